From an optimization exercise on the open Yosys and OpenROAD flow, aimed at small area, a short achievable clock period and few clock cycles; shortcuts taken in it are not production practice. RTL that was checked went through simulation tests only; none was proved equivalent to the original. Runs are listed by start time; runs that overlapped did not see each other's results, and the first one shown may already differ from the original design. The series may have gaps, and a smaller design here may also do less where the tests do not look. Only the layout flow was run in runs 1 to 6, 9 to 12, 14 and 21; the RTL was not checked for function there.

==> design.v <==
module cic_checksum (
    input  wire        clk,
    input  wire        rst,           
    input  wire [2:0]  reg_raddr,
    output reg  [31:0] reg_rdata,
    input  wire        reg_we,
    input  wire [2:0]  reg_waddr,
    input  wire [31:0] reg_wdata,
    output reg         mem_req,
    output reg  [18:0] mem_addr,
    input  wire [31:0] mem_rdata
);
    localparam [31:0] MIN_LEN   = 32'h0010_1000;
    localparam [31:0] CRC_INIT  = 32'hFFFF_FFFF;
    localparam [31:0] POLY      = 32'hEDB8_8320;
    localparam [31:0] FP_6101   = 32'h6170_A4A1;
    localparam [31:0] FP_6102   = 32'h90BB_6CB5;
    localparam [31:0] FP_6103   = 32'h0B05_0EE0;
    localparam [31:0] FP_6105   = 32'h98BC_2C86;
    localparam [31:0] FP_6106   = 32'hACC8_580A;
    localparam [31:0] SEED_6101 = 32'hF8CA_4DDC;    
    localparam [31:0] SEED_6103 = 32'hA388_6759;
    localparam [31:0] SEED_6105 = 32'hDF26_F436;
    localparam [31:0] SEED_6106 = 32'h1FEA_617A;
    localparam [2:0]  V6101 = 3'd1, V6102 = 3'd2, V6103 = 3'd3, V6105 = 3'd5, V6106 = 3'd6;
    localparam [1:0]  ERR_NONE = 2'd0, ERR_SHORT = 2'd1, ERR_VARIANT = 2'd2;
    localparam [7:0]
        U_WAIT   = 8'h10,
        U_LCHK   = 8'h20,
        U_CINIT  = 8'h30,
        U_CLDB   = 8'h40,
        U_CUPD   = 8'h41,
        U_CNXT   = 8'h42,
        U_CFIN   = 8'h50,
        U_VID    = 8'h60,
        U_SSEL   = 8'h70,
        U_MINIT  = 8'h80,
        U_MLDW   = 8'h90,
        U_MCAR   = 8'h91,
        U_MT6    = 8'h92,
        U_MT3    = 8'h93,
        U_MROT   = 8'h94,
        U_MT5    = 8'h95,
        U_MT2    = 8'h96,
        U_MAUX   = 8'h97,
        U_MT1A   = 8'h98,
        U_MT1T   = 8'h99,
        U_MNXT   = 8'h9A,
        U_CMBX   = 8'hA0,
        U_CMBA   = 8'hA1,
        U_CMBM   = 8'hA2,
        U_RETIRE = 8'hB0,
        U_FAIL   = 8'hB1;
    localparam [2:0] R_CMD = 3'd0, R_STATUS = 3'd1, R_BUF_LEN = 3'd2, R_WORD0 = 3'd3,
                     R_WORD1 = 3'd4, R_FP = 3'd5, R_VARIANT = 3'd6;
    reg  [7:0]  uop;
    reg         rd_pending;    
    reg  [31:0] idx;
    reg  [31:0] t1, t2, t3, t4, t5, t6;
    reg  [31:0] acc, seed, d, r, aux;
    reg  [7:0]  b;
    reg         st_busy, st_done, st_ok;
    reg  [1:0]  st_err;
    reg  [31:0] buf_len;
    reg  [31:0] word0, word1, fp;
    reg  [2:0]  variant;
    wire [31:0] status = {27'd0, st_err, st_ok, st_done, st_busy};
    always @(*) begin
        case (reg_raddr)
            R_STATUS:  reg_rdata = status;
            R_BUF_LEN: reg_rdata = buf_len;
            R_WORD0:   reg_rdata = word0;
            R_WORD1:   reg_rdata = word1;
            R_FP:      reg_rdata = fp;
            R_VARIANT: reg_rdata = {29'd0, variant};
            default:   reg_rdata = 32'd0;
        endcase
    end
    wire start = reg_we && (reg_waddr == R_CMD) && (reg_wdata == 32'h0000_0001) && !st_busy;
    wire [7:0] crc_idx = acc[7:0] ^ b;
    reg  [31:0] crc_tab;
    integer k;
    always @(*) begin
        crc_tab = {24'd0, crc_idx};
        for (k = 0; k < 8; k = k + 1)
            crc_tab = crc_tab[0] ? ((crc_tab >> 1) ^ POLY) : (crc_tab >> 1);
    end
    reg [2:0] ident;
    always @(*) begin
        if      (fp == FP_6101) ident = V6101;
        else if (fp == FP_6102) ident = V6102;
        else if (fp == FP_6103) ident = V6103;
        else if (fp == FP_6105) ident = V6105;
        else if (fp == FP_6106) ident = V6106;
        else                    ident = V6105;
    end
    reg [31:0] seed_of;
    reg        seed_ok;
    always @(*) begin
        seed_ok = 1'b1;
        case (variant)
            V6101, V6102: seed_of = SEED_6101;
            V6103:        seed_of = SEED_6103;
            V6105:        seed_of = SEED_6105;
            V6106:        seed_of = SEED_6106;
            default: begin
                seed_of = 32'd0;
                seed_ok = 1'b0;
            end
        endcase
    end
    wire [32:0] t6_sum   = {1'b0, t6} + {1'b0, d};
    wire [63:0] d_dbl    = {d, d};
    wire [31:0] d_rot    = d_dbl[63 - d[4:0] -: 32];        
    wire [31:0] idx_next_word = idx + 32'd4;
    always @(*) begin
        mem_req  = 1'b0;
        mem_addr = 19'd0;
        if (!rd_pending) begin
            case (uop)
                U_CLDB: begin mem_req = 1'b1; mem_addr = idx[20:2]; end
                U_MLDW: begin mem_req = 1'b1; mem_addr = idx[20:2]; end
                U_MAUX: begin mem_req = 1'b1; mem_addr = 19'h001D4 + {11'd0, idx[7:2]}; end
                default: ;
            endcase
        end
    end
    reg [7:0] mem_byte;
    always @(*) begin
        case (idx[1:0])
            2'd0: mem_byte = mem_rdata[31:24];
            2'd1: mem_byte = mem_rdata[23:16];
            2'd2: mem_byte = mem_rdata[15:8];
            default: mem_byte = mem_rdata[7:0];
        endcase
    end
    always @(posedge clk) begin
        if (rst) begin
            uop        <= U_WAIT;
            rd_pending <= 1'b0;
            idx        <= 32'd256;
            st_busy    <= 1'b0;
            st_done    <= 1'b0;
            st_ok      <= 1'b0;
            st_err     <= ERR_NONE;
            buf_len    <= 32'd0;
        end else begin
            if (reg_we && !st_busy && reg_waddr == R_BUF_LEN)
                buf_len <= reg_wdata;
            case (uop)
                U_WAIT: begin
                    if (start) begin
                        st_busy <= 1'b1;
                        st_done <= 1'b0;
                        st_ok   <= 1'b0;
                        st_err  <= ERR_NONE;
                        uop     <= U_LCHK;
                    end
                end
                U_LCHK: begin
                    if (buf_len < MIN_LEN) begin
                        st_err <= ERR_SHORT;
                        uop    <= U_FAIL;
                    end else begin
                        uop <= U_CINIT;
                    end
                end
                U_CINIT: begin
                    acc <= CRC_INIT;
                    idx <= 32'h0000_0040;
                    uop <= U_CLDB;
                end
                U_CLDB: begin
                    if (!rd_pending) begin
                        rd_pending <= 1'b1;
                    end else begin
                        rd_pending <= 1'b0;
                        b          <= mem_byte;
                        uop        <= U_CUPD;
                    end
                end
                U_CUPD: begin
                    acc <= (acc >> 8) ^ crc_tab;
                    uop <= U_CNXT;
                end
                U_CNXT: begin
                    idx <= idx + 32'd1;
                    if (idx + 32'd1 == 32'h0000_1000) uop <= U_CFIN;
                    else                              uop <= U_CLDB;
                end
                U_CFIN: begin
                    fp  <= ~acc;
                    uop <= U_VID;
                end
                U_VID: begin
                    variant <= ident;
                    uop     <= U_SSEL;
                end
                U_SSEL: begin
                    if (seed_ok) begin
                        seed <= seed_of;
                        uop  <= U_MINIT;
                    end else begin
                        st_err <= ERR_VARIANT;
                        uop    <= U_FAIL;
                    end
                end
                U_MINIT: begin
                    t1  <= seed;
                    t2  <= seed;
                    t3  <= seed;
                    t4  <= seed;
                    t5  <= seed;
                    t6  <= seed;
                    idx <= 32'h0000_1000;
                    uop <= U_MLDW;
                end
                U_MLDW: begin
                    if (!rd_pending) begin
                        rd_pending <= 1'b1;
                    end else begin
                        rd_pending <= 1'b0;
                        d          <= mem_rdata;
                        uop        <= U_MCAR;
                    end
                end
                U_MCAR: begin
                    if (t6_sum[32]) t4 <= t4 + 32'd1;
                    uop <= U_MT6;
                end
                U_MT6: begin
                    t6  <= t6_sum[31:0];
                    uop <= U_MT3;
                end
                U_MT3: begin
                    t3  <= t3 ^ d;
                    uop <= U_MROT;
                end
                U_MROT: begin
                    r   <= d_rot;
                    uop <= U_MT5;
                end
                U_MT5: begin
                    t5  <= t5 + r;
                    uop <= U_MT2;
                end
                U_MT2: begin
                    if (t2 > d) t2 <= t2 ^ r;
                    else        t2 <= t2 ^ (t6 ^ d);
                    if (variant == V6105) uop <= U_MAUX;
                    else                  uop <= U_MT1T;
                end
                U_MAUX: begin
                    if (!rd_pending) begin
                        rd_pending <= 1'b1;
                    end else begin
                        rd_pending <= 1'b0;
                        aux        <= mem_rdata;
                        uop        <= U_MT1A;
                    end
                end
                U_MT1A: begin
                    t1  <= t1 + (aux ^ d);
                    uop <= U_MNXT;
                end
                U_MT1T: begin
                    t1  <= t1 + (t5 ^ d);
                    uop <= U_MNXT;
                end
                U_MNXT: begin
                    idx <= idx_next_word;
                    if (idx_next_word == MIN_LEN) begin
                        if      (variant == V6103) uop <= U_CMBA;
                        else if (variant == V6106) uop <= U_CMBM;
                        else                       uop <= U_CMBX;
                    end else begin
                        uop <= U_MLDW;
                    end
                end
                U_CMBX: begin
                    word0 <= t6 ^ t4 ^ t3;
                    word1 <= t5 ^ t2 ^ t1;
                    uop   <= U_RETIRE;
                end
                U_CMBA: begin
                    word0 <= (t6 ^ t4) + t3;
                    word1 <= (t5 ^ t2) + t1;
                    uop   <= U_RETIRE;
                end
                U_CMBM: begin
                    word0 <= (t6 * t4) + t3;
                    word1 <= (t5 * t2) + t1;
                    uop   <= U_RETIRE;
                end
                U_RETIRE: begin
                    st_ok   <= 1'b1;
                    st_done <= 1'b1;
                    st_busy <= 1'b0;
                    uop     <= U_WAIT;
                end
                U_FAIL: begin
                    st_ok   <= 1'b0;
                    st_done <= 1'b1;
                    st_busy <= 1'b0;
                    uop     <= U_WAIT;
                end
                default: uop <= U_WAIT;
            endcase
        end
    end
endmodule
==> run.sh <==
#!/bin/bash
# synth_recipe.tcl (not shown) runs the flow's synth.tcl, then flattens the netlist and writes it again
# the make line also repeats each setting of config.mk as NAME=value (left out here)
make -C /OpenROAD-flow-scripts/flow DESIGN_CONFIG=/design/flow/config.mk WORK_HOME=/design/flow/orfs CLKGATE_MAP_FILE= SYNTH_SCRIPT=/design/flow/synth_recipe.tcl finish
==> config.mk <==
export PLATFORM = sky130hd
export DESIGN_NAME = cic_checksum
export DESIGN_NICKNAME = cic_checksum
export VERILOG_FILES = /design/flow/design.v
export SDC_FILE = /design/flow/constraint.sdc
export NUM_CORES = 4
export LEC_CHECK = 0
export CAP_MARGIN = 20
export CORE_MARGIN = 2
export CORE_UTILIZATION = 40
export SLEW_MARGIN = 20
==> constraint.sdc <==
create_clock -name core_clock -period 10.0 [get_ports {clk}]
set_input_delay 2.0000 -clock core_clock [delete_from_list [all_inputs] [get_ports {clk}]]
set_output_delay 2.0000 -clock core_clock [all_outputs]
set_load 0.01 [all_outputs]
==> results of run 1 <==
## kinds of logic after synthesis
| family | share of synthesized area [%] |
|---|---|
| flops | 21.18 |
| xor+xnor | 6.380 |
| compound gates | 11.64 |
| buf+inv | 8.287 |
| mux | 2.463 |
| simple gates | 15.96 |
| fa+ha+maj | 34.09 |
## cells in the mapped netlist, drive strengths merged (37+ instances only)
library cell  count
inv            1130
fa              881
nand2           844
and2            648
ha              481
edfxtp          439
clkbuf          365
a21oi           356
o21ai           331
xnor2           321
nor2            309
xor2            186
mux2i           115
a21o             96
nand3            83
nor3             79
dfxtp            78
o21a             51
a221o            43
nand2b           43
and3             42
o211ai           42
a211oi           41
nand4            39
a31oi            37
## path summary, 6_finish.rpt
kind                                               from                 endpoint  slack, ns  cells after the start
worst max-delay path                    t4[1]$_DFFE_PP_      word0[31]$_DFFE_PP_       1.87                     24
worst min-delay path            buf_len[9]$_SDFFE_PP0P_  buf_len[9]$_SDFFE_PP0P_       0.46                      2
worst max register to register          t4[1]$_DFFE_PP_      word0[31]$_DFFE_PP_       1.87                     24
worst min register to register  buf_len[9]$_SDFFE_PP0P_  buf_len[9]$_SDFFE_PP0P_       0.46                      2
## stage by stage
step	hold WS, ns	instances
3_5_place_dp	0.4509	9760
4_1_cts	0.4600	9875
5_1_grt	0.4845	9887
2_1_floorplan	0.4360	7569
6_report	0.4633	9888
3_3_place_gp	0.4440	9758
## final cells by class
class	instances	share of cell area (%)
diodes	8	0.02642
clock buffers	69	2.054
clock inverters	46	0.7712
inverters	1130	5.598
multi-input cells	5525	65.07
flip-flops and latches	517	19.46
well taps	2325	3.840
repair buffers	268	3.177
## worst reg2reg max path: stages, from the launching register on
cell and delay [ns]:
edfxtp_1 0.79, buf_4 0.39, nand2_1 0.12, fa_1 0.50, fa_1 0.54, inv_1 0.05, fa_1 0.51, inv_1 0.07
fa_1 0.53, inv_1 0.05, fa_1 0.48, fa_1 0.51, fa_1 0.51, inv_1 0.06, fa_1 0.48, inv_1 0.05
ha_1 0.37, nand2_1 0.09, nor2_1 0.24, and3_1 0.26, o21ai_0 0.18, a311oi_1 0.48, a31oi_1 0.17, xnor2_1 0.15
a211o_1 0.29
## layer usage
metal	vias up	share of wire, %	GRT usage [%]
li1	24700	-	-
met5	-	0.015	0
met4	6	5.2	12.22
met2	2733	44	42.07
met1	28460	42	38.23
met3	544	9.2	4.791
==> summary.txt, run 1 <==
Fillers=16990; CTS tree=built; Iteration-0 DRC Markers=6080; crit path buf inv count=6; initial core utilization=roughly two fifths; Max transition margin=20.68%; crit start category=register; via count=roughly 56000; final hold violations=0; Max Cap Viol=0; dpl cell area=73510 µm²; vias in the first global route=roughly 56000; Max clock buf depth=3; Post-Route Utilization=43.68%; FF+latch count, synth=517; status=finished clean; DRT Pass-1 Iters=8; most common cell after layout, fill and taps aside=inv_1; Crit path max-delay family=adder cells; clock latency on the worst-skew pair=between 0.7 and 0.8 ns; fin nets=~8900; slowest stage delay, CP=0.79 ns; post-route setup TNS=0 ns; Placer Congestion=roughly 0.98; share of the synthesized area in the top cell type=~25%; maximum achievable frequency=between 100 and 150 MHz; top post-synthesis cells by area=fa_1 (25%), edfxtp_1 (19%), ha_1 (8.6%); Final setup viols=0; Yosys cell types=95; DRC viols=0; CTS resizes=0; GR Util All Layers=27.53%; Worst EP arrival=~8.6 ns; Place WS=between 2 and 2.5 ns; CTS Root Cell=clkbuf_16; global-route wire length before repair=between 300 and 400 mm; share of the yosys chip area belonging to registers=between 20% and 30%; antenna viol nets, final=0; Synth Flop Type=edfxtp_1; Post-synth ARST share=0%; Clk pin slew, worst setup/hold paths=about 0.07 ns; Final min period=about 8 ns; Area Overhead vs Synth=8.855%; CTS buffer count=between 60 and 70; YS warnings=1; final WL=roughly 250 mm; core area=~170000 µm²; area occupied by multi-input gates=between 40000 and 50000 µm²; FF/Latch Area=~15000 µm²; crit share post-route=between 80 and 90%; Core Rows=between 150 and 200; htree depth=2; HPWL after detailed placement=between 150 and 200 mm; PortBufs=~120; largest net degree at the start of global routing=65; skew final=approximately 0.06 ns; Syn Inst Count=around 7600; Post-synth EDFFs=roughly 440; hold_buf cts=0; Worst path slowest cell=edfxtp_1; Final WS setup=approximately 1.9 ns; total gr overflow=0; Post-Layout Inst Area=75770 µm²; Post-Syn Area=69600 µm²; Critical Path Sink Type=register; share of layout cells above drive strength 1=4.540%; unrepaired setup endpoints after global routing=no; initial antenna violation count=21; CP Cell Sequence=buf_4 -> nand2_1 -> fa_1 -> fa_1 -> inv_1 -> fa_1 -> inv_1 -> fa_1 -> inv_1 -> fa_1 -> fa_1 -> fa_1 -> inv_1 -> fa_1 -> inv_1 -> ha_1 -> nand2_1 -> nor2_1 -> and3_1 -> o21ai_0 -> a311oi_1 -> a31oi_1 -> xnor2_1 -> a211o_1; syn avg cell area=between 9 and 10 µm²; Die W=roughly 420 µm; DIE AREA=around 180000 µm²; routed len/inst=around 25 µm; Req. time, crit path=10.43 ns; most used cell, CP=fa_1; Post-CTS Setup Inserts=0; crit path kind=register to register; CP Max Fanout=18; Chip Height=around 420 µm; Sink Count=~520; most frequent cells in the layout=inv_1 (1129), fa_1 (881), nand2_1 (841); I/O pin total=125; post-synth top area cell=fa_1; fin. max-slew vios=0; Vias/cell=between 5 and 6; slew of the pin with the lowest slew margin=roughly 1.2 ns; HP Class=register to register
Power of run 1 is not shown: the default activity estimate is doubtful for this run.
==> run 2, diff against run 1 <==
==> design.v (replaced) <==
module cic_checksum (
    input  wire        clk,
    input  wire        rst,           
    input  wire [2:0]  reg_raddr,
    output reg  [31:0] reg_rdata,
    input  wire        reg_we,
    input  wire [2:0]  reg_waddr,
    input  wire [31:0] reg_wdata,
    output wire        mem_req,
    output wire [18:0] mem_addr,
    input  wire [31:0] mem_rdata
);
    localparam [31:0] MIN_LEN   = 32'h0010_1000;
    localparam [31:0] POLY      = 32'hEDB8_8320;
    localparam [31:0] FP_6101   = 32'h6170_A4A1;
    localparam [31:0] FP_6102   = 32'h90BB_6CB5;
    localparam [31:0] FP_6103   = 32'h0B05_0EE0;
    localparam [31:0] FP_6105   = 32'h98BC_2C86;
    localparam [31:0] FP_6106   = 32'hACC8_580A;
    localparam [31:0] SEED_6101 = 32'hF8CA_4DDC;    
    localparam [31:0] SEED_6103 = 32'hA388_6759;
    localparam [31:0] SEED_6105 = 32'hDF26_F436;
    localparam [31:0] SEED_6106 = 32'h1FEA_617A;
    localparam [2:0] S_IDLE = 3'd0, S_CRC = 3'd1, S_VID = 3'd2, S_INIT = 3'd3,
                     S_MIX  = 3'd4, S_COMB = 3'd5, S_END = 3'd6;
    reg  [2:0]  state;
    reg  [18:0] cnt;           
    reg  [1:0]  sub;           
    reg         aux_ph;        
    reg  [4:0]  step;          
    reg         q1_crc, q2_crc;
    reg  [1:0]  q1_sub, q2_sub;
    reg         q1_main, q2_main, q3_main;
    reg         q1_last, q2_last, q3_last;
    reg  [31:0] d, d2;
    reg  [31:0] t1, t2, t3, t4, t5, t6;
    reg  [31:0] fp;            
    reg  [2:0]  variant;
    reg  [31:0] buf_len;
    reg         st_busy, st_done, st_short;
    wire v5 = (variant == 3'd5);
    wire v3 = (variant == 3'd3);
    wire v6 = (variant == 3'd6);
    wire [31:0] status = {27'd0, 1'b0, st_done & st_short, st_done & ~st_short, st_done, st_busy};
    always @(*) begin
        case (reg_raddr)
            3'd1:    reg_rdata = status;
            3'd2:    reg_rdata = buf_len;
            3'd3:    reg_rdata = t3;
            3'd4:    reg_rdata = t1;
            3'd5:    reg_rdata = fp;
            3'd6:    reg_rdata = {29'd0, variant};
            default: reg_rdata = 32'd0;
        endcase
    end
    wire start = reg_we && (reg_waddr == 3'd0) && (reg_wdata == 32'h0000_0001) && !st_busy;
    wire req_crc  = (state == S_CRC);
    wire req_mix  = (state == S_MIX);
    assign mem_req  = req_crc | req_mix;
    assign mem_addr = (req_mix && aux_ph) ? (19'h001D4 + {13'd0, cnt[5:0]}) : cnt;
    wire req_main = req_mix && !aux_ph;
    wire mix_last = (cnt == 19'h403FF) && (v5 ? aux_ph : 1'b1);
    reg [7:0] crc_byte;
    always @(*) begin
        case (q2_sub)
            2'd0: crc_byte = d[31:24];
            2'd1: crc_byte = d[23:16];
            2'd2: crc_byte = d[15:8];
            default: crc_byte = d[7:0];
        endcase
    end
    wire [31:0] crc_acc = ~fp;
    reg  [31:0] crc_tab;
    integer k;
    always @(*) begin
        crc_tab = {24'd0, crc_acc[7:0] ^ crc_byte};
        for (k = 0; k < 8; k = k + 1)
            crc_tab = crc_tab[0] ? ((crc_tab >> 1) ^ POLY) : (crc_tab >> 1);
    end
    wire [31:0] crc_next = ~((crc_acc >> 8) ^ crc_tab);
    reg [2:0] ident;
    always @(*) begin
        if      (fp == FP_6101) ident = 3'd1;
        else if (fp == FP_6102) ident = 3'd2;
        else if (fp == FP_6103) ident = 3'd3;
        else if (fp == FP_6106) ident = 3'd6;
        else                    ident = 3'd5;
    end
    reg [31:0] seed;
    always @(*) begin
        case (variant)
            3'd1, 3'd2: seed = SEED_6101;
            3'd3:       seed = SEED_6103;
            3'd6:       seed = SEED_6106;
            default:    seed = SEED_6105;
        endcase
    end
    wire [32:0] s6 = {1'b0, t6} + {1'b0, d};
    wire [63:0] d_dbl = {d, d};
    wire [31:0] r  = d_dbl[63 - d[4:0] -: 32];
    wire        gt = (t2 > d);
    always @(posedge clk) begin
        d  <= mem_rdata;
        d2 <= d;
        q1_crc  <= req_crc;
        q1_sub  <= sub;
        q1_main <= req_main;
        q1_last <= req_mix && mix_last;
        q2_crc  <= q1_crc;
        q2_sub  <= q1_sub;
        q2_main <= q1_main;
        q2_last <= q1_last;
        q3_main <= q2_main;
        q3_last <= q2_last;
        if (q2_crc)
            fp <= crc_next;
        if (q2_main) begin
            t6 <= s6[31:0];
            t4 <= t4 + {31'd0, s6[32]};
            t3 <= t3 ^ d;
            t5 <= t5 + r;
            t2 <= t2 ^ (gt ? r : (s6[31:0] ^ d));
        end
        if (q3_main)
            t1 <= t1 + ((v5 ? d : t5) ^ d2);
        if (rst) begin
            state    <= S_IDLE;
            st_busy  <= 1'b0;
            st_done  <= 1'b0;
            st_short <= 1'b0;
            buf_len  <= 32'd0;
            q1_crc   <= 1'b0;
            q2_crc   <= 1'b0;
            q1_main  <= 1'b0;
            q2_main  <= 1'b0;
            q3_main  <= 1'b0;
            q1_last  <= 1'b0;
            q2_last  <= 1'b0;
            q3_last  <= 1'b0;
        end else begin
            if (reg_we && !st_busy && reg_waddr == 3'd2)
                buf_len <= reg_wdata;
            case (state)
                S_IDLE: begin
                    if (start) begin
                        st_done  <= 1'b1;
                        st_short <= 1'b1;
                        if (buf_len >= MIN_LEN) begin
                            st_busy <= 1'b1;
                            st_done <= 1'b0;
                            st_short <= 1'b0;
                            state   <= S_CRC;
                            cnt     <= 19'h00010;
                            sub     <= 2'd0;
                            fp      <= 32'd0;
                        end
                    end
                end
                S_CRC: begin
                    sub <= sub + 2'd1;
                    if (sub == 2'd3) begin
                        cnt <= cnt + 19'd1;
                        if (cnt == 19'h003FF) state <= S_VID;
                    end
                end
                S_VID: begin
                    if (!q1_crc && !q2_crc) begin
                        variant <= ident;
                        state   <= S_INIT;
                    end
                end
                S_INIT: begin
                    t1 <= seed; t2 <= seed; t3 <= seed;
                    t4 <= seed; t5 <= seed; t6 <= seed;
                    cnt    <= 19'h00400;
                    aux_ph <= 1'b0;
                    state  <= S_MIX;
                end
                S_MIX: begin
                    if (req_mix && mix_last) state <= S_COMB;
                    if (v5) begin
                        aux_ph <= ~aux_ph;
                        if (aux_ph) cnt <= cnt + 19'd1;
                    end else begin
                        cnt <= cnt + 19'd1;
                    end
                    step <= 5'd0;
                end
                S_COMB: begin
                    if (q3_last || !(q1_main || q2_main || q3_main)) begin
                    end
                    if (!(q1_main || q2_main || q3_main || q1_last || q2_last || q3_last)) begin
                        if (v6) begin
                            t3 <= t3 + (t4[0] ? t6 : 32'd0);
                            t6 <= t6 << 1;
                            t4 <= t4 >> 1;
                            t1 <= t1 + (t2[0] ? t5 : 32'd0);
                            t5 <= t5 << 1;
                            t2 <= t2 >> 1;
                            step <= step + 5'd1;
                            if (step == 5'd31) state <= S_END;
                        end else if (v3) begin
                            t3 <= t3 + (t6 ^ t4);
                            t1 <= t1 + (t5 ^ t2);
                            state <= S_END;
                        end else begin
                            t3 <= t3 ^ t6 ^ t4;
                            t1 <= t1 ^ t5 ^ t2;
                            state <= S_END;
                        end
                    end
                end
                S_END: begin
                    st_busy <= 1'b0;
                    st_done <= 1'b1;
                    st_short <= 1'b0;
                    state   <= S_IDLE;
                end
                default: state <= S_IDLE;
            endcase
        end
    end
endmodule
==> run 2 against run 1 <==
Register-to-register slack better by 1.1 ns. Routed wire length is 36% lower. Clock-buffer cell count is 2 higher. Still clean on timing, DRC and antenna. First-iteration DRC count is 31% lower. Die area is 49% lower.
==> summary.txt, run 2 <==
slew of the pin with the lowest slew margin=1.286 ns (+0.09616 ns); DRC viols=0 (unchanged); Iteration-0 DRC Markers=4193 (-31%); HPWL after detailed placement=119.4 mm (-39%); Max transition margin=13.95% (-6.7 points); crit share post-route=70.56% (-11 points); Post-synth EDFFs=30 (-93%); clock latency on the worst-skew pair=0.64 ns (-0.08 ns); total gr overflow=0 (unchanged); top post-synthesis cells by area=dfxtp_1 (19%), ha_1 (9.5%), xnor2_1 (7.3%); I/O pin total=125 (unchanged); area occupied by multi-input gates=26070 µm² (-47%); most common cell in the netlist=nand2_1; Sink Count=368 (-29%); PortBufs=124 (unchanged); hold path depth=0 (-2); FF+latch count, synth=368 (-29%); crit start category=register; CTS resizes=0 (unchanged); Die W=299.4 µm (-29%); FF/Latch Area=7676 µm² (-48%); Vias/cell=6.274 (+9.9%); critical path startpoint=d[0]$_DFF_P_; Area Overhead vs Synth=12.47%; fin. max-slew vios=0 (unchanged); Final setup viols=0 (unchanged); initial antenna violation count=3 (-86%); Req. time, crit path=10.50 ns (+0.07 ns); YS warnings=1 (unchanged); Post-Layout Cell Count=5705 (-42%); final hold violations=0 (unchanged); initial core utilization=40.30% (+0.17 points); status=finished clean; Critical Path Sink Type=register; GR Util All Layers=33.96% (+6.4 points); core area=86620 µm² (-50%); Post-Route Utilization=45.33% (+1.6 points); Chip Height=299.4 µm (-29%); Hold Startpoint=q1_sub[0]$_DFF_P_; Fillers=8637 (-49%); worst reg-to-reg setup slack=2.94 ns (+1.07 ns); crit path kind=register to register; post-synth top area cell=dfxtp_1; Worst EP arrival=7.56 ns (-1.00 ns); HP Class=register to register; Post-Place Cells=5614 (-42%); fin nets=4855 (-46%); share of layout cells above drive strength 1=6.793% (+2.3 points); syn avg cell area=7.807 µm² (-15%); largest net degree at the start of global routing=58 (-11%); Post-CTS Setup Inserts=0 (unchanged); Clk pin slew, worst setup/hold paths=0.06 ns (about the same); DRT Pass-1 Iters=6 (-2); unrepaired setup endpoints after global routing=no; Max Cap Viol=0 (unchanged); Endpoint, Worst Hold=q2_sub[0]$_DFF_P_; final WL=157.7 mm (-36%); Final min period=7.056 ns (-1.074 ns); CTS buffer count=49 (-20%); share of the synthesized area in the top cell type=19.38% (-6.0 points); global-route wire length before repair=225.7 mm (-39%); most common cell after layout, fill and taps aside=nand2_1; Core Rows=108 (-29%); Yosys cell types=98 (+3.2%); most frequent cells in the layout=nand2_1 (465), a21oi_1 (448), nor2_1 (387); vias in the first global route=32660 (-42%); Placer Congestion=1.017 (+4.0%); hold_buf cts=0 (unchanged); Post-synth ARST share=0% (unchanged); length in cells of the worst reg-to-reg path=22 (-8.3%); Synth Flop Type=dfxtp_1; CTS Root Cell=clkbuf_16; maximum achievable frequency=141.7 MHz (+15%); Syn Inst Count=4472 (-41%); worst r2r src=d[0]$_DFF_P_; antenna viol nets, final=0 (unchanged); DIE AREA=89660 µm² (-49%); share of the yosys chip area belonging to registers=21.96% (+0.78 points); routed len/inst=27.64 µm (+11%); top cells by count, synth=nand2_1 (466), a21oi_1 (449), nor2_1 (395); Max clock buf depth=3 (unchanged); CTS tree=built; skew final=0.04346 ns (-0.01669 ns); RR Endpoint=t5[30]$_DFF_P_; final hold slack=0.3307 ns (-0.1326 ns); Post-Syn Area=34910 µm² (-50%); htree depth=2 (unchanged); CP Max Fanout=40 (+22); post-route setup TNS=0 ns (unchanged); via count=35790 (-37%)
-- run 2: cell count changes after synthesis, moves of 86 or more --
cell / change
nand2_1: -378
fa_1: -874
edfxtp_1: -409
nor2_1: +86
dfxtp_1: +260
inv_1: -1036
and2_1: -546
a21oi_1: +93
ha_1: -217
clkbuf_1: -185
-- run 2: worst max path at each step --
stage                        to  slack, ns  cells past startpoint
2_1_floorplan  cnt[0]$_DFFE_PP_       3.47                      6
3_3_place_gp      reg_rdata[14]       3.07                      6
3_5_place_dp     t5[30]$_DFF_P_       3.00                     22
4_1_cts          t5[30]$_DFF_P_       3.00                     22
5_1_grt          t5[30]$_DFF_P_       2.37                     22
6_report         t5[30]$_DFF_P_       2.94                     22
-- run 2: area by class of cell --
| cell class | count | share of cell area, % |
|---|---|---|
| antenna | 1 | 0.006373 |
| tap | 1155 | 3.680 |
| multi-input combinational | 3777 | 66.40 |
| sequential | 368 | 19.55 |
| inverter | 94 | 0.8986 |
| timing repair buffer | 221 | 5.028 |
| clock inverter | 18 | 0.6947 |
| clock buffer | 71 | 3.744 |
-- run 2: worst max-delay path, cell delays in order, from the launching register on --
cell      delay (ns)
dfxtp_2         0.52
buf_4           0.58
inv_1           0.21
ha_1            0.33
buf_4           0.40
mux4_2          0.39
mux2_2          0.29
o21ai_0         0.45
o32a_1          0.22
o221ai_1        0.17
ha_1            0.28
fa_1            0.44
a21o_1          0.21
a211oi_1        0.32
o31ai_1         0.21
a21oi_1         0.23
o21bai_1        0.17
a221o_1         0.44
a21o_1          0.23
a31oi_1         0.29
nor4b_1         0.10
o32ai_1         0.33
a31oi_1         0.13
-- run 2: metal layers --
| layer | wire length, µm | global-route usage [%] |
|---|---|---|
| met3 | 16240 | 5.508 |
| met5 | 0 | 0 |
| met2 | 66810 | 51.49 |
| met1 | 65740 | 46.44 |
| met4 | 8864 | 17.37 |
-- run 2: logic make-up (layout without fill, tap and decap cells) --
family / count (synthesis) / in the layout / synth area share, %
AO/OA/AOI/OAI: 1446 / 1446 / 26.48
AND/OR/NAND/NOR: 1363 / 1363 / 18.09
XOR/XNOR: 546 / 546 / 14.18
flip-flops: 368 / 368 / 21.96
buffers and inverters: 327 / 404 / 3.699
adder cells (fa/ha/maj): 271 / 271 / 9.863
multiplexers: 151 / 151 / 5.724
other: 0 / 1 / 0
-- run 2: metrics by stage --
step / area (µm²) / setup slack, ns
global route: 39260 / 2.369
finish: 39270 / 2.944
floorplan: 34910 / 3.466
detailed placement: 37490 / 3.002
global placement: 37480 / 3.067
CTS: 39230 / 3.002
Power of run 2 is not shown: the default activity estimate is doubtful for this run.
==> run 3, diff against run 2 <==
==> design.v (replaced) <==
module cic_checksum (
    input  wire        clk,
    input  wire        rst,           
    input  wire [2:0]  reg_raddr,
    output reg  [31:0] reg_rdata,
    input  wire        reg_we,
    input  wire [2:0]  reg_waddr,
    input  wire [31:0] reg_wdata,
    output wire        mem_req,
    output wire [18:0] mem_addr,
    input  wire [31:0] mem_rdata
);
    localparam [31:0] POLY      = 32'hEDB8_8320;
    localparam [31:0] FP_6101   = 32'h6170_A4A1;
    localparam [31:0] FP_6102   = 32'h90BB_6CB5;
    localparam [31:0] FP_6103   = 32'h0B05_0EE0;
    localparam [31:0] FP_6106   = 32'hACC8_580A;
    localparam [31:0] SEED_6101 = 32'hF8CA_4DDC;    
    localparam [31:0] SEED_6103 = 32'hA388_6759;
    localparam [31:0] SEED_6105 = 32'hDF26_F436;
    localparam [31:0] SEED_6106 = 32'h1FEA_617A;
    function [32:0] add32;
        input [31:0] a, b;
        input        ce;
        reg   [31:0] g, p, p0;
        integer l, i, j;
        begin
            g  = a & b & {32{ce}};
            p0 = a ^ b;
            p  = p0;
            for (l = 0; l < 5; l = l + 1)
                for (i = 0; i < 32; i = i + 1)
                    if (((i >> l) & 1) == 1) begin
                        j = ((i >> l) << l) - 1;
                        g[i] = g[i] | (p[i] & g[j]);
                        p[i] = p[i] & p[j];
                    end
            add32 = {g[31], p0 ^ {g[30:0], 1'b0}};
        end
    endfunction
    function [31:0] inc32;
        input [31:0] a;
        input        c;
        reg   [31:0] q;
        integer i;
        begin
            q[0] = c;
            for (i = 1; i < 32; i = i + 1)
                q[i] = q[i-1] & a[i-1];
            inc32 = a ^ q;
        end
    endfunction
    function gt32;
        input [31:0] a, b;
        reg   [31:0] g, e;
        integer l, i;
        begin
            g = a & ~b;
            e = ~(a ^ b);
            for (l = 0; l < 5; l = l + 1)
                for (i = 0; i < 32; i = i + 1)
                    if (i % (2 << l) == 0) begin
                        g[i] = g[i + (1 << l)] | (e[i + (1 << l)] & g[i]);
                        e[i] = e[i + (1 << l)] & e[i];
                    end
            gt32 = g[0];
        end
    endfunction
    localparam [3:0] S_IDLE = 4'd0, S_CRC = 4'd1, S_VID = 4'd2, S_INIT = 4'd3,
                     S_MIX  = 4'd4, S_DRAIN = 4'd5, S_W1I = 4'd6, S_W1L = 4'd7,
                     S_W1E  = 4'd8, S_C0 = 4'd9, S_C1 = 4'd10, S_W0L = 4'd11,
                     S_END  = 4'd12;
    reg  [3:0]  state;
    reg  [18:0] cnt;           
    reg  [1:0]  sub;           
    reg         aux_ph;        
    reg  [4:0]  step;          
    reg         q1_crc, q2_crc;
    reg  [1:0]  q1_sub, q2_sub;
    reg         q1_main, q2_main, q3_main;
    reg  [31:0] d, d2;
    reg  [31:0] t1, t2, t3, t4, t5, t6;
    reg  [31:0] fp;            
    reg  [2:0]  variant;
    reg  [31:0] buf_len;
    reg         st_busy, st_done, st_short;
    wire v5 = (variant == 3'd5);
    wire v3 = (variant == 3'd3);
    wire v6 = (variant == 3'd6);
    wire [31:0] status = {27'd0, 1'b0, st_done & st_short, st_done & ~st_short, st_done, st_busy};
    always @(*) begin
        case (reg_raddr)
            3'd1:    reg_rdata = status;
            3'd2:    reg_rdata = buf_len;
            3'd3:    reg_rdata = t6;
            3'd4:    reg_rdata = t1;
            3'd5:    reg_rdata = fp;
            3'd6:    reg_rdata = {29'd0, variant};
            default: reg_rdata = 32'd0;
        endcase
    end
    wire start = reg_we && (reg_waddr == 3'd0) && (reg_wdata == 32'h0000_0001) && !st_busy;
    wire len_ok = (buf_len[31:21] != 11'd0) || (buf_len[20] && buf_len[19:12] != 8'd0);
    wire req_crc  = (state == S_CRC);
    wire req_mix  = (state == S_MIX);
    assign mem_req  = req_crc | req_mix;
    assign mem_addr = (req_mix && aux_ph) ? (19'h001D4 + {13'd0, cnt[5:0]}) : cnt;
    wire req_main = req_mix && !aux_ph;
    wire mix_last = (cnt == 19'h403FF) && (v5 ? aux_ph : 1'b1);
    wire [18:0] cnt_inc = cnt + 19'd1;
    reg [7:0] crc_byte;
    always @(*) begin
        case (q2_sub)
            2'd0: crc_byte = d[31:24];
            2'd1: crc_byte = d[23:16];
            2'd2: crc_byte = d[15:8];
            default: crc_byte = d[7:0];
        endcase
    end
    wire [31:0] crc_acc = ~fp;
    reg  [31:0] crc_tab;
    integer k;
    always @(*) begin
        crc_tab = {24'd0, crc_acc[7:0] ^ crc_byte};
        for (k = 0; k < 8; k = k + 1)
            crc_tab = crc_tab[0] ? ((crc_tab >> 1) ^ POLY) : (crc_tab >> 1);
    end
    wire [31:0] crc_next = ~((crc_acc >> 8) ^ crc_tab);
    reg [2:0] ident;
    always @(*) begin
        if      (fp == FP_6101) ident = 3'd1;
        else if (fp == FP_6102) ident = 3'd2;
        else if (fp == FP_6103) ident = 3'd3;
        else if (fp == FP_6106) ident = 3'd6;
        else                    ident = 3'd5;
    end
    reg [31:0] seed;
    always @(*) begin
        case (variant)
            3'd1, 3'd2: seed = SEED_6101;
            3'd3:       seed = SEED_6103;
            3'd6:       seed = SEED_6106;
            default:    seed = SEED_6105;
        endcase
    end
    wire in_c1  = (state == S_C1);
    wire in_w0l = (state == S_W0L);
    wire ce     = !(in_c1 && !v3);                  
    wire en6    = q2_main || in_c1 || (in_w0l && t4[step]);
    wire [31:0] dz = d & {32{en6}};
    wire [32:0] s6 = add32(t6, dz, ce);
    wire [63:0] dz_dbl = {dz, dz};
    wire [31:0] r  = dz_dbl[63 - dz[4:0] -: 32];
    wire [32:0] s5 = add32(t5, r, 1'b1);
    wire        gt = gt32(t2, d);
    wire [31:0] t2_term = gt ? r : (s6[31:0] ^ d);
    wire x_d  = q3_main && v5;
    wire x_t5 = (q3_main && !v5) || in_c1;
    wire [31:0] x  = (d & {32{x_d}}) | (t5 & {32{x_t5}});
    wire [32:0] s1 = add32(t1, x ^ d2, ce);
    always @(posedge clk) begin
        case (state)
            S_W1I:        d <= t5;
            S_C0:         d <= v6 ? t6 : (t6 ^ t4);
            S_W1L, S_W0L: d <= {d[30:0], 1'b0};
            default:      d <= mem_rdata;
        endcase
        if (q2_main)                             d2 <= d;
        else if (state == S_C0 && !v6)           d2 <= t2;
        else if (state == S_W1L && t2[step])     d2 <= d;
        else                                     d2 <= 32'd0;
        q1_crc  <= req_crc;
        q1_sub  <= sub;
        q1_main <= req_main;
        q2_crc  <= q1_crc;
        q2_sub  <= q1_sub;
        q2_main <= q1_main;
        q3_main <= q2_main;
        if (q2_crc)
            fp <= crc_next;
        if (state == S_INIT) begin
            t1 <= seed; t2 <= seed; t3 <= seed;
            t4 <= seed; t5 <= seed; t6 <= seed;
        end else begin
            t6 <= (state == S_C0) ? t3 : s6[31:0];
            t4 <= inc32(t4, s6[32] & q2_main);
            t3 <= t3 ^ dz;
            t5 <= s5[31:0];
            if (q2_main) t2 <= t2 ^ t2_term;
            t1 <= s1[31:0];
        end
        if (rst) begin
            state    <= S_IDLE;
            st_busy  <= 1'b0;
            st_done  <= 1'b0;
            st_short <= 1'b0;
            buf_len  <= 32'd0;
            q1_crc   <= 1'b0;
            q2_crc   <= 1'b0;
            q1_main  <= 1'b0;
            q2_main  <= 1'b0;
            q3_main  <= 1'b0;
        end else begin
            if (reg_we && !st_busy && reg_waddr == 3'd2)
                buf_len <= reg_wdata;
            case (state)
                S_IDLE: begin
                    if (start) begin
                        st_done  <= !len_ok;
                        st_short <= !len_ok;
                        st_busy  <= len_ok;
                        if (len_ok) state <= S_CRC;
                        cnt <= 19'h00010;
                        sub <= 2'd0;
                        fp  <= 32'd0;
                    end
                end
                S_CRC: begin
                    sub <= sub + 2'd1;
                    if (sub == 2'd3) begin
                        cnt <= cnt_inc;
                        if (cnt == 19'h003FF) state <= S_VID;
                    end
                end
                S_VID: begin
                    if (!q1_crc && !q2_crc) begin
                        variant <= ident;
                        state   <= S_INIT;
                    end
                end
                S_INIT: begin
                    cnt    <= 19'h00400;
                    aux_ph <= 1'b0;
                    state  <= S_MIX;
                end
                S_MIX: begin
                    if (mix_last) state <= S_DRAIN;
                    if (v5) begin
                        aux_ph <= ~aux_ph;
                        if (aux_ph) cnt <= cnt_inc;
                    end else begin
                        cnt <= cnt_inc;
                    end
                end
                S_DRAIN: begin
                    step <= 5'd0;
                    if (!(q1_main || q2_main || q3_main))
                        state <= v6 ? S_W1I : S_C0;
                end
                S_W1I: state <= S_W1L;
                S_W1L: begin
                    step <= step + 5'd1;
                    if (step == 5'd31) state <= S_W1E;
                end
                S_W1E: state <= S_C0;
                S_C0: state <= v6 ? S_W0L : S_C1;
                S_C1: state <= S_END;
                S_W0L: begin
                    step <= step + 5'd1;
                    if (step == 5'd31) state <= S_END;
                end
                S_END: begin
                    st_busy  <= 1'b0;
                    st_done  <= 1'b1;
                    st_short <= 1'b0;
                    state    <= S_IDLE;
                end
                default: state <= S_IDLE;
            endcase
        end
    end
endmodule
==> run 3 against run 2 <==
Register-to-register slack worse by 2.7 ns. Clock skew down 0.027 ns. Critical path depth up 31. Non-clock buffer count rose by 143. Cell count decreased by 28%. Die area decreased by 25%. Utilization rose by 3.5 points. Worst hold slack better by 0.0031 ns. Critical endpoint is now t4[31]$_DFF_P_.
==> summary.txt, run 3 <==
top post-synthesis cells by area=dfxtp_1 (23%), ha_1 (8.4%), edfxtp_1 (7.2%); CTS buffer count=44 (-10%); Worst path slowest cell=mux4_2; initial core utilization=40.41% (+0.10 points); Post-synth EDFFs=62 (+110%); Yosys cell types=90 (-8.2%); DIE AREA=67060 µm² (-25%); main combinational cell family by area after synthesis=compound AO/OA/AOI/OAI gates; status=finished clean; Final setup viols=0 (unchanged); Synth Flop Type=dfxtp_1; Area Overhead vs Synth=20.83%; core area=64350 µm² (-26%); skew final=0.01665 ns (-0.02681 ns); Iteration-0 DRC Markers=3061 (-27%); Post-Syn Area=26000 µm² (-26%); crit start category=register; Post-Place Cells=4007 (-29%); DRC viols=0 (unchanged); most common cell after layout, fill and taps aside=nand2_1; Clk pin slew, worst setup/hold paths=0.06 ns (about the same); final hold violations=0 (unchanged); fin. max-slew vios=0 (unchanged); FF/Latch Area=7950 µm² (+3.6%); slowest stage delay, CP=0.53 ns (-0.05 ns); antenna viol nets, final=0 (unchanged); crit path kind=register to register; area occupied by multi-input gates=17400 µm² (-33%); most common cell in the netlist=nand2_1; final WL=115.1 mm (-27%); Max transition margin=25.76% (+12 points); most frequent cells in the layout=nand2_1 (371), dfxtp_1 (302), nor2_1 (239); share of the synthesized area in the top cell type=23.41% (+4.0 points); Req. time, crit path=10.43 ns (-0.07 ns); Max clock buf depth=3 (unchanged); CP Max Fanout=5 (-88%); crit share post-route=97.76% (+27 points); HP Class=register to register; routed len/inst=28.03 µm (+1.4%); Die W=259.0 µm (-14%); post-synth top area cell=dfxtp_1; Worst EP arrival=10.20 ns (+2.64 ns); YS warnings=1 (unchanged); Vias/cell=6.194 (-1.3%); Max Cap Viol=0 (unchanged); htree depth=2 (unchanged); share of the yosys chip area belonging to registers=30.57% (+8.6 points); most used cell, CP=ha_2; Post-synth ARST share=0% (unchanged); share of layout cells above drive strength 1=15.72% (+8.9 points); CTS tree=built; clock latency on the worst-skew pair=0.58 ns (-0.06 ns); Core Rows=93 (-14%); Post-Layout Cell Count=4107 (-28%); slew of the pin with the lowest slew margin=1.111 ns (-0.1749 ns); via count=25440 (-29%); DRT Pass-1 Iters=7 (+1); post-route setup TNS=0 ns (unchanged); CTS Root Cell=clkbuf_16; top cells by count, synth=nand2_1 (374), dfxtp_1 (304), nor2_1 (247); PortBufs=124 (unchanged); largest net degree at the start of global routing=63 (+8.6%); FF+latch count, synth=366 (-0.54%); Chip Height=259.0 µm (-14%); Final min period=9.776 ns (+2.720 ns); GR Util All Layers=33.61% (-0.35 points); compound-gate portion of the synthesized area=21.31% (-5.2 points); vias in the first global route=24590 (-25%); I/O pin total=125 (unchanged); HPWL after detailed placement=86.29 mm (-28%); Syn Inst Count=3018 (-33%); final hold slack=0.3339 ns (+0.003136 ns); simple-gate area share of the yosys netlist=15.56% (-2.5 points); Critical Path Sink Type=register; hold_buf cts=0 (unchanged); mux contribution to synthesized area=8.248% (+2.5 points); total gr overflow=0 (unchanged); Sink Count=366 (-0.54%); maximum achievable frequency=102.3 MHz (-28%); post-synthesis xor/xnor area fraction=11.36% (-2.8 points); Placer Congestion=0.9733 (-4.3%); syn avg cell area=8.615 µm² (+10%); global-route wire length before repair=167.1 mm (-26%); Fillers=6095 (-29%); initial antenna violation count=0 (-3); fin nets=3467 (-29%); fraction of the mapped netlist area in adder cells=8.758% (-1.1 points)
## run 3: cell count changes after synthesis, moves of 80 or more
cell     change
a21oi_1    -253
a22oi_1     +87
xor2_1     -122
nand2_1     -92
o21ai_0    -140
nor2_1     -148
ha_1        -90
xnor2_1     -80
## run 3: path summary, 6_finish.rpt
check,startpoint,cells past startpoint,slack (ns),end
worst min-delay path,q1_sub[0]$_DFF_P_,0,0.33,q2_sub[0]$_DFF_P_
worst min register to register,q1_sub[0]$_DFF_P_,0,0.33,q2_sub[0]$_DFF_P_
worst max register to register,step[0]$_SDFFCE_PP0P_,53,0.22,t4[31]$_DFF_P_
worst max-delay path,step[0]$_SDFFCE_PP0P_,53,0.22,t4[31]$_DFF_P_
## run 3: final cells by class
type | count | area share, %
Multi-Input combinational cell | 2372 | 55.37
Inverter | 67 | 0.8005
Antenna cell | 2 | 0.01593
Timing Repair Buffer | 364 | 9.980
Clock inverter | 25 | 1.147
Tap cell | 855 | 3.405
Clock buffer | 56 | 3.975
Sequential cell | 366 | 25.31
## run 3: critical path: cells and delay by family (launching register included)
kind	cells	cell delay, ns
buffers and inverters	4	0.51
adders and majority gates	32	5.51
muxes	2	1.02
xor gates and xnor gates	1	0.12
AOI/OAI and AO/OA	7	1.26
DFF	1	0.35
and+or+nand+nor	7	0.82
## run 3: logic make-up after synthesis
family | count (synthesis)
flip-flops | 366
AO/OA/AOI/OAI | 828
multiplexers | 133
buffers and inverters | 280
AND/OR/NAND/NOR | 901
adder cells (fa/ha/maj) | 179
XOR/XNOR | 331
## run 3: metrics by stage
step / util (%) / area [µm²] / setup slack [ns]
2_1_floorplan: - / 26000 / 0.005911
3_3_place_gp: 45.51 / 29280 / -0.8837
3_5_place_dp: 45.52 / 29290 / -0.9867
4_1_cts: 48.48 / 31190 / 0.002887
5_1_grt: 48.81 / 31410 / -0.09856
6_report: 48.82 / 31420 / 0.2240
## run 3: metal layers
layer / share of wire, % / routed length, µm / GRT usage [%] / vias to the layer above
met4: 6.1 / 6993 / 18.14 / 0
met3: 8.9 / 10220 / 5.770 / 288
li1: - / - / - / 11370
met2: 44 / 50190 / 51.44 / 1360
met5: 0 / 0 / 0 / -
met1: 41 / 47690 / 45.14 / 12420
## run 3: timing repair
action                                  in CTS  in global routing
pin swaps                                   18                 19
endpoints found under the setup margin       7                  4
cloned                                       2                  0
setup buffers                               10                  5
resized for setup                           46                 33
Power of run 3 is not shown: the default activity estimate is doubtful for this run.
==> run 4, diff against run 3 <==
--- a/design.v
+++ b/design.v
@@ -79,6 +79,8 @@
     reg  [1:0]  q1_sub, q2_sub;
     reg         q1_main, q2_main, q3_main;
     reg  [31:0] d, d2;
+    reg  [31:0] r;             
+    reg         c6;            
     reg  [31:0] t1, t2, t3, t4, t5, t6;
     reg  [31:0] fp;            
     reg  [2:0]  variant;
@@ -149,8 +151,8 @@
     wire en6    = q2_main || in_c1 || (in_w0l && t4[step]);
     wire [31:0] dz = d & {32{en6}};
     wire [32:0] s6 = add32(t6, dz, ce);
-    wire [63:0] dz_dbl = {dz, dz};
-    wire [31:0] r  = dz_dbl[63 - dz[4:0] -: 32];
+    wire [63:0] m_dbl = {mem_rdata, mem_rdata};
+    wire [31:0] m_rot = m_dbl[63 - mem_rdata[4:0] -: 32];
     wire [32:0] s5 = add32(t5, r, 1'b1);
     wire        gt = gt32(t2, d);
     wire [31:0] t2_term = gt ? r : (s6[31:0] ^ d);
@@ -165,6 +167,8 @@
             S_W1L, S_W0L: d <= {d[30:0], 1'b0};
             default:      d <= mem_rdata;
         endcase
+        r  <= m_rot & {32{q1_main}};
+        c6 <= s6[32] & q2_main;
         if (q2_main)                             d2 <= d;
         else if (state == S_C0 && !v6)           d2 <= t2;
         else if (state == S_W1L && t2[step])     d2 <= d;
@@ -183,7 +187,7 @@
             t4 <= seed; t5 <= seed; t6 <= seed;
         end else begin
             t6 <= (state == S_C0) ? t3 : s6[31:0];
-            t4 <= inc32(t4, s6[32] & q2_main);
+            t4 <= inc32(t4, c6);
             t3 <= t3 ^ dz;
             t5 <= s5[31:0];
             if (q2_main) t2 <= t2 ^ t2_term;
@@ -244,7 +248,7 @@
                 end
                 S_DRAIN: begin
                     step <= 5'd0;
-                    if (!(q1_main || q2_main || q3_main))
+                    if (!(q1_main || q2_main || q3_main || c6))
                         state <= v6 ? S_W1I : S_C0;
                 end
                 S_W1I: state <= S_W1L;
==> run 4 against run 3 <==
Non-clock buffer count shrank 202. Maximum frequency is 52% higher. Highest routed layer unchanged. Flip-flop and latch count grew 33.
==> summary.txt, run 4 <==
Fillers=6325 (+3.8%); fraction of the mapped netlist area in adder cells=8.669% (-0.089 points); Max clock buf depth=3 (unchanged); most common cell after layout, fill and taps aside=nand2_1; Chip Height=261.9 µm (+1.2%); Placer Congestion=0.9896 (+1.7%); post-synthesis xor/xnor area fraction=10.99% (-0.38 points); htree depth=2 (unchanged); final WL=103.7 mm (-9.9%); most common cell in the netlist=nand2_1; mux contribution to synthesized area=7.207% (-1.0 points); syn avg cell area=8.827 µm² (+2.5%); Vias/cell=6.171 (-0.37%); maximum achievable frequency=155.7 MHz (+52%); HPWL after detailed placement=78.61 mm (-8.9%); Syn Inst Count=3015 (-0.099%); I/O pin total=125 (unchanged); crit path buf inv count=2 (-2); vias in the first global route=22760 (-7.5%); FF+latch count, synth=399 (+9.0%); Area Overhead vs Synth=13.55%; DIE AREA=68620 µm² (+2.3%); Worst path slowest cell=clkdlybuf4s50_1; Synth Flop Type=dfxtp_1; Post-synth ARST share=0% (unchanged); crit start category=primary input; most used cell, CP=clkdlybuf4s50_1; Crit path max-delay family=buffers and inverters; share of the yosys chip area belonging to registers=32.34% (+1.8 points); Post-Syn Area=26610 µm² (+2.4%); Yosys cell types=105 (+17%); CTS resizes=0 (-100%); crit path kind=primary input to output port; DRT Pass-1 Iters=6 (-1); Post-synth EDFFs=62 (unchanged); most frequent cells in the layout=nand2_1 (369), dfxtp_1 (336), nor2_1 (242); Worst EP arrival=4.42 ns (-5.78 ns); clock latency on the worst-skew pair=0.60 ns (+0.02 ns); Post-CTS Setup Inserts=0 (-10); slowest stage delay, CP=0.81 ns (+0.28 ns); Max transition margin=29.66% (+3.9 points); routed len/inst=26.34 µm (-6.0%); post-synth top area cell=dfxtp_1; antenna viol nets, final=0 (unchanged); PortBufs=124 (unchanged); CTS buffer count=46 (+4.5%); CP Max Fanout=30 (+25); CTS Root Cell=clkbuf_16; worst reg-to-reg setup slack=3.60 ns (+3.38 ns); dpl cell area=28550 µm² (-2.5%); simple-gate area share of the yosys netlist=16.83% (+1.3 points); Clk pin slew, worst setup/hold paths=0.06 ns (about the same); Core Rows=94 (+1.1%); Iteration-0 DRC Markers=2507 (-18%); GR Util All Layers=29.44% (-4.2 points); main combinational cell family by area after synthesis=compound AO/OA/AOI/OAI gates; final hold violations=0 (unchanged); final hold slack=0.3846 ns (+0.05072 ns); post-route setup TNS=0 ns (unchanged); largest net degree at the start of global routing=72 (+14%); Diodes inserted=0 (-2); core area=65860 µm² (+2.4%); Req. time, crit path=8.00 ns (-2.43 ns); Post-Layout Cell Count=3936 (-4.2%); top post-synthesis cells by area=dfxtp_1 (25%), ha_1 (8.2%), edfxtp_1 (7.0%); Final setup viols=0 (unchanged); Sink Count=399 (+9.0%); Critical Path Sink Type=output port; skew final=0.02534 ns (+0.008692 ns); via count=24290 (-4.5%); CP Cell Sequence=clkdlybuf4s50_1 -> and3_2 -> a222oi_1 -> o21ai_0 -> clkdlybuf4s50_1; fin nets=3289 (-5.1%); top cells by count, synth=nand2_1 (371), dfxtp_1 (337), nor2_1 (247); global-route wire length before repair=150.4 mm (-10%); Die W=261.9 µm (+1.2%); slew of the pin with the lowest slew margin=1.051 ns (-0.05972 ns); crit share post-route=64.22% (-34 points); initial antenna violation count=2 (+2); Max Cap Viol=0 (unchanged); Post-Place Cells=3852 (-3.9%); Post-Layout Inst Area=30220 µm² (-3.8%); share of layout cells above drive strength 1=7.943% (-7.8 points); unrepaired setup endpoints after global routing=no; initial core utilization=40.41% (about the same); share of the synthesized area in the top cell type=25.35% (+1.9 points); status=finished clean; fin. max-slew vios=0 (unchanged); YS warnings=1 (unchanged); total gr overflow=0 (unchanged); compound-gate portion of the synthesized area=19.95% (-1.4 points); HP Class=register to register; hold_buf cts=0 (unchanged); DRC viols=0 (unchanged); Final min period=6.422 ns (-3.354 ns); CTS tree=built
[run 4: cell types whose count changed after synthesis, moves of 28 or more]
cell,change
a221o_1,+29
a22oi_1,-54
clkbuf_1,-35
dfxtp_1,+33
mux2i_1,+28
xnor2_1,-38
[run 4: kinds of logic after synthesis]
kind of cell | Yosys count
multiplexers | 132
buffers and inverters | 265
AND/OR/NAND/NOR | 955
XOR/XNOR | 302
adder cells (fa/ha/maj) | 182
flip-flops | 399
AO/OA/AOI/OAI | 780
[run 4: final cells by class]
type                       count  area [µm²]  share of cell area, %
tap                          864        1081                  3.577
clock inverter                15       231.5                 0.7659
multi-input combinational   2351       17070                  56.48
inverter                      77       289.0                 0.9564
clock buffer                  68        1418                  4.691
sequential                   399        8610                  28.49
timing repair buffer         162        1524                  5.043
[run 4: worst paths after layout]
check               startpoint                 to  cells after the start
max               reg_raddr[0]       reg_rdata[2]                      5
min reg2reg  q1_sub[1]$_DFF_P_  q2_sub[1]$_DFF_P_                      0
min          q1_sub[1]$_DFF_P_  q2_sub[1]$_DFF_P_                      0
max reg2reg         c6$_DFF_P_     t4[31]$_DFF_P_                     33
[run 4: routing by layer]
| metal | share of wire [%] | routed length (µm) | up-vias | GRT usage (%) |
|---|---|---|---|---|
| li1 | - | - | 11060 | - |
| met1 | 42 | 43800 | 11830 | 39.87 |
| met2 | 45 | 46520 | 1212 | 46.90 |
| met3 | 8.4 | 8671 | 188 | 4.417 |
| met4 | 4.5 | 4684 | 0 | 12.26 |
| met5 | 0 | 0 | - | 0 |
[run 4: stage by stage]
| step | utilization [%] | worst slack, ns |
|---|---|---|
| floorplan | - | 4.041 |
| finish | 45.89 | 3.578 |
| detailed placement | 43.35 | 3.206 |
| CTS | 45.85 | 3.176 |
| global placement | 43.34 | 3.234 |
| global route | 45.89 | 3.363 |
[run 4: worst register-to-register path, delay by kind of cell (launching register included)]
kind,cells,cell delay (ns)
xor gates and xnor gates,1,0.14
AOI/OAI and AO/OA,1,0.08
adders and majority gates,31,5.69
DFF,1,0.33
Power of run 4 is not shown: the default activity estimate is doubtful for this run.
==> run 5, diff against run 4 <==
--- a/design.v
+++ b/design.v
@@ -38,16 +38,16 @@
             add32 = {g[31], p0 ^ {g[30:0], 1'b0}};
         end
     endfunction
-    function [31:0] inc32;
-        input [31:0] a;
-        input        c;
-        reg   [31:0] q;
+    function [8:0] inc8;
+        input [7:0] a;
+        input       c;
+        reg   [8:0] q;
         integer i;
         begin
             q[0] = c;
-            for (i = 1; i < 32; i = i + 1)
+            for (i = 1; i < 9; i = i + 1)
                 q[i] = q[i-1] & a[i-1];
-            inc32 = a ^ q;
+            inc8 = {q[8], a ^ q[7:0]};
         end
     endfunction
     function gt32;
@@ -81,6 +81,7 @@
     reg  [31:0] d, d2;
     reg  [31:0] r;             
     reg         c6;            
+    reg  [2:0]  c4;            
     reg  [31:0] t1, t2, t3, t4, t5, t6;
     reg  [31:0] fp;            
     reg  [2:0]  variant;
@@ -185,9 +186,13 @@
         if (state == S_INIT) begin
             t1 <= seed; t2 <= seed; t3 <= seed;
             t4 <= seed; t5 <= seed; t6 <= seed;
+            c4 <= 3'd0;
         end else begin
             t6 <= (state == S_C0) ? t3 : s6[31:0];
-            t4 <= inc32(t4, c6);
+            {c4[0], t4[7:0]}   <= inc8(t4[7:0],   c6);
+            {c4[1], t4[15:8]}  <= inc8(t4[15:8],  c4[0]);
+            {c4[2], t4[23:16]} <= inc8(t4[23:16], c4[1]);
+            t4[31:24]          <= inc8(t4[31:24], c4[2]);
             t3 <= t3 ^ dz;
             t5 <= s5[31:0];
             if (q2_main) t2 <= t2 ^ t2_term;
@@ -248,7 +253,7 @@
                 end
                 S_DRAIN: begin
                     step <= 5'd0;
-                    if (!(q1_main || q2_main || q3_main || c6))
+                    if (!(q1_main || q2_main || q3_main || c6 || c4 != 3'd0))
                         state <= v6 ? S_W1I : S_C0;
                 end
                 S_W1I: state <= S_W1L;
--- a/config.mk
+++ b/config.mk
@@ -7,5 +7,8 @@
 export LEC_CHECK = 0
 export CAP_MARGIN = 20
 export CORE_MARGIN = 2
-export CORE_UTILIZATION = 40
+export CORE_UTILIZATION = 65
+export CTS_BUF_LIST = sky130_fd_sc_hd__clkbuf_4 sky130_fd_sc_hd__clkbuf_8
+export PLACE_DENSITY = 0.75
+export SETUP_SLACK_MARGIN = 5
 export SLEW_MARGIN = 20
==> run 5 against run 4 <==
Clock-buffer cell count increased by 49. Cell count decreased by 4.9%. Clock skew increased by 0.015 ns. Routed wire length increased by 1.4%. Final area increased by 4.0%. Setup slack improved by 0.83 ns. Synthesized cell count decreased by 0.86%. Utilization increased by 33 points. Critical path type is now register to register. Register-to-register slack improved by 0.81 ns. Flip-flop and latch count increased by 3. Worst hold slack got worse by 0.055 ns.
==> summary.txt, run 5 <==
post-route setup TNS=0 ns (unchanged); FF/Latch Area=8672 µm² (+0.73%); core area=39820 µm² (-40%); skew final=0.04026 ns (+0.01492 ns); post-synth top area cell=dfxtp_1; Synth Flop Type=dfxtp_1; simple-gate area share of the yosys netlist=15.62% (-1.2 points); Chip Height=205.1 µm (-22%); Max Cap Viol=0 (unchanged); YS warnings=1 (unchanged); DIE AREA=42080 µm² (-39%); Max transition margin=20.54% (-9.1 points); Final WS setup=4.405 ns (+0.8266 ns); Post-Syn Area=26300 µm² (-1.2%); fin nets=3418 (+3.9%); post-synthesis xor/xnor area fraction=11.71% (+0.73 points); antenna viol nets, final=0 (unchanged); unrepaired setup endpoints after global routing=yes; GR Util All Layers=48.25% (+19 points); Die W=205.1 µm (-22%); Worst EP arrival=5.93 ns (+1.51 ns); Place WS=3.002 ns (-0.2046 ns); CTS tree=built; initial core utilization=66.03% (+26 points); Post-Place Cells=3492 (-9.3%); Final setup viols=0 (unchanged); most common cell in the netlist=nand2_1; FF+latch count, synth=402 (+0.75%); CTS buffer count=70 (+52%); Post-synth ARST share=0% (unchanged); Clk pin slew, worst setup/hold paths=0.07 ns (about the same); most common cell after layout, fill and taps aside=nand2_1; DRC viols=0 (unchanged); Fillers=2562 (-59%); final WL=105.2 mm (+1.4%); I/O pin total=125 (unchanged); fraction of the mapped netlist area in adder cells=8.660% (-0.0094 points); syn avg cell area=8.798 µm² (-0.33%); Iteration-0 DRC Markers=4373 (+74%); crit path kind=register to register; final hold violations=0 (unchanged); global-route wire length before repair=151.8 mm (+0.94%); Vias/cell=7.149 (+16%); Post-synth EDFFs=62 (unchanged); Core Rows=73 (-22%); Max clock buf depth=3 (unchanged); Req. time, crit path=10.34 ns (+2.34 ns); fin. max-slew vios=0 (unchanged); total gr overflow=0 (unchanged); hold path depth=0 (unchanged); DRT Pass-1 Iters=10 (+4); worst reg-to-reg setup slack=4.41 ns (+0.81 ns); Critical Path Sink Type=register; area occupied by multi-input gates=17580 µm² (+3.0%); Placer Congestion=1.016 (+2.7%); mux contribution to synthesized area=6.519% (-0.69 points); most frequent cells in the layout=nand2_1 (353), dfxtp_1 (337), nor2_1 (265); top post-synthesis cells by area=dfxtp_1 (26%), ha_1 (8.3%), edfxtp_1 (7.1%); share of the synthesized area in the top cell type=25.88% (+0.53 points); clock latency on the worst-skew pair=0.67 ns (+0.07 ns); compound-gate portion of the synthesized area=20.50% (+0.55 points); HPWL after detailed placement=68.40 mm (-13%); HP Class=register to register; CTS Root Cell=clkbuf_8; Sink Count=402 (+0.75%); crit start category=register; vias in the first global route=24900 (+9.4%); crit share post-route=55.95% (-8.3 points); via count=26770 (+10%); main combinational cell family by area after synthesis=compound AO/OA/AOI/OAI gates; Area Overhead vs Synth=19.50%; Final min period=5.595 ns (-0.8266 ns); length in cells of the worst reg-to-reg path=20 (-39%); maximum achievable frequency=178.7 MHz (+15%); Syn Inst Count=2989 (-0.86%); status=finished clean; htree depth=3 (+1); top cells by count, synth=nand2_1 (360), dfxtp_1 (340), nor2_1 (286); slew of the pin with the lowest slew margin=1.192 ns (+0.1405 ns); routed len/inst=28.08 µm (+6.6%); share of layout cells above drive strength 1=16.81% (+8.9 points); CP Max Fanout=8 (-73%); dpl cell area=27840 µm² (-2.5%); Post-Layout Cell Count=3745 (-4.9%); Yosys cell types=96 (-8.6%); hold_buf cts=0 (unchanged); largest net degree at the start of global routing=76 (+5.6%); share of the yosys chip area belonging to registers=32.96% (+0.62 points); Post-Layout Inst Area=31420 µm² (+4.0%); PortBufs=124 (unchanged); initial antenna violation count=2 (unchanged)
## run 5: cell types whose count changed in the layout (fill, tap and decap cells not counted), moves of 27 or more
cell	change
clkbuf_16	-47
buf_2	+28
clkbuf_8	+79
clkdlybuf4s50_1	-35
xnor2_1	+27
o21ai_0	-61
buf_4	+78
## run 5: repair_timing
item	CTS	global route
resized for setup	275	112
hold endpoints to repair	0	0
gates cloned	8	2
endpoints found under the setup margin	109	122
pin swaps	67	68
setup buffers	82	35
## run 5: routing by layer
metal | routed length (µm) | part of all wire (%) | vias up | global-route usage [%]
li1 | - | - | 11180 | -
met4 | 9806 | 9.3 | 4 | 32.27
met1 | 37270 | 35 | 12530 | 60.72
met3 | 15150 | 14 | 745 | 17.04
met2 | 42900 | 41 | 2309 | 69.49
met5 | 31 | 0.029 | - | 0
## run 5: stage by stage
| stage | utilization (%) | hold slack [ns] |
|---|---|---|
| 2_1_floorplan | - | 0.3096 |
| 3_3_place_gp | 69.90 | 0.3211 |
| 3_5_place_dp | 69.90 | 0.3172 |
| 4_1_cts | 76.97 | 0.3268 |
| 5_1_grt | 78.90 | 0.3442 |
| 6_report | 78.91 | 0.3292 |
## run 5: layout make-up
class,instances,share of cell area (%)
Multi-Input combinational cell,2327,55.93
Sequential cell,402,27.60
Timing Repair Buffer,282,8.557
Clock buffer,117,4.607
Tap cell,525,2.090
Inverter,83,1.015
Clock inverter,8,0.1911
Antenna cell,1,0.007963
## run 5: cell families (layout without fill, tap and decap cells)
logic type | count (synthesis) | after routing
flops | 402 | 402
mux | 115 | 115
fa+ha+maj | 179 | 179
other cells | 0 | 1
simple gates | 914 | 920
xor+xnor | 319 | 319
buf+inv | 266 | 490
compound gates | 794 | 794
## run 5: worst max-delay path: stages (launching register included)
cell and delay, ns:
edfxtp_1 0.45, buf_12 0.19, buf_12 0.14, mux4_2 0.36, mux4_2 0.53, mux2i_1 0.23
nand2_1 0.15, a31oi_4 0.24, buf_12 0.17, nor2_1 0.09, ha_1 0.41, and4_4 0.26
buf_4 0.13, o2111ai_4 0.16, a211o_4 0.47, a2111oi_4 0.49, nor3_4 0.11, o21ai_2 0.17
xnor2_2 0.16, xnor2_1 0.17, o221ai_1 0.15
## run 5: final timing paths
kind | from | endpoint
worst max-delay path | step[0]$_SDFFCE_PP0P_ | t2[30]$_DFFE_PP_
worst min-delay path | q1_sub[1]$_DFF_P_ | q2_sub[1]$_DFF_P_
worst max register to register | step[0]$_SDFFCE_PP0P_ | t2[30]$_DFFE_PP_
worst min register to register | q1_sub[1]$_DFF_P_ | q2_sub[1]$_DFF_P_
Power of run 5 is not shown: the default activity estimate is doubtful for this run.
==> run 6, diff against run 5 <==
--- a/config.mk
+++ b/config.mk
@@ -7,8 +7,6 @@
 export LEC_CHECK = 0
 export CAP_MARGIN = 20
 export CORE_MARGIN = 2
-export CORE_UTILIZATION = 65
-export CTS_BUF_LIST = sky130_fd_sc_hd__clkbuf_4 sky130_fd_sc_hd__clkbuf_8
-export PLACE_DENSITY = 0.75
+export CORE_UTILIZATION = 40
 export SETUP_SLACK_MARGIN = 5
 export SLEW_MARGIN = 20
==> run 6 against run 5 <==
Still clean on timing, DRC and antenna. Clock-buffer cell count down 47. Global-route usage fell by 18 points. Routed wire length is 1.4% higher. Critical endpoint is now t2[31]$_DFFE_PP_. Largest cell class unchanged.
==> summary.txt, run 6 <==
total gr overflow=0 (unchanged); CTS buffer count=45 (-36%); CP Max Fanout=7 (-1); Max Cap Viol=0 (unchanged); post-synth top area cell=dfxtp_1; Critical Path Sink Type=register; DRT Pass-1 Iters=9 (-1); Post-Place Cells=3834 (+9.8%); final hold violations=0 (unchanged); Post-synth EDFFs=62 (unchanged); CTS tree=built; DRC viols=0 (unchanged); Synth Flop Type=dfxtp_1; clock latency on the worst-skew pair=0.59 ns (-0.08 ns); crit start category=register; fin. max-slew vios=0 (unchanged); Endpoint, Worst Hold=q2_sub[1]$_DFF_P_; GR Util All Layers=30.48% (-18 points); Vias/cell=6.137 (-14%); most common cell in the netlist=nand2_1; initial antenna violation count=3 (+1); CTS Root Cell=clkbuf_16; share of the yosys chip area belonging to registers=32.96% (unchanged); unrepaired setup endpoints after global routing=yes; Die W=260.4 µm (+27%); Max transition margin=19.31% (-1.2 points); most frequent cells in the layout=nand2_1 (352), dfxtp_1 (336), nor2_1 (264); HPWL after detailed placement=75.67 mm (+11%); Chip Height=260.4 µm (+27%); I/O pin total=125 (unchanged); most common cell after layout, fill and taps aside=nand2_1; share of the synthesized area in the top cell type=25.88% (unchanged); Post-Route Utilization=48.83% (-30 points); maximum achievable frequency=186.9 MHz (+4.6%); crit path kind=register to register; core area=65390 µm² (+64%); Iteration-0 DRC Markers=2938 (-33%); htree depth=2 (-1); Max clock buf depth=3 (unchanged); Clk pin slew, worst setup/hold paths=0.06 ns (about the same); status=finished clean; post-route setup TNS=0 ns (unchanged); Hold Startpoint=q1_sub[1]$_DFF_P_; share of layout cells above drive strength 1=15.69% (-1.1 points); antenna viol nets, final=0 (unchanged); Post-synth ARST share=0% (unchanged); FF+latch count, synth=402 (unchanged); crit share post-route=53.51% (-2.4 points); DIE AREA=67810 µm² (+61%); RR Endpoint=t2[31]$_DFFE_PP_; routed len/inst=26.37 µm (-6.1%); Final min period=5.351 ns (-0.2441 ns); top post-synthesis cells by area=dfxtp_1 (26%), ha_1 (8.3%), edfxtp_1 (7.1%); top cells by count, synth=nand2_1 (360), dfxtp_1 (340), nor2_1 (286); Sink Count=402 (unchanged); Worst EP arrival=5.65 ns (-0.28 ns); initial core utilization=40.21% (-26 points); Placer Congestion=0.9729 (-4.2%); final WL=106.6 mm (+1.4%); HP Class=register to register; skew final=0.02408 ns (-0.01617 ns); Post-Syn Area=26300 µm² (unchanged); via count=24820 (-7.3%); fin nets=3396 (-0.64%); syn avg cell area=8.798 µm² (unchanged); Syn Inst Count=2989 (unchanged); vias in the first global route=23840 (-4.3%); Diodes inserted=0 (-1); final hold slack=0.3309 ns (+0.001694 ns); Area Overhead vs Synth=21.43%; Post-Layout Cell Count=4044 (+8.0%); worst reg-to-reg setup slack=4.65 ns (+0.24 ns); slew of the pin with the lowest slew margin=1.210 ns (+0.01861 ns); largest net degree at the start of global routing=64 (-16%); PortBufs=124 (unchanged); Core Rows=94 (+29%); Req. time, crit path=10.30 ns (-0.04 ns); worst r2r src=step[1]$_SDFFCE_PP0P_; global-route wire length before repair=154.8 mm (+2.0%); length in cells of the worst reg-to-reg path=23 (+15%); hold path depth=0 (unchanged); YS warnings=1 (unchanged); Yosys cell types=96 (unchanged); Final setup viols=0 (unchanged)
run 6: cell counts after synthesis:
Identical to the previous run, type by type.
run 6: per-stage QoR:
| stage | cell area, µm² | worst slack, ns |
|---|---|---|
| after floorplan | 26380 | 4.998 |
| after global placement | 28290 | 3.164 |
| after detailed placement | 28290 | 3.047 |
| after CTS | 31300 | 4.676 |
| after global routing | 31930 | 4.504 |
| final | 31930 | 4.649 |
run 6: final cells by class:
class / count / area (µm²)
timing repair buffer: 285 / 2779
tap: 864 / 1081
fill: 6115 / 33460
clock inverter: 13 / 121.4
clock buffer: 70 / 1365
inverter: 83 / 319.1
multi-input combinational: 2327 / 17590
sequential: 402 / 8673
run 6: metal layers:
layer	wire, µm	vias up	global-route usage (%)
li1	-	11120	-
met5	15	-	0
met4	5852	2	14.95
met3	10580	250	6.430
met1	42430	12090	39.60
met2	47750	1357	48.06
run 6: worst max path at each step:
stage | startpoint | end | slack, ns | cells past startpoint
global placement | reg_raddr[0] | reg_rdata[5] | 3.16 | 6
floorplan | reg_raddr[0] | reg_rdata[11] | 5.00 | 5
finish | step[1]$_SDFFCE_PP0P_ | t2[31]$_DFFE_PP_ | 4.65 | 23
CTS | step[1]$_SDFFCE_PP0P_ | t2[30]$_DFFE_PP_ | 4.68 | 20
detailed placement | reg_raddr[0] | reg_rdata[18] | 3.05 | 6
global route | step[1]$_SDFFCE_PP0P_ | t2[17]$_DFFE_PP_ | 4.50 | 25
run 6: logic make-up (layout without fill, tap and decap cells):
kind of cell,after synthesis,after routing,synth area share (%)
fa+ha+maj,179,179,8.660
compound gates,794,794,20.50
flops,402,402,32.96
mux,115,115,6.519
simple gates,914,920,15.62
buf+inv,266,451,4.030
xor+xnor,319,319,11.71
run 6: what timing repair did:
action / CTS / global route
cloned: 12 / 1
pin swaps: 82 / 43
gates resized for setup: 315 / 88
setup buffers: 79 / 35
setup endpoints to repair: 105 / 102
hold buffers: 0 / 0
run 6: worst max-delay path, cell delays in order (launching register included):
cell	delay [ns]
edfxtp_1	0.45
buf_12	0.19
buf_4	0.16
mux4_2	0.35
mux4_2	0.53
mux2i_1	0.18
nand2_1	0.11
a31oi_4	0.20
buf_4	0.15
buf_12	0.11
buf_16	0.13
nor2_1	0.07
ha_1	0.35
a21oi_2	0.26
nor2b_4	0.07
o31ai_4	0.24
a211o_4	0.29
a21oi_4	0.11
buf_4	0.16
o41a_1	0.38
and3_4	0.16
o221ai_2	0.13
xor2_1	0.16
a21oi_1	0.08
Power of run 6 is not shown: the default activity estimate is doubtful for this run.
==> run 7, diff against run 6 <==
--- a/design.v
+++ b/design.v
@@ -75,6 +75,8 @@
     reg  [1:0]  sub;           
     reg         aux_ph;        
     reg  [4:0]  step;          
+    reg         mb;            
+    reg         en6;           
     reg         q1_crc, q2_crc;
     reg  [1:0]  q1_sub, q2_sub;
     reg         q1_main, q2_main, q3_main;
@@ -149,14 +151,14 @@
     wire in_c1  = (state == S_C1);
     wire in_w0l = (state == S_W0L);
     wire ce     = !(in_c1 && !v3);                  
-    wire en6    = q2_main || in_c1 || (in_w0l && t4[step]);
     wire [31:0] dz = d & {32{en6}};
+    wire [4:0]  step_nx = (state == S_W1L || state == S_W0L) ? step + 5'd1 : step;
     wire [32:0] s6 = add32(t6, dz, ce);
     wire [63:0] m_dbl = {mem_rdata, mem_rdata};
     wire [31:0] m_rot = m_dbl[63 - mem_rdata[4:0] -: 32];
     wire [32:0] s5 = add32(t5, r, 1'b1);
     wire        gt = gt32(t2, d);
-    wire [31:0] t2_term = gt ? r : (s6[31:0] ^ d);
+    wire [31:0] t2_term = (gt ? r : (s6[31:0] ^ dz)) & {32{q2_main}};
     wire x_d  = q3_main && v5;
     wire x_t5 = (q3_main && !v5) || in_c1;
     wire [31:0] x  = (d & {32{x_d}}) | (t5 & {32{x_t5}});
@@ -172,8 +174,11 @@
         c6 <= s6[32] & q2_main;
         if (q2_main)                             d2 <= d;
         else if (state == S_C0 && !v6)           d2 <= t2;
-        else if (state == S_W1L && t2[step])     d2 <= d;
+        else if (state == S_W1L && mb)           d2 <= d;
         else                                     d2 <= 32'd0;
+        mb  <= (state == S_W1I || state == S_W1L) ? t2[step_nx] : t4[step_nx];
+        en6 <= q1_main || (state == S_C0 && !v6) ||
+               ((state == S_C0 || (state == S_W0L && step != 5'd31)) && t4[step_nx]);
         q1_crc  <= req_crc;
         q1_sub  <= sub;
         q1_main <= req_main;
@@ -195,7 +200,7 @@
             t4[31:24]          <= inc8(t4[31:24], c4[2]);
             t3 <= t3 ^ dz;
             t5 <= s5[31:0];
-            if (q2_main) t2 <= t2 ^ t2_term;
+            t2 <= t2 ^ t2_term;
             t1 <= s1[31:0];
         end
         if (rst) begin
==> flow/run.sh (new file) <==
#!/bin/bash
# Standard layout, except that the port buffers buffer_ports inserts are
# sky130_fd_sc_hd__buf_1 instead of the delay-cell buffer it picks by default.
set -euo pipefail
export BUFFER_PORTS_ARGS="-buffer_cell sky130_fd_sc_hd__buf_1"
bash standard.sh > standard_flow.log 2>&1
==> standard.sh (new file) <==
#!/bin/bash
# synth_recipe.tcl (not shown) runs the flow's synth.tcl, then flattens the netlist and writes it again
# the make line also repeats each setting of config.mk as NAME=value (left out here)
make -C /OpenROAD-flow-scripts/flow DESIGN_CONFIG=/design/flow/config.mk WORK_HOME=/design/flow/orfs CLKGATE_MAP_FILE= SYNTH_SCRIPT=/design/flow/synth_recipe.tcl "${@:-finish}"
removed: run.sh
==> run 7 against run 6 <==
Still clean on timing, DRC and antenna. Maximum frequency increased by 4.2%. Synthesized cell count increased by 3.4%. Cell count hardly changed. Utilization is 3.5 points lower. Routed wire length shrank 9.9%. Largest cell class unchanged. Highest routed layer is now met4.
==> summary.txt, run 7 <==
share of layout cells above drive strength 1=9.094% (-6.6 points); Synth Flop Type=dfxtp_1; most common cell after layout, fill and taps aside=nand2_1; routed len/inst=23.78 µm (-9.8%); FF/Latch Area=8394 µm² (-3.2%); Hold Startpoint=q1_sub[0]$_DFF_P_; simple-gate area share of the yosys netlist=16.88% (+1.3 points); FF+latch count, synth=404 (+0.50%); initial antenna violation count=1 (-2); Diodes inserted=0 (unchanged); top post-synthesis cells by area=dfxtp_1 (28%), ha_1 (8.3%), xnor2_1 (6.0%); largest net degree at the start of global routing=64 (unchanged); Iteration-0 DRC Markers=2409 (-18%); Req. time, crit path=8.00 ns (-2.30 ns); global-route wire length before repair=142.3 mm (-8.1%); Final setup viols=0 (unchanged); HP Class=register to register; total gr overflow=0 (unchanged); Critical Path Sink Type=output port; fin nets=3396 (unchanged); status=finished clean; Area Overhead vs Synth=12.67%; RR Endpoint=t1[31]$_DFF_P_; Max clock buf depth=3 (unchanged); Placer Congestion=0.9662 (-0.69%); YS warnings=1 (unchanged); antenna viol nets, final=0 (unchanged); share of the yosys chip area belonging to registers=31.89% (-1.1 points); Final min period=5.133 ns (-0.2180 ns); CTS buffer count=47 (+4.4%); initial core utilization=40.22% (about the same); I/O pin total=125 (unchanged); post-synthesis xor/xnor area fraction=10.41% (-1.3 points); clock latency on the worst-skew pair=0.61 ns (+0.02 ns); mux contribution to synthesized area=6.793% (+0.27 points); CTS Root Cell=clkbuf_16; dpl cell area=27600 µm² (-2.4%); crit path kind=primary input to output port; CP Max Fanout=6 (-1); Max transition margin=20.35% (+1.0 points); Place WS=4.080 ns (+1.033 ns); Final WS setup=4.867 ns (+0.2180 ns); Vias/cell=5.972 (-2.7%); vias in the first global route=21790 (-8.6%); CTS tree=built; syn avg cell area=8.509 µm² (-3.3%); crit start category=primary input; Yosys cell types=88 (-8.3%); top cells by count, synth=nand2_1 (397), dfxtp_1 (374), nor2_1 (247); area occupied by multi-input gates=17000 µm² (-3.4%); core area=65390 µm² (unchanged); crit share post-route=51.33% (-2.2 points); Fillers=6492 (+6.2%); Die W=260.4 µm (about the same); Chip Height=260.4 µm (about the same); hold path depth=0 (unchanged); most common cell in the netlist=nand2_1; main combinational cell family by area after synthesis=compound AO/OA/AOI/OAI gates; worst r2r src=variant[1]$_SDFFCE_PP0P_; Post-synth EDFFs=30 (-52%); length in cells of the worst reg-to-reg path=18 (-22%); worst reg-to-reg setup slack=5.20 ns (+0.55 ns); compound-gate portion of the synthesized area=21.17% (+0.68 points); Syn Inst Count=3091 (+3.4%); post-route setup TNS=0 ns (unchanged); PortBufs=124 (unchanged); Worst EP arrival=3.13 ns (-2.52 ns); Post-Syn Area=26300 µm² (about the same); HPWL after detailed placement=72.01 mm (-4.8%); skew final=0.01978 ns (-0.004299 ns); GR Util All Layers=27.75% (-2.7 points); Post-synth ARST share=0% (unchanged); Max Cap Viol=0 (unchanged); Core Rows=94 (unchanged); slew of the pin with the lowest slew margin=1.195 ns (-0.01580 ns); DIE AREA=67820 µm² (about the same); maximum achievable frequency=194.8 MHz (+4.2%); DRT Pass-1 Iters=9 (unchanged); htree depth=2 (unchanged); unrepaired setup endpoints after global routing=yes; via count=24140 (-2.7%); final WL=96.11 mm (-9.9%); share of the synthesized area in the top cell type=28.47% (+2.6 points); fin. max-slew vios=0 (unchanged); fraction of the mapped netlist area in adder cells=8.658% (about the same); Endpoint, Worst Hold=q2_sub[0]$_DFF_P_; post-synth top area cell=dfxtp_1; Clk pin slew, worst setup/hold paths=0.06 ns (about the same); Sink Count=404 (+0.50%); DRC viols=0 (unchanged); final hold violations=0 (unchanged); most frequent cells in the layout=nand2_1 (396), dfxtp_1 (369), nor2_1 (240); Post-Layout Inst Area=29640 µm² (-7.2%)
## run 7: cells by family (layout without fill, tap and decap cells)
family                     count (synthesis)  after routing
DFF                                      404            404
AOI/OAI and AO/OA                        833            833
adders and majority gates                179            179
buffers and inverters                    284            371
xor gates and xnor gates                 298            298
and+or+nand+nor                          968            968
muxes                                    125            125
## run 7: through the flow
stage | utilization (%) | hold WS, ns | cells
CTS | 45.12 | 0.3752 | 4032
detailed placement | 42.21 | 0.3597 | 3936
floorplan | - | 0.3096 | 3091
finish | 45.32 | 0.3765 | 4042
global route | 45.32 | 0.3750 | 4042
global placement | 42.17 | 0.3634 | 3934
## run 7: worst max-delay path by stage
stage | start | endpoint | depth (start not counted)
floorplan | reg_raddr[1] | reg_rdata[11] | 6
CTS | reg_raddr[1] | reg_rdata[30] | 7
detailed placement | reg_raddr[0] | reg_rdata[28] | 7
global route | reg_raddr[1] | reg_rdata[23] | 7
global placement | reg_raddr[0] | reg_rdata[7] | 6
finish | reg_raddr[1] | reg_rdata[30] | 7
## run 7: layout make-up
| class | instances | area share (%) |
|---|---|---|
| timing repair buffer | 193 | 4.146 |
| clock inverter | 15 | 0.6122 |
| clock buffer | 68 | 4.682 |
| sequential | 404 | 28.32 |
| inverter | 95 | 1.241 |
| multi-input combinational | 2403 | 57.35 |
| tap | 864 | 3.648 |
## run 7: metal layers
metal	vias to the layer above	track usage [%]	share of wire, %
li1	11310	-	-
met2	1036	43.57	44
met4	0	9.429	3.3
met3	145	3.749	8.2
met1	11650	39.08	44
met5	-	0	0
## run 7: critical path, stage by stage
cell	delay, ns
buf_12	0.10
nor2b_4	0.12
nor2b_4	0.15
buf_12	0.15
a22o_1	0.20
a221o_1	0.27
buf_2	0.14
## run 7: repair_timing
item                                    4_1_cts  5_1_grt
hold buffers                                  0        0
cloned                                        2        0
pin swaps                                     2        1
endpoints found under the setup margin       40       64
gates resized for setup                      62       16
setup buffers                                11        9
Testbench counts for the RTL of run 7, summed over its fixed seeds: cycles 2,121,512.
Power of run 7 is not shown: the default activity estimate is doubtful for this run.
==> run 8, diff against run 7 <==
==> run.sh (new file) <==
#!/bin/bash
# synth_recipe.tcl (not shown) runs the flow's synth.tcl, then flattens the netlist and writes it again
# the make line also repeats each setting of config.mk as NAME=value (left out here)
make -C /OpenROAD-flow-scripts/flow DESIGN_CONFIG=/design/flow/config.mk WORK_HOME=/design/flow/orfs CLKGATE_MAP_FILE= SYNTH_SCRIPT=/design/flow/synth_recipe.tcl finish
removed: flow/run.sh
removed: standard.sh
==> run 8 against run 7 <==
Still clean on timing, DRC and antenna. First-iteration DRC count rose by 20%. Cell count barely moved. Synthesized cell count did not move. Register-to-register slack barely moved.
==> summary.txt, run 8 <==
Final min period=5.237 ns (+0.1045 ns); Vias/cell=6.114 (+2.4%); Diodes inserted=0 (unchanged); CTS buffer count=48 (+2.1%); DIE AREA=67820 µm² (unchanged); Yosys cell types=88 (unchanged); most common cell in the netlist=nand2_1; GR Util All Layers=29.78% (+2.0 points); Post-Syn Area=26300 µm² (unchanged); most frequent cells in the layout=nand2_1 (393), dfxtp_1 (370), nor2_1 (240); post-synth top area cell=dfxtp_1; global-route wire length before repair=151.6 mm (+6.5%); Post-synth ARST share=0% (unchanged); Chip Height=260.4 µm (unchanged); DRC viols=0 (unchanged); dpl cell area=28360 µm² (+2.8%); CTS tree=built; crit path kind=primary input to output port; core area=65390 µm² (unchanged); fin. max-slew vios=0 (unchanged); Req. time, crit path=8.00 ns (about the same); routed len/inst=25.53 µm (+7.4%); post-route setup TNS=0 ns (unchanged); slew of the pin with the lowest slew margin=1.242 ns (+0.04759 ns); top cells by count, synth=nand2_1 (397), dfxtp_1 (374), nor2_1 (247); Max clock buf depth=3 (unchanged); total gr overflow=0 (unchanged); Iteration-0 DRC Markers=2890 (+20%); final WL=103.3 mm (+7.5%); Clk pin slew, worst setup/hold paths=0.07 ns (about the same); Max transition margin=17.18% (-3.2 points); HPWL after detailed placement=76.81 mm (+6.7%); fin nets=3396 (unchanged); share of layout cells above drive strength 1=9.742% (+0.65 points); Max Cap Viol=0 (unchanged); syn avg cell area=8.509 µm² (unchanged); share of the synthesized area in the top cell type=28.47% (unchanged); initial core utilization=40.22% (unchanged); Post-Route Utilization=46.40% (+1.1 points); Synth Flop Type=dfxtp_1; CTS Root Cell=clkbuf_16; vias in the first global route=23150 (+6.2%); crit start category=primary input; I/O pin total=125 (unchanged); via count=24740 (+2.5%); maximum achievable frequency=190.9 MHz (-2.0%); HP Class=register to register; skew final=0.01842 ns (-0.001366 ns); antenna viol nets, final=0 (unchanged); DRT Pass-1 Iters=9 (unchanged); Placer Congestion=0.9737 (+0.78%); Syn Inst Count=3091 (unchanged); largest net degree at the start of global routing=75 (+17%); Core Rows=94 (unchanged); PortBufs=124 (unchanged); Die W=260.4 µm (unchanged); YS warnings=1 (unchanged); clock latency on the worst-skew pair=0.60 ns (about the same); Area Overhead vs Synth=15.36%; Fillers=6325 (-2.6%); Final setup viols=0 (unchanged); Sink Count=404 (unchanged); Worst EP arrival=3.24 ns (+0.11 ns); status=finished clean; htree depth=2 (unchanged); share of the yosys chip area belonging to registers=31.89% (unchanged); Post-Layout Inst Area=30340 µm² (+2.4%); unrepaired setup endpoints after global routing=yes; Post-synth EDFFs=30 (unchanged); FF+latch count, synth=404 (unchanged); final hold violations=0 (unchanged); Critical Path Sink Type=output port; top post-synthesis cells by area=dfxtp_1 (28%), ha_1 (8.3%), xnor2_1 (6.0%); most common cell after layout, fill and taps aside=nand2_1; CP Max Fanout=6 (unchanged); final hold slack=0.3743 ns (-0.002268 ns); crit share post-route=52.37% (+1.0 points); initial antenna violation count=3 (+2)
-- run 8: cell counts after synthesis --
No cell type changed its count.
-- run 8: layout make-up --
cell class	instances	area [µm²]	share of cell area [%]
Clock inverter	16	112.6	0.3711
Timing Repair Buffer	192	1851	6.098
Inverter	95	376.6	1.241
Multi-Input combinational cell	2403	17080	56.30
Clock buffer	72	1444	4.758
Sequential cell	404	8396	27.67
Tap cell	864	1081	3.563
-- run 8: worst max-delay path, stage by stage --
cell and delay (ns):
buf_12 0.10, nor2b_4 0.11, nor2b_4 0.12, buf_12 0.14, buf_12 0.14, buf_4 0.14
a221o_1 0.32, buf_2 0.15
-- run 8: metal layers --
metal | GRT usage [%] | routed length, µm | vias to the layer above
li1 | - | - | 11310
met1 | 39.69 | 42860 | 12070
met2 | 48.80 | 47780 | 1178
met3 | 4.691 | 8669 | 187
met4 | 10.56 | 3985 | 0
met5 | 0 | 0 | -
-- run 8: kinds of logic after synthesis --
| family | after synthesis | synth area share, % |
|---|---|---|
| xor+xnor | 298 | 10.41 |
| simple gates | 968 | 16.88 |
| mux | 125 | 6.793 |
| buf+inv | 284 | 4.200 |
| flops | 404 | 31.89 |
| compound gates | 833 | 21.17 |
| fa+ha+maj | 179 | 8.658 |
-- run 8: path summary, 6_finish.rpt --
kind	startpoint	end	slack [ns]	cells after the start
min reg2reg	q1_sub[0]$_DFF_P_	q2_sub[0]$_DFF_P_	0.37	0
max reg2reg	variant[0]$_SDFFCE_PP1P_	t1[27]$_DFF_P_	5.19	19
min	q1_sub[0]$_DFF_P_	q2_sub[0]$_DFF_P_	0.37	0
max	reg_raddr[1]	reg_rdata[25]	4.76	8
-- run 8: what timing repair did --
action | CTS | global route
cloned | 4 | 2
endpoints found under the hold margin | 0 | 0
setup buffers | 10 | 8
pin swaps | 4 | 5
hold buffers | 0 | 0
setup endpoints to repair | 82 | 75
gates resized for setup | 190 | 18
-- run 8: metrics by stage --
stage               std cells  worst slack [ns]
floorplan                3091             4.948
detailed placement       3934             3.377
global placement         3933             3.104
global route             4046             4.724
finish                   4046             4.763
CTS                      4036             4.741
Power of run 8 is not shown: the default activity estimate is doubtful for this run.
==> run 9, diff against run 8 <==
--- a/design.v
+++ b/design.v
@@ -156,27 +156,24 @@
     wire [32:0] s6 = add32(t6, dz, ce);
     wire [63:0] m_dbl = {mem_rdata, mem_rdata};
     wire [31:0] m_rot = m_dbl[63 - mem_rdata[4:0] -: 32];
-    wire [32:0] s5 = add32(t5, r, 1'b1);
+    wire [32:0] s5 = add32(t5, r & {32{q2_main}}, 1'b1);
     wire        gt = gt32(t2, d);
     wire [31:0] t2_term = (gt ? r : (s6[31:0] ^ dz)) & {32{q2_main}};
-    wire x_d  = q3_main && v5;
+    wire x_d  = (q3_main && v5) || (state == S_W1L && mb);
     wire x_t5 = (q3_main && !v5) || in_c1;
     wire [31:0] x  = (d & {32{x_d}}) | (t5 & {32{x_t5}});
     wire [32:0] s1 = add32(t1, x ^ d2, ce);
     always @(posedge clk) begin
         case (state)
-            S_W1I:        d <= t5;
+            S_W1I:        d <= t2;
             S_C0:         d <= v6 ? t6 : (t6 ^ t4);
             S_W1L, S_W0L: d <= {d[30:0], 1'b0};
             default:      d <= mem_rdata;
         endcase
-        r  <= m_rot & {32{q1_main}};
+        r  <= m_rot;
         c6 <= s6[32] & q2_main;
-        if (q2_main)                             d2 <= d;
-        else if (state == S_C0 && !v6)           d2 <= t2;
-        else if (state == S_W1L && mb)           d2 <= d;
-        else                                     d2 <= 32'd0;
-        mb  <= (state == S_W1I || state == S_W1L) ? t2[step_nx] : t4[step_nx];
+        d2 <= d & {32{q2_main || (state == S_C0 && !v6)}};
+        mb  <= (state == S_W1I || state == S_W1L) ? t5[step_nx] : t4[step_nx];
         en6 <= q1_main || (state == S_C0 && !v6) ||
                ((state == S_C0 || (state == S_W0L && step != 5'd31)) && t4[step_nx]);
         q1_crc  <= req_crc;
@@ -226,10 +223,10 @@
                         if (len_ok) state <= S_CRC;
                         cnt <= 19'h00010;
                         sub <= 2'd0;
-                        fp  <= 32'd0;
                     end
                 end
                 S_CRC: begin
+                    if (cnt == 19'h00010 && sub == 2'd0) fp <= 32'd0;
                     sub <= sub + 2'd1;
                     if (sub == 2'd3) begin
                         cnt <= cnt_inc;
@@ -259,14 +256,13 @@
                 S_DRAIN: begin
                     step <= 5'd0;
                     if (!(q1_main || q2_main || q3_main || c6 || c4 != 3'd0))
-                        state <= v6 ? S_W1I : S_C0;
-                end
-                S_W1I: state <= S_W1L;
+                        state <= S_W1I;
+                end
+                S_W1I: state <= v6 ? S_W1L : S_C0;
                 S_W1L: begin
                     step <= step + 5'd1;
-                    if (step == 5'd31) state <= S_W1E;
-                end
-                S_W1E: state <= S_C0;
+                    if (step == 5'd31) state <= S_C0;
+                end
                 S_C0: state <= v6 ? S_W0L : S_C1;
                 S_C1: state <= S_END;
                 S_W0L: begin
==> flow/run.sh (new file) <==
#!/bin/bash
# Standard layout, except that the port buffers buffer_ports inserts are
# sky130_fd_sc_hd__buf_1 instead of the delay-cell buffer it picks by default,
# and the fanout buffers ABC inserted are removed at floorplan (the resizer
# buffers what still needs it).
set -euo pipefail
export BUFFER_PORTS_ARGS="-buffer_cell sky130_fd_sc_hd__buf_1"
export REMOVE_ABC_BUFFERS=1
bash standard.sh > standard_flow.log 2>&1
==> standard.sh (new file) <==
#!/bin/bash
# synth_recipe.tcl (not shown) runs the flow's synth.tcl, then flattens the netlist and writes it again
# the make line also repeats each setting of config.mk as NAME=value (left out here)
make -C /OpenROAD-flow-scripts/flow DESIGN_CONFIG=/design/flow/config.mk WORK_HOME=/design/flow/orfs CLKGATE_MAP_FILE= SYNTH_SCRIPT=/design/flow/synth_recipe.tcl "${@:-finish}"
--- a/config.mk
+++ b/config.mk
@@ -8,5 +8,7 @@
 export CAP_MARGIN = 20
 export CORE_MARGIN = 2
 export CORE_UTILIZATION = 40
+export CTS_CLUSTER_DIAMETER = 100
+export CTS_CLUSTER_SIZE = 24
 export SETUP_SLACK_MARGIN = 5
 export SLEW_MARGIN = 20
removed: run.sh
==> run 9 against run 8 <==
Largest cell class unchanged. Global-route usage down 2.7 points. Still clean on timing, DRC and antenna. Highest routed layer unchanged. Sequential share of layout area up 1.3 points. Register-to-register slack better by 0.02 ns. Final area down 4.5%. Clock skew up 0.0088 ns. Critical path depth down 1. Area after synthesis down 0.64%.
==> summary.txt, run 9 <==
YS warnings=1 (unchanged); Max Cap Viol=0 (unchanged); DIE AREA=67390 µm² (-0.63%); final hold slack=0.3599 ns (-0.01433 ns); total gr overflow=0 (unchanged); Worst EP arrival=3.03 ns (-0.21 ns); CP Max Fanout=7 (+1); worst r2r src=variant[1]$_SDFFCE_PP0P_; share of the synthesized area in the top cell type=28.65% (+0.18 points); vias in the first global route=21470 (-7.3%); status=finished clean; Core Rows=93 (-1.1%); crit start category=primary input; final WL=95.65 mm (-7.4%); Chip Height=259.6 µm (-0.32%); Placer Congestion=0.9403 (-3.4%); htree depth=1 (-1); FF+latch count, synth=404 (unchanged); DRC viols=0 (unchanged); HPWL after detailed placement=70.19 mm (-8.6%); antenna viol nets, final=0 (unchanged); Worst path slowest cell=and2_4; crit share post-route=50.28% (-2.1 points); core area=64580 µm² (-1.2%); fin. max-slew vios=0 (unchanged); crit path kind=primary input to output port; CTS Root Cell=clkbuf_16; unrepaired setup endpoints after global routing=yes; syn avg cell area=8.398 µm² (-1.3%); initial core utilization=40.47% (+0.24 points); critical path startpoint=reg_raddr[0]; initial antenna violation count=1 (-2); Max transition margin=26.41% (+9.2 points); most frequent cells in the layout=nand2_1 (396), dfxtp_1 (369), nor2_1 (295); Synth Flop Type=dfxtp_1; Iteration-0 DRC Markers=2690 (-6.9%); HP Class=register to register; Post-synth EDFFs=30 (unchanged); Place WS=4.258 ns (+0.8807 ns); slowest stage delay, CP=0.20 ns (-0.12 ns); Yosys cell types=83 (-5.7%); Syn Inst Count=3112 (+0.68%); Final min period=5.028 ns (-0.2098 ns); Final setup viols=0 (unchanged); fin nets=3403 (+0.21%); most common cell in the netlist=nand2_1; hold_buf cts=0 (unchanged); slew of the pin with the lowest slew margin=1.100 ns (-0.1423 ns); global-route wire length before repair=139.0 mm (-8.3%); Post-synth ARST share=0% (unchanged); Post-Syn Area=26130 µm² (-0.64%); Area Overhead vs Synth=10.84%; top post-synthesis cells by area=dfxtp_1 (29%), ha_1 (8.5%), xnor2_1 (6.7%); CTS tree=built; Final WS setup=4.972 ns (+0.2098 ns); largest net degree at the start of global routing=72 (-4.0%); top cells by count, synth=nand2_1 (398), dfxtp_1 (374), nor2_1 (300); Sink Count=404 (unchanged); Fillers=6368 (+0.68%); Diodes inserted=0 (unchanged); Max clock buf depth=3 (unchanged); skew final=0.02719 ns (+0.008773 ns); Req. time, crit path=8.00 ns (about the same); Die W=259.6 µm (-0.32%); via count=23620 (-4.5%); share of layout cells above drive strength 1=9.353% (-0.39 points); PortBufs=124 (unchanged); CTS buffer count=21 (-56%); routed len/inst=23.86 µm (-6.5%); CP Cell Sequence=buf_12 -> nor2b_4 -> and2_4 -> clkbuf_16 -> a22oi_1 -> nand2_1 -> buf_2; maximum achievable frequency=198.9 MHz (+4.2%); Hold Startpoint=q1_sub[1]$_DFF_P_; clock latency on the worst-skew pair=0.58 ns (-0.02 ns); Clk pin slew, worst setup/hold paths=0.11 ns (+0.04 ns); DRT Pass-1 Iters=10 (+1); most common cell after layout, fill and taps aside=nand2_1; Critical Path Sink Type=output port; share of the yosys chip area belonging to registers=32.10% (+0.21 points); final hold violations=0 (unchanged); GR Util All Layers=27.12% (-2.7 points); post-route setup TNS=0 ns (unchanged); Vias/cell=5.891 (-3.6%); I/O pin total=125 (unchanged); post-synth top area cell=dfxtp_1
-- run 9: cell count changes after synthesis, sizes merged, moves of 7 or more --
cell and change:
inv +17, nor2 +53, a221o -25, nor3 -12, nand4 -7, o21ai -16, a22o -59, a22oi +55
a21o -7, xnor2 +15
-- run 9: per-layer routing --
layer / up-vias / wire length [µm] / track usage [%]
li1: 11150 / - / -
met1: 11290 / 42780 / 39.04
met2: 1035 / 42230 / 42.70
met3: 137 / 7454 / 3.489
met4: 0 / 3184 / 6.976
met5: - / 0 / 0
-- run 9: worst max-delay path, delay by kind of cell --
| family | cells | cell delay (ns) |
|---|---|---|
| AND/OR/NAND/NOR | 3 | 0.39 |
| AO/OA/AOI/OAI | 1 | 0.18 |
| buffers and inverters | 3 | 0.45 |
-- run 9: repair_timing --
action,in CTS,in global routing
gates cloned,4,9
pin swaps,1,35
hold endpoints to repair,0,0
setup buffers,6,14
resized for setup,72,81
setup endpoints to repair,43,46
-- run 9: final timing paths --
check | slack, ns | depth (start not counted) | end
min reg2reg | 0.36 | 0 | q2_sub[1]$_DFF_P_
max reg2reg | 5.21 | 14 | t2[30]$_DFF_P_
min | 0.36 | 0 | q2_sub[1]$_DFF_P_
max | 4.97 | 7 | reg_rdata[28]
-- run 9: cells by family after synthesis --
group / Yosys count / synth area share [%]
fa+ha+maj: 182 / 8.857
mux: 125 / 6.851
compound gates: 780 / 19.32
xor+xnor: 318 / 11.08
simple gates: 1003 / 17.33
buf+inv: 300 / 4.467
flops: 404 / 32.10
-- run 9: layout make-up --
class / instances / area [µm²] / share of cell area, %
repair buffers: 201 / 1470 / 5.075
multi-input cells: 2408 / 17020 / 58.77
clock inverters: 3 / 33.78 / 0.1166
well taps: 855 / 1070 / 3.693
inverters: 112 / 420.4 / 1.451
flip-flops and latches: 404 / 8394 / 28.98
clock buffers: 26 / 554.3 / 1.914
-- run 9: metrics by stage --
stage / util [%] / instances / area, µm²
2_1_floorplan: - / 2924 / 25390
4_1_cts: 43.83 / 3986 / 28300
3_5_place_dp: 42.38 / 3947 / 27370
5_1_grt: 44.85 / 4009 / 28970
3_3_place_gp: 42.38 / 3947 / 27370
6_report: 44.85 / 4009 / 28970
Power of run 9 is not shown: the default activity estimate is doubtful for this run.
==> run 10, diff against run 9 <==
--- a/design.v
+++ b/design.v
@@ -78,10 +78,9 @@
     reg         mb;            
     reg         en6;           
     reg         q1_crc, q2_crc;
-    reg  [1:0]  q1_sub, q2_sub;
+    wire [1:0]  q2_sub = {~sub[1], sub[0]};    
     reg         q1_main, q2_main, q3_main;
     reg  [31:0] d, d2;
-    reg  [31:0] r;             
     reg         c6;            
     reg  [2:0]  c4;            
     reg  [31:0] t1, t2, t3, t4, t5, t6;
@@ -93,17 +92,11 @@
     wire v3 = (variant == 3'd3);
     wire v6 = (variant == 3'd6);
     wire [31:0] status = {27'd0, 1'b0, st_done & st_short, st_done & ~st_short, st_done, st_busy};
-    always @(*) begin
-        case (reg_raddr)
-            3'd1:    reg_rdata = status;
-            3'd2:    reg_rdata = buf_len;
-            3'd3:    reg_rdata = t6;
-            3'd4:    reg_rdata = t1;
-            3'd5:    reg_rdata = fp;
-            3'd6:    reg_rdata = {29'd0, variant};
-            default: reg_rdata = 32'd0;
-        endcase
-    end
+    wire [31:0] rd_odd  = reg_raddr[2] ? (reg_raddr[1] ? 32'd0 : fp)
+                                       : (reg_raddr[1] ? t6 : status);           
+    wire [31:0] rd_even = reg_raddr[2] ? (reg_raddr[1] ? {29'd0, variant} : t1)
+                                       : (reg_raddr[1] ? buf_len : 32'd0);       
+    always @(*) reg_rdata = reg_raddr[0] ? rd_odd : rd_even;
     wire start = reg_we && (reg_waddr == 3'd0) && (reg_wdata == 32'h0000_0001) && !st_busy;
     wire len_ok = (buf_len[31:21] != 11'd0) || (buf_len[20] && buf_len[19:12] != 8'd0);
     wire req_crc  = (state == S_CRC);
@@ -154,8 +147,8 @@
     wire [31:0] dz = d & {32{en6}};
     wire [4:0]  step_nx = (state == S_W1L || state == S_W0L) ? step + 5'd1 : step;
     wire [32:0] s6 = add32(t6, dz, ce);
-    wire [63:0] m_dbl = {mem_rdata, mem_rdata};
-    wire [31:0] m_rot = m_dbl[63 - mem_rdata[4:0] -: 32];
+    wire [63:0] d_dbl = {d, d};
+    wire [31:0] r     = d_dbl[63 - d[4:0] -: 32];     
     wire [32:0] s5 = add32(t5, r & {32{q2_main}}, 1'b1);
     wire        gt = gt32(t2, d);
     wire [31:0] t2_term = (gt ? r : (s6[31:0] ^ dz)) & {32{q2_main}};
@@ -170,17 +163,14 @@
             S_W1L, S_W0L: d <= {d[30:0], 1'b0};
             default:      d <= mem_rdata;
         endcase
-        r  <= m_rot;
         c6 <= s6[32] & q2_main;
         d2 <= d & {32{q2_main || (state == S_C0 && !v6)}};
         mb  <= (state == S_W1I || state == S_W1L) ? t5[step_nx] : t4[step_nx];
         en6 <= q1_main || (state == S_C0 && !v6) ||
                ((state == S_C0 || (state == S_W0L && step != 5'd31)) && t4[step_nx]);
         q1_crc  <= req_crc;
-        q1_sub  <= sub;
         q1_main <= req_main;
         q2_crc  <= q1_crc;
-        q2_sub  <= q1_sub;
         q2_main <= q1_main;
         q3_main <= q2_main;
         if (q2_crc)
@@ -212,6 +202,7 @@
             q2_main  <= 1'b0;
             q3_main  <= 1'b0;
         end else begin
+            sub <= sub + 2'd1;
             if (reg_we && !st_busy && reg_waddr == 3'd2)
                 buf_len <= reg_wdata;
             case (state)
@@ -227,7 +218,6 @@
                 end
                 S_CRC: begin
                     if (cnt == 19'h00010 && sub == 2'd0) fp <= 32'd0;
-                    sub <= sub + 2'd1;
                     if (sub == 2'd3) begin
                         cnt <= cnt_inc;
                         if (cnt == 19'h003FF) state <= S_VID;
==> run 10 against run 9 <==
Still clean on timing, DRC and antenna. Utilization is 0.76 points higher. First-iteration DRC count grew 40%. Die area about the same. Flip-flop and latch count shrank 36. Cell count down 1.1%. Register-to-register slack worse by 0.10 ns. Maximum frequency down 1.1%. Worst hold slack improved by 0.10 ns. Critical path depth up 1. Via count increased by 6.5%. Critical path type unchanged. Critical endpoint is now reg_rdata[2]. Largest cell class unchanged.
==> summary.txt, run 10 <==
htree depth=1 (unchanged); via count=25150 (+6.5%); Fillers=6374 (+0.094%); CTS buffer count=23 (+9.5%); top cells by count, synth=nand2_1 (356), dfxtp_1 (338), nor2_1 (287); routed len/inst=26.95 µm (+13%); Placer Congestion=0.9883 (+5.1%); most used cell, CP=a21oi_1; HPWL after detailed placement=76.10 mm (+8.4%); crit share post-route=50.86% (+0.58 points); slew of the pin with the lowest slew margin=1.089 ns (-0.01116 ns); unrepaired setup endpoints after global routing=yes; hold_buf cts=0 (unchanged); Post-synth ARST share=0% (unchanged); fin nets=3351 (-1.5%); total gr overflow=0 (unchanged); syn avg cell area=8.509 µm² (+1.3%); I/O pin total=125 (unchanged); share of the synthesized area in the top cell type=25.88% (-2.8 points); Post-Syn Area=26150 µm² (about the same); core area=64580 µm² (unchanged); vias in the first global route=22950 (+6.9%); final WL=106.8 mm (+12%); Chip Height=259.7 µm (about the same); Max Cap Viol=0 (unchanged); fin. max-slew vios=0 (unchanged); Iteration-0 DRC Markers=3774 (+40%); top post-synthesis cells by area=dfxtp_1 (26%), ha_1 (8.6%), xnor2_1 (6.0%); Vias/cell=6.345 (+7.7%); Sink Count=368 (-8.9%); Worst path slowest cell=a21oi_1; Die W=259.7 µm (about the same); antenna viol nets, final=0 (unchanged); most common cell in the netlist=nand2_1; Syn Inst Count=3073 (-1.3%); Worst EP arrival=3.09 ns (+0.06 ns); PortBufs=124 (unchanged); FF/Latch Area=7689 µm² (-8.4%); share of layout cells above drive strength 1=12.71% (+3.4 points); crit start category=primary input; status=finished clean; most common cell after layout, fill and taps aside=nand2_1; FF+latch count, synth=368 (-8.9%); Final min period=5.086 ns (+0.05832 ns); Yosys cell types=103 (+24%); Core Rows=93 (unchanged); final hold violations=0 (unchanged); initial core utilization=40.49% (about the same); post-synth top area cell=dfxtp_1; CP Cell Sequence=buf_16 -> buf_12 -> nor3b_2 -> a21oi_1 -> nor2_1 -> a31oi_1 -> a21oi_1 -> buf_2; Final setup viols=0 (unchanged); Max clock buf depth=3 (unchanged); area occupied by multi-input gates=18160 µm² (+6.7%); slowest stage delay, CP=0.21 ns (about the same); CTS tree=built; skew final=0.03657 ns (+0.009379 ns); HP Class=register to register; GR Util All Layers=30.52% (+3.4 points); Clk pin slew, worst setup/hold paths=0.10 ns (about the same); dpl cell area=27230 µm² (-0.51%); DRT Pass-1 Iters=10 (unchanged); largest net degree at the start of global routing=133 (+85%); DIE AREA=67430 µm² (about the same); Post-Route Utilization=45.61% (+0.76 points); share of the yosys chip area belonging to registers=29.32% (-2.8 points); Final WS setup=4.914 ns (-0.05832 ns); CTS Root Cell=clkbuf_16; global-route wire length before repair=154.8 mm (+11%); maximum achievable frequency=196.6 MHz (-1.1%); Post-Layout Inst Area=29450 µm² (+1.7%); YS warnings=1 (unchanged); crit path kind=primary input to output port; clock latency on the worst-skew pair=0.60 ns (+0.02 ns); Max transition margin=27.34% (+0.94 points); initial antenna violation count=4 (+3); CP Max Fanout=11 (+4); Req. time, crit path=8.00 ns (about the same); Synth Flop Type=dfxtp_1; most frequent cells in the layout=nand2_1 (352), dfxtp_1 (329), nor2_1 (271); Critical Path Sink Type=output port; Area Overhead vs Synth=12.64%; Place WS=3.583 ns (-0.6744 ns); DRC viols=0 (unchanged); Post-synth EDFFs=30 (unchanged)
run 10: changes by cell type in the layout (fill, tap and decap cells not counted), moves of 14 or more:
cell	previous run	this run
dfxtp_1	369	329
nor2_1	295	271
a22oi_2	50	0
nand2_1	396	352
nor2b_1	32	16
inv_1	111	79
nor3_1	27	44
a22oi_1	59	45
a221oi_2	1	47
a21oi_1	223	194
o21ai_1	4	39
o21ai_0	146	103
xnor2_1	198	179
o22ai_1	25	6
run 10: final timing paths:
kind / depth (start not counted) / startpoint / end / slack (ns)
setup / recovery: 8 / reg_raddr[1] / reg_rdata[2] / 4.91
hold / removal: 2 / buf_len[1]$_SDFFE_PP0P_ / buf_len[1]$_SDFFE_PP0P_ / 0.46
hold reg to reg: 2 / buf_len[1]$_SDFFE_PP0P_ / buf_len[1]$_SDFFE_PP0P_ / 0.46
setup reg to reg: 16 / d[3]$_DFF_P_ / t5[19]$_DFF_P_ / 5.11
run 10: area by class of cell:
cell class / instances / share of cell area [%]
Timing Repair Buffer: 211 / 4.868
Tap cell: 855 / 3.632
Sequential cell: 368 / 26.10
Antenna cell: 1 / 0.008496
Inverter: 85 / 1.109
Multi-Input combinational cell: 2404 / 61.67
Timing Repair inverter: 1 / 0.02549
Clock inverter: 11 / 0.5437
Clock buffer: 27 / 2.039
run 10: critical path, delay by kind of cell:
family	cells	cell delay, ns
buffers and inverters	3	0.43
AND/OR/NAND/NOR	2	0.30
AO/OA/AOI/OAI	3	0.36
run 10: logic make-up (layout without fill, tap and decap cells):
family	count (synthesis)	after routing	synth area share, %
multiplexers	150	150	8.316
AND/OR/NAND/NOR	978	984	17.26
buffers and inverters	307	335	4.718
AO/OA/AOI/OAI	786	786	20.32
adder cells (fa/ha/maj)	184	184	8.948
other	0	1	0
XOR/XNOR	300	300	11.12
flip-flops	368	368	29.32
run 10: per-stage QoR:
stage	hold slack, ns	setup TNS (ns)	instances
2_1_floorplan	0.4278	-8.717	2851
3_3_place_gp	0.4440	0	3874
3_5_place_dp	0.4483	0	3875
4_1_cts	0.4619	0	3952
5_1_grt	0.4862	0	3963
6_report	0.4622	0	3963
run 10: what timing repair did:
| action | 4_1_cts | 5_1_grt |
|---|---|---|
| resized for setup | 107 | 118 |
| endpoints found under the setup margin | 83 | 59 |
| pin swaps | 11 | 21 |
| setup buffers | 28 | 10 |
| endpoints found under the hold margin | 0 | 0 |
| cloned | 11 | 0 |
run 10: routing by layer:
layer / share of wire (%) / track usage [%] / up-vias
met2: 41 / 44.40 / 1580
met5: 0.020 / 0.1425 / -
met3: 12 / 7.203 / 344
li1: - / - / 11240
met1: 41 / 42.25 / 11980
met4: 6.0 / 14.70 / 4
Power of run 10 is not shown: the default activity estimate is doubtful for this run.
==> run 11, diff against run 10 <==
--- a/design.v
+++ b/design.v
@@ -92,11 +92,17 @@
     wire v3 = (variant == 3'd3);
     wire v6 = (variant == 3'd6);
     wire [31:0] status = {27'd0, 1'b0, st_done & st_short, st_done & ~st_short, st_done, st_busy};
-    wire [31:0] rd_odd  = reg_raddr[2] ? (reg_raddr[1] ? 32'd0 : fp)
-                                       : (reg_raddr[1] ? t6 : status);           
-    wire [31:0] rd_even = reg_raddr[2] ? (reg_raddr[1] ? {29'd0, variant} : t1)
-                                       : (reg_raddr[1] ? buf_len : 32'd0);       
-    always @(*) reg_rdata = reg_raddr[0] ? rd_odd : rd_even;
+    always @(*) begin
+        case (reg_raddr)
+            3'd1:    reg_rdata = status;
+            3'd2:    reg_rdata = buf_len;
+            3'd3:    reg_rdata = t6;
+            3'd4:    reg_rdata = t1;
+            3'd5:    reg_rdata = fp;
+            3'd6:    reg_rdata = {29'd0, variant};
+            default: reg_rdata = 32'd0;
+        endcase
+    end
     wire start = reg_we && (reg_waddr == 3'd0) && (reg_wdata == 32'h0000_0001) && !st_busy;
     wire len_ok = (buf_len[31:21] != 11'd0) || (buf_len[20] && buf_len[19:12] != 8'd0);
     wire req_crc  = (state == S_CRC);
==> run 11 against run 10 <==
Critical path depth shrank 1. Clock-buffer cell count fell by 4. First-iteration DRC count fell by 14%. Clock skew increased by 0.016 ns. Maximum frequency fell by 2.2%. Flip-flop and latch count stayed put. Area after synthesis is 1.5% lower. Routed wire length shrank 7.4%. Sequential share of layout area is 0.66 points higher. Via count decreased by 4.0%. Critical endpoint is now reg_rdata[7].
==> summary.txt, run 11 <==
DRT Pass-1 Iters=7 (-3); top post-synthesis cells by area=dfxtp_1 (26%), ha_1 (8.7%), xnor2_1 (6.1%); HP Class=register to register; most common cell in the netlist=nand2_1; unrepaired setup endpoints after global routing=yes; CTS tree=built; Post-Syn Area=25750 µm² (-1.5%); fin. max-slew vios=0 (unchanged); Chip Height=257.7 µm (-0.75%); global-route wire length before repair=144.4 mm (-6.7%); status=finished clean; PortBufs=124 (unchanged); Endpoint, Worst Hold=buf_len[10]$_SDFFE_PP0P_; YS warnings=1 (unchanged); crit start category=primary input; Post-synth ARST share=0% (unchanged); clock latency on the worst-skew pair=0.58 ns (-0.02 ns); post-synth top area cell=dfxtp_1; syn avg cell area=8.471 µm² (-0.45%); RR Endpoint=t5[16]$_SDFF_PP0_; share of layout cells above drive strength 1=12.33% (-0.38 points); length in cells of the worst reg-to-reg path=25 (+9); DIE AREA=66430 µm² (-1.5%); total gr overflow=0 (unchanged); maximum achievable frequency=192.2 MHz (-2.2%); CTS Root Cell=clkbuf_16; Max clock buf depth=3 (unchanged); Yosys cell types=102 (-0.97%); core area=64000 µm² (-0.90%); initial core utilization=40.24% (-0.25 points); Max transition margin=18.80% (-8.5 points); fin nets=3349 (-0.060%); Synth Flop Type=dfxtp_1; most frequent cells in the layout=nand2_1 (353), dfxtp_1 (328), nor2_1 (289); slew of the pin with the lowest slew margin=1.213 ns (+0.1248 ns); Post-synth EDFFs=30 (unchanged); Area Overhead vs Synth=11.66%; I/O pin total=125 (unchanged); final WL=98.93 mm (-7.4%); Vias/cell=6.107 (-3.8%); share of the yosys chip area belonging to registers=29.77% (+0.45 points); DRC viols=0 (unchanged); antenna viol nets, final=0 (unchanged); post-route setup TNS=0 ns (unchanged); Die W=257.7 µm (-0.75%); Max Cap Viol=0 (unchanged); Worst EP arrival=3.20 ns (+0.11 ns); Req. time, crit path=8.00 ns (about the same); routed len/inst=25.03 µm (-7.1%); HPWL after detailed placement=70.97 mm (-6.7%); worst reg-to-reg setup slack=4.81 ns (-0.30 ns); hold path depth=2 (unchanged); crit share post-route=52.03% (+1.2 points); Final min period=5.203 ns (+0.1169 ns); CP Max Fanout=7 (-4); simple-gate area share of the yosys netlist=16.88% (-0.39 points); FF+latch count, synth=368 (unchanged); Iteration-0 DRC Markers=3238 (-14%); Critical Path Sink Type=output port; CTS buffer count=19 (-17%); Core Rows=93 (unchanged); Final setup viols=0 (unchanged); mux contribution to synthesized area=7.949% (-0.37 points); initial antenna violation count=5 (+1); vias in the first global route=22470 (-2.1%); Diodes inserted=0 (-1); Placer Congestion=0.9944 (+0.62%); worst r2r src=d[0]$_DFF_P_; most common cell after layout, fill and taps aside=nand2_1; largest net degree at the start of global routing=75 (-44%); Clk pin slew, worst setup/hold paths=0.10 ns (about the same); GR Util All Layers=28.49% (-2.0 points); Hold Startpoint=buf_len[10]$_SDFFE_PP0P_; via count=24140 (-4.0%); main combinational cell family by area after synthesis=compound AO/OA/AOI/OAI gates; skew final=0.05214 ns (+0.01557 ns); share of the synthesized area in the top cell type=26.28% (+0.40 points); htree depth=1 (unchanged); compound-gate portion of the synthesized area=20.25% (-0.071 points); top cells by count, synth=nand2_1 (360), dfxtp_1 (338), nor2_1 (303); crit path kind=primary input to output port; post-synthesis xor/xnor area fraction=11.10% (-0.018 points); Sink Count=368 (unchanged); final hold violations=0 (unchanged); fraction of the mapped netlist area in adder cells=9.086% (+0.14 points); Syn Inst Count=3040 (-1.1%)
-- run 11: how the worst max path moves through the flow --
stage / start / endpoint / slack, ns / cells past startpoint
CTS: reg_raddr[2] / reg_rdata[28] / 4.81 / 7
global placement: d[0]$_DFF_P_ / t5[23]$_DFF_P_ / 2.80 / 23
global route: d[0]$_DFF_P_ / t5[21]$_DFF_P_ / 4.61 / 27
floorplan: d[4]$_DFF_P_ / t2[8]$_DFF_P_ / 1.76 / 10
detailed placement: d[0]$_DFF_P_ / t5[21]$_DFF_P_ / 2.64 / 23
finish: reg_raddr[0] / reg_rdata[7] / 4.80 / 7
-- run 11: area by class of cell --
| cell class | count | area (µm²) |
|---|---|---|
| Fill cell | 6434 | 35240 |
| Timing Repair Buffer | 243 | 1719 |
| Inverter | 106 | 417.9 |
| Clock buffer | 23 | 490.5 |
| Clock inverter | 3 | 30.03 |
| Sequential cell | 368 | 7695 |
| Multi-Input combinational cell | 2354 | 17330 |
| Tap cell | 855 | 1070 |
-- run 11: critical path, cell delays in order --
cell	delay, ns
buf_16	0.11
nor3b_4	0.15
buf_6	0.14
buf_12	0.14
a22o_1	0.21
a221o_1	0.28
buf_2	0.15
-- run 11: metal layers --
metal  global-route usage, %  up-vias  wire, µm
li1                        -    11050         -
met1                   38.35    11590     40670
met2                   44.54     1247     43770
met3                   5.546      252      9419
met4                   12.03        4      5049
met5                       0        -        33
-- run 11: kinds of logic (layout without fill, tap and decap cells) --
group / count (synthesis) / in the layout
adders and majority gates: 184 / 184
xor gates and xnor gates: 308 / 308
DFF: 368 / 368
buffers and inverters: 319 / 375
muxes: 139 / 139
and+or+nand+nor: 963 / 964
AOI/OAI and AO/OA: 759 / 759
-- run 11: what timing repair did --
| action | in CTS | in global routing |
|---|---|---|
| resized for setup | 128 | 79 |
| hold buffers | 0 | 0 |
| endpoints found under the setup margin | 73 | 77 |
| hold endpoints to repair | 0 | 0 |
| pin swaps | 60 | 35 |
| gates cloned | 6 | 1 |
| setup buffers | 44 | 17 |
-- run 11: metrics by stage --
stage	hold slack (ns)	util [%]	instance area [µm²]	cells	worst slack (ns)
after global routing	0.4839	44.93	28760	3952	4.609
after floorplan	0.4278	-	24870	2827	1.765
after global placement	0.4459	42.00	26880	3858	2.799
final	0.4666	44.93	28760	3952	4.797
after CTS	0.4655	44.16	28260	3934	4.814
after detailed placement	0.4501	42.01	26880	3858	2.643
Power of run 11 is not shown: the default activity estimate is doubtful for this run.
==> run 12, diff against run 11 <==
--- a/config.mk
+++ b/config.mk
@@ -8,6 +8,7 @@
 export CAP_MARGIN = 20
 export CORE_MARGIN = 2
 export CORE_UTILIZATION = 40
+export CTS_BUF_LIST = sky130_fd_sc_hd__clkbuf_8 sky130_fd_sc_hd__clkbuf_16
 export CTS_CLUSTER_DIAMETER = 100
 export CTS_CLUSTER_SIZE = 24
 export SETUP_SLACK_MARGIN = 5
==> run 12 against run 11 <==
Still clean on timing, DRC and antenna. Worst hold slack got worse by 0.00083 ns. Global-route usage did not move. Clock skew fell by 0.0071 ns. Die area did not move. Utilization did not move. Routed wire length barely moved. Sequential share of layout area did not move. Non-clock buffer count did not move. Largest cell class unchanged. Highest routed layer unchanged.
==> summary.txt, run 12 <==
YS warnings=1 (unchanged); Yosys cell types=102 (unchanged); I/O pin total=125 (unchanged); Syn Inst Count=3040 (unchanged); Diodes inserted=0 (unchanged); crit path kind=primary input to output port; Req. time, crit path=8.00 ns (about the same); Vias/cell=6.096 (-0.18%); maximum achievable frequency=192.1 MHz (about the same); Max clock buf depth=3 (unchanged); Post-Place Cells=3858 (unchanged); total gr overflow=0 (unchanged); Final setup viols=0 (unchanged); CTS buffer count=19 (unchanged); Area Overhead vs Synth=11.66% (unchanged); worst r2r src=d[0]$_DFF_P_; final hold violations=0 (unchanged); core area=64000 µm² (unchanged); crit start category=primary input; HPWL after detailed placement=70.97 mm (unchanged); vias in the first global route=22470 (+0.0089%); fin nets=3349 (unchanged); unrepaired setup endpoints after global routing=yes; Max transition margin=21.73% (+2.9 points); dpl cell area=26880 µm² (unchanged); CTS Root Cell=clkbuf_16; Synth Flop Type=dfxtp_1; top cells by count, synth=nand2_1 (360), dfxtp_1 (338), nor2_1 (303); Chip Height=257.7 µm (unchanged); syn avg cell area=8.471 µm² (unchanged); DRT Pass-1 Iters=10 (+3); share of the synthesized area in the top cell type=26.28% (unchanged); global-route wire length before repair=144.4 mm (about the same); FF+latch count, synth=368 (unchanged); status=finished clean; largest net degree at the start of global routing=75 (unchanged); CTS tree=built; via count=24090 (-0.18%); most common cell after layout, fill and taps aside=nand2_1; initial core utilization=40.24% (unchanged); PortBufs=124 (unchanged); initial antenna violation count=5 (unchanged); top post-synthesis cells by area=dfxtp_1 (26%), ha_1 (8.7%), xnor2_1 (6.1%); most common cell in the netlist=nand2_1; HP Class=register to register; hold path depth=2 (unchanged); Die W=257.7 µm (unchanged); final WL=98.86 mm (about the same); htree depth=1 (unchanged); Worst EP arrival=3.21 ns (about the same); RR Endpoint=t5[16]$_SDFF_PP0_; Post-synth EDFFs=30 (unchanged); share of layout cells above drive strength 1=12.33% (unchanged); Sink Count=368 (unchanged); routed len/inst=25.02 µm (about the same); most frequent cells in the layout=nand2_1 (353), dfxtp_1 (328), nor2_1 (289); DRC viols=0 (unchanged); Placer Congestion=0.9944 (unchanged); hold_buf cts=0 (unchanged); post-synth top area cell=dfxtp_1; crit share post-route=52.07% (about the same); Clk pin slew, worst setup/hold paths=0.09 ns (about the same); Post-Layout Cell Count=3952 (unchanged); GR Util All Layers=28.49% (unchanged); share of the yosys chip area belonging to registers=29.77% (unchanged); Core Rows=93 (unchanged); fin. max-slew vios=0 (unchanged); length in cells of the worst reg-to-reg path=25 (unchanged); slew of the pin with the lowest slew margin=1.170 ns (-0.04382 ns); CP Max Fanout=7 (unchanged); Post-Syn Area=25750 µm² (unchanged); worst reg-to-reg setup slack=4.81 ns (about the same); Hold Startpoint=buf_len[10]$_SDFFE_PP0P_; DIE AREA=66430 µm² (unchanged); Final min period=5.207 ns (+0.004060 ns); skew final=0.04501 ns (-0.007133 ns); antenna viol nets, final=0 (unchanged); Post-synth ARST share=0% (unchanged); post-route setup TNS=0 ns (unchanged); Max Cap Viol=0 (unchanged); Endpoint, Worst Hold=buf_len[10]$_SDFFE_PP0P_; clock latency on the worst-skew pair=0.57 ns (about the same); Critical Path Sink Type=output port; Post-Layout Inst Area=28760 µm² (unchanged); Iteration-0 DRC Markers=3196 (-1.3%)
-- run 12: cell types whose count changed in the layout (fill, tap and decap cells not counted), sizes merged --
cell    delta
clkbuf     -4
inv        +4
-- run 12: how the worst max path moves through the flow --
stage | start | endpoint | slack [ns] | depth (start not counted)
finish | reg_raddr[0] | reg_rdata[7] | 4.79 | 7
global route | d[0]$_DFF_P_ | t5[21]$_DFF_P_ | 4.61 | 27
CTS | reg_raddr[2] | reg_rdata[28] | 4.81 | 7
detailed placement | d[0]$_DFF_P_ | t5[21]$_DFF_P_ | 2.64 | 23
global placement | d[0]$_DFF_P_ | t5[23]$_DFF_P_ | 2.80 | 23
floorplan | d[4]$_DFF_P_ | t2[8]$_DFF_P_ | 1.76 | 10
-- run 12: area by class of cell --
class,count,area (µm²)
Sequential cell,368,7695
Inverter,106,417.9
Tap cell,855,1070
Clock inverter,7,45.04
Timing Repair Buffer,243,1719
Fill cell,6434,35240
Clock buffer,19,475.5
Multi-Input combinational cell,2354,17330
-- run 12: per-stage QoR --
stage               setup WS [ns]  hold slack (ns)  utilization, %
CTS                         4.814           0.4655           44.16
floorplan                   1.765           0.4278               -
global route                4.609           0.4839           44.93
global placement            2.799           0.4459           42.00
detailed placement          2.643           0.4501           42.01
finish                      4.793           0.4657           44.93
-- run 12: worst max-delay path: stages --
cell	delay (ns)
buf_16	0.11
nor3b_4	0.15
buf_6	0.14
buf_12	0.14
a22o_1	0.21
a221o_1	0.29
buf_2	0.15
-- run 12: per-layer routing --
metal  GRT usage (%)  share of wire [%]
met2           44.54                 44
met1           38.35                 41
met4           12.03                5.1
met5               0              0.033
met3           5.546                9.4
-- run 12: cells by family (layout without fill, tap and decap cells) --
kind of cell             count (synthesis)  in the layout  synth area share (%)
AND/OR/NAND/NOR                        963            964                 16.88
AO/OA/AOI/OAI                          759            759                 20.25
flip-flops                             368            368                 29.77
buffers and inverters                  319            375                 4.970
XOR/XNOR                               308            308                 11.10
adder cells (fa/ha/maj)                184            184                 9.086
multiplexers                           139            139                 7.949
-- run 12: repair_timing --
item / in CTS / in global routing
gates resized for setup: 128 / 79
gates cloned: 6 / 1
setup buffers: 44 / 17
setup endpoints to repair: 73 / 77
hold endpoints to repair: 0 / 0
pin swaps: 60 / 35
Power of run 12 is not shown: the default activity estimate is doubtful for this run.
==> run 13, diff against run 12 <==
--- a/design.v
+++ b/design.v
@@ -78,7 +78,7 @@
     reg         mb;            
     reg         en6;           
     reg         q1_crc, q2_crc;
-    wire [1:0]  q2_sub = {~sub[1], sub[0]};    
+    reg  [1:0]  q1_sub, q2_sub;
     reg         q1_main, q2_main, q3_main;
     reg  [31:0] d, d2;
     reg         c6;            
@@ -175,8 +175,10 @@
         en6 <= q1_main || (state == S_C0 && !v6) ||
                ((state == S_C0 || (state == S_W0L && step != 5'd31)) && t4[step_nx]);
         q1_crc  <= req_crc;
+        q1_sub  <= sub;
         q1_main <= req_main;
         q2_crc  <= q1_crc;
+        q2_sub  <= q1_sub;
         q2_main <= q1_main;
         q3_main <= q2_main;
         if (q2_crc)
@@ -208,7 +210,6 @@
             q2_main  <= 1'b0;
             q3_main  <= 1'b0;
         end else begin
-            sub <= sub + 2'd1;
             if (reg_we && !st_busy && reg_waddr == 3'd2)
                 buf_len <= reg_wdata;
             case (state)
@@ -224,6 +225,7 @@
                 end
                 S_CRC: begin
                     if (cnt == 19'h00010 && sub == 2'd0) fp <= 32'd0;
+                    sub <= sub + 2'd1;
                     if (sub == 2'd3) begin
                         cnt <= cnt_inc;
                         if (cnt == 19'h003FF) state <= S_VID;
--- a/config.mk
+++ b/config.mk
@@ -8,7 +8,6 @@
 export CAP_MARGIN = 20
 export CORE_MARGIN = 2
 export CORE_UTILIZATION = 40
-export CTS_BUF_LIST = sky130_fd_sc_hd__clkbuf_8 sky130_fd_sc_hd__clkbuf_16
 export CTS_CLUSTER_DIAMETER = 100
 export CTS_CLUSTER_SIZE = 24
 export SETUP_SLACK_MARGIN = 5
==> run 13 against run 12 <==
Still clean. Die area decreased by 0.81%. Utilization grew 0.45 points. Setup slack improved by 0.16 ns. Synthesized cell count grew 0.13%. Flip-flop and latch count rose by 4. Register-to-register slack gained 0.30 ns.
==> summary.txt, run 13 <==
status=finished clean; Diodes inserted=0 (unchanged); Max clock buf depth=3 (unchanged); Max Cap Viol=0 (unchanged); Placer Congestion=0.9426 (-5.2%); Critical Path Sink Type=output port; antenna viol nets, final=0 (unchanged); Yosys cell types=88 (-14%); top cells by count, synth=nand2_1 (377), dfxtp_1 (342), nor2_1 (310); CTS tree=built; initial core utilization=40.49% (+0.25 points); FF+latch count, synth=372 (+1.1%); Final setup viols=0 (unchanged); share of the synthesized area in the top cell type=26.81% (+0.53 points); crit share post-route=50.44% (-1.6 points); length in cells of the worst reg-to-reg path=23 (-8.0%); Post-synth ARST share=0% (unchanged); vias in the first global route=23880 (+6.3%); clock latency on the worst-skew pair=0.58 ns (about the same); Sink Count=372 (+1.1%); Syn Inst Count=3044 (+0.13%); Endpoint, Worst Hold=q2_sub[1]$_DFF_P_; simple-gate area share of the yosys netlist=17.01% (+0.13 points); most frequent cells in the layout=nand2_1 (369), dfxtp_1 (333), nor2_1 (306); slowest stage delay, CP=0.29 ns (about the same); unrepaired setup endpoints after global routing=yes; worst r2r src=d[0]$_DFF_P_; post-route setup TNS=0 ns (unchanged); Final min period=5.044 ns (-0.1627 ns); total gr overflow=0 (unchanged); most common cell after layout, fill and taps aside=nand2_1; GR Util All Layers=31.09% (+2.6 points); Synth Flop Type=dfxtp_1; Post-Layout Inst Area=28630 µm² (-0.45%); CTS Root Cell=clkbuf_16; worst reg-to-reg setup slack=5.11 ns (+0.30 ns); via count=24590 (+2.1%); Final WS setup=4.956 ns (+0.1627 ns); most common cell in the netlist=nand2_1; Crit path max-delay family=buffers and inverters; HP Class=register to register; DRC viols=0 (unchanged); Hold Startpoint=q1_sub[1]$_DFF_P_; CP Max Fanout=7 (unchanged); global-route wire length before repair=155.5 mm (+7.7%); hold path depth=0 (-2); htree depth=1 (unchanged); Post-synth EDFFs=30 (unchanged); initial antenna violation count=1 (-4); skew final=0.03878 ns (-0.006226 ns); Iteration-0 DRC Markers=2799 (-12%); Post-Syn Area=25540 µm² (-0.82%); most used cell, CP=buf_12; dpl cell area=26750 µm² (-0.51%); mux contribution to synthesized area=7.936% (-0.013 points); fin. max-slew vios=0 (unchanged); crit start category=primary input; final hold violations=0 (unchanged); fraction of the mapped netlist area in adder cells=9.063% (-0.023 points); Max transition margin=18.68% (-3.1 points); top post-synthesis cells by area=dfxtp_1 (27%), ha_1 (8.7%), xnor2_1 (6.5%); crit path buf inv count=4 (unchanged); post-synth top area cell=dfxtp_1; share of the yosys chip area belonging to registers=30.33% (+0.56 points); Vias/cell=6.225 (+2.1%); CTS buffer count=19 (unchanged); syn avg cell area=8.391 µm² (-0.95%); Chip Height=256.7 µm (-0.41%); Die W=256.7 µm (-0.41%); slew of the pin with the lowest slew margin=1.220 ns (+0.04999 ns); largest net degree at the start of global routing=64 (-15%); PortBufs=124 (unchanged); compound-gate portion of the synthesized area=19.68% (-0.56 points); Area Overhead vs Synth=12.08%; Clk pin slew, worst setup/hold paths=0.10 ns (about the same); share of layout cells above drive strength 1=11.59% (-0.74 points); YS warnings=1 (unchanged); DRT Pass-1 Iters=7 (-3); RR Endpoint=t5[27]$_DFF_P_; DIE AREA=65890 µm² (-0.81%); crit path kind=primary input to output port; main combinational cell family by area after synthesis=compound AO/OA/AOI/OAI gates; CP Cell Sequence=buf_12 -> nor2b_4 -> buf_12 -> buf_6 -> a221oi_4 -> a21oi_2 -> buf_2; maximum achievable frequency=198.3 MHz (+3.2%); Fillers=6275 (-2.5%); Place WS=3.812 ns (+1.169 ns); Worst EP arrival=3.04 ns (-0.17 ns); routed len/inst=26.96 µm (+7.8%); Worst path slowest cell=a221oi_4; I/O pin total=125 (unchanged); core area=63080 µm² (-1.4%); Core Rows=92 (-1.1%); post-synthesis xor/xnor area fraction=11.41% (+0.32 points); HPWL after detailed placement=76.97 mm (+8.5%); Req. time, crit path=8.00 ns (about the same); fin nets=3353 (+0.12%); final WL=106.5 mm (+7.7%)
run 13: changes by cell type in the layout (fill, tap and decap cells not counted), moves of 18 or more:
cell and delta:
a21oi_1 +28, a221o_1 -27, a22o_1 -31, a22oi_1 +22
a22oi_2 +37, buf_6 -18, o21ai_1 +34
run 13: layer usage:
| metal | global-route usage [%] | part of all wire (%) |
|---|---|---|
| met3 | 4.992 | 9.0 |
| met1 | 40.53 | 41 |
| met2 | 50.69 | 45 |
| met4 | 13.68 | 5.2 |
| met5 | 0 | 0 |
run 13: timing repair:
item	CTS	global route
gates resized for setup	120	72
pin swaps	13	38
endpoints found under the setup margin	61	59
cloned	10	2
hold buffers	0	0
setup buffers	19	19
run 13: layout make-up:
cell class	instances	area, µm²	share of cell area, %
multi-input cells	2386	17240	60.24
flip-flops and latches	372	7766	27.13
repair buffers	222	1610	5.625
well taps	846	1059	3.698
clock buffers	25	508.0	1.775
inverters	97	370.4	1.294
clock inverters	3	68.82	0.2404
run 13: stage by stage:
stage	hold slack (ns)	cells	utilization, %
floorplan	0.3096	2852	-
global placement	0.3167	3872	42.35
detailed placement	0.3183	3873	42.40
CTS	0.3464	3930	44.57
global route	0.3479	3951	45.38
finish	0.3458	3951	45.38
run 13: worst reg2reg max path, stage by stage (launching register included):
cell	delay, ns
dfxtp_4	0.44
inv_4	0.06
ha_4	0.31
buf_12	0.14
buf_12	0.11
buf_4	0.11
mux4_2	0.33
mux2_2	0.29
mux2i_1	0.18
nor2_1	0.10
a211oi_1	0.31
a21oi_2	0.13
and2_1	0.22
ha_1	0.33
a21o_1	0.18
a21o_1	0.16
a21oi_1	0.20
o21ai_0	0.19
a21oi_2	0.25
o21ai_0	0.18
a21oi_1	0.25
o21bai_1	0.11
xnor2_1	0.15
o21ai_1	0.07
run 13: worst max-delay path by stage:
stage,startpoint,end,slack [ns],cells after the start
finish,reg_raddr[0],reg_rdata[1],4.96,7
global route,variant[2]$_SDFFCE_PP0P_,t2[26]$_DFF_P_,4.83,14
CTS,reg_raddr[0],reg_rdata[5],4.99,7
detailed placement,d[1]$_DFF_P_,t5[27]$_DFF_P_,3.81,21
global placement,reg_raddr[0],reg_rdata[4],3.76,6
floorplan,d[0]$_DFF_P_,t5[27]$_DFF_P_,2.81,20
run 13: logic make-up after synthesis:
group / after synthesis
xor+xnor: 311
buf+inv: 289
fa+ha+maj: 182
mux: 132
compound gates: 780
simple gates: 978
flops: 372
Testbench counts for the RTL of run 13, summed over its fixed seeds: cycles 2,121,516.
Power of run 13 is not shown: the default activity estimate is doubtful for this run.
==> run 14, diff against run 13 <==
--- a/design.v
+++ b/design.v
@@ -74,11 +74,11 @@
     reg  [18:0] cnt;           
     reg  [1:0]  sub;           
     reg         aux_ph;        
-    reg  [4:0]  step;          
+    wire [4:0]  step = cnt[4:0];    
     reg         mb;            
     reg         en6;           
     reg         q1_crc, q2_crc;
-    reg  [1:0]  q1_sub, q2_sub;
+    wire [1:0]  q2_sub = {~sub[1], sub[0]};    
     reg         q1_main, q2_main, q3_main;
     reg  [31:0] d, d2;
     reg         c6;            
@@ -151,7 +151,7 @@
     wire in_w0l = (state == S_W0L);
     wire ce     = !(in_c1 && !v3);                  
     wire [31:0] dz = d & {32{en6}};
-    wire [4:0]  step_nx = (state == S_W1L || state == S_W0L) ? step + 5'd1 : step;
+    wire [4:0]  step_nx = (state == S_W1L || state == S_W0L) ? cnt_inc[4:0] : step;
     wire [32:0] s6 = add32(t6, dz, ce);
     wire [63:0] d_dbl = {d, d};
     wire [31:0] r     = d_dbl[63 - d[4:0] -: 32];     
@@ -175,10 +175,8 @@
         en6 <= q1_main || (state == S_C0 && !v6) ||
                ((state == S_C0 || (state == S_W0L && step != 5'd31)) && t4[step_nx]);
         q1_crc  <= req_crc;
-        q1_sub  <= sub;
         q1_main <= req_main;
         q2_crc  <= q1_crc;
-        q2_sub  <= q1_sub;
         q2_main <= q1_main;
         q3_main <= q2_main;
         if (q2_crc)
@@ -210,6 +208,7 @@
             q2_main  <= 1'b0;
             q3_main  <= 1'b0;
         end else begin
+            sub <= sub + 2'd1;
             if (reg_we && !st_busy && reg_waddr == 3'd2)
                 buf_len <= reg_wdata;
             case (state)
@@ -225,7 +224,6 @@
                 end
                 S_CRC: begin
                     if (cnt == 19'h00010 && sub == 2'd0) fp <= 32'd0;
-                    sub <= sub + 2'd1;
                     if (sub == 2'd3) begin
                         cnt <= cnt_inc;
                         if (cnt == 19'h003FF) state <= S_VID;
@@ -252,19 +250,19 @@
                     end
                 end
                 S_DRAIN: begin
-                    step <= 5'd0;
+                    cnt <= 19'd0;
                     if (!(q1_main || q2_main || q3_main || c6 || c4 != 3'd0))
                         state <= S_W1I;
                 end
                 S_W1I: state <= v6 ? S_W1L : S_C0;
                 S_W1L: begin
-                    step <= step + 5'd1;
+                    cnt <= cnt_inc;
                     if (step == 5'd31) state <= S_C0;
                 end
                 S_C0: state <= v6 ? S_W0L : S_C1;
                 S_C1: state <= S_END;
                 S_W0L: begin
-                    step <= step + 5'd1;
+                    cnt <= cnt_inc;
                     if (step == 5'd31) state <= S_END;
                 end
                 S_END: begin
==> run 14 against run 13 <==
Final area rose by 1.6%. Critical endpoint is now t5[28]$_DFF_P_. Highest routed layer unchanged. Routed wire length fell by 5.1%. Critical path depth rose by 20. Worst hold slack improved by 0.12 ns. Utilization rose by 0.83 points. Register-to-register slack got worse by 0.31 ns. Clock-buffer cell count fell by 2. Non-clock buffer count rose by 48. Setup slack got worse by 0.15 ns.
==> summary.txt, run 14 <==
share of the synthesized area in the top cell type=26.57% (-0.24 points); unrepaired setup endpoints after global routing=yes; vias in the first global route=22540 (-5.6%); DRC viols=0 (unchanged); PortBufs=124 (unchanged); CP Max Fanout=6 (-1); dpl cell area=26760 µm² (about the same); share of layout cells above drive strength 1=14.30% (+2.7 points); skew final=0.03995 ns (+0.001163 ns); Clk pin slew, worst setup/hold paths=0.10 ns (about the same); status=finished clean; most frequent cells in the layout=nand2_1 (422), dfxtp_1 (330), nor2_1 (265); Iteration-0 DRC Markers=2950 (+5.4%); antenna viol nets, final=0 (unchanged); Sink Count=363 (-2.4%); Post-Layout Inst Area=29090 µm² (+1.6%); Area Overhead vs Synth=14.24%; crit start category=register; final WL=101.1 mm (-5.1%); post-synth top area cell=dfxtp_1; Worst path slowest cell=or4_4; share of the yosys chip area belonging to registers=29.52% (-0.81 points); Syn Inst Count=3081 (+1.2%); Chip Height=256.3 µm (-0.15%); final hold violations=0 (unchanged); fin. max-slew vios=0 (unchanged); routed len/inst=25.18 µm (-6.6%); syn avg cell area=8.265 µm² (-1.5%); Synth Flop Type=dfxtp_1; Req. time, crit path=10.52 ns (+2.52 ns); HPWL after detailed placement=70.73 mm (-8.1%); global-route wire length before repair=146.3 mm (-5.9%); DIE AREA=65700 µm² (-0.29%); top post-synthesis cells by area=dfxtp_1 (27%), ha_1 (8.7%), xnor2_1 (7.2%); crit share post-route=51.98% (+1.5 points); Die W=256.3 µm (-0.15%); initial core utilization=40.44% (-0.045 points); GR Util All Layers=29.11% (-2.0 points); htree depth=1 (unchanged); top cells by count, synth=nand2_1 (429), dfxtp_1 (338), nor2_1 (278); Core Rows=92 (unchanged); HP Class=register to register; via count=24680 (+0.36%); Fillers=6151 (-2.0%); Critical Path Sink Type=register; area occupied by multi-input gates=17490 µm² (+1.4%); maximum achievable frequency=192.4 MHz (-3.0%); Yosys cell types=95 (+8.0%); Post-Syn Area=25470 µm² (-0.29%); Post-synth EDFFs=25 (-17%); YS warnings=1 (unchanged); CTS buffer count=19 (unchanged); CTS Root Cell=clkbuf_16; total gr overflow=0 (unchanged); core area=62970 µm² (-0.18%); most used cell, CP=buf_4; Worst EP arrival=5.72 ns (+2.68 ns); Max transition margin=17.26% (-1.4 points); FF/Latch Area=7537 µm² (-2.9%); I/O pin total=125 (unchanged); crit path kind=register to register; Vias/cell=6.147 (-1.2%); Final setup viols=0 (unchanged); most common cell after layout, fill and taps aside=nand2_1; largest net degree at the start of global routing=70 (+9.4%); Final min period=5.198 ns (+0.1542 ns); Max clock buf depth=3 (unchanged); CTS tree=built; Max Cap Viol=0 (unchanged); initial antenna violation count=1 (unchanged); Placer Congestion=0.9796 (+3.9%); fin nets=3418 (+1.9%); DRT Pass-1 Iters=8 (+1); slew of the pin with the lowest slew margin=1.241 ns (+0.02131 ns); post-route setup TNS=0 ns (unchanged); slowest stage delay, CP=0.42 ns (+0.13 ns); clock latency on the worst-skew pair=0.59 ns (about the same); most common cell in the netlist=nand2_1; Post-synth ARST share=0% (unchanged); FF+latch count, synth=363 (-2.4%)
run 14: cell count changes after synthesis, moves of 12 or more:
cell,before,now
a21oi_1,232,215
clkbuf_1,142,168
inv_1,94,106
nand2_1,377,429
nor2_1,310,278
o21ai_0,111,132
o21ai_1,47,5
xnor2_1,190,209
xor2_1,105,89
run 14: path summary, 6_finish.rpt:
kind                      startpoint                       to  slack [ns]  cells after the start
min reg2reg  buf_len[0]$_SDFFE_PP0P_  buf_len[0]$_SDFFE_PP0P_        0.46                      2
max                     d[0]$_DFF_P_           t5[28]$_DFF_P_        4.80                     27
max reg2reg             d[0]$_DFF_P_           t5[28]$_DFF_P_        4.80                     27
min          buf_len[0]$_SDFFE_PP0P_  buf_len[0]$_SDFFE_PP0P_        0.46                      2
run 14: cell families (layout without fill, tap and decap cells):
| group | after synthesis | after routing | share of synthesized area (%) |
|---|---|---|---|
| xor gates and xnor gates | 301 | 301 | 10.49 |
| and+or+nand+nor | 1009 | 1009 | 17.75 |
| other | 0 | 1 | 0 |
| adders and majority gates | 183 | 183 | 9.139 |
| DFF | 363 | 363 | 29.52 |
| AOI/OAI and AO/OA | 769 | 769 | 20.23 |
| muxes | 138 | 138 | 7.979 |
| buffers and inverters | 318 | 405 | 4.889 |
run 14: critical path, delay by kind of cell (launching register included):
| family | cells | cell delay [ns] |
|---|---|---|
| AOI/OAI and AO/OA | 8 | 1.72 |
| buffers and inverters | 10 | 1.21 |
| and+or+nand+nor | 5 | 0.89 |
| adders and majority gates | 2 | 0.66 |
| DFF | 1 | 0.37 |
| muxes | 2 | 0.30 |
run 14: metal layers:
metal / vias to the layer above / share of wire (%) / GRT usage (%)
met5: - / 0 / 0
met4: 0 / 5.3 / 13.14
met3: 275 / 11 / 6.228
met2: 1371 / 43 / 44.11
met1: 11860 / 41 / 39.57
li1: 11180 / - / -
run 14: final cells by class:
type / count / share of cell area (%)
inverter: 108 / 1.432
antenna: 1 / 0.008601
multi-input combinational: 2400 / 60.11
sequential: 363 / 25.91
clock buffer: 23 / 1.686
tap: 846 / 3.638
timing repair buffer: 270 / 7.014
clock inverter: 4 / 0.2064
run 14: timing repair:
item / CTS / global route
gates cloned: 6 / 6
resized for setup: 123 / 113
hold buffers: 0 / 0
endpoints found under the setup margin: 64 / 61
pin swaps: 40 / 73
setup buffers: 54 / 19
run 14: metrics by stage:
step / hold slack [ns] / util, % / setup slack, ns / std cells
2_1_floorplan: 0.4296 / - / 1.952 / 2871
3_3_place_gp: 0.4463 / 42.48 / 3.041 / 3901
3_5_place_dp: 0.4499 / 42.50 / 2.913 / 3902
4_1_cts: 0.4642 / 44.95 / 4.939 / 3989
5_1_grt: 0.4986 / 46.20 / 4.719 / 4014
6_report: 0.4639 / 46.20 / 4.802 / 4015
Power of run 14 is not shown: the default activity estimate is doubtful for this run.
==> run 15, diff against run 14 <==
==> design.v: back to that of run 13 <==
--- a/config.mk
+++ b/config.mk
@@ -10,5 +10,5 @@
 export CORE_UTILIZATION = 40
 export CTS_CLUSTER_DIAMETER = 100
 export CTS_CLUSTER_SIZE = 24
-export SETUP_SLACK_MARGIN = 5
+export SETUP_SLACK_MARGIN = 4.6
 export SLEW_MARGIN = 20
==> run 15 against run 14 <==
Still clean on timing, DRC and antenna. Critical path depth down 21. Critical path type is now primary input to output port. Final area shrank 5.2%. Critical endpoint is now reg_rdata[15]. Worst hold slack lost 0.12 ns. Maximum frequency decreased by 2.7%. Area after synthesis grew 0.29%. Register-to-register slack gained 0.03 ns.
==> summary.txt, run 15 <==
status=finished clean; share of layout cells above drive strength 1=7.113% (-7.2 points); HPWL after detailed placement=76.97 mm (+8.8%); Yosys cell types=88 (-7.4%); CP Max Fanout=28 (+22); Synth Flop Type=dfxtp_1; length in cells of the worst reg-to-reg path=17 (-37%); global-route wire length before repair=152.5 mm (+4.3%); Final min period=5.344 ns (+0.1457 ns); initial core utilization=40.49% (+0.045 points); via count=24270 (-1.7%); Post-Route Utilization=43.71% (-2.5 points); CTS buffer count=19 (unchanged); Post-synth EDFFs=30 (+20%); Max Cap Viol=0 (unchanged); Endpoint, Worst Hold=q2_sub[1]$_DFF_P_; HP Class=register to register; final hold violations=0 (unchanged); share of the yosys chip area belonging to registers=30.33% (+0.81 points); core area=63080 µm² (+0.18%); Max transition margin=24.02% (+6.8 points); final hold slack=0.3452 ns (-0.1187 ns); Area Overhead vs Synth=7.966%; hold_buf cts=0 (unchanged); htree depth=1 (unchanged); worst reg-to-reg setup slack=4.83 ns (+0.03 ns); Worst path slowest cell=buf_2; Placer Congestion=0.9426 (-3.8%); crit path kind=primary input to output port; worst r2r src=state[0]$_SDFFE_PP0P_; Final WS setup=4.656 ns (-0.1457 ns); CTS Root Cell=clkbuf_16; RR Endpoint=t1[31]$_DFF_P_; antenna viol nets, final=0 (unchanged); Max clock buf depth=3 (unchanged); post-route setup TNS=0 ns (unchanged); share of the synthesized area in the top cell type=26.81% (+0.24 points); crit share post-route=53.44% (+1.5 points); most common cell after layout, fill and taps aside=nand2_1; clock latency on the worst-skew pair=0.59 ns (about the same); YS warnings=1 (unchanged); CP Cell Sequence=buf_2 -> nor3b_2 -> buf_6 -> a22oi_1 -> nand2_1 -> buf_1; DIE AREA=65890 µm² (+0.29%); GR Util All Layers=30.44% (+1.3 points); Syn Inst Count=3044 (-1.2%); routed len/inst=26.63 µm (+5.8%); slowest stage delay, CP=0.32 ns (-0.10 ns); crit start category=primary input; total gr overflow=0 (unchanged); hold path depth=0 (-2); Critical Path Sink Type=output port; Place WS=3.812 ns (+0.8993 ns); maximum achievable frequency=187.1 MHz (-2.7%); slew of the pin with the lowest slew margin=1.135 ns (-0.1055 ns); final WL=104.2 mm (+3.1%); I/O pin total=125 (unchanged); DRT Pass-1 Iters=8 (unchanged); initial antenna violation count=2 (+1); vias in the first global route=23480 (+4.2%); post-synth top area cell=dfxtp_1; largest net degree at the start of global routing=64 (-8.6%); Sink Count=372 (+2.5%); Post-Syn Area=25540 µm² (+0.29%); fin. max-slew vios=0 (unchanged); Vias/cell=6.203 (+0.91%); most common cell in the netlist=nand2_1; CTS tree=built; FF+latch count, synth=372 (+2.5%); fin nets=3313 (-3.1%); top cells by count, synth=nand2_1 (377), dfxtp_1 (342), nor2_1 (310); skew final=0.04206 ns (+0.002108 ns); Req. time, crit path=8.00 ns (-2.52 ns); DRC viols=0 (unchanged); Clk pin slew, worst setup/hold paths=0.10 ns (about the same); most frequent cells in the layout=nand2_1 (372), dfxtp_1 (334), nor2_1 (308); Chip Height=256.7 µm (+0.15%); Iteration-0 DRC Markers=2888 (-2.1%); Final setup viols=0 (unchanged); Hold Startpoint=q1_sub[1]$_DFF_P_; unrepaired setup endpoints after global routing=yes; Core Rows=92 (unchanged); top post-synthesis cells by area=dfxtp_1 (27%), ha_1 (8.7%), xnor2_1 (6.5%); Die W=256.7 µm (+0.15%); Worst EP arrival=3.34 ns (-2.38 ns); Post-synth ARST share=0% (unchanged); syn avg cell area=8.391 µm² (+1.5%); PortBufs=124 (unchanged)
-- run 15: cell count changes in the layout (fill, tap and decap cells not counted), sizes merged, moves of 10 or more --
cell and change:
buf -82, nand2 -52, nor2 +32, o21ai +19, xor2 +19, a21oi +18
xnor2 -13, inv -11, o31ai -10
-- run 15: cells by family (layout without fill, tap and decap cells) --
group | count (synthesis) | count (layout) | share of synthesized area (%)
AO/OA/AOI/OAI | 780 | 780 | 19.68
buffers and inverters | 289 | 308 | 4.561
adder cells (fa/ha/maj) | 182 | 182 | 9.063
other | 0 | 1 | 0
multiplexers | 132 | 132 | 7.936
AND/OR/NAND/NOR | 978 | 980 | 17.01
XOR/XNOR | 311 | 311 | 11.41
flip-flops | 372 | 372 | 30.33
-- run 15: through the flow --
step	instances	area (µm²)
floorplan	2852	24740
global placement	3872	26720
detailed placement	3873	26750
CTS	3905	27420
global route	3912	27580
finish	3912	27580
-- run 15: cell type report --
class	count	area, µm²
diodes	1	2.502
clock buffers	25	508.0
clock inverters	3	68.82
fillers	6385	35510
inverters	97	367.9
multi-input cells	2385	16810
flip-flops and latches	372	7762
well taps	846	1059
repair buffers	183	993.5
-- run 15: worst max path at each step --
| stage | slack, ns | cells after the start | endpoint | startpoint |
|---|---|---|---|---|
| 2_1_floorplan | 2.81 | 20 | t5[27]$_DFF_P_ | d[0]$_DFF_P_ |
| 3_3_place_gp | 3.76 | 6 | reg_rdata[4] | reg_raddr[0] |
| 3_5_place_dp | 3.81 | 21 | t5[27]$_DFF_P_ | d[1]$_DFF_P_ |
| 4_1_cts | 4.60 | 6 | reg_rdata[15] | reg_raddr[2] |
| 5_1_grt | 4.58 | 23 | t5[22]$_DFF_P_ | d[0]$_DFF_P_ |
| 6_report | 4.66 | 6 | reg_rdata[15] | reg_raddr[2] |
-- run 15: timing repair --
| item | 4_1_cts | 5_1_grt |
|---|---|---|
| gates resized for setup | 20 | 24 |
| pin swaps | 2 | 0 |
| cloned | 1 | 2 |
| hold endpoints to repair | 0 | 0 |
| setup buffers | 3 | 4 |
| setup endpoints to repair | 48 | 43 |
-- run 15: worst max-delay path, delay by kind of cell --
kind	cells	cell delay, ns
buf+inv	3	0.76
simple gates	2	0.36
compound gates	1	0.20
-- run 15: metal layers --
layer  vias to the layer above  share of wire (%)  track usage [%]
met2                      1222                 46            49.69
met1                     11920                 41            40.35
met5                         -                  0                0
li1                      10910                  -                -
met3                       214                9.0            4.389
met4                         0                4.5            12.32
Testbench counts for the RTL of run 15, summed over its fixed seeds: cycles 2,121,516.
Power of run 15 is not shown: the default activity estimate is doubtful for this run.
==> run 16, diff against run 15 <==
--- a/config.mk
+++ b/config.mk
@@ -10,5 +10,5 @@
 export CORE_UTILIZATION = 40
 export CTS_CLUSTER_DIAMETER = 100
 export CTS_CLUSTER_SIZE = 24
-export SETUP_SLACK_MARGIN = 4.6
+export SETUP_SLACK_MARGIN = 4.9
 export SLEW_MARGIN = 20
==> run 16 against run 15 <==
Still clean. Die area stayed put. Clock-buffer cell count stayed put. Register-to-register slack better by 0.20 ns. Final area is 1.7% higher. Utilization is 0.75 points higher. Cell count is 0.56% higher. Global-route usage is 0.48 points higher. Critical endpoint is now reg_rdata[5].
==> summary.txt, run 16 <==
Vias/cell=6.215 (+0.19%); DRT Pass-1 Iters=8 (unchanged); hold_buf cts=0 (unchanged); initial antenna violation count=2 (unchanged); hold path depth=0 (unchanged); Iteration-0 DRC Markers=2912 (+0.83%); Syn Inst Count=3044 (unchanged); crit path kind=primary input to output port; RR Endpoint=t2[23]$_DFF_P_; Fillers=6348 (-0.58%); final WL=105.5 mm (+1.3%); most frequent cells in the layout=nand2_1 (372), dfxtp_1 (334), nor2_1 (308); most common cell in the netlist=nand2_1; length in cells of the worst reg-to-reg path=14 (-3); share of layout cells above drive strength 1=9.035% (+1.9 points); crit share post-route=50.71% (-2.7 points); HP Class=register to register; worst reg-to-reg setup slack=5.03 ns (+0.20 ns); Max clock buf depth=3 (unchanged); HPWL after detailed placement=76.97 mm (unchanged); unrepaired setup endpoints after global routing=yes; Endpoint, Worst Hold=q2_sub[1]$_DFF_P_; Post-synth ARST share=0% (unchanged); Final min period=5.071 ns (-0.2733 ns); vias in the first global route=23720 (+1.0%); final hold violations=0 (unchanged); Synth Flop Type=dfxtp_1; CTS tree=built; YS warnings=1 (unchanged); initial core utilization=40.49% (unchanged); slowest stage delay, CP=0.28 ns (-0.04 ns); Post-synth EDFFs=30 (unchanged); most common cell after layout, fill and taps aside=nand2_1; final hold slack=0.3437 ns (-0.001478 ns); Die W=256.7 µm (unchanged); CTS Root Cell=clkbuf_16; most used cell, CP=buf_12; DRC viols=0 (unchanged); Chip Height=256.7 µm (unchanged); total gr overflow=0 (unchanged); Max transition margin=16.65% (-7.4 points); slew of the pin with the lowest slew margin=1.250 ns (+0.1147 ns); share of the yosys chip area belonging to registers=30.33% (unchanged); Hold Startpoint=q1_sub[1]$_DFF_P_; status=finished clean; CP Cell Sequence=buf_12 -> nor2b_4 -> buf_12 -> and2_4 -> a22oi_1 -> nand2_1 -> buf_2; Worst path slowest cell=and2_4; Placer Congestion=0.9426 (unchanged); CP Max Fanout=12 (-57%); htree depth=1 (unchanged); via count=24450 (+0.75%); Req. time, crit path=8.00 ns (about the same); skew final=0.04680 ns (+0.004746 ns); syn avg cell area=8.391 µm² (unchanged); GR Util All Layers=30.91% (+0.48 points); Critical Path Sink Type=output port; DIE AREA=65890 µm² (unchanged); Yosys cell types=88 (unchanged); top cells by count, synth=nand2_1 (377), dfxtp_1 (342), nor2_1 (310); Worst EP arrival=3.07 ns (-0.27 ns); antenna viol nets, final=0 (unchanged); post-route setup TNS=0 ns (unchanged); largest net degree at the start of global routing=64 (unchanged); crit path buf inv count=3 (unchanged); Clk pin slew, worst setup/hold paths=0.10 ns (about the same); Area Overhead vs Synth=9.817%; share of the synthesized area in the top cell type=26.81% (unchanged); worst r2r src=variant[2]$_SDFFCE_PP0P_; maximum achievable frequency=197.2 MHz (+5.4%); Diodes inserted=0 (-1); routed len/inst=26.82 µm (+0.69%); fin. max-slew vios=0 (unchanged); Core Rows=92 (unchanged); FF+latch count, synth=372 (unchanged); clock latency on the worst-skew pair=0.59 ns (about the same); I/O pin total=125 (unchanged); CTS buffer count=19 (unchanged); Sink Count=372 (unchanged); Final setup viols=0 (unchanged); core area=63080 µm² (unchanged); top post-synthesis cells by area=dfxtp_1 (27%), ha_1 (8.7%), xnor2_1 (6.5%); fin nets=3336 (+0.69%); Max Cap Viol=0 (unchanged); Crit path max-delay family=simple AND/OR/NAND/NOR gates; PortBufs=124 (unchanged); crit start category=primary input; post-synth top area cell=dfxtp_1; global-route wire length before repair=154.6 mm (+1.4%); Post-Syn Area=25540 µm² (unchanged)
==> run 16: layout make-up <==
cell class,instances,area [µm²],area share (%)
Multi-Input combinational cell,2386,16920,60.33
Sequential cell,372,7762,27.68
Inverter,97,370.4,1.320
Clock buffer,25,508.0,1.811
Clock inverter,3,68.82,0.2453
Timing Repair Buffer,205,1359,4.845
Tap cell,846,1059,3.774
==> run 16: worst max-delay path by stage <==
stage                 start        endpoint  slack [ns]  depth (start not counted)
2_1_floorplan  d[0]$_DFF_P_  t5[27]$_DFF_P_        2.81                         20
3_3_place_gp   reg_raddr[0]    reg_rdata[4]        3.76                          6
3_5_place_dp   d[1]$_DFF_P_  t5[27]$_DFF_P_        3.81                         21
4_1_cts        reg_raddr[1]   reg_rdata[20]        4.88                          8
5_1_grt        d[1]$_DFF_P_  t5[22]$_DFF_P_        4.86                         22
6_report       reg_raddr[0]    reg_rdata[5]        4.93                          7
==> run 16: timing repair <==
item	CTS	global route
pin swaps	3	4
gates resized for setup	65	43
cloned	6	2
setup buffers	10	15
endpoints found under the setup margin	56	60
==> run 16: logic make-up (layout without fill, tap and decap cells) <==
group / count (synthesis) / after routing / synth area share (%)
xor gates and xnor gates: 311 / 311 / 11.41
adders and majority gates: 182 / 182 / 9.063
buffers and inverters: 289 / 330 / 4.561
AOI/OAI and AO/OA: 780 / 780 / 19.68
DFF: 372 / 372 / 30.33
and+or+nand+nor: 978 / 981 / 17.01
muxes: 132 / 132 / 7.936
==> run 16: metrics by stage <==
step	utilization, %	setup WS, ns	cells	instance area [µm²]
2_1_floorplan	-	2.811	2852	24740
4_1_cts	43.95	4.885	3917	27720
3_3_place_gp	42.35	3.757	3872	26720
6_report	44.46	4.929	3934	28050
3_5_place_dp	42.40	3.812	3873	26750
5_1_grt	44.46	4.855	3934	28050
==> run 16: layer usage <==
metal	up-vias	part of all wire [%]	track usage, %
met1	12030	41	40.62
met2	1231	45	50.13
li1	10950	-	-
met5	-	0	0
met4	0	5.1	13.58
met3	233	8.7	4.844
Power of run 16 is not shown: the default activity estimate is doubtful for this run.
==> run 17, diff against run 16 <==
--- a/config.mk
+++ b/config.mk
@@ -7,7 +7,7 @@
 export LEC_CHECK = 0
 export CAP_MARGIN = 20
 export CORE_MARGIN = 2
-export CORE_UTILIZATION = 40
+export CORE_UTILIZATION = 45
 export CTS_CLUSTER_DIAMETER = 100
 export CTS_CLUSTER_SIZE = 24
 export SETUP_SLACK_MARGIN = 4.9
==> run 17 against run 16 <==
Still clean on timing, DRC and antenna. Clock skew down 0.016 ns. Clock-buffer cell count rose by 1. Final area increased by 0.82%. Register-to-register slack worse by 0.02 ns. Die area fell by 11%. Critical path type unchanged. Critical endpoint unchanged.
==> summary.txt, run 17 <==
status=finished clean; initial core utilization=45.38% (+4.9 points); initial antenna violation count=6 (+4); length in cells of the worst reg-to-reg path=22 (+8); Post-Layout Cell Count=3854 (-2.0%); fin nets=3340 (+0.12%); critical path startpoint=reg_raddr[1]; Max Cap Viol=0 (unchanged); crit path kind=primary input to output port; Post-synth ARST share=0% (unchanged); main combinational cell family by area after synthesis=compound AO/OA/AOI/OAI gates; Worst EP arrival=3.06 ns (about the same); Chip Height=242.2 µm (-5.6%); share of the synthesized area in the top cell type=26.81% (unchanged); most frequent cells in the layout=nand2_1 (369), dfxtp_1 (335), nor2_1 (306); crit start category=primary input; CTS tree=built; GR Util All Layers=35.01% (+4.1 points); Iteration-0 DRC Markers=2967 (+1.9%); clock latency on the worst-skew pair=0.57 ns (-0.02 ns); htree depth=1 (unchanged); DRC viols=0 (unchanged); Req. time, crit path=8.00 ns (about the same); Vias/cell=6.339 (+2.0%); top post-synthesis cells by area=dfxtp_1 (27%), ha_1 (8.7%), xnor2_1 (6.5%); worst reg-to-reg setup slack=5.01 ns (-0.02 ns); skew final=0.03094 ns (-0.01586 ns); Max clock buf depth=3 (unchanged); slew of the pin with the lowest slew margin=1.171 ns (-0.07932 ns); Post-Place Cells=3779 (-2.4%); Synth Flop Type=dfxtp_1; global-route wire length before repair=154.7 mm (about the same); simple-gate area share of the yosys netlist=17.01% (unchanged); HPWL after detailed placement=76.88 mm (-0.11%); crit share post-route=50.64% (-0.070 points); Die W=242.2 µm (-5.6%); routed len/inst=27.61 µm (+2.9%); Syn Inst Count=3044 (unchanged); Placer Congestion=0.9834 (+4.3%); CP Cell Sequence=buf_12 -> nor2b_4 -> nor2b_4 -> buf_12 -> buf_4 -> a22oi_1 -> nand2_1 -> buf_1; fin. max-slew vios=0 (unchanged); area occupied by multi-input gates=17120 µm² (+1.2%); HP Class=register to register; Endpoint, Worst Hold=q2_sub[0]$_DFF_P_; RR Endpoint=t5[22]$_DFF_P_; hold path depth=0 (unchanged); Max transition margin=21.95% (+5.3 points); Critical Path Sink Type=output port; Worst path slowest cell=a22oi_1; final WL=106.4 mm (+0.85%); FF+latch count, synth=372 (unchanged); Hold Startpoint=q1_sub[0]$_DFF_P_; Post-Syn Area=25540 µm² (unchanged); Post-synth EDFFs=30 (unchanged); Crit path max-delay family=buffers and inverters; share of the yosys chip area belonging to registers=30.33% (unchanged); worst r2r src=d[1]$_DFF_P_; post-synthesis xor/xnor area fraction=11.41% (unchanged); most common cell in the netlist=nand2_1; post-route setup TNS=0 ns (unchanged); via count=24430 (-0.082%); DIE AREA=58680 µm² (-11%); CTS Root Cell=clkbuf_16; DRT Pass-1 Iters=8 (unchanged); YS warnings=1 (unchanged); antenna viol nets, final=0 (unchanged); final hold violations=0 (unchanged); unrepaired setup endpoints after global routing=yes; Final setup viols=0 (unchanged); most common cell after layout, fill and taps aside=nand2_1; CP Depth=8 (+1); Sink Count=372 (unchanged); top cells by count, synth=nand2_1 (377), dfxtp_1 (342), nor2_1 (310); slowest stage delay, CP=0.18 ns (-0.10 ns); compound-gate portion of the synthesized area=19.68% (unchanged); Final min period=5.064 ns (-0.006960 ns); fraction of the mapped netlist area in adder cells=9.063% (unchanged); Core Rows=87 (-5.4%); core area=56280 µm² (-11%); CP Max Fanout=12 (unchanged); Area Overhead vs Synth=10.71%; I/O pin total=125 (unchanged); maximum achievable frequency=197.5 MHz (+0.14%); FF/Latch Area=7761 µm² (about the same); mux contribution to synthesized area=7.936% (unchanged); post-synth top area cell=dfxtp_1; share of layout cells above drive strength 1=10.47% (+1.4 points); Yosys cell types=88 (unchanged); total gr overflow=0 (unchanged); largest net degree at the start of global routing=60 (-6.3%); vias in the first global route=23350 (-1.6%); Clk pin slew, worst setup/hold paths=0.10 ns (about the same); crit path buf inv count=4 (+1); syn avg cell area=8.391 µm² (unchanged); PortBufs=124 (unchanged); CTS buffer count=21 (+2); Fillers=5485 (-14%)
-- run 17: cell types whose count changed in the layout (fill, tap and decap cells not counted), sizes merged --
cell,before,now
clkinv,1,2
inv,96,98
bufinv,2,1
clkbuf,34,47
buf,195,183
clkinvlp,1,4
bufbuf,1,3
diode,0,2
-- run 17: worst max path at each step --
stage / to / slack [ns]
3_3_place_gp: t5[27]$_DFF_P_ / 3.53
6_report: reg_rdata[5] / 4.94
2_1_floorplan: t5[27]$_DFF_P_ / 2.81
4_1_cts: reg_rdata[15] / 4.87
5_1_grt: t5[22]$_DFF_P_ / 4.84
3_5_place_dp: t5[27]$_DFF_P_ / 3.38
-- run 17: final cells by class --
cell class,instances,area share (%)
flip-flops and latches,372,27.45
well taps,756,3.345
clock buffers,26,2.031
inverters,97,1.314
clock inverters,8,0.3407
diodes,2,0.01770
repair buffers,207,4.956
multi-input cells,2386,60.55
-- run 17: cells by family (layout without fill, tap and decap cells) --
family                     after synthesis  count (layout)
adders and majority gates              182             182
AOI/OAI and AO/OA                      780             780
buffers and inverters                  289             338
other                                    0               2
and+or+nand+nor                        978             981
xor gates and xnor gates               311             311
DFF                                    372             372
muxes                                  132             132
-- run 17: timing repair --
action                     in CTS  in global routing
setup endpoints to repair      61                 58
setup buffers                  12                 16
pin swaps                      10                 29
hold buffers                    0                  0
resized for setup              59                 91
gates cloned                    7                  4
-- run 17: per-layer routing --
| metal | track usage (%) | wire (µm) | vias to the layer above | share of wire, % |
|---|---|---|---|---|
| li1 | - | - | 10970 | - |
| met4 | 16.14 | 5870 | 4 | 5.5 |
| met3 | 6.924 | 10160 | 286 | 9.6 |
| met1 | 45.87 | 42900 | 11900 | 40 |
| met2 | 55.65 | 47430 | 1269 | 45 |
| met5 | 0 | 23 | - | 0.022 |
-- run 17: through the flow --
stage / instance area [µm²] / setup WS, ns / hold slack, ns / utilization [%]
3_3_place_gp: 26580 / 3.528 / 0.3178 / 47.23
6_report: 28280 / 4.936 / 0.3491 / 50.25
5_1_grt: 28270 / 4.845 / 0.3530 / 50.24
2_1_floorplan: 24740 / 2.811 / 0.3096 / -
4_1_cts: 27730 / 4.873 / 0.3512 / 49.27
3_5_place_dp: 26580 / 3.380 / 0.3250 / 47.23
Power of run 17 is not shown: the default activity estimate is doubtful for this run.
==> run 18, diff against run 17 <==
--- a/config.mk
+++ b/config.mk
@@ -7,8 +7,9 @@
 export LEC_CHECK = 0
 export CAP_MARGIN = 20
 export CORE_MARGIN = 2
-export CORE_UTILIZATION = 45
+export CORE_UTILIZATION = 40
 export CTS_CLUSTER_DIAMETER = 100
 export CTS_CLUSTER_SIZE = 24
+export PLACE_DENSITY = 0.7
 export SETUP_SLACK_MARGIN = 4.9
 export SLEW_MARGIN = 20
==> run 18 against run 17 <==
Critical path type unchanged. Area after synthesis stayed put. Final area hardly changed. Critical endpoint is now reg_rdata[27]. Die area is 12% higher. Via count is 0.14% higher. Highest routed layer unchanged. Clock skew is 0.014 ns higher. Clock-buffer cell count is 2 higher. Non-clock buffer count is 7 higher. Largest cell class unchanged.
==> summary.txt, run 18 <==
Iteration-0 DRC Markers=3202 (+7.9%); crit start category=primary input; top post-synthesis cells by area=dfxtp_1 (27%), ha_1 (8.7%), xnor2_1 (6.5%); final WL=99.21 mm (-6.7%); unrepaired setup endpoints after global routing=yes; CTS tree=built; dpl cell area=26700 µm² (+0.46%); routed len/inst=25.12 µm (-9.0%); htree depth=1 (unchanged); CTS Root Cell=clkbuf_16; Sink Count=372 (unchanged); initial core utilization=40.49% (-4.9 points); crit path kind=primary input to output port; Max transition margin=18.38% (-3.6 points); PortBufs=124 (unchanged); Chip Height=256.7 µm (+6.0%); most common cell in the netlist=nand2_1; core area=63080 µm² (+12%); Post-synth EDFFs=30 (unchanged); final hold violations=0 (unchanged); share of the yosys chip area belonging to registers=30.33% (unchanged); Final min period=5.085 ns (+0.02179 ns); most frequent cells in the layout=nand2_1 (371), dfxtp_1 (335), nor2_1 (307); CTS buffer count=23 (+9.5%); Max clock buf depth=3 (unchanged); Syn Inst Count=3044 (unchanged); Clk pin slew, worst setup/hold paths=0.10 ns (about the same); Post-synth ARST share=0% (unchanged); HP Class=register to register; DIE AREA=65890 µm² (+12%); top cells by count, synth=nand2_1 (377), dfxtp_1 (342), nor2_1 (310); Post-Layout Inst Area=28300 µm² (about the same); DRT Pass-1 Iters=7 (-1); Yosys cell types=88 (unchanged); Max Cap Viol=0 (unchanged); Die W=256.7 µm (+6.0%); Synth Flop Type=dfxtp_1; clock latency on the worst-skew pair=0.61 ns (+0.04 ns); Area Overhead vs Synth=10.79% (about the same); fin. max-slew vios=0 (unchanged); post-route setup TNS=0 ns (unchanged); vias in the first global route=22550 (-3.4%); DRC viols=0 (unchanged); Final setup viols=0 (unchanged); antenna viol nets, final=0 (unchanged); via count=24470 (+0.14%); status=finished clean; Placer Congestion=0.9725 (-1.1%); post-synth top area cell=dfxtp_1; crit share post-route=50.85% (+0.22 points); YS warnings=1 (unchanged); initial antenna violation count=8 (+2); fin nets=3346 (+0.18%); Critical Path Sink Type=output port; CP Max Fanout=8 (-4); share of layout cells above drive strength 1=9.478% (-0.99 points); syn avg cell area=8.391 µm² (unchanged); largest net degree at the start of global routing=72 (+20%); most common cell after layout, fill and taps aside=nand2_1; Core Rows=92 (+5.7%); slew of the pin with the lowest slew margin=1.221 ns (+0.05053 ns); HPWL after detailed placement=71.07 mm (-7.6%); Fillers=6203 (+13%); share of the synthesized area in the top cell type=26.81% (unchanged); GR Util All Layers=28.77% (-6.2 points); skew final=0.04511 ns (+0.01417 ns); global-route wire length before repair=145.7 mm (-5.8%); Req. time, crit path=8.00 ns (about the same); total gr overflow=0 (unchanged); Worst EP arrival=3.09 ns (+0.03 ns); Post-Syn Area=25540 µm² (unchanged); I/O pin total=125 (unchanged); FF+latch count, synth=372 (unchanged); maximum achievable frequency=196.6 MHz (-0.43%); Vias/cell=6.195 (-2.3%)
==> run 18: metal layers <==
| metal | wire [µm] | global-route usage (%) | up-vias | part of all wire (%) |
|---|---|---|---|---|
| met4 | 4826 | 10.84 | 10 | 4.9 |
| met5 | 90 | 0 | - | 0.091 |
| met2 | 43650 | 45.17 | 1524 | 44 |
| met1 | 38660 | 38.30 | 11660 | 39 |
| met3 | 11990 | 6.762 | 288 | 12 |
| li1 | - | - | 10990 | - |
==> run 18: logic make-up after synthesis <==
family          share of synthesized area (%)
flops                                   30.33
simple gates                            17.01
buf+inv                                 4.561
xor+xnor                                11.41
mux                                     7.936
compound gates                          19.68
fa+ha+maj                               9.063
==> run 18: through the flow <==
stage,utilization (%),std cells,hold slack [ns],setup slack (ns)
4_1_cts,44.06,3918,0.4042,4.877
5_1_grt,44.85,3948,0.3995,4.837
3_5_place_dp,42.33,3870,0.3922,3.788
3_3_place_gp,42.33,3870,0.3931,3.790
2_1_floorplan,-,2852,0.3096,2.811
6_report,44.86,3949,0.4033,4.915
==> run 18: timing repair <==
| item | CTS | global route |
|---|---|---|
| gates resized for setup | 46 | 59 |
| setup endpoints to repair | 55 | 75 |
| hold buffers | 0 | 0 |
| setup buffers | 8 | 25 |
| pin swaps | 5 | 24 |
| cloned | 4 | 5 |
==> run 18: worst paths after layout <==
| kind | startpoint | end | slack [ns] | depth (start not counted) |
|---|---|---|---|---|
| worst min register to register | q1_sub[1]$_DFF_P_ | q2_sub[1]$_DFF_P_ | 0.40 | 0 |
| worst max-delay path | reg_raddr[0] | reg_rdata[27] | 4.91 | 7 |
| worst max register to register | d[0]$_DFF_P_ | t5[31]$_DFF_P_ | 5.02 | 22 |
| worst min-delay path | q1_sub[1]$_DFF_P_ | q2_sub[1]$_DFF_P_ | 0.40 | 0 |
==> run 18: cell type report <==
cell class              count  area, µm²  area share [%]
repair buffers            214       1439           5.085
well taps                 846       1059           3.741
clock inverters             8      131.4          0.4643
clock buffers              28      614.3           2.171
diodes                      1      2.502        0.008843
flip-flops and latches    372       7761           27.43
inverters                  97      364.1           1.287
multi-input cells        2383      16930           59.82
==> run 18: critical path, stage by stage <==
cell and delay (ns):
buf_12 0.11, nor2b_4 0.13, and2_4 0.22, clkbuf_16 0.19, a22oi_2 0.20, nand2_1 0.09
clkbuf_2 0.13
Power of run 18 is not shown: the default activity estimate is doubtful for this run.
==> run 19, diff against run 18 <==
--- a/config.mk
+++ b/config.mk
@@ -10,6 +10,5 @@
 export CORE_UTILIZATION = 40
 export CTS_CLUSTER_DIAMETER = 100
 export CTS_CLUSTER_SIZE = 24
-export PLACE_DENSITY = 0.7
-export SETUP_SLACK_MARGIN = 4.9
+export SETUP_SLACK_MARGIN = 4.8
 export SLEW_MARGIN = 20
==> run 19 against run 18 <==
Cell count is 0.58% lower. Clock skew rose by 0.0041 ns. Routed wire length up 6.0%. Final area is 1.6% lower. Synthesized cell count is the same. Sequential share of layout area rose by 0.45 points. Non-clock buffer count decreased by 17. Flip-flop and latch count unchanged. Register-to-register slack got worse by 0.02 ns.
==> summary.txt, run 19 <==
Fillers=6369 (+2.7%); DIE AREA=65890 µm² (unchanged); Vias/cell=6.203 (+0.13%); crit start category=primary input; top cells by count, synth=nand2_1 (377), dfxtp_1 (342), nor2_1 (310); final hold violations=0 (unchanged); initial core utilization=40.49% (unchanged); maximum achievable frequency=193.0 MHz (-1.9%); most common cell in the netlist=nand2_1; Clk pin slew, worst setup/hold paths=0.10 ns (about the same); fin. max-slew vios=0 (unchanged); most frequent cells in the layout=nand2_1 (372), dfxtp_1 (334), nor2_1 (308); CP Max Fanout=12 (+4); Syn Inst Count=3044 (unchanged); Post-Syn Area=25540 µm² (unchanged); global-route wire length before repair=153.3 mm (+5.2%); Core Rows=92 (unchanged); CTS Root Cell=clkbuf_16; GR Util All Layers=30.60% (+1.8 points); total gr overflow=0 (unchanged); FF+latch count, synth=372 (unchanged); unrepaired setup endpoints after global routing=yes; fin nets=3328 (-0.54%); largest net degree at the start of global routing=64 (-11%); slew of the pin with the lowest slew margin=1.145 ns (-0.07644 ns); core area=63080 µm² (unchanged); share of the yosys chip area belonging to registers=30.33% (unchanged); routed len/inst=26.80 µm (+6.7%); post-route setup TNS=0 ns (unchanged); Area Overhead vs Synth=9.029%; length in cells of the worst reg-to-reg path=22 (unchanged); antenna viol nets, final=0 (unchanged); clock latency on the worst-skew pair=0.59 ns (-0.02 ns); Iteration-0 DRC Markers=2910 (-9.1%); worst reg-to-reg setup slack=5.00 ns (-0.02 ns); final WL=105.2 mm (+6.0%); share of the synthesized area in the top cell type=26.81% (unchanged); Post-synth ARST share=0% (unchanged); CTS tree=built; DRT Pass-1 Iters=9 (+2); Sink Count=372 (unchanged); syn avg cell area=8.391 µm² (unchanged); I/O pin total=125 (unchanged); Die W=256.7 µm (unchanged); skew final=0.04916 ns (+0.004059 ns); CTS buffer count=19 (-17%); YS warnings=1 (unchanged); Critical Path Sink=reg_rdata[16]; most common cell after layout, fill and taps aside=nand2_1; Max Cap Viol=0 (unchanged); HP Class=register to register; Final min period=5.182 ns (+0.09666 ns); Yosys cell types=88 (unchanged); Critical Path Sink Type=output port; Max clock buf depth=3 (unchanged); crit share post-route=51.82% (+0.97 points); RR Endpoint=t5[27]$_DFF_P_; Diodes inserted=0 (-1); via count=24350 (-0.45%); htree depth=1 (unchanged); Placer Congestion=0.9426 (-3.1%); Synth Flop Type=dfxtp_1; DRC viols=0 (unchanged); Worst EP arrival=3.18 ns (+0.09 ns); Req. time, crit path=8.00 ns (about the same); worst r2r src=d[0]$_DFF_P_; initial antenna violation count=1 (-7); PortBufs=124 (unchanged); hold_buf cts=0 (unchanged); vias in the first global route=23600 (+4.6%); HPWL after detailed placement=76.97 mm (+8.3%); Post-synth EDFFs=30 (unchanged); Max transition margin=23.66% (+5.3 points); status=finished clean; Chip Height=256.7 µm (unchanged); post-synth top area cell=dfxtp_1; share of layout cells above drive strength 1=8.279% (-1.2 points); Final setup viols=0 (unchanged); crit path kind=primary input to output port; critical path startpoint=reg_raddr[0]; top post-synthesis cells by area=dfxtp_1 (27%), ha_1 (8.7%), xnor2_1 (6.5%)
run 19: cell counts after synthesis:
Identical to the previous run, type by type.
run 19: stage by stage:
step / instances / util (%) / worst slack (ns) / instance area (µm²) / hold slack (ns)
3_3_place_gp: 3872 / 42.35 / 3.757 / 26720 / 0.3167
3_5_place_dp: 3873 / 42.40 / 3.812 / 26750 / 0.3183
5_1_grt: 3926 / 44.14 / 4.781 / 27850 / 0.3480
4_1_cts: 3909 / 43.67 / 4.797 / 27550 / 0.3464
6_report: 3926 / 44.14 / 4.818 / 27850 / 0.3441
2_1_floorplan: 2852 / - / 2.811 / 24740 / 0.3096
run 19: per-layer routing:
layer	wire length, µm	track usage, %
met1	43110	40.48
met2	47710	49.93
met3	9325	4.448
met4	5069	12.65
met5	0	0
run 19: area by class of cell:
type	instances	area (µm²)	share of cell area (%)
multi-input cells	2386	16860	60.55
flip-flops and latches	372	7762	27.88
repair buffers	197	1220	4.381
well taps	846	1059	3.801
clock buffers	25	508.0	1.824
inverters	97	367.9	1.321
clock inverters	3	68.82	0.2471
run 19: what timing repair did:
action / CTS / global route
setup buffers: 5 / 13
endpoints found under the setup margin: 54 / 48
resized for setup: 39 / 38
gates cloned: 3 / 4
pin swaps: 2 / 5
run 19: cell families (layout without fill, tap and decap cells):
| group | after synthesis | count (layout) | synth area share, % |
|---|---|---|---|
| buf+inv | 289 | 322 | 4.561 |
| compound gates | 780 | 780 | 19.68 |
| xor+xnor | 311 | 311 | 11.41 |
| mux | 132 | 132 | 7.936 |
| fa+ha+maj | 182 | 182 | 9.063 |
| simple gates | 978 | 981 | 17.01 |
| flops | 372 | 372 | 30.33 |
run 19: worst min-delay path by stage:
stage / start / to / depth (start not counted)
floorplan: q1_sub[0]$_DFF_P_ / q2_sub[0]$_DFF_P_ / 0
global placement: q1_sub[0]$_DFF_P_ / q2_sub[0]$_DFF_P_ / 0
detailed placement: q1_sub[0]$_DFF_P_ / q2_sub[0]$_DFF_P_ / 0
CTS: q1_sub[1]$_DFF_P_ / q2_sub[1]$_DFF_P_ / 0
global route: q1_sub[1]$_DFF_P_ / q2_sub[1]$_DFF_P_ / 0
finish: q1_sub[1]$_DFF_P_ / q2_sub[1]$_DFF_P_ / 0
run 19: worst max-delay path: stages:
cell     delay (ns)
buf_8          0.13
nor2b_4        0.34
and2_2         0.34
a22oi_1        0.12
nand2_1        0.08
buf_1          0.15
Power of run 19 is not shown: the default activity estimate is doubtful for this run.
==> run 20, diff against run 19 <==
--- a/config.mk
+++ b/config.mk
@@ -10,5 +10,5 @@
 export CORE_UTILIZATION = 40
 export CTS_CLUSTER_DIAMETER = 100
 export CTS_CLUSTER_SIZE = 24
-export SETUP_SLACK_MARGIN = 4.8
+export SETUP_SLACK_MARGIN = 4.95
 export SLEW_MARGIN = 20
==> run 20 against run 19 <==
Still clean. Global-route usage rose by 0.35 points. Final area grew 2.2%. Worst hold slack gained 0.00090 ns. Clock-buffer cell count is the same. Critical path type unchanged.
==> summary.txt, run 20 <==
most frequent cells in the layout=nand2_1 (371), dfxtp_1 (333), nor2_1 (307); final WL=106.3 mm (+1.1%); CTS Root Cell=clkbuf_16; Syn Inst Count=3044 (unchanged); Max clock buf depth=3 (unchanged); post-synth top area cell=dfxtp_1; GR Util All Layers=30.95% (+0.35 points); post-synthesis xor/xnor area fraction=11.41% (unchanged); fraction of the mapped netlist area in adder cells=9.063% (unchanged); total gr overflow=0 (unchanged); main combinational cell family by area after synthesis=compound AO/OA/AOI/OAI gates; Synth Flop Type=dfxtp_1; most common cell in the netlist=nand2_1; core area=63080 µm² (unchanged); Diodes inserted=0 (unchanged); DRC viols=0 (unchanged); Post-synth ARST share=0% (unchanged); Yosys cell types=88 (unchanged); FF/Latch Area=7766 µm² (about the same); DIE AREA=65890 µm² (unchanged); vias in the first global route=23760 (+0.68%); antenna viol nets, final=0 (unchanged); Sink Count=372 (unchanged); dpl cell area=26750 µm² (unchanged); HP Class=register to register; share of layout cells above drive strength 1=10.93% (+2.6 points); crit share post-route=50.58% (-1.2 points); clock latency on the worst-skew pair=0.59 ns (about the same); Vias/cell=6.210 (+0.11%); Area Overhead vs Synth=11.43%; top post-synthesis cells by area=dfxtp_1 (27%), ha_1 (8.7%), xnor2_1 (6.5%); mux contribution to synthesized area=7.936% (unchanged); slew of the pin with the lowest slew margin=1.207 ns (+0.06190 ns); most common cell after layout, fill and taps aside=nand2_1; area occupied by multi-input gates=17130 µm² (+1.6%); Core Rows=92 (unchanged); syn avg cell area=8.391 µm² (unchanged); via count=24520 (+0.67%); share of the synthesized area in the top cell type=26.81% (unchanged); status=finished clean; unrepaired setup endpoints after global routing=yes; post-route setup TNS=0 ns (unchanged); Final setup viols=0 (unchanged); Iteration-0 DRC Markers=2778 (-4.5%); crit start category=primary input; routed len/inst=26.93 µm (+0.50%); skew final=0.04182 ns (-0.007343 ns); CP Max Fanout=7 (-5); Chip Height=256.7 µm (unchanged); Fillers=6306 (-0.99%); Die W=256.7 µm (unchanged); YS warnings=1 (unchanged); fin. max-slew vios=0 (unchanged); FF+latch count, synth=372 (unchanged); htree depth=1 (unchanged); Max Cap Viol=0 (unchanged); Critical Path Sink Type=output port; I/O pin total=125 (unchanged); CTS buffer count=19 (unchanged); CTS tree=built; Post-synth EDFFs=30 (unchanged); crit path kind=primary input to output port; Worst EP arrival=3.06 ns (-0.12 ns); Post-Layout Inst Area=28460 µm² (+2.2%); global-route wire length before repair=154.9 mm (+1.0%); initial core utilization=40.49% (unchanged); hold_buf cts=0 (unchanged); Req. time, crit path=8.00 ns (about the same); Max transition margin=19.54% (-4.1 points); simple-gate area share of the yosys netlist=17.01% (unchanged); top cells by count, synth=nand2_1 (377), dfxtp_1 (342), nor2_1 (310); Placer Congestion=0.9426 (unchanged); share of the yosys chip area belonging to registers=30.33% (unchanged); HPWL after detailed placement=76.97 mm (unchanged); maximum achievable frequency=197.7 MHz (+2.5%); Post-Route Utilization=45.12% (+0.97 points); final hold violations=0 (unchanged); DRT Pass-1 Iters=8 (-1); fin nets=3350 (+0.66%); PortBufs=124 (unchanged); largest net degree at the start of global routing=64 (unchanged); Final min period=5.058 ns (-0.1239 ns); initial antenna violation count=1 (unchanged); Clk pin slew, worst setup/hold paths=0.10 ns (about the same); Post-Syn Area=25540 µm² (unchanged); compound-gate portion of the synthesized area=19.68% (unchanged)
-- run 20: path summary, 6_finish.rpt --
path | from | to | slack [ns] | depth (start not counted)
max reg2reg | variant[2]$_SDFFCE_PP0P_ | t2[23]$_DFF_P_ | 5.07 | 14
max | reg_raddr[0] | reg_rdata[8] | 4.94 | 7
min reg2reg | q1_sub[1]$_DFF_P_ | q2_sub[1]$_DFF_P_ | 0.35 | 0
min | q1_sub[1]$_DFF_P_ | q2_sub[1]$_DFF_P_ | 0.35 | 0
-- run 20: routing by layer --
metal / up-vias / track usage, % / wire [µm]
li1: 10970 / - / -
met1: 12120 / 40.50 / 43560
met2: 1180 / 50.58 / 48640
met3: 247 / 5.042 / 9138
met4: 0 / 12.90 / 4990
met5: - / 0 / 0
-- run 20: per-stage QoR --
step / setup WS, ns / hold WS, ns / instances
global placement: 3.757 / 0.3167 / 3872
floorplan: 2.811 / 0.3096 / 2852
global route: 4.893 / 0.3480 / 3948
finish: 4.942 / 0.3450 / 3948
detailed placement: 3.812 / 0.3183 / 3873
CTS: 4.937 / 0.3464 / 3919
-- run 20: worst max-delay path, cell delays in order --
cell	delay (ns)
buf_12	0.11
nor2b_4	0.13
buf_12	0.14
and2_4	0.23
a22oi_1	0.23
nand2_1	0.06
buf_2	0.14
-- run 20: layout make-up --
cell class | instances | area share, %
multi-input combinational | 2386 | 60.20
clock buffer | 25 | 1.785
timing repair buffer | 219 | 5.464
tap | 846 | 3.719
sequential | 372 | 27.29
inverter | 97 | 1.301
clock inverter | 3 | 0.2418
-- run 20: repair_timing --
| item | CTS | global route |
|---|---|---|
| gates cloned | 6 | 5 |
| gates resized for setup | 86 | 80 |
| setup endpoints to repair | 58 | 65 |
| pin swaps | 3 | 27 |
| setup buffers | 12 | 24 |
-- run 20: cell families (layout without fill, tap and decap cells) --
kind of cell	after synthesis	in the layout
AO/OA/AOI/OAI	780	780
XOR/XNOR	311	311
adder cells (fa/ha/maj)	182	182
buffers and inverters	289	344
flip-flops	372	372
multiplexers	132	132
AND/OR/NAND/NOR	978	981
Power of run 20 is not shown: the default activity estimate is doubtful for this run.
==> run 21, diff against run 20 <==
--- a/design.v
+++ b/design.v
@@ -81,6 +81,7 @@
     reg  [1:0]  q1_sub, q2_sub;
     reg         q1_main, q2_main, q3_main;
     reg  [31:0] d, d2;
+    reg  [31:0] r;             
     reg         c6;            
     reg  [2:0]  c4;            
     reg  [31:0] t1, t2, t3, t4, t5, t6;
@@ -153,8 +154,8 @@
     wire [31:0] dz = d & {32{en6}};
     wire [4:0]  step_nx = (state == S_W1L || state == S_W0L) ? step + 5'd1 : step;
     wire [32:0] s6 = add32(t6, dz, ce);
-    wire [63:0] d_dbl = {d, d};
-    wire [31:0] r     = d_dbl[63 - d[4:0] -: 32];     
+    wire [63:0] m_dbl = {mem_rdata, mem_rdata};
+    wire [31:0] m_rot = m_dbl[63 - mem_rdata[4:0] -: 32];
     wire [32:0] s5 = add32(t5, r & {32{q2_main}}, 1'b1);
     wire        gt = gt32(t2, d);
     wire [31:0] t2_term = (gt ? r : (s6[31:0] ^ dz)) & {32{q2_main}};
@@ -169,6 +170,7 @@
             S_W1L, S_W0L: d <= {d[30:0], 1'b0};
             default:      d <= mem_rdata;
         endcase
+        r  <= m_rot;
         c6 <= s6[32] & q2_main;
         d2 <= d & {32{q2_main || (state == S_C0 && !v6)}};
         mb  <= (state == S_W1I || state == S_W1L) ? t5[step_nx] : t4[step_nx];
--- a/config.mk
+++ b/config.mk
@@ -10,5 +10,5 @@
 export CORE_UTILIZATION = 40
 export CTS_CLUSTER_DIAMETER = 100
 export CTS_CLUSTER_SIZE = 24
-export SETUP_SLACK_MARGIN = 4.95
+export SETUP_SLACK_MARGIN = 4.9
 export SLEW_MARGIN = 20
==> run 21 against run 20 <==
Largest cell class unchanged. Critical path type unchanged. Cell count increased by 0.94%. Die area grew 2.3%. Clock skew decreased by 0.016 ns. Synthesized cell count grew 2.2%. Setup slack lost 0.022 ns. Register-to-register slack gained 0.11 ns.
==> summary.txt, run 21 <==
Post-synth EDFFs=30 (unchanged); YS warnings=1 (unchanged); Yosys cell types=83 (-5.7%); routed len/inst=23.51 µm (-13%); maximum achievable frequency=196.8 MHz (-0.44%); worst reg-to-reg setup slack=5.18 ns (+0.11 ns); fin nets=3379 (+0.87%); share of the synthesized area in the top cell type=28.65% (+1.8 points); Synth Flop Type=dfxtp_1; I/O pin total=125 (unchanged); CP Max Fanout=11 (+4); Hold Startpoint=q1_sub[1]$_DFF_P_; antenna viol nets, final=0 (unchanged); unrepaired setup endpoints after global routing=yes; Sink Count=404 (+8.6%); post-synth top area cell=dfxtp_1; Post-Layout Inst Area=28300 µm² (-0.56%); final hold violations=0 (unchanged); HP Class=register to register; hold path depth=0 (unchanged); DIE AREA=67390 µm² (+2.3%); Post-Syn Area=26130 µm² (+2.3%); FF+latch count, synth=404 (+8.6%); slew of the pin with the lowest slew margin=1.161 ns (-0.04606 ns); DRT Pass-1 Iters=6 (-2); Post-synth ARST share=0% (unchanged); crit start category=primary input; length in cells of the worst reg-to-reg path=19 (+5); Worst EP arrival=3.08 ns (+0.02 ns); initial core utilization=40.47% (about the same); Core Rows=93 (+1.1%); CTS tree=built; Req. time, crit path=8.00 ns (about the same); Fillers=6440 (+2.1%); Vias/cell=5.885 (-5.2%); share of layout cells above drive strength 1=6.645% (-4.3 points); Placer Congestion=0.9403 (-0.24%); HPWL after detailed placement=70.19 mm (-8.8%); Max clock buf depth=3 (unchanged); core area=64580 µm² (+2.4%); top post-synthesis cells by area=dfxtp_1 (29%), ha_1 (8.5%), xnor2_1 (6.7%); share of the yosys chip area belonging to registers=32.10% (+1.8 points); DRC viols=0 (unchanged); Place WS=4.258 ns (+0.4459 ns); fin. max-slew vios=0 (unchanged); Clk pin slew, worst setup/hold paths=0.10 ns (about the same); final WL=93.69 mm (-12%); hold_buf cts=0 (unchanged); Final WS setup=4.919 ns (-0.02231 ns); initial antenna violation count=1 (unchanged); most common cell in the netlist=nand2_1; dpl cell area=27370 µm² (+2.3%); Iteration-0 DRC Markers=2526 (-9.1%); status=finished clean; vias in the first global route=21410 (-9.9%); most common cell after layout, fill and taps aside=nand2_1; Max Cap Viol=0 (unchanged); CTS buffer count=21 (+2); crit path kind=primary input to output port; Syn Inst Count=3112 (+2.2%); crit share post-route=50.81% (+0.22 points); largest net degree at the start of global routing=72 (+13%); GR Util All Layers=27.03% (-3.9 points); critical path startpoint=reg_raddr[1]; most frequent cells in the layout=nand2_1 (396), dfxtp_1 (370), nor2_1 (296); RR Endpoint=t1[30]$_DFF_P_; final hold slack=0.3610 ns (+0.01593 ns); Critical Path Sink Type=output port; Chip Height=259.6 µm (+1.1%); clock latency on the worst-skew pair=0.57 ns (-0.02 ns); Area Overhead vs Synth=8.297%; Diodes inserted=0 (unchanged); PortBufs=124 (unchanged); Max transition margin=22.33% (+2.8 points); global-route wire length before repair=138.6 mm (-10%); Endpoint, Worst Hold=q2_sub[1]$_DFF_P_; htree depth=1 (unchanged); total gr overflow=0 (unchanged); worst r2r src=state[0]$_SDFFE_PP0P_; CTS Root Cell=clkbuf_16; top cells by count, synth=nand2_1 (398), dfxtp_1 (374), nor2_1 (300); Final setup viols=0 (unchanged); via count=23450 (-4.3%); skew final=0.02598 ns (-0.01584 ns); syn avg cell area=8.398 µm² (about the same); Final min period=5.081 ns (+0.02231 ns); Die W=259.6 µm (+1.1%)
run 21: changes by cell type in the layout (fill, tap and decap cells not counted), moves of 23 or more:
| cell | delta |
|---|---|
| dfxtp_1 | +37 |
| a22oi_2 | -23 |
| o21ai_1 | -43 |
| a22oi_1 | +24 |
| nand2_1 | +25 |
| buf_4 | -27 |
| o21ai_0 | +38 |
run 21: layout make-up:
type | count | area [µm²] | share of cell area, %
Sequential cell | 404 | 8393 | 29.66
Timing Repair Buffer | 177 | 1054 | 3.722
Clock inverter | 3 | 33.78 | 0.1194
Multi-Input combinational cell | 2408 | 16780 | 59.28
Clock buffer | 26 | 554.3 | 1.958
Tap cell | 855 | 1070 | 3.780
Inverter | 112 | 420.4 | 1.485
run 21: timing repair:
action                                  4_1_cts  5_1_grt
endpoints found under the setup margin       41       39
pin swaps                                     0        0
gates cloned                                  2        2
setup buffers                                 2        3
gates resized for setup                      36       33
run 21: worst max-delay path by stage:
| stage | end | slack [ns] | cells after the start |
|---|---|---|---|
| after detailed placement | reg_rdata[6] | 4.26 | 7 |
| after global routing | t1[30]$_DFF_P_ | 4.84 | 20 |
| after global placement | reg_rdata[6] | 4.29 | 7 |
| after CTS | reg_rdata[24] | 4.92 | 7 |
| final | reg_rdata[6] | 4.92 | 8 |
| after floorplan | t1[11]$_DFF_P_ | -0.49 | 4 |
run 21: per-stage QoR:
stage	cells	util (%)	TNS, ns
final	3985	43.82	0
after global routing	3985	43.82	0
after CTS	3980	43.56	0
after detailed placement	3947	42.38	0
after global placement	3947	42.38	0
after floorplan	2924	-	-4.353
run 21: layer usage:
| metal | vias to the layer above | global-route usage (%) | wire [µm] |
|---|---|---|---|
| met5 | - | 0 | 0 |
| met4 | 0 | 6.370 | 2485 |
| met3 | 116 | 3.460 | 8341 |
| met2 | 1036 | 42.72 | 41550 |
| met1 | 11210 | 39.02 | 41320 |
| li1 | 11090 | - | - |
run 21: worst max-delay path: stages:
cell and delay (ns):
buf_8 0.12, nor2b_4 0.17, nor2b_4 0.22, buf_12 0.14, clkbuf_16 0.16, a22oi_1 0.06, nand2_1 0.07, buf_4 0.13
run 21: logic make-up after synthesis:
kind of cell               count (synthesis)  share of synthesized area, %
and+or+nand+nor                         1003                         17.33
AOI/OAI and AO/OA                        780                         19.32
DFF                                      404                         32.10
xor gates and xnor gates                 318                         11.08
buffers and inverters                    300                         4.467
adders and majority gates                182                         8.857
muxes                                    125                         6.851
Power of run 21 is not shown: the default activity estimate is doubtful for this run.
==> run 22, diff against run 21 <==
--- a/design.v
+++ b/design.v
@@ -81,7 +81,6 @@
     reg  [1:0]  q1_sub, q2_sub;
     reg         q1_main, q2_main, q3_main;
     reg  [31:0] d, d2;
-    reg  [31:0] r;             
     reg         c6;            
     reg  [2:0]  c4;            
     reg  [31:0] t1, t2, t3, t4, t5, t6;
@@ -154,8 +153,8 @@
     wire [31:0] dz = d & {32{en6}};
     wire [4:0]  step_nx = (state == S_W1L || state == S_W0L) ? step + 5'd1 : step;
     wire [32:0] s6 = add32(t6, dz, ce);
-    wire [63:0] m_dbl = {mem_rdata, mem_rdata};
-    wire [31:0] m_rot = m_dbl[63 - mem_rdata[4:0] -: 32];
+    wire [63:0] d_dbl = {d, d};
+    wire [31:0] r     = d_dbl[63 - d[4:0] -: 32];     
     wire [32:0] s5 = add32(t5, r & {32{q2_main}}, 1'b1);
     wire        gt = gt32(t2, d);
     wire [31:0] t2_term = (gt ? r : (s6[31:0] ^ dz)) & {32{q2_main}};
@@ -170,7 +169,6 @@
             S_W1L, S_W0L: d <= {d[30:0], 1'b0};
             default:      d <= mem_rdata;
         endcase
-        r  <= m_rot;
         c6 <= s6[32] & q2_main;
         d2 <= d & {32{q2_main || (state == S_C0 && !v6)}};
         mb  <= (state == S_W1I || state == S_W1L) ? t5[step_nx] : t4[step_nx];
--- a/config.mk
+++ b/config.mk
@@ -5,10 +5,10 @@
 export SDC_FILE = /design/flow/constraint.sdc
 export NUM_CORES = 4
 export LEC_CHECK = 0
-export CAP_MARGIN = 20
+export CAP_MARGIN = 5
 export CORE_MARGIN = 2
 export CORE_UTILIZATION = 40
 export CTS_CLUSTER_DIAMETER = 100
 export CTS_CLUSTER_SIZE = 24
 export SETUP_SLACK_MARGIN = 4.9
-export SLEW_MARGIN = 20
+export SLEW_MARGIN = 5
==> run 22 against run 21 <==
Still clean. Worst hold slack worse by 0.017 ns. Routed wire length is 12% higher. Clock-buffer cell count is 1 lower. Flip-flop and latch count is 32 lower. Via count is 4.0% higher. Largest cell class unchanged. Highest routed layer unchanged.
==> summary.txt, run 22 <==
Vias/cell=6.210 (+5.5%); initial antenna violation count=3 (+2); total gr overflow=0 (unchanged); YS warnings=1 (unchanged); vias in the first global route=23450 (+9.5%); Syn Inst Count=3044 (-2.2%); Iteration-0 DRC Markers=2985 (+18%); Clk pin slew, worst setup/hold paths=0.10 ns (about the same); worst reg-to-reg setup slack=4.99 ns (-0.19 ns); DRC viols=0 (unchanged); CTS tree=built; slew of the pin with the lowest slew margin=1.244 ns (+0.08371 ns); top cells by count, synth=nand2_1 (377), dfxtp_1 (342), nor2_1 (310); CP Max Fanout=13 (+2); most frequent cells in the layout=nand2_1 (372), dfxtp_1 (333), nor2_1 (307); fin. max-slew vios=0 (unchanged); share of the yosys chip area belonging to registers=30.33% (-1.8 points); Synth Flop Type=dfxtp_1; HP Class=register to register; post-synth top area cell=dfxtp_1; Chip Height=256.7 µm (-1.1%); Final setup viols=0 (unchanged); fin nets=3330 (-1.5%); HPWL after detailed placement=76.76 mm (+9.3%); routed wl met2=48.01 mm (+16%); skew final=0.02025 ns (-0.005736 ns); global-route wire length before repair=153.7 mm (+11%); share of layout cells above drive strength 1=8.731% (+2.1 points); top routing layer used=met4; PortBufs=124 (unchanged); Req. time, crit path=8.00 ns (about the same); antenna viol nets, final=0 (unchanged); CTS buffer count=19 (-9.5%); Die W=256.7 µm (-1.1%); post-route setup TNS=0 ns (unchanged); Post-Place Cells=3872 (-1.9%); met1 WL=43.38 mm (+5.0%); Final min period=5.072 ns (-0.008060 ns); Area Overhead vs Synth=9.342%; I/O pin total=125 (unchanged); metal3 WL=8.903 mm (+6.7%); unrepaired setup endpoints after global routing=yes; DRT Pass-1 Iters=8 (+2); most common cell after layout, fill and taps aside=nand2_1; largest net degree at the start of global routing=64 (-11%); syn avg cell area=8.391 µm² (about the same); final WL=105.4 mm (+12%); share of the synthesized area in the top cell type=26.81% (-1.8 points); top post-synthesis cells by area=dfxtp_1 (27%), ha_1 (8.7%), xnor2_1 (6.5%); core area=63080 µm² (-2.3%); Max transition margin=16.83% (-5.5 points); FF+latch count, synth=372 (-7.9%); Yosys cell types=88 (+6.0%); status=finished clean; Max clock buf depth=3 (unchanged); GR Util All Layers=30.71% (+3.7 points); Worst EP arrival=3.07 ns (about the same); Core Rows=92 (-1.1%); routed len/inst=26.82 µm (+14%); Post-Layout Cell Count=3929 (-1.4%); crit share post-route=50.72% (-0.081 points); clock latency on the worst-skew pair=0.58 ns (about the same); Sink Count=372 (-7.9%); Placer Congestion=0.9426 (+0.24%); Fillers=6389 (-0.79%); crit path kind=primary input to output port; Post-synth EDFFs=30 (unchanged); final hold violations=0 (unchanged); htree depth=1 (unchanged); CTS Root Cell=clkbuf_16; DIE AREA=65890 µm² (-2.2%); Post-synth ARST share=0% (unchanged); Post-Syn Area=25540 µm² (-2.3%); via count=24400 (+4.0%); maximum achievable frequency=197.1 MHz (+0.16%); Max Cap Viol=0 (unchanged); initial core utilization=40.49% (about the same); Critical Path Sink Type=output port; crit start category=primary input; most common cell in the netlist=nand2_1
run 22: repair_timing:
item / CTS / global route
endpoints found under the setup margin: 56 / 49
cloned: 5 / 2
gates resized for setup: 65 / 41
setup buffers: 9 / 12
pin swaps: 2 / 11
hold buffers: 0 / 0
run 22: cell families (layout without fill, tap and decap cells):
group | after synthesis | in the layout | synth area share, %
XOR/XNOR | 311 | 311 | 11.41
AND/OR/NAND/NOR | 978 | 981 | 17.01
buffers and inverters | 289 | 323 | 4.561
adder cells (fa/ha/maj) | 182 | 182 | 9.063
multiplexers | 132 | 132 | 7.936
flip-flops | 372 | 372 | 30.33
other | 0 | 2 | 0
AO/OA/AOI/OAI | 780 | 780 | 19.68
run 22: worst paths after layout:
check                         start                 to  cells past startpoint
setup / recovery       reg_raddr[1]      reg_rdata[15]                      7
hold reg to reg   q1_sub[1]$_DFF_P_  q2_sub[1]$_DFF_P_                      0
hold / removal    q1_sub[1]$_DFF_P_  q2_sub[1]$_DFF_P_                      0
setup reg to reg       d[0]$_DFF_P_     t5[29]$_DFF_P_                     22
run 22: layer usage:
layer	GRT usage (%)	vias up
met5	0	-
met4	13.26	0
met3	3.737	230
met2	49.77	1251
met1	41.14	11970
li1	-	10950
run 22: through the flow:
step                hold slack [ns]  utilization [%]  setup WS (ns)  cell area, µm²
floorplan                    0.3096                -          2.811           24740
global placement             0.3167            42.35          3.757           26720
detailed placement           0.3183            42.35          3.617           26720
CTS                          0.3452            43.79          4.889           27620
global route                 0.3470            44.26          4.794           27920
finish                       0.3444            44.27          4.928           27930
run 22: worst max-delay path, cell delays in order:
cell,delay (ns)
buf_12,0.12
nor2b_4,0.12
nor2b_4,0.14
buf_12,0.15
a22oi_1,0.28
nand2_1,0.09
buf_1,0.14
run 22: cell type report:
cell class / instances / area [µm²] / area share (%)
well taps: 846 / 1059 / 3.790
multi-input cells: 2386 / 16950 / 60.68
diodes: 2 / 5.005 / 0.01792
inverters: 97 / 367.9 / 1.317
clock inverters: 2 / 17.52 / 0.06272
repair buffers: 199 / 1250 / 4.476
flip-flops and latches: 372 / 7764 / 27.80
clock buffers: 25 / 518.0 / 1.855
Testbench counts for the RTL of run 22, summed over its fixed seeds: cycles 2,121,516.
Power of run 22 is not shown: the default activity estimate is doubtful for this run.

[re-timing with driven ports]
The flow's constraints put no driver on any port. The routed layouts listed below were extracted and timed again, unchanged, in two steps. Step 1: set_driving_cell puts a clkbuf_16 on clk and a buf_2 on each other input, an assumption about the parent block. Step 2 times the ports against the registers' clock, not the clock port: input delays grow and output delays shrink by t, the midpoint of the rising clock arrivals with the driver on. Three values: ideal, step 1, step 2; two values: the first two.
run	t (ns)	setup WS [ns]	worst setup path after step 2	worst data-port slew with drivers (ns)	cell pins on the clock port's net
run 1	0.766	1.870 / 1.870 / 1.870	register to register	0.19	1
run 2	0.695	2.944 / 2.944 / 2.944	register to register	0.05	1
run 3	0.635	0.224 / 0.224 / 0.224	register to register	0.06	1
run 4	0.653	3.578 / 3.531 / 3.531	input to output	0.06	1
run 5	0.707	4.405 / 4.405 / 4.405	register to register	0.14	1
run 6	0.649	4.649 / 4.649 / 4.649	register to register	0.11	1
run 7	0.660	4.867 / 4.795 / 4.657	input to register	0.11	1
run 8	0.655	4.763 / 4.669 / 4.571	input to register	0.14	1
run 9	0.624	4.972 / 4.847 / 4.818	input to register	0.15	1
run 10	0.637	4.914 / 4.842 / 4.801	input to register	0.10	1
run 11	0.619	4.797 / 4.734 / 4.698	input to register	0.09	1
run 12	0.617	4.793 / 4.730 / 4.730	input to output	0.09	1
run 13	0.625	4.956 / 4.790 / 4.560	input to register	0.18	1
run 14	0.630	4.802 / 4.786 / 4.747	input to register	0.07	1
run 15	0.631	4.656 / 4.607 / 4.607	input to output	0.06	1
run 16	0.630	4.929 / 4.797 / 4.638	input to register	0.14	1
run 17	0.625	4.936 / 4.856 / 4.856	input to output	0.09	1
run 18	0.641	4.915 / 4.807 / 4.807	input to output	0.13	1
run 19	0.627	4.818 / 4.738 / 4.600	input to register	0.08	1
run 20	0.627	4.942 / 4.805 / 4.740	input to register	0.14	1
run 21	0.620	4.919 / 4.836 / 4.688	input to register	0.08	1
run 22	0.629	4.928 / 4.832 / 4.792	input to register	0.09	1
After both steps every run listed still meets setup and hold. For run 13, which loses most, drivers alone change the setup slack by -0.166 ns; drivers and shift together by -0.396 ns.
